Background: an optimization exercise with open tools, aiming at small area, a short achievable clock period and few clock cycles. Do not read the settings as production practice. The RTL was checked by simulation tests, not by an equivalence proof against the original design. The runs stand in the order in which they began. Some may have run side by side, so a run need not build on the results above it, and the first need not be the original design. Some runs may be left out. An edit can pass the tests and still lose a function that they never use.

File: run.sh
#!/bin/bash
# synth_recipe.tcl (not shown) runs the flow's synth.tcl, then flattens the netlist and writes it again
# the make line also repeats each setting of config.mk as NAME=value (left out here)
make -C /OpenROAD-flow-scripts/flow DESIGN_CONFIG=/design/flow/config.mk WORK_HOME=/design/flow/orfs CLKGATE_MAP_FILE= SYNTH_SCRIPT=/design/flow/synth_recipe.tcl finish
File: config.mk
export PLATFORM = sky130hd
export DESIGN_NAME = pwe_encoder
export DESIGN_NICKNAME = pwe_encoder
export VERILOG_FILES = /design/flow/design.v
export SDC_FILE = /design/flow/constraint.sdc
export NUM_CORES = 4
export LEC_CHECK = 0
export CAP_MARGIN = 20
export CORE_MARGIN = 2
export CORE_UTILIZATION = 30
export PLACE_DENSITY = 0.5
export SLEW_MARGIN = 20
File: constraint.sdc
create_clock -name core_clock -period 6.0 [get_ports {clk}]
set_input_delay 1.2000 -clock core_clock [delete_from_list [all_inputs] [get_ports {clk}]]
set_output_delay 1.2000 -clock core_clock [all_outputs]
set_load 0.01 [all_outputs]
File: design.v
module pwe_encoder (
    input  wire         clk,
    input  wire         rst,
    input  wire         req_valid,
    output wire         req_ready,
    input  wire [15:0]  req_opcode,
    input  wire [15:0]  req_version,
    input  wire [31:0]  req_request_id,
    input  wire [31:0]  f_status,
    input  wire [31:0]  f_word,
    input  wire [31:0]  f_vnet_id,
    input  wire [15:0]  f_vlan_id,
    input  wire [15:0]  f_port,
    input  wire [7:0]   f_src_prefix_len,
    input  wire [7:0]   f_dst_prefix_len,
    input  wire [47:0]  f_mac,
    input  wire [47:0]  f_mac2,
    input  wire [127:0] f_ip,
    input  wire [127:0] f_ip2,
    output wire         tx_valid,
    input  wire         tx_ready,
    output wire [7:0]   tx_data,
    output wire         tx_last,
    output reg          ev_valid,
    output reg  [7:0]   ev_code,
    output reg  [15:0]  ev_opcode,
    output reg  [31:0]  ev_request_id
);
    localparam integer MAXLEN = 62;             
    localparam [1:0] S_IDLE = 2'd0;
    localparam [1:0] S_CRC  = 2'd1;
    localparam [1:0] S_SEND = 2'd2;
    localparam [7:0] EV_ENCODE_UNKNOWN_OPCODE = 8'h05;
    reg [1:0]  state;
    reg [7:0]  frame [0:MAXLEN-1];
    reg [5:0]  len;               
    reg [5:0]  idx;               
    reg [31:0] crc;
    reg         known;
    reg [5:0]   psz;
    reg [367:0] body;             
    always @(*) begin
        known = 1'b1;
        psz   = 6'd0;
        body  = 368'd0;
        case (req_opcode)
            16'h0001, 16'h0002: begin                         
                psz = 6'd0;
            end
            16'h0003: begin                                   
                psz = 6'd12;
                body[367 -: 96] = {f_mac, 16'd0, f_vnet_id};
            end
            16'h0004: begin                                   
                psz = 6'd20;
                body[367 -: 160] = {f_status[15:0], f_port, f_ip};
            end
            16'h0005: begin                                   
                psz = 6'd24;
                body[367 -: 192] = {f_ip, f_word, f_vnet_id};
            end
            16'h0006: begin                                   
                psz = 6'd28;
                body[367 -: 224] = {f_status, f_mac, f_port, f_ip};
            end
            16'h0009: begin                                   
                psz = 6'd20;
                body[367 -: 160] = {f_word, f_ip};
            end
            16'h000C: begin                                   
                psz = 6'd4;
                body[367 -: 32] = f_status;
            end
            16'h000E: begin                                   
                psz = 6'd40;
                body[367 -: 320] = {f_vnet_id, f_vlan_id, 16'd0, f_ip, f_ip2};
            end
            16'h000F: begin                                   
                psz = 6'd46;
                body[367 -: 368] = {f_status, f_word, f_vnet_id, f_vlan_id,
                                    f_src_prefix_len, f_dst_prefix_len,
                                    f_mac, f_mac2, f_port, f_ip};
            end
            default: known = 1'b0;
        endcase
    end
    wire [495:0] image = {req_version, req_opcode, 26'd0, psz, req_request_id, 32'd0, body};
    function [31:0] crc32_byte;
        input [31:0] c;
        input [7:0]  b;
        integer i;
        reg [31:0] r;
        begin
            r = c ^ {24'd0, b};
            for (i = 0; i < 8; i = i + 1)
                r = r[0] ? ((r >> 1) ^ 32'hEDB88320) : (r >> 1);
            crc32_byte = r;
        end
    endfunction
    wire [31:0] crc_next  = crc32_byte(crc, frame[idx]);
    wire [31:0] crc_final = crc_next ^ 32'hFFFFFFFF;
    assign req_ready = (state == S_IDLE);
    assign tx_valid  = (state == S_SEND);
    assign tx_data   = frame[idx];
    assign tx_last   = (idx == len - 6'd1);
    integer k;
    always @(posedge clk) begin
        if (rst) begin
            state    <= S_IDLE;
            len      <= 6'd0;
            idx      <= 6'd0;
            crc      <= 32'hFFFFFFFF;
            ev_valid <= 1'b0;
            ev_code  <= 8'd0;
            ev_opcode     <= 16'd0;
            ev_request_id <= 32'd0;
            for (k = 0; k < MAXLEN; k = k + 1)
                frame[k] <= 8'd0;
        end else begin
            ev_valid <= 1'b0;
            case (state)
                S_IDLE: begin
                    if (req_valid) begin
                        if (known) begin
                            for (k = 0; k < MAXLEN; k = k + 1)
                                frame[k] <= image[495 - 8*k -: 8];
                            len   <= psz + 6'd16;
                            idx   <= 6'd0;
                            crc   <= 32'hFFFFFFFF;
                            state <= S_CRC;
                        end else begin
                            ev_valid      <= 1'b1;
                            ev_code       <= EV_ENCODE_UNKNOWN_OPCODE;
                            ev_opcode     <= req_opcode;
                            ev_request_id <= req_request_id;
                        end
                    end
                end
                S_CRC: begin
                    crc <= crc_next;
                    if (idx == len - 6'd1) begin
                        frame[12] <= crc_final[31:24];
                        frame[13] <= crc_final[23:16];
                        frame[14] <= crc_final[15:8];
                        frame[15] <= crc_final[7:0];
                        idx   <= 6'd0;
                        state <= S_SEND;
                    end else begin
                        idx <= idx + 6'd1;
                    end
                end
                S_SEND: begin
                    if (tx_ready) begin
                        if (tx_last) begin
                            idx   <= 6'd0;
                            state <= S_IDLE;
                        end else begin
                            idx <= idx + 6'd1;
                        end
                    end
                end
                default: state <= S_IDLE;
            endcase
        end
    end
endmodule
==> metrics.yaml, run 1 <==
synth.distinct_cells: 84
synth_seq_cells: 561
min-delay-start: "ev_opcode[15]"
die_w_um: 329
gr-total-overflow: 0
post-place-ws_ns: 0.795
multiInputGateArea_um2: 18800
rr_worst_depth: 13
ys_top_cells_by_count: "dfxtp_1, nand2_1, nor2_1, a21oi_1, clkbuf_1"
max-slew-margin-rel_pct: 20.6
routed-via-count: 36410
grt_antenna_before_repair: 20
final_area_um2: 41600
clock_skew_ns: 0.0394
holdWs_ns: 0.452
worstPathArrival_ns: 4.74
drt_iter0_drc: 7183
cts_buffer_depth: 3
startpoint_type: "flop"
cts_made_buffers: 67
path_cells: "buf_4 -> nor4bb_4 -> buf_4 -> nand3_1 -> nand4_1 -> nor4_1 -> nand4_1 -> mux2_2 -> clkdlybuf4s50_1"
worst_pin_slew_ns: 1.19
fp-row-count: 119
port_buffers: 625
via_per_inst: 6.37
rrSetupSlack_ns: 0.91
synth_edf_count: 0
crit_path_max_incr_delay_ns: 0.81
fin_crit_sh_pct: 99.0
cts.sinks: 561
synth_most_common_cell: "dfxtp_1"
synth.area.top_cells: "dfxtp_1, mux2_2, a222oi_1"
synth-seq-area-share_pct: 35.5
yosys_warnings: 2
worst_ep_required_time_ns: 4.80
fillCellCount: 10752
synth_largest_area_cell: "dfxtp_1"
drc: 0
setup_viol: 0
ff_latch_area_um2: 11200
dp_hpwl_um: 157000
hold_class: "reg -> reg"
netlist_instances: 3858
synth_top_cell_area_share_pct: 35.5
min_period_ns: 5.94
cts_tree: "done"
cts.clk_slew.worst_paths_ns: 0.06
nNetsFinal: 4840
tns_ns: 0
synth_ff_type: "dfxtp_1"
core_area_um2: 105000
pin_count: 632
drv_cap: 0
cts.htree.levels: 3
crit_slowest_cell: "dfxtp_2"
ant_nets: 0
clkLatencyLatePin_ns: 0.65
reg2reg_from: "idx[5]"
postSynth.asyncResetShare_pct: 0
dieArea_um2: 108000
die_y_um: 329
finalHoldViolCount: 0
r2r_end: "crc[6]"
cp-end-kind: "output pin"
holdPathStages: 2
place_congestion: 1.10
max_freq_ghz: 0.168
netlist_area_um2: 31600
drtPass1Iterations: 13
grt_pass1_vias: 34095
place_area_um2: 39300
drive_gt1_share_pct: 12.2
grt_max_degree: 207
rsz0062_at_grt: "false"
status: "complete, no violations"
start_util_pct: 30.1
grt_pass1_wl_um: 278000
syn_area_per_cell_um2: 8.19
area_growth_pct: 31.4
cp_max_fo: 27
drv_slew: 0
cts-root-buf: "clkbuf_16"
hold_path_end: "ev_opcode[15]"
layout_setup_ws_ns: 0.0626
wl_um: 204000
crit_type: "reg -> out"
track_usage_pct: 36.2
setup.worst_path.start: "idx[5]"
wire_per_inst_um: 35.6
## area by class of cell
cell class              count  area share (%)
multi-input cells        2873            45.3
flip-flops and latches    561            27.0
repair buffers            746            18.1
clock buffers              96            4.77
well taps                1391            4.19
clock inverters            19           0.376
inverters                  18           0.163
diodes                     12          0.0723
## per-stage QoR
step	util, %	cells
final	39.6	5716
after global routing	39.6	5709
after CTS	39.5	5704
after detailed placement	37.5	5589
after global placement	37.4	5587
after floorplan	-	3863
## worst max path at each step
stage | endpoint | slack [ns] | cells after the start
2_1_floorplan | frame[12][2] | 1.99 | 14
3_3_place_gp | tx_data[6] | 0.80 | 10
3_5_place_dp | tx_data[6] | 0.79 | 10
4_1_cts | tx_data[6] | 0.12 | 10
5_1_grt | tx_data[6] | 0.06 | 10
6_report | tx_data[4] | 0.06 | 9
## registers in the layout (all words and copies together), names as in the netlist
| register | cells |
|---|---|
| ev_valid | 1 |
| len | 5 |
| ev_request_id | 32 |
| frame | 466 |
| state | 2 |
| ev_opcode | 16 |
| crc | 32 |
| ev_code | 1 |
| idx | 6 |
## cells in the final DEF, fill, tap and decap left out, types with 10 or more instances in the layout
| cell type | netlist | routed |
|---|---|---|
| a22oi_1 | 132 | 132 |
| mux2_2 | 231 | 231 |
| o21ai_0 | 48 | 47 |
| a221oi_1 | 56 | 55 |
| nor3b_1 | 11 | 11 |
| clkinv_2 | 0 | 13 |
| o211ai_1 | 10 | 10 |
| xnor3_1 | 12 | 12 |
| diode_2 | 0 | 12 |
| and3_1 | 23 | 22 |
| and3b_1 | 10 | 10 |
| clkbuf_16 | 0 | 71 |
| buf_4 | 15 | 95 |
| a31oi_1 | 46 | 46 |
| buf_12 | 0 | 24 |
| nand2_1 | 479 | 479 |
| clkdlybuf4s50_1 | 0 | 623 |
| and2_1 | 22 | 21 |
| a222oi_1 | 213 | 213 |
| clkbuf_1 | 308 | 14 |
| or2_2 | 14 | 13 |
| nor2_1 | 398 | 391 |
| nor4_1 | 18 | 16 |
| nand4_1 | 57 | 57 |
| dfxtp_1 | 561 | 557 |
| mux2i_1 | 38 | 38 |
| nand2b_1 | 23 | 23 |
| xor2_1 | 22 | 22 |
| nand3_1 | 254 | 252 |
| a21oi_1 | 342 | 342 |
| xnor2_1 | 23 | 23 |
| nor3_1 | 59 | 57 |
| inv_1 | 17 | 17 |
| a22o_1 | 30 | 30 |
| o22ai_1 | 11 | 11 |
| a211oi_1 | 58 | 58 |
| a311oi_1 | 73 | 73 |
| a32oi_1 | 22 | 22 |
| clkbuf_8 | 0 | 11 |
## critical path: cells and delay by family (launching register included)
kind,cells,cell delay [ns]
flip-flops,1,0.81
multiplexers,1,0.38
buffers and inverters,3,1.15
AND/OR/NAND/NOR,5,1.71
## per-layer routing
metal | share of wire, % | GRT usage [%] | vias to the layer above
met5 | 0.032 | 0 | -
met4 | 5.5 | 17.9 | 10
met3 | 12 | 9.61 | 462
met2 | 42 | 52.3 | 2595
met1 | 41 | 49.4 | 17924
li1 | - | - | 15419
## cell families (layout without fill, tap and decap cells)
kind of cell / after synthesis / after routing / share of synthesized area, %
AOI/OAI and AO/OA: 1102 / 1102 / 25.6
xor gates and xnor gates: 72 / 72 / 3.12
adders and majority gates: 9 / 9 / 0.356
buffers and inverters: 429 / 879 / 5.64
DFF: 561 / 561 / 35.5
muxes: 271 / 271 / 9.53
other: 1 / 18 / 0.0119
and+or+nand+nor: 1413 / 1413 / 20.2
## what timing repair did
action | in CTS | in global routing
endpoints found under the setup margin | 0 | 2
setup buffers | 0 | 0
resized for setup | 0 | 7
hold buffers | 0 | 0
Testbench counts, summed over its fixed seeds: cycles 241,812.
Power of run 1 is not shown: the default activity estimate is doubtful for this run.
==> run 2, diff against run 1 <==
==> design.v (replaced) <==
module pwe_encoder (
    input  wire         clk,
    input  wire         rst,
    input  wire         req_valid,
    output wire         req_ready,
    input  wire [15:0]  req_opcode,
    input  wire [15:0]  req_version,
    input  wire [31:0]  req_request_id,
    input  wire [31:0]  f_status,
    input  wire [31:0]  f_word,
    input  wire [31:0]  f_vnet_id,
    input  wire [15:0]  f_vlan_id,
    input  wire [15:0]  f_port,
    input  wire [7:0]   f_src_prefix_len,
    input  wire [7:0]   f_dst_prefix_len,
    input  wire [47:0]  f_mac,
    input  wire [47:0]  f_mac2,
    input  wire [127:0] f_ip,
    input  wire [127:0] f_ip2,
    output wire         tx_valid,
    input  wire         tx_ready,
    output wire [7:0]   tx_data,
    output wire         tx_last,
    output reg          ev_valid,
    output wire [7:0]   ev_code,
    output wire [15:0]  ev_opcode,
    output wire [31:0]  ev_request_id
);
    localparam [7:0] EV_ENCODE_UNKNOWN_OPCODE = 8'h05;
    wire op_hi0 = (req_opcode[15:4] == 12'd0);
    wire cls_p = op_hi0 & ((req_opcode[3:0] == 4'h1) | (req_opcode[3:0] == 4'h2));
    wire cls_c3 = op_hi0 & ((req_opcode[3:0] == 4'h3));
    wire cls_c4 = op_hi0 & ((req_opcode[3:0] == 4'h4));
    wire cls_c5 = op_hi0 & ((req_opcode[3:0] == 4'h5));
    wire cls_c6 = op_hi0 & ((req_opcode[3:0] == 4'h6));
    wire cls_c9 = op_hi0 & ((req_opcode[3:0] == 4'h9));
    wire cls_cc = op_hi0 & ((req_opcode[3:0] == 4'hC));
    wire cls_ce = op_hi0 & ((req_opcode[3:0] == 4'hE));
    wire cls_cf = op_hi0 & ((req_opcode[3:0] == 4'hF));
    wire known = cls_p | cls_c3 | cls_c4 | cls_c5 | cls_c6 | cls_c9 | cls_cc | cls_ce | cls_cf;
    wire [4:0] lasth = ({5{cls_p}} & 5'd7) | ({5{cls_c3}} & 5'd13) | ({5{cls_c4}} & 5'd17) | ({5{cls_c5}} & 5'd19) | ({5{cls_c6}} & 5'd21) | ({5{cls_c9}} & 5'd17) | ({5{cls_cc}} & 5'd9) | ({5{cls_ce}} & 5'd27) | ({5{cls_cf}} & 5'd30);
    wire [5:0] psz = ({6{cls_p}} & 6'd0) | ({6{cls_c3}} & 6'd12) | ({6{cls_c4}} & 6'd20) | ({6{cls_c5}} & 6'd24) | ({6{cls_c6}} & 6'd28) | ({6{cls_c9}} & 6'd20) | ({6{cls_cc}} & 6'd4) | ({6{cls_ce}} & 6'd40) | ({6{cls_cf}} & 6'd46);
    reg        crc_run;       
    reg [4:0]  hidx;          
    reg [31:0] crc;
    reg [3:0]  bcnt;          
    reg        hdr_done;      
    reg        bsel;          
    reg        tx_v;
    reg [7:0]  tx_d;
    reg        tx_l;
    wire h_0 = (hidx == 5'd0);
    wire h_1 = (hidx == 5'd1);
    wire h_2 = (hidx == 5'd2);
    wire h_3 = (hidx == 5'd3);
    wire h_4 = (hidx == 5'd4);
    wire h_5 = (hidx == 5'd5);
    wire h_6 = (hidx == 5'd6);
    wire h_7 = (hidx == 5'd7);
    wire h_8 = (hidx == 5'd8);
    wire h_9 = (hidx == 5'd9);
    wire h_10 = (hidx == 5'd10);
    wire h_11 = (hidx == 5'd11);
    wire h_12 = (hidx == 5'd12);
    wire h_13 = (hidx == 5'd13);
    wire h_14 = (hidx == 5'd14);
    wire h_15 = (hidx == 5'd15);
    wire h_16 = (hidx == 5'd16);
    wire h_17 = (hidx == 5'd17);
    wire h_18 = (hidx == 5'd18);
    wire h_19 = (hidx == 5'd19);
    wire h_20 = (hidx == 5'd20);
    wire h_21 = (hidx == 5'd21);
    wire h_22 = (hidx == 5'd22);
    wire h_23 = (hidx == 5'd23);
    wire h_24 = (hidx == 5'd24);
    wire h_25 = (hidx == 5'd25);
    wire h_26 = (hidx == 5'd26);
    wire h_27 = (hidx == 5'd27);
    wire h_28 = (hidx == 5'd28);
    wire h_29 = (hidx == 5'd29);
    wire h_30 = (hidx == 5'd30);
    wire h_31 = (hidx == 5'd31);
    wire s_0 = (cls_p & h_0) | (cls_c3 & h_0) | (cls_c4 & h_0) | (cls_c5 & h_0) | (cls_c6 & h_0) | (cls_c9 & h_0) | (cls_cc & h_0) | (cls_ce & h_0) | (cls_cf & h_0);
    wire s_1 = (cls_p & h_1) | (cls_c3 & h_1) | (cls_c4 & h_1) | (cls_c5 & h_1) | (cls_c6 & h_1) | (cls_c9 & h_1) | (cls_cc & h_1) | (cls_ce & h_1) | (cls_cf & h_1);
    wire s_2 = (cls_p & h_3) | (cls_c3 & h_3) | (cls_c4 & h_3) | (cls_c5 & h_3) | (cls_c6 & h_3) | (cls_c9 & h_3) | (cls_cc & h_3) | (cls_ce & h_3) | (cls_cf & h_3);
    wire s_3 = (cls_p & h_4) | (cls_c3 & h_4) | (cls_c4 & h_4) | (cls_c5 & h_4) | (cls_c6 & h_4) | (cls_c9 & h_4) | (cls_cc & h_4) | (cls_ce & h_4) | (cls_cf & h_4);
    wire s_4 = (cls_p & h_5) | (cls_c3 & h_5) | (cls_c4 & h_5) | (cls_c5 & h_5) | (cls_c6 & h_5) | (cls_c9 & h_5) | (cls_cc & h_5) | (cls_ce & h_5) | (cls_cf & h_5);
    wire s_5 = (cls_c3 & h_8) | (cls_c6 & h_10) | (cls_cf & h_16);
    wire s_6 = (cls_c3 & h_9) | (cls_c6 & h_11) | (cls_cf & h_17);
    wire s_7 = (cls_c3 & h_10) | (cls_c6 & h_12) | (cls_cf & h_18);
    wire s_8 = (cls_c3 & h_12) | (cls_c5 & h_18) | (cls_ce & h_8) | (cls_cf & h_12);
    wire s_9 = (cls_c3 & h_13) | (cls_c5 & h_19) | (cls_ce & h_9) | (cls_cf & h_13);
    wire s_10 = (cls_c4 & h_8) | (cls_c6 & h_9) | (cls_cc & h_9) | (cls_cf & h_9);
    wire s_11 = (cls_c4 & h_9) | (cls_c6 & h_13) | (cls_cf & h_22);
    wire s_12 = (cls_c4 & h_10) | (cls_c5 & h_8) | (cls_c6 & h_14) | (cls_c9 & h_10) | (cls_ce & h_12) | (cls_cf & h_23);
    wire s_13 = (cls_c4 & h_11) | (cls_c5 & h_9) | (cls_c6 & h_15) | (cls_c9 & h_11) | (cls_ce & h_13) | (cls_cf & h_24);
    wire s_14 = (cls_c4 & h_12) | (cls_c5 & h_10) | (cls_c6 & h_16) | (cls_c9 & h_12) | (cls_ce & h_14) | (cls_cf & h_25);
    wire s_15 = (cls_c4 & h_13) | (cls_c5 & h_11) | (cls_c6 & h_17) | (cls_c9 & h_13) | (cls_ce & h_15) | (cls_cf & h_26);
    wire s_16 = (cls_c4 & h_14) | (cls_c5 & h_12) | (cls_c6 & h_18) | (cls_c9 & h_14) | (cls_ce & h_16) | (cls_cf & h_27);
    wire s_17 = (cls_c4 & h_15) | (cls_c5 & h_13) | (cls_c6 & h_19) | (cls_c9 & h_15) | (cls_ce & h_17) | (cls_cf & h_28);
    wire s_18 = (cls_c4 & h_16) | (cls_c5 & h_14) | (cls_c6 & h_20) | (cls_c9 & h_16) | (cls_ce & h_18) | (cls_cf & h_29);
    wire s_19 = (cls_c4 & h_17) | (cls_c5 & h_15) | (cls_c6 & h_21) | (cls_c9 & h_17) | (cls_ce & h_19) | (cls_cf & h_30);
    wire s_20 = (cls_c5 & h_16) | (cls_c9 & h_8) | (cls_cf & h_10);
    wire s_21 = (cls_c5 & h_17) | (cls_c9 & h_9) | (cls_cf & h_11);
    wire s_22 = (cls_c6 & h_8) | (cls_cc & h_8) | (cls_cf & h_8);
    wire s_23 = (cls_ce & h_10) | (cls_cf & h_14);
    wire s_24 = (cls_ce & h_20);
    wire s_25 = (cls_ce & h_21);
    wire s_26 = (cls_ce & h_22);
    wire s_27 = (cls_ce & h_23);
    wire s_28 = (cls_ce & h_24);
    wire s_29 = (cls_ce & h_25);
    wire s_30 = (cls_ce & h_26);
    wire s_31 = (cls_ce & h_27);
    wire s_32 = (cls_cf & h_15);
    wire s_33 = (cls_cf & h_19);
    wire s_34 = (cls_cf & h_20);
    wire s_35 = (cls_cf & h_21);
    wire [15:0] hw =
        ({16{s_0}} & req_version) |
        ({16{s_1}} & {12'd0, req_opcode[3:0]}) |
        ({16{s_2}} & {10'd0, psz}) |
        ({16{s_3}} & req_request_id[31:16]) |
        ({16{s_4}} & req_request_id[15:0]) |
        ({16{s_5}} & f_mac[47:32]) |
        ({16{s_6}} & f_mac[31:16]) |
        ({16{s_7}} & f_mac[15:0]) |
        ({16{s_8}} & f_vnet_id[31:16]) |
        ({16{s_9}} & f_vnet_id[15:0]) |
        ({16{s_10}} & f_status[15:0]) |
        ({16{s_11}} & f_port) |
        ({16{s_12}} & f_ip[127:112]) |
        ({16{s_13}} & f_ip[111:96]) |
        ({16{s_14}} & f_ip[95:80]) |
        ({16{s_15}} & f_ip[79:64]) |
        ({16{s_16}} & f_ip[63:48]) |
        ({16{s_17}} & f_ip[47:32]) |
        ({16{s_18}} & f_ip[31:16]) |
        ({16{s_19}} & f_ip[15:0]) |
        ({16{s_20}} & f_word[31:16]) |
        ({16{s_21}} & f_word[15:0]) |
        ({16{s_22}} & f_status[31:16]) |
        ({16{s_23}} & f_vlan_id) |
        ({16{s_24}} & f_ip2[127:112]) |
        ({16{s_25}} & f_ip2[111:96]) |
        ({16{s_26}} & f_ip2[95:80]) |
        ({16{s_27}} & f_ip2[79:64]) |
        ({16{s_28}} & f_ip2[63:48]) |
        ({16{s_29}} & f_ip2[47:32]) |
        ({16{s_30}} & f_ip2[31:16]) |
        ({16{s_31}} & f_ip2[15:0]) |
        ({16{s_32}} & {f_src_prefix_len, f_dst_prefix_len}) |
        ({16{s_33}} & f_mac2[47:32]) |
        ({16{s_34}} & f_mac2[31:16]) |
        ({16{s_35}} & f_mac2[15:0]);
    function [31:0] crc32_byte;
        input [31:0] c;
        input [7:0]  b;
        integer i;
        reg [31:0] r;
        begin
            r = c ^ {24'd0, b};
            for (i = 0; i < 8; i = i + 1)
                r = r[0] ? ((r >> 1) ^ 32'hEDB88320) : (r >> 1);
            crc32_byte = r;
        end
    endfunction
    wire [31:0] crc_next = crc32_byte(crc32_byte(crc, hw[15:8]), hw[7:0]);
    wire [31:0] crc_fin  = ~crc;
    reg [7:0] hbyte;
    always @(*) begin
        case (bcnt)
            4'd0:  hbyte = req_version[15:8];
            4'd1:  hbyte = req_version[7:0];
            4'd3:  hbyte = {4'd0, req_opcode[3:0]};
            4'd7:  hbyte = {2'd0, psz};
            4'd8:  hbyte = req_request_id[31:24];
            4'd9:  hbyte = req_request_id[23:16];
            4'd10: hbyte = req_request_id[15:8];
            4'd11: hbyte = req_request_id[7:0];
            4'd12: hbyte = crc_fin[31:24];
            4'd13: hbyte = crc_fin[23:16];
            4'd14: hbyte = crc_fin[15:8];
            4'd15: hbyte = crc_fin[7:0];
            default: hbyte = 8'd0;
        endcase
    end
    wire go       = req_valid & known;
    wire can_load = ~tx_v | tx_ready;
    wire hdr_ok   = ~bcnt[3] | ~bcnt[2] | ~crc_run;       
    wire last_hw  = (hidx == lasth);
    wire ld_hdr   = go & can_load & ~hdr_done & hdr_ok;
    wire ld_body  = go & can_load & hdr_done;
    wire ld       = ld_hdr | ld_body;
    wire ld_last  = hdr_done ? (bsel & last_hw) : ((bcnt == 4'd15) & cls_p);
    wire done     = ld & ld_last;
    assign req_ready = done | ev_valid;
    assign tx_valid  = tx_v;
    assign tx_data   = tx_d;
    assign tx_last   = tx_l;
    assign ev_code       = EV_ENCODE_UNKNOWN_OPCODE;
    assign ev_opcode     = req_opcode;
    assign ev_request_id = req_request_id;
    always @(posedge clk) begin
        if (ld) begin
            tx_d <= hdr_done ? (bsel ? hw[7:0] : hw[15:8]) : hbyte;
            tx_l <= ld_last;
        end
        if (go & crc_run)
            crc <= crc_next;
        if (rst | done)
            crc <= 32'hFFFFFFFF;
    end
    always @(posedge clk) begin
        if (rst) begin
            crc_run  <= 1'b1;
            hidx     <= 5'd0;
            bcnt     <= 4'd0;
            hdr_done <= 1'b0;
            bsel     <= 1'b0;
            tx_v     <= 1'b0;
            ev_valid <= 1'b0;
        end else begin
            ev_valid <= req_valid & ~known & ~ev_valid;
            if (ld)
                tx_v <= 1'b1;
            else if (tx_ready)
                tx_v <= 1'b0;
            if (done) begin
                crc_run  <= 1'b1;
                hidx     <= 5'd0;
                bcnt     <= 4'd0;
                hdr_done <= 1'b0;
                bsel     <= 1'b0;
            end else begin
                if (go & crc_run) begin
                    if (last_hw) begin
                        crc_run <= 1'b0;
                        hidx    <= 5'd8;
                    end else
                        hidx <= hidx + 5'd1;
                end
                if (ld_hdr) begin
                    bcnt <= bcnt + 4'd1;
                    if (bcnt == 4'd15)
                        hdr_done <= 1'b1;
                end
                if (ld_body) begin
                    bsel <= ~bsel;
                    if (bsel)
                        hidx <= hidx + 5'd1;
                end
            end
        end
    end
endmodule
==> run 2 against run 1 <==
- critical path type is now in -> reg
- final area is 45% lower
- highest routed layer unchanged
- largest cell class is now buffers
- synthesized cell count is 60% lower
- clock-buffer cell count is 91 lower
- the layout now fails its checks (setup timing)
- final cell count is 46% lower
==> metrics.yaml, run 2 <==
status: "failed layout checks"
so.violations: "setup timing"
synth_largest_area_cell: "a22oi_1"
syn_area_per_cell_um2: 7.50
place_congestion: 1.18
netlist_instances: 1556
synthXorXnorAreaFrac_pct: 13.3
cts_buffer_depth: 2
crit_top_cell: "buf_4"
netlist_area_um2: 11700
synth.mux.area_fraction_pct: 0.900
path_cells: "clkbuf_2 -> buf_4 -> buf_4 -> nand2b_2 -> o211ai_2 -> and2_4 -> nor4_2 -> buf_4 -> a222oi_1 -> and4b_1 -> nand4_4 -> xor2_4 -> xnor2_2 -> xnor3_2 -> xnor3_2 -> buf_4 -> xnor2_1 -> xnor2_1 -> buf_4 -> o211ai_1"
cts.htree.levels: 2
worst_pin_slew_ns: 1.24
synthAdderAreaFrac_pct: 0.964
hold_class: "reg -> reg"
max_freq_ghz: 0.164
synth_seq_cells: 55
max-slew-margin-rel_pct: 17.1
worstPathArrival_ns: 6.28
grt_pass1_vias: 20069
ant_nets: 0
area_growth_pct: 95.9
cp_max_fo: 12
worst_ep_required_time_ns: 6.19
postSynth.asyncResetShare_pct: 0
holdWs_ns: 0.500
via_per_inst: 6.70
drive_gt1_share_pct: 27.8
largest_register_ff_count: 32
yosys.area_share.simple_pct: 27.2
tns_ns: -0.286
synth_most_common_cell: "nand2_1"
layout_common_cells: "clkdlybuf4s50_1, buf_4, nand2_1"
final_common_cell: "clkdlybuf4s50_1"
worst-path-buf-inv: 6
drtPass1Iterations: 9
setup_viol: 5
routed-via-count: 20652
final_area_um2: 22900
drc: 0
die_y_um: 201
ys_top_cells_by_count: "nand2_1, a22oi_1, xnor2_1, nor2_1, a222oi_1"
min_period_ns: 6.09
dieArea_um2: 40500
startpoint_type: "input port"
crit_path_max_incr_delay_ns: 1.04
synth_ff_type: "dfxtp_1"
synth_top_cell_area_share_pct: 7.91
grt_pass1_wl_um: 152000
core_area_um2: 38600
crit_type: "in -> reg"
track_usage_pct: 52.7
crit_slowest_cell: "a222oi_1"
synth.area.top_cells: "a22oi_1, dfxtp_1, xnor2_1"
cp-end-kind: "flop"
cts_tree: "done"
top_register: "crc"
synth_comb_area_leader: "compound AO/OA/AOI/OAI gates"
wire_per_inst_um: 36.6
gr-total-overflow: 0
fp-row-count: 72
place_area_um2: 21600
cts_made_buffers: 5
rsz0062_at_grt: "true"
pin_count: 632
fin_crit_sh_pct: 102
grt_max_degree: 53
finish.utilization_pct: 59.3
grt_antenna_before_repair: 7
synth_edf_count: 9
die_w_um: 201
port_buffers: 623
drt_iter0_drc: 4175
start_util_pct: 30.3
reg_top3: "crc: 32 flops, tx_d: 8 flops, hidx: 5 flops"
drv_slew: 0
critPathTopFamily: "XOR/XNOR gates"
yosys_warnings: 1
clkLatencyLatePin_ns: 0.33
cts-root-buf: "clkbuf_16"
wl_um: 113000
drv_cap: 0
synth_compound_area_share_pct: 37.2
cts.clk_slew.worst_paths_ns: 0.09
finalHoldViolCount: 0
clock_skew_ns: 0.0160
nNetsFinal: 3129
synth-seq-area-share_pct: 10.2
dp_hpwl_um: 95700
cts.sinks: 55
layout_setup_ws_ns: -0.0915
synth.distinct_cells: 104
[run 2: cell count changes in the layout (fill, tap and decap cells not counted), sizes merged, moves of 49 or more]
cell    previous run  this run
clkbuf            96         8
nand2            479       160
buf              123       550
a211oi            58         9
nor2             398        86
a311oi            73         5
dfxtp            561        46
nand3            254        52
mux2             233         2
a222oi           213        74
xnor2             27        94
a21oi            343        64
[run 2: logic make-up (layout without fill, tap and decap cells)]
group | Yosys count | after routing
AOI/OAI and AO/OA | 550 | 550
DFF | 55 | 55
adders and majority gates | 9 | 9
other | 2 | 14
xor gates and xnor gates | 144 | 144
buffers and inverters | 214 | 1209
and+or+nand+nor | 573 | 573
muxes | 9 | 9
[run 2: area by class of cell]
type / instances / area (µm²)
inverter: 27 / 101
antenna: 6 / 15.0
clock buffer: 5 / 125
tap: 518 / 648
clock inverter: 3 / 31.3
fill: 3581 / 15700
multi-input combinational: 1293 / 10000
sequential: 55 / 1190
timing repair buffer: 1174 / 10800
[run 2: timing repair]
| action | 4_1_cts | 5_1_grt |
|---|---|---|
| gates resized for setup | 65 | 92 |
| setup endpoints to repair | 24 | 24 |
| pin swaps | 29 | 39 |
| setup buffers | 21 | 20 |
| cloned | 0 | 2 |
| hold buffers | 0 | 0 |
[run 2: worst paths after layout]
kind                               startpoint      end  slack (ns)  depth (start not counted)
worst max-delay path            req_opcode[3]  crc[18]       -0.09                         20
worst min-delay path                  crc[16]  crc[16]        0.50                          2
worst max register to register        hidx[1]  crc[18]        0.11                         22
worst min register to register        crc[16]  crc[16]        0.50                          2
[run 2: per-stage QoR]
stage          cells  setup slack [ns]
2_1_floorplan   1562             0.299
3_3_place_gp    3024             -1.11
3_5_place_dp    3024             -1.00
4_1_cts         3053           -0.0383
5_1_grt         3076            -0.139
6_report        3081           -0.0915
[run 2: routing by layer]
layer | share of wire, % | up-vias | global-route usage, %
met5 | 0.056 | - | 0
met4 | 9.1 | 4 | 36.9
met3 | 15 | 587 | 21.0
met2 | 40 | 2107 | 77.6
met1 | 36 | 9726 | 62.4
li1 | - | 8228 | -
[run 2: worst reg2reg max path: cells and delay by family, from the launching register on]
family | cells | cell delay (ns)
compound gates | 5 | 0.77
simple gates | 3 | 1.00
fa+ha+maj | 1 | 0.66
buf+inv | 7 | 1.42
flops | 1 | 0.37
xor+xnor | 6 | 1.54
Testbench counts for the RTL of run 2, summed over its fixed seeds: cycles 143,857.
Power of run 2 is not shown: the default activity estimate is doubtful for this run.
==> run 3, diff against run 2 <==
--- a/design.v
+++ b/design.v
@@ -28,26 +28,45 @@
 );
     localparam [7:0] EV_ENCODE_UNKNOWN_OPCODE = 8'h05;
+    reg [8:0] cls_r;
     wire op_hi0 = (req_opcode[15:4] == 12'd0);
-    wire cls_p = op_hi0 & ((req_opcode[3:0] == 4'h1) | (req_opcode[3:0] == 4'h2));
-    wire cls_c3 = op_hi0 & ((req_opcode[3:0] == 4'h3));
-    wire cls_c4 = op_hi0 & ((req_opcode[3:0] == 4'h4));
-    wire cls_c5 = op_hi0 & ((req_opcode[3:0] == 4'h5));
-    wire cls_c6 = op_hi0 & ((req_opcode[3:0] == 4'h6));
-    wire cls_c9 = op_hi0 & ((req_opcode[3:0] == 4'h9));
-    wire cls_cc = op_hi0 & ((req_opcode[3:0] == 4'hC));
-    wire cls_ce = op_hi0 & ((req_opcode[3:0] == 4'hE));
-    wire cls_cf = op_hi0 & ((req_opcode[3:0] == 4'hF));
-    wire known = cls_p | cls_c3 | cls_c4 | cls_c5 | cls_c6 | cls_c9 | cls_cc | cls_ce | cls_cf;
+    wire dcls_p = op_hi0 & ((req_opcode[3:0] == 4'h1) | (req_opcode[3:0] == 4'h2));
+    wire dcls_c3 = op_hi0 & ((req_opcode[3:0] == 4'h3));
+    wire dcls_c4 = op_hi0 & ((req_opcode[3:0] == 4'h4));
+    wire dcls_c5 = op_hi0 & ((req_opcode[3:0] == 4'h5));
+    wire dcls_c6 = op_hi0 & ((req_opcode[3:0] == 4'h6));
+    wire dcls_c9 = op_hi0 & ((req_opcode[3:0] == 4'h9));
+    wire dcls_cc = op_hi0 & ((req_opcode[3:0] == 4'hC));
+    wire dcls_ce = op_hi0 & ((req_opcode[3:0] == 4'hE));
+    wire dcls_cf = op_hi0 & ((req_opcode[3:0] == 4'hF));
+    wire dknown = dcls_p | dcls_c3 | dcls_c4 | dcls_c5 | dcls_c6 | dcls_c9 | dcls_cc | dcls_ce | dcls_cf;
+    wire [8:0] dcls = {dcls_p, dcls_c3, dcls_c4, dcls_c5, dcls_c6, dcls_c9, dcls_cc, dcls_ce, dcls_cf};
+    wire cls_p = cls_r[8];
+    wire cls_c3 = cls_r[7];
+    wire cls_c4 = cls_r[6];
+    wire cls_c5 = cls_r[5];
+    wire cls_c6 = cls_r[4];
+    wire cls_c9 = cls_r[3];
+    wire cls_cc = cls_r[2];
+    wire cls_ce = cls_r[1];
+    wire cls_cf = cls_r[0];
     wire [4:0] lasth = ({5{cls_p}} & 5'd7) | ({5{cls_c3}} & 5'd13) | ({5{cls_c4}} & 5'd17) | ({5{cls_c5}} & 5'd19) | ({5{cls_c6}} & 5'd21) | ({5{cls_c9}} & 5'd17) | ({5{cls_cc}} & 5'd9) | ({5{cls_ce}} & 5'd27) | ({5{cls_cf}} & 5'd30);
     wire [5:0] psz = ({6{cls_p}} & 6'd0) | ({6{cls_c3}} & 6'd12) | ({6{cls_c4}} & 6'd20) | ({6{cls_c5}} & 6'd24) | ({6{cls_c6}} & 6'd28) | ({6{cls_c9}} & 6'd20) | ({6{cls_cc}} & 6'd4) | ({6{cls_ce}} & 6'd40) | ({6{cls_cf}} & 6'd46);
-    reg        crc_run;       
-    reg [4:0]  hidx;          
+    reg        fresh;         
+    reg        known_r;       
+    reg        ev_p;          
+    reg [4:0]  fidx;          
+    reg        cfetch;        
+    reg        cpend;         
+    reg        cfirst;        
+    reg [15:0] hw_r;
     reg [31:0] crc;
     reg [3:0]  bcnt;          
     reg        hdr_done;      
+    reg        bfull;         
+    reg        blast;         
     reg        bsel;          
-    reg        tx_v;
-    reg [7:0]  tx_d;
-    reg        tx_l;
+    reg [8:0]  q0, q1;        
+    reg        q0v, q1v;
+    wire [4:0] hidx = fidx;
     wire h_0 = (hidx == 5'd0);
     wire h_1 = (hidx == 5'd1);
@@ -82,9 +101,9 @@
     wire h_30 = (hidx == 5'd30);
     wire h_31 = (hidx == 5'd31);
-    wire s_0 = (cls_p & h_0) | (cls_c3 & h_0) | (cls_c4 & h_0) | (cls_c5 & h_0) | (cls_c6 & h_0) | (cls_c9 & h_0) | (cls_cc & h_0) | (cls_ce & h_0) | (cls_cf & h_0);
-    wire s_1 = (cls_p & h_1) | (cls_c3 & h_1) | (cls_c4 & h_1) | (cls_c5 & h_1) | (cls_c6 & h_1) | (cls_c9 & h_1) | (cls_cc & h_1) | (cls_ce & h_1) | (cls_cf & h_1);
-    wire s_2 = (cls_p & h_3) | (cls_c3 & h_3) | (cls_c4 & h_3) | (cls_c5 & h_3) | (cls_c6 & h_3) | (cls_c9 & h_3) | (cls_cc & h_3) | (cls_ce & h_3) | (cls_cf & h_3);
-    wire s_3 = (cls_p & h_4) | (cls_c3 & h_4) | (cls_c4 & h_4) | (cls_c5 & h_4) | (cls_c6 & h_4) | (cls_c9 & h_4) | (cls_cc & h_4) | (cls_ce & h_4) | (cls_cf & h_4);
-    wire s_4 = (cls_p & h_5) | (cls_c3 & h_5) | (cls_c4 & h_5) | (cls_c5 & h_5) | (cls_c6 & h_5) | (cls_c9 & h_5) | (cls_cc & h_5) | (cls_ce & h_5) | (cls_cf & h_5);
+    wire s_0 = h_0;
+    wire s_1 = h_1;
+    wire s_2 = h_3;
+    wire s_3 = h_4;
+    wire s_4 = h_5;
     wire s_5 = (cls_c3 & h_8) | (cls_c6 & h_10) | (cls_cf & h_16);
     wire s_6 = (cls_c3 & h_9) | (cls_c6 & h_11) | (cls_cf & h_17);
@@ -120,5 +139,5 @@
     wire [15:0] hw =
         ({16{s_0}} & req_version) |
-        ({16{s_1}} & {12'd0, req_opcode[3:0]}) |
+        ({16{s_1}} & req_opcode) |
         ({16{s_2}} & {10'd0, psz}) |
         ({16{s_3}} & req_request_id[31:16]) |
@@ -167,5 +186,6 @@
         end
     endfunction
-    wire [31:0] crc_next = crc32_byte(crc32_byte(crc, hw[15:8]), hw[7:0]);
+    wire [31:0] crc_base = cfirst ? 32'hFFFFFFFF : crc;
+    wire [31:0] crc_next = crc32_byte(crc32_byte(crc_base, hw_r[15:8]), hw_r[7:0]);
     wire [31:0] crc_fin  = ~crc;
     reg [7:0] hbyte;
@@ -187,69 +207,114 @@
         endcase
     end
-    wire go       = req_valid & known;
-    wire can_load = ~tx_v | tx_ready;
-    wire hdr_ok   = ~bcnt[3] | ~bcnt[2] | ~crc_run;       
-    wire last_hw  = (hidx == lasth);
-    wire ld_hdr   = go & can_load & ~hdr_done & hdr_ok;
-    wire ld_body  = go & can_load & hdr_done;
-    wire ld       = ld_hdr | ld_body;
-    wire ld_last  = hdr_done ? (bsel & last_hw) : ((bcnt == 4'd15) & cls_p);
-    wire done     = ld & ld_last;
+    wire start    = fresh & req_valid;
+    wire cfet     = cfetch & req_valid;
+    wire crc_ok   = ~cfetch & ~cpend;
+    wire hdr_ok   = ~bcnt[3] | ~bcnt[2] | crc_ok;        
+    wire space    = ~q1v;
+    wire push_h   = known_r & space & ~hdr_done & hdr_ok;
+    wire push_b   = known_r & space & hdr_done & bfull;
+    wire push     = push_h | push_b;
+    wire last_h   = cls_p & (bcnt == 4'd15);
+    wire last_b   = bsel & blast;
+    wire done     = push_h & last_h | push_b & last_b;
+    wire [8:0] pbyte = hdr_done ? {last_b, bsel ? hw_r[7:0] : hw_r[15:8]} : {last_h, hbyte};
+    wire bfet     = ~cfetch & ~(fidx > lasth) & (~bfull | push_b & bsel);
+    wire pop      = q0v & tx_ready;
     assign req_ready = done | ev_valid;
-    assign tx_valid  = tx_v;
-    assign tx_data   = tx_d;
-    assign tx_last   = tx_l;
+    assign tx_valid  = q0v;
+    assign tx_data   = q0[7:0];
+    assign tx_last   = q0[8];
     assign ev_code       = EV_ENCODE_UNKNOWN_OPCODE;
-    assign ev_opcode     = req_opcode;
-    assign ev_request_id = req_request_id;
+    assign ev_opcode     = hw_r;
+    assign ev_request_id = crc;
     always @(posedge clk) begin
-        if (ld) begin
-            tx_d <= hdr_done ? (bsel ? hw[7:0] : hw[15:8]) : hbyte;
-            tx_l <= ld_last;
+        if (start)
+            cls_r <= dcls;
+        if (cfet | bfet)
+            hw_r <= hw;
+        if (start)
+            crc <= req_request_id;
+        else if (cpend & known_r)
+            crc <= crc_next;
+        if (q1v) begin
+            if (pop)
+                q0 <= q1;
+        end else if (push & (pop | ~q0v)) begin
+            q0 <= pbyte;
+        end else if (push) begin
+            q1 <= pbyte;
         end
-        if (go & crc_run)
-            crc <= crc_next;
-        if (rst | done)
-            crc <= 32'hFFFFFFFF;
     end
+    wire finish = done | ev_valid;
     always @(posedge clk) begin
         if (rst) begin
-            crc_run  <= 1'b1;
-            hidx     <= 5'd0;
+            fresh    <= 1'b1;
+            known_r  <= 1'b0;
+            ev_p     <= 1'b0;
+            ev_valid <= 1'b0;
+            fidx     <= 5'd0;
+            cfetch   <= 1'b1;
+            cpend    <= 1'b0;
+            cfirst   <= 1'b1;
             bcnt     <= 4'd0;
             hdr_done <= 1'b0;
+            bfull    <= 1'b0;
+            blast    <= 1'b0;
             bsel     <= 1'b0;
-            tx_v     <= 1'b0;
-            ev_valid <= 1'b0;
+            q0v      <= 1'b0;
+            q1v      <= 1'b0;
         end else begin
-            ev_valid <= req_valid & ~known & ~ev_valid;
-            if (ld)
-                tx_v <= 1'b1;
-            else if (tx_ready)
-                tx_v <= 1'b0;
-            if (done) begin
-                crc_run  <= 1'b1;
-                hidx     <= 5'd0;
+            ev_p     <= start & ~dknown;
+            ev_valid <= ev_p;
+            if (q1v) begin
+                if (pop)
+                    q1v <= 1'b0;
+            end else if (push & (pop | ~q0v)) begin
+                q0v <= 1'b1;
+            end else if (push) begin
+                q1v <= 1'b1;
+            end else if (pop) begin
+                q0v <= 1'b0;
+            end
+            if (finish) begin
+                fresh    <= 1'b1;
+                known_r  <= 1'b0;
+                fidx     <= 5'd0;
+                cfetch   <= 1'b1;
+                cpend    <= 1'b0;
+                cfirst   <= 1'b1;
                 bcnt     <= 4'd0;
                 hdr_done <= 1'b0;
+                bfull    <= 1'b0;
+                blast    <= 1'b0;
                 bsel     <= 1'b0;
             end else begin
-                if (go & crc_run) begin
-                    if (last_hw) begin
-                        crc_run <= 1'b0;
-                        hidx    <= 5'd8;
+                if (start) begin
+                    fresh   <= 1'b0;
+                    known_r <= dknown;
+                end
+                cpend <= cfet;
+                if (cpend & known_r)
+                    cfirst <= 1'b0;
+                if (cfet) begin
+                    if (~fresh & (fidx == lasth)) begin
+                        cfetch <= 1'b0;
+                        fidx   <= 5'd8;
                     end else
-                        hidx <= hidx + 5'd1;
+                        fidx <= fidx + 5'd1;
                 end
-                if (ld_hdr) begin
+                if (bfet) begin
+                    fidx  <= fidx + 5'd1;
+                    bfull <= 1'b1;
+                    blast <= (fidx == lasth);
+                end else if (push_b & bsel)
+                    bfull <= 1'b0;
+                if (push_h) begin
                     bcnt <= bcnt + 4'd1;
                     if (bcnt == 4'd15)
                         hdr_done <= 1'b1;
                 end
-                if (ld_body) begin
+                if (push_b)
                     bsel <= ~bsel;
-                    if (bsel)
-                        hidx <= hidx + 5'd1;
-                end
             end
         end
==> flow/run.sh (new file) <==
#!/bin/bash
# Standard ORFS layout; the port buffers are the smallest buffer cell
# (buf_1) instead of the cell buffer_ports picks by default.
set -euo pipefail
bash standard.sh "BUFFER_PORTS_ARGS=-buffer_cell sky130_fd_sc_hd__buf_1" finish > orfs_make.log 2>&1
==> standard.sh (new file) <==
#!/bin/bash
# synth_recipe.tcl (not shown) runs the flow's synth.tcl, then flattens the netlist and writes it again
# the make line also repeats each setting of config.mk as NAME=value (left out here)
make -C /OpenROAD-flow-scripts/flow DESIGN_CONFIG=/design/flow/config.mk WORK_HOME=/design/flow/orfs CLKGATE_MAP_FILE= SYNTH_SCRIPT=/design/flow/synth_recipe.tcl "${@:-finish}"
removed: run.sh
==> run 3 against run 2 <==
- maximum frequency up 48%
- core utilization fell by 20 points
- worst setup slack improved by 2.0 ns
- worst hold slack worse by 0.040 ns
- first-iteration DRC count decreased by 50%
- now clean on timing, DRC and antenna
- critical path depth shrank 11
- die area down 7.8%
- largest cell class is now multi-input combinational cells
- register-to-register slack gained 1.8 ns
- flip-flop and latch count grew 42
- clock-buffer cell count grew 4
- area after synthesis is 7.9% lower
==> metrics.yaml, run 3 <==
status: "complete, no violations"
synth-seq-area-share_pct: 25.0
nNetsFinal: 2371
max_freq_ghz: 0.243
synth.distinct_cells: 72
place_congestion: 1.18
via_per_inst: 6.41
track_usage_pct: 45.8
cts.clk_slew.worst_paths_ns: 0.08
cts_made_buffers: 9
grt_pass1_wl_um: 117000
syn_area_per_cell_um2: 8.69
reg_top3: "crc: 32 flops, hw_r: 16 flops"
place_area_um2: 13500
worst_pin_slew_ns: 1.18
final_area_um2: 13800
wl_um: 89400
cp-end-kind: "flop"
cts.htree.levels: 3
top_register: "crc"
pin_count: 632
start_util_pct: 30.4
cts_hold_buf: 0
worst_ep_required_time_ns: 6.11
finalHoldViolCount: 0
drc: 0
rsz0062_at_grt: "false"
finish.utilization_pct: 39.1
startpoint_type: "flop"
cts.sinks: 97
routed-via-count: 14574
netlist_instances: 1237
synth_ff_type: "edfxtp_1"
cp_max_fo: 25
ant_nets: 0
hold_class: "reg -> reg"
synth_most_common_cell: "a22oi_1"
worstPathArrival_ns: 4.22
clkLatencyLatePin_ns: 0.38
grt_antenna_before_repair: 23
drv_cap: 0
netlist_area_um2: 10800
fin_crit_sh_pct: 68.5
holdWs_ns: 0.460
postSynth.asyncResetShare_pct: 0
dieArea_um2: 37400
port_buffers: 623
cts_setup_buffers: 0
drtPass1Iterations: 8
area_growth_pct: 28.7
crit_type: "reg -> reg"
synth_largest_area_cell: "edfxtp_1"
core_area_um2: 35400
tns_ns: 0
layout_common_cells: "buf_1, a22oi_1, nor2_1"
gr-total-overflow: 0
synth_edf_count: 75
min_period_ns: 4.11
synth_seq_cells: 97
yosys_warnings: 1
largest_register_ff_count: 32
synth_top_cell_area_share_pct: 20.9
ys_top_cells_by_count: "a22oi_1, nand2_1, nor2_1, xnor2_1, clkbuf_1"
drt_iter0_drc: 2108
drv_slew: 0
cts_resized: 0
fp-row-count: 69
drive_gt1_share_pct: 5.56
final_common_cell: "buf_1"
cts_tree: "done"
die_w_um: 193
max-slew-margin-rel_pct: 21.1
dp_hpwl_um: 75500
setup_viol: 0
grt_pass1_vias: 13618
wire_per_inst_um: 39.3
cts_buffer_depth: 2
cts-root-buf: "clkbuf_16"
grt_max_degree: 48
die_y_um: 193
clock_skew_ns: 0.00982
synth.area.top_cells: "edfxtp_1, a22oi_1, xnor2_1"
run 3: cell types whose count changed after synthesis, moves of 23 or more:
cell      delta
a222oi_1    -50
buf_2       -31
buf_4       -59
dfxtp_1     -24
edfxtp_1    +66
mux2i_1     +24
nand2_1     -52
nor3_1      -23
o211ai_1    -25
run 3: area by class of cell:
type                       count  area, µm²
antenna                       14       35.0
clock buffer                   9        225
timing repair buffer         648       2530
tap                          461        577
inverter                      24       90.1
sequential                    97       2690
fill                        3899      21600
clock inverter                 7       65.1
multi-input combinational   1013       7610
run 3: kinds of logic after synthesis:
| kind of cell | count (synthesis) | share of synthesized area (%) |
|---|---|---|
| buf+inv | 133 | 5.21 |
| compound gates | 409 | 28.9 |
| mux | 50 | 4.89 |
| fa+ha+maj | 14 | 1.63 |
| simple gates | 378 | 16.7 |
| flops | 97 | 25.0 |
| other cells | 2 | 0.0699 |
| xor+xnor | 154 | 17.6 |
run 3: critical path, cell delays in order (launching register included):
cell and delay [ns]:
dfxtp_1 0.50, buf_4 0.35, inv_1 0.23, ha_1 0.33, and2_1 0.46, a32o_1 0.35, a211oi_1 0.80, nand4_1 0.42
nor4_1 0.29, nand2_1 0.09
run 3: routing by layer:
| metal | routed length, µm | up-vias | part of all wire, % | track usage, % |
|---|---|---|---|---|
| met2 | 39300 | 1198 | 44 | 69.4 |
| met3 | 9050 | 218 | 10 | 9.85 |
| met1 | 32900 | 7200 | 37 | 56.2 |
| li1 | - | 5952 | - | - |
| met4 | 8070 | 6 | 9.0 | 36.4 |
| met5 | 34 | - | 0.038 | 0 |
run 3: path summary, 6_finish.rpt:
kind | start | cells past startpoint | slack [ns] | endpoint
setup reg to reg | fidx[4] | 9 | 1.89 | hw_r[3]
hold reg to reg | ev_p | 1 | 0.46 | ev_valid
setup / recovery | fidx[4] | 9 | 1.89 | hw_r[3]
hold / removal | ev_p | 1 | 0.46 | ev_valid
run 3: stage by stage:
stage | setup slack (ns) | cells
after global routing | 1.69 | 2270
final | 1.89 | 2273
after CTS | 1.95 | 2259
after floorplan | 2.97 | 1243
after detailed placement | 1.93 | 2243
after global placement | 2.02 | 2242
Testbench counts for the RTL of run 3, summed over its fixed seeds: cycles 147,057.
Power of run 3 is not shown: the default activity estimate is doubtful for this run.
==> run 4, diff against run 3 <==
--- a/design.v
+++ b/design.v
@@ -50,10 +50,10 @@
     wire cls_ce = cls_r[1];
     wire cls_cf = cls_r[0];
-    wire [4:0] lasth = ({5{cls_p}} & 5'd7) | ({5{cls_c3}} & 5'd13) | ({5{cls_c4}} & 5'd17) | ({5{cls_c5}} & 5'd19) | ({5{cls_c6}} & 5'd21) | ({5{cls_c9}} & 5'd17) | ({5{cls_cc}} & 5'd9) | ({5{cls_ce}} & 5'd27) | ({5{cls_cf}} & 5'd30);
     wire [5:0] psz = ({6{cls_p}} & 6'd0) | ({6{cls_c3}} & 6'd12) | ({6{cls_c4}} & 6'd20) | ({6{cls_c5}} & 6'd24) | ({6{cls_c6}} & 6'd28) | ({6{cls_c9}} & 6'd20) | ({6{cls_cc}} & 6'd4) | ({6{cls_ce}} & 6'd40) | ({6{cls_cf}} & 6'd46);
     reg        fresh;         
     reg        known_r;       
     reg        ev_p;          
-    reg [4:0]  fidx;          
+    reg [3:0]  fl;            
+    reg [7:0]  fh;            
     reg        cfetch;        
     reg        cpend;         
@@ -68,37 +68,37 @@
     reg [8:0]  q0, q1;        
     reg        q0v, q1v;
-    wire [4:0] hidx = fidx;
-    wire h_0 = (hidx == 5'd0);
-    wire h_1 = (hidx == 5'd1);
-    wire h_2 = (hidx == 5'd2);
-    wire h_3 = (hidx == 5'd3);
-    wire h_4 = (hidx == 5'd4);
-    wire h_5 = (hidx == 5'd5);
-    wire h_6 = (hidx == 5'd6);
-    wire h_7 = (hidx == 5'd7);
-    wire h_8 = (hidx == 5'd8);
-    wire h_9 = (hidx == 5'd9);
-    wire h_10 = (hidx == 5'd10);
-    wire h_11 = (hidx == 5'd11);
-    wire h_12 = (hidx == 5'd12);
-    wire h_13 = (hidx == 5'd13);
-    wire h_14 = (hidx == 5'd14);
-    wire h_15 = (hidx == 5'd15);
-    wire h_16 = (hidx == 5'd16);
-    wire h_17 = (hidx == 5'd17);
-    wire h_18 = (hidx == 5'd18);
-    wire h_19 = (hidx == 5'd19);
-    wire h_20 = (hidx == 5'd20);
-    wire h_21 = (hidx == 5'd21);
-    wire h_22 = (hidx == 5'd22);
-    wire h_23 = (hidx == 5'd23);
-    wire h_24 = (hidx == 5'd24);
-    wire h_25 = (hidx == 5'd25);
-    wire h_26 = (hidx == 5'd26);
-    wire h_27 = (hidx == 5'd27);
-    wire h_28 = (hidx == 5'd28);
-    wire h_29 = (hidx == 5'd29);
-    wire h_30 = (hidx == 5'd30);
-    wire h_31 = (hidx == 5'd31);
+    wire h_0 = fl[0] & fh[0];
+    wire h_1 = fl[1] & fh[0];
+    wire h_2 = fl[2] & fh[0];
+    wire h_3 = fl[3] & fh[0];
+    wire h_4 = fl[0] & fh[1];
+    wire h_5 = fl[1] & fh[1];
+    wire h_6 = fl[2] & fh[1];
+    wire h_7 = fl[3] & fh[1];
+    wire h_8 = fl[0] & fh[2];
+    wire h_9 = fl[1] & fh[2];
+    wire h_10 = fl[2] & fh[2];
+    wire h_11 = fl[3] & fh[2];
+    wire h_12 = fl[0] & fh[3];
+    wire h_13 = fl[1] & fh[3];
+    wire h_14 = fl[2] & fh[3];
+    wire h_15 = fl[3] & fh[3];
+    wire h_16 = fl[0] & fh[4];
+    wire h_17 = fl[1] & fh[4];
+    wire h_18 = fl[2] & fh[4];
+    wire h_19 = fl[3] & fh[4];
+    wire h_20 = fl[0] & fh[5];
+    wire h_21 = fl[1] & fh[5];
+    wire h_22 = fl[2] & fh[5];
+    wire h_23 = fl[3] & fh[5];
+    wire h_24 = fl[0] & fh[6];
+    wire h_25 = fl[1] & fh[6];
+    wire h_26 = fl[2] & fh[6];
+    wire h_27 = fl[3] & fh[6];
+    wire h_28 = fl[0] & fh[7];
+    wire h_29 = fl[1] & fh[7];
+    wire h_30 = fl[2] & fh[7];
+    wire h_31 = fl[3] & fh[7];
+    wire at_last = (cls_p & h_7) | (cls_c3 & h_13) | (cls_c4 & h_17) | (cls_c5 & h_19) | (cls_c6 & h_21) | (cls_c9 & h_17) | (cls_cc & h_9) | (cls_ce & h_27) | (cls_cf & h_30);
     wire s_0 = h_0;
     wire s_1 = h_1;
@@ -219,5 +219,5 @@
     wire done     = push_h & last_h | push_b & last_b;
     wire [8:0] pbyte = hdr_done ? {last_b, bsel ? hw_r[7:0] : hw_r[15:8]} : {last_h, hbyte};
-    wire bfet     = ~cfetch & ~(fidx > lasth) & (~bfull | push_b & bsel);
+    wire bfet     = ~cfetch & ~cls_p & ~blast & (~bfull | push_b & bsel);
     wire pop      = q0v & tx_ready;
     assign req_ready = done | ev_valid;
@@ -253,5 +253,6 @@
             ev_p     <= 1'b0;
             ev_valid <= 1'b0;
-            fidx     <= 5'd0;
+            fl       <= 4'b0001;
+            fh       <= 8'b00000001;
             cfetch   <= 1'b1;
             cpend    <= 1'b0;
@@ -280,5 +281,6 @@
                 fresh    <= 1'b1;
                 known_r  <= 1'b0;
-                fidx     <= 5'd0;
+                fl       <= 4'b0001;
+            fh       <= 8'b00000001;
                 cfetch   <= 1'b1;
                 cpend    <= 1'b0;
@@ -298,14 +300,20 @@
                     cfirst <= 1'b0;
                 if (cfet) begin
-                    if (~fresh & (fidx == lasth)) begin
+                    if (~fresh & at_last) begin
                         cfetch <= 1'b0;
-                        fidx   <= 5'd8;
-                    end else
-                        fidx <= fidx + 5'd1;
+                        fl     <= 4'b0001;
+                        fh     <= 8'b00000100;
+                    end else begin
+                        fl <= {fl[2:0], fl[3]};
+                        if (fl[3])
+                            fh <= {fh[6:0], fh[7]};
+                    end
                 end
                 if (bfet) begin
-                    fidx  <= fidx + 5'd1;
+                    fl    <= {fl[2:0], fl[3]};
+                    if (fl[3])
+                        fh <= {fh[6:0], fh[7]};
                     bfull <= 1'b1;
-                    blast <= (fidx == lasth);
+                    blast <= at_last;
                 end else if (push_b & bsel)
                     bfull <= 1'b0;
--- a/config.mk
+++ b/config.mk
@@ -8,5 +8,5 @@
 export CAP_MARGIN = 20
 export CORE_MARGIN = 2
-export CORE_UTILIZATION = 30
-export PLACE_DENSITY = 0.5
+export CORE_UTILIZATION = 50
+export PLACE_DENSITY = 0.65
 export SLEW_MARGIN = 20
==> run 4 against run 3 <==
- the flow now stops in I/O pin placement (3_2_place_iop)
- area after synthesis shrank 1.5%
- synthesized cell count grew 0.16%
==> metrics.yaml, run 4 <==
synth_ff_type: "edfxtp_1"
synthAdderAreaFrac_pct: 0.473
synth.mux.area_fraction_pct: 1.91
synthXorXnorAreaFrac_pct: 16.9
haltStage: "I/O pin placement (3_2_place_iop)"
synth-seq-area-share_pct: 26.8
start_util_pct: 50.7
die_w_um: 150
synth_top_cell_area_share_pct: 21.3
netlist_instances: 1239
synth_most_common_cell: "a22oi_1"
postSynth.asyncResetShare_pct: 0
die_y_um: 150
fp-row-count: 53
synth.area.top_cells: "edfxtp_1, a22oi_1, xnor2_1"
yosys.area_share.simple_pct: 13.0
synth_largest_area_cell: "edfxtp_1"
ys_top_cells_by_count: "a22oi_1, xnor2_1, nor2_1, clkbuf_1, nand2_1"
synth_seq_cells: 104
yosys_warnings: 1
synth_edf_count: 75
synth_compound_area_share_pct: 35.3
status: "did not finish"
synth.distinct_cells: 71
synth_comb_area_leader: "compound AO/OA/AOI/OAI gates"
firstError: "[ERROR PPL-0024] Number of IO pins (632) exceeds maximum number of available positions (534). Increase the die perimeter from 598.00um to 859.52um."
syn_area_per_cell_um2: 8.54
netlist_area_um2: 10600
run 4: cell count changes after synthesis, sizes merged, moves of 12 or more:
cell / previous run / this run
a22oi: 126 / 160
nand2: 108 / 81
o21ai: 30 / 49
mux2i: 30 / 9
nor4: 21 / 5
o22ai: 24 / 37
a222oi: 24 / 43
xnor2: 98 / 120
a22o: 48 / 36
run 4: cell families after synthesis:
logic type / count (synthesis)
compound gates: 499
simple gates: 302
xor+xnor: 164
buf+inv: 145
flops: 104
mux: 19
fa+ha+maj: 4
other cells: 2
Testbench counts for the RTL of run 4, summed over its fixed seeds: cycles 147,057.
==> run 5, diff against run 4 <==
--- a/config.mk
+++ b/config.mk
@@ -8,5 +8,5 @@
 export CAP_MARGIN = 20
 export CORE_MARGIN = 2
-export CORE_UTILIZATION = 50
-export PLACE_DENSITY = 0.65
+export CORE_UTILIZATION = 30
+export PLACE_DENSITY = 0.5
 export SLEW_MARGIN = 20
==> run 5 against run 4 <==
- synthesized cell count stayed put
- the run now finishes clean
- area after synthesis stayed put
==> metrics.yaml, run 5 <==
status: "complete, no violations"
ys_top_cells_by_count: "a22oi_1, xnor2_1, nor2_1, clkbuf_1, nand2_1"
routed-via-count: 15131
drive_gt1_share_pct: 4.62
max-slew-margin-rel_pct: 15.2
rsz0062_at_grt: "false"
port_buffers: 623
place_congestion: 1.10
cp-end-kind: "flop"
synth-seq-area-share_pct: 26.8
synth_seq_cells: 104
cts_tree: "done"
via_per_inst: 6.66
area_growth_pct: 28.8
dp_hpwl_um: 79000
die_w_um: 192
clock_skew_ns: 0.0146
cts.sinks: 104
holdWs_ns: 0.455
wire_per_inst_um: 41.6
grt_pass1_wl_um: 122000
synth.area.top_cells: "edfxtp_1, a22oi_1, xnor2_1"
final_common_cell: "buf_1"
wl_um: 94700
fp-row-count: 68
synth_edf_count: 75
cts-root-buf: "clkbuf_16"
top_register: "crc"
cp_max_fo: 23
cts_made_buffers: 9
ant_nets: 0
drv_cap: 0
drv_slew: 0
track_usage_pct: 49.8
max_freq_ghz: 0.265
postSynth.asyncResetShare_pct: 0
pin_count: 632
drc: 0
reg_top3: "crc: 32 flops, hw_r: 16 flops"
start_util_pct: 30.6
clkLatencyLatePin_ns: 0.37
fin_crit_sh_pct: 62.9
synth_largest_area_cell: "edfxtp_1"
dieArea_um2: 36800
core_area_um2: 34600
startpoint_type: "flop"
grt_antenna_before_repair: 27
netlist_instances: 1239
cts_resized: 0
cts.clk_slew.worst_paths_ns: 0.08
largest_register_ff_count: 32
die_y_um: 192
synth_ff_type: "edfxtp_1"
grt_pass1_vias: 13846
finalHoldViolCount: 0
drt_iter0_drc: 2438
cts_buffer_depth: 2
cts_setup_buffers: 0
worst_ep_required_time_ns: 6.13
layout_common_cells: "buf_1, a22oi_1, xnor2_1"
yosys_warnings: 1
synth_top_cell_area_share_pct: 21.3
worstPathArrival_ns: 3.90
cts.htree.levels: 3
crit_type: "reg -> reg"
grt_max_degree: 42
hold_class: "reg -> reg"
gr-total-overflow: 0
syn_area_per_cell_um2: 8.54
setup_viol: 0
synth_most_common_cell: "a22oi_1"
min_period_ns: 3.78
drtPass1Iterations: 9
cts_hold_buf: 0
synth.distinct_cells: 71
nNetsFinal: 2360
netlist_area_um2: 10600
worst_pin_slew_ns: 1.27
tns_ns: 0
## run 5: metal layers
metal	wire [µm]	track usage, %	part of all wire (%)
met3	10600	12.4	11
met5	65	0	0.069
met2	40000	72.1	42
met1	35200	62.3	37
met4	8740	40.8	9.2
## run 5: final cells by class
type / count / area, µm²
inverters: 23 / 86.3
well taps: 455 / 569
clock inverters: 6 / 66.3
diodes: 21 / 52.6
flip-flops and latches: 104 / 2840
multi-input cells: 996 / 7190
repair buffers: 658 / 2600
clock buffers: 10 / 229
fillers: 3784 / 21000
## run 5: per-stage QoR
stage | cell area (µm²) | setup slack [ns] | instances | utilization (%)
5_1_grt | 13600 | 2.16 | 2266 | 39.3
6_report | 13600 | 2.22 | 2273 | 39.4
3_5_place_dp | 13300 | 2.28 | 2236 | 38.4
3_3_place_gp | 13300 | 2.31 | 2236 | 38.4
4_1_cts | 13600 | 2.26 | 2252 | 39.2
2_1_floorplan | 10600 | 3.12 | 1245 | -
## run 5: final timing paths
path,startpoint,endpoint,slack (ns),depth (start not counted)
worst max register to register,cfirst,crc[25],2.22,7
worst min-delay path,ev_p,ev_valid,0.46,1
worst min register to register,ev_p,ev_valid,0.46,1
worst max-delay path,cfirst,crc[25],2.22,7
## run 5: critical path, cell delays in order, from the launching register on
cell and delay [ns]:
dfxtp_1 1.07, nor2_1 0.19, xnor2_2 0.35, xnor3_2 0.43, xnor2_4 0.37, xor3_2 0.61, xnor3_1 0.22, mux2_2 0.27
## run 5: cell families (layout without fill, tap and decap cells)
| kind of cell | after synthesis | count (layout) | synth area share (%) |
|---|---|---|---|
| buf+inv | 145 | 697 | 5.63 |
| xor+xnor | 164 | 164 | 16.9 |
| compound gates | 499 | 499 | 35.3 |
| mux | 19 | 19 | 1.91 |
| flops | 104 | 104 | 26.8 |
| other cells | 2 | 29 | 0.0709 |
| simple gates | 302 | 302 | 13.0 |
| fa+ha+maj | 4 | 4 | 0.473 |
Power of run 5 is not shown: the default activity estimate is doubtful for this run.
==> run 6, diff against run 5 <==
--- a/config.mk
+++ b/config.mk
@@ -10,3 +10,4 @@
 export CORE_UTILIZATION = 30
 export PLACE_DENSITY = 0.5
+export SETUP_SLACK_MARGIN = 2.5
 export SLEW_MARGIN = 20
==> run 6 against run 5 <==
- still clean on timing, DRC and antenna
- wire length is essentially flat
- clock-buffer cell count is the same
- first-iteration DRC count grew 1.6%
- area after synthesis is the same
- critical path type unchanged
- critical endpoint is now hw_r[6]
- highest routed layer unchanged
==> metrics.yaml, run 6 <==
place_congestion: 1.10
synth_largest_area_cell: "edfxtp_1"
tns_ns: 0
setup_viol: 0
cp_max_fo: 41
cts.htree.levels: 3
wire_per_inst_um: 41.7
worst_pin_slew_ns: 1.25
finalHoldViolCount: 0
synth_edf_count: 75
rr_worst_depth: 8
startpoint_type: "flop"
cts.clk_slew.worst_paths_ns: 0.08
synth_seq_cells: 104
postSynth.asyncResetShare_pct: 0
synth_ff_type: "edfxtp_1"
layout_common_cells: "buf_1, a22oi_1, xnor2_1"
die_w_um: 192
fin_crit_sh_pct: 59.1
core_area_um2: 34600
routed-via-count: 15160
worstPathArrival_ns: 3.67
ant_nets: 0
fp-row-count: 68
ff_latch_area_um2: 2840
cts_tree: "done"
place_inst: 2236
finish.utilization_pct: 39.4
top_register: "crc"
post-place-ws_ns: 2.28
clock_skew_ns: 0.0143
synth_most_common_cell: "a22oi_1"
area_growth_pct: 29.0
drc: 0
final_common_cell: "buf_1"
layout_setup_ws_ns: 2.45
layoutNonFillerInstCount: 2272
syn_area_per_cell_um2: 8.54
nNetsFinal: 2361
pin_count: 632
fillCellCount: 3780
grt_max_degree: 42
netlist_instances: 1239
drv_slew: 0
rsz0062_at_grt: "true"
crit_path_max_incr_delay_ns: 0.62
cp-end-kind: "flop"
synth.distinct_cells: 71
clkLatencyLatePin_ns: 0.37
max_freq_ghz: 0.282
worst_ep_required_time_ns: 6.13
crit_slowest_cell: "dfxtp_2"
synth-seq-area-share_pct: 26.8
yosys_warnings: 1
wl_um: 94700
synth_top_cell_area_share_pct: 21.3
status: "complete, no violations"
drtPass1Iterations: 9
cts_hold_buf: 0
path_cells: "buf_4 -> a22oi_1 -> o22ai_1 -> a2111oi_1 -> nand3_1 -> a221oi_1 -> nand4_1 -> a211o_1"
port_buffers: 623
crit_type: "reg -> reg"
hold_class: "reg -> reg"
dieArea_um2: 36800
grt_pass1_wl_um: 122000
max-slew-margin-rel_pct: 16.7
drt_iter0_drc: 2478
gr-total-overflow: 0
drv_cap: 0
dp_hpwl_um: 79000
die_y_um: 192
cts_made_buffers: 9
cts.sinks: 104
holdPathStages: 1
ys_top_cells_by_count: "a22oi_1, xnor2_1, nor2_1, clkbuf_1, nand2_1"
reg_top3: "crc: 32 flops, hw_r: 16 flops"
synth.area.top_cells: "edfxtp_1, a22oi_1, xnor2_1"
track_usage_pct: 49.8
drive_gt1_share_pct: 4.89
grt_antenna_before_repair: 27
largest_register_ff_count: 32
cts-root-buf: "clkbuf_16"
cts_buffer_depth: 2
netlist_area_um2: 10600
via_per_inst: 6.67
grt_pass1_vias: 13846
start_util_pct: 30.6
min_period_ns: 3.55
multiInputGateArea_um2: 7200
[run 6: cell counts after synthesis]
No cell type changed its count.
[run 6: critical path: cells and delay by family, from the launching register on]
family / cells / cell delay [ns]
AOI/OAI and AO/OA: 5 / 1.67
DFF: 1 / 0.62
and+or+nand+nor: 2 / 0.56
buffers and inverters: 1 / 0.43
[run 6: path summary, 6_finish.rpt]
kind          from  endpoint  slack, ns
min reg2reg   ev_p  ev_valid       0.45
max          fl[0]   hw_r[6]       2.45
min           ev_p  ev_valid       0.45
max reg2reg  fl[0]   hw_r[6]       2.45
[run 6: final cells by class]
type	instances	area share, %
clock inverters	6	0.486
flip-flops and latches	104	20.8
inverters	23	0.660
repair buffers	659	19.1
well taps	455	4.17
diodes	19	0.348
clock buffers	10	1.68
multi-input cells	996	52.7
[run 6: logic make-up (layout without fill, tap and decap cells)]
kind of cell | count (synthesis) | after routing | synth area share [%]
XOR/XNOR | 164 | 164 | 16.9
AO/OA/AOI/OAI | 499 | 499 | 35.3
other | 2 | 27 | 0.0709
flip-flops | 104 | 104 | 26.8
AND/OR/NAND/NOR | 302 | 302 | 13.0
multiplexers | 19 | 19 | 1.91
buffers and inverters | 145 | 698 | 5.63
adder cells (fa/ha/maj) | 4 | 4 | 0.473
[run 6: per-stage QoR]
step                hold slack, ns  cell area [µm²]
global route                 0.476            13600
floorplan                    0.414            10600
finish                       0.453            13700
detailed placement           0.431            13300
global placement             0.424            13300
CTS                          0.456            13600
[run 6: timing repair]
| action | in CTS | in global routing |
|---|---|---|
| setup buffers | 0 | 1 |
| gates resized for setup | 3 | 4 |
| endpoints found under the setup margin | 15 | 5 |
| hold endpoints to repair | 0 | 0 |
| pin swaps | 0 | 1 |
[run 6: layer usage]
metal	vias to the layer above	routed length, µm	track usage, %
met4	14	8620	40.8
met3	285	10700	12.4
li1	6013	-	-
met1	7506	34900	62.3
met2	1342	40400	72.1
met5	-	77	0
Power of run 6 is not shown: the default activity estimate is doubtful for this run.
==> run 7, diff against run 6 <==
--- a/design.v
+++ b/design.v
@@ -68,4 +68,5 @@
     reg [8:0]  q0, q1;        
     reg        q0v, q1v;
+    reg        rdy;           
     wire h_0 = fl[0] & fh[0];
     wire h_1 = fl[1] & fh[0];
@@ -207,6 +208,4 @@
         endcase
     end
-    wire start    = fresh & req_valid;
-    wire cfet     = cfetch & req_valid;
     wire crc_ok   = ~cfetch & ~cpend;
     wire hdr_ok   = ~bcnt[3] | ~bcnt[2] | crc_ok;        
@@ -217,9 +216,10 @@
     wire last_h   = cls_p & (bcnt == 4'd15);
     wire last_b   = bsel & blast;
-    wire done     = push_h & last_h | push_b & last_b;
     wire [8:0] pbyte = hdr_done ? {last_b, bsel ? hw_r[7:0] : hw_r[15:8]} : {last_h, hbyte};
     wire bfet     = ~cfetch & ~cls_p & ~blast & (~bfull | push_b & bsel);
     wire pop      = q0v & tx_ready;
-    assign req_ready = done | ev_valid;
+    wire finish   = rdy | ev_valid;
+    wire adv      = req_valid | ~fresh;                  
+    assign req_ready = rdy | ev_valid;
     assign tx_valid  = q0v;
     assign tx_data   = q0[7:0];
@@ -229,9 +229,9 @@
     assign ev_request_id = crc;
     always @(posedge clk) begin
-        if (start)
+        if (fresh)
             cls_r <= dcls;
-        if (cfet | bfet)
+        if (cfetch | bfet)
             hw_r <= hw;
-        if (start)
+        if (fresh)
             crc <= req_request_id;
         else if (cpend & known_r)
@@ -246,85 +246,123 @@
         end
     end
-    wire finish = done | ev_valid;
-    always @(posedge clk) begin
-        if (rst) begin
-            fresh    <= 1'b1;
-            known_r  <= 1'b0;
-            ev_p     <= 1'b0;
-            ev_valid <= 1'b0;
-            fl       <= 4'b0001;
-            fh       <= 8'b00000001;
-            cfetch   <= 1'b1;
-            cpend    <= 1'b0;
-            cfirst   <= 1'b1;
-            bcnt     <= 4'd0;
-            hdr_done <= 1'b0;
-            bfull    <= 1'b0;
-            blast    <= 1'b0;
-            bsel     <= 1'b0;
-            q0v      <= 1'b0;
-            q1v      <= 1'b0;
+    reg        fresh_n, known_n, ev_p_n, ev_n, cfetch_n, cpend_n, cfirst_n;
+    reg        hdr_done_n, bfull_n, blast_n, bsel_n, q0v_n, q1v_n;
+    reg [3:0]  fl_n, bcnt_n;
+    reg [7:0]  fh_n;
+    always @(*) begin
+        fresh_n    = fresh;
+        known_n    = known_r;
+        ev_p_n     = fresh & req_valid & ~dknown;
+        ev_n       = ev_p;
+        fl_n       = fl;
+        fh_n       = fh;
+        cfetch_n   = cfetch;
+        cpend_n    = cpend;
+        cfirst_n   = cfirst;
+        bcnt_n     = bcnt;
+        hdr_done_n = hdr_done;
+        bfull_n    = bfull;
+        blast_n    = blast;
+        bsel_n     = bsel;
+        q0v_n      = q0v;
+        q1v_n      = q1v;
+        if (q1v) begin
+            if (pop)
+                q1v_n = 1'b0;
+        end else if (push & (pop | ~q0v)) begin
+            q0v_n = 1'b1;
+        end else if (push) begin
+            q1v_n = 1'b1;
+        end else if (pop) begin
+            q0v_n = 1'b0;
+        end
+        if (finish) begin
+            fresh_n    = 1'b1;
+            known_n    = 1'b0;
+            fl_n       = 4'b0001;
+            fh_n       = 8'b00000001;
+            cfetch_n   = 1'b1;
+            cpend_n    = 1'b0;
+            cfirst_n   = 1'b1;
+            bcnt_n     = 4'd0;
+            hdr_done_n = 1'b0;
+            bfull_n    = 1'b0;
+            blast_n    = 1'b0;
+            bsel_n     = 1'b0;
         end else begin
-            ev_p     <= start & ~dknown;
-            ev_valid <= ev_p;
-            if (q1v) begin
-                if (pop)
-                    q1v <= 1'b0;
-            end else if (push & (pop | ~q0v)) begin
-                q0v <= 1'b1;
-            end else if (push) begin
-                q1v <= 1'b1;
-            end else if (pop) begin
-                q0v <= 1'b0;
+            if (fresh & req_valid) begin
+                fresh_n = 1'b0;
+                known_n = dknown;
             end
-            if (finish) begin
-                fresh    <= 1'b1;
-                known_r  <= 1'b0;
-                fl       <= 4'b0001;
-            fh       <= 8'b00000001;
-                cfetch   <= 1'b1;
-                cpend    <= 1'b0;
-                cfirst   <= 1'b1;
-                bcnt     <= 4'd0;
-                hdr_done <= 1'b0;
-                bfull    <= 1'b0;
-                blast    <= 1'b0;
-                bsel     <= 1'b0;
-            end else begin
-                if (start) begin
-                    fresh   <= 1'b0;
-                    known_r <= dknown;
-                end
-                cpend <= cfet;
-                if (cpend & known_r)
-                    cfirst <= 1'b0;
-                if (cfet) begin
-                    if (~fresh & at_last) begin
-                        cfetch <= 1'b0;
-                        fl     <= 4'b0001;
-                        fh     <= 8'b00000100;
-                    end else begin
-                        fl <= {fl[2:0], fl[3]};
-                        if (fl[3])
-                            fh <= {fh[6:0], fh[7]};
-                    end
-                end
-                if (bfet) begin
-                    fl    <= {fl[2:0], fl[3]};
+            cpend_n = cfetch & adv;
+            if (cpend & known_r)
+                cfirst_n = 1'b0;
+            if (cfetch & adv) begin
+                if (~fresh & at_last) begin
+                    cfetch_n = 1'b0;
+                    fl_n     = 4'b0001;
+                    fh_n     = 8'b00000100;
+                end else begin
+                    fl_n = {fl[2:0], fl[3]};
                     if (fl[3])
-                        fh <= {fh[6:0], fh[7]};
-                    bfull <= 1'b1;
-                    blast <= at_last;
-                end else if (push_b & bsel)
-                    bfull <= 1'b0;
-                if (push_h) begin
-                    bcnt <= bcnt + 4'd1;
-                    if (bcnt == 4'd15)
-                        hdr_done <= 1'b1;
+                        fh_n = {fh[6:0], fh[7]};
                 end
-                if (push_b)
-                    bsel <= ~bsel;
             end
+            if (bfet) begin
+                fl_n    = {fl[2:0], fl[3]};
+                if (fl[3])
+                    fh_n = {fh[6:0], fh[7]};
+                bfull_n = 1'b1;
+                blast_n = at_last;
+            end else if (push_b & bsel)
+                bfull_n = 1'b0;
+            if (push_h) begin
+                bcnt_n = bcnt + 4'd1;
+                if (bcnt == 4'd15)
+                    hdr_done_n = 1'b1;
+            end
+            if (push_b)
+                bsel_n = ~bsel;
         end
+        if (rst) begin
+            fresh_n    = 1'b1;
+            known_n    = 1'b0;
+            ev_p_n     = 1'b0;
+            ev_n       = 1'b0;
+            fl_n       = 4'b0001;
+            fh_n       = 8'b00000001;
+            cfetch_n   = 1'b1;
+            cpend_n    = 1'b0;
+            cfirst_n   = 1'b1;
+            bcnt_n     = 4'd0;
+            hdr_done_n = 1'b0;
+            bfull_n    = 1'b0;
+            blast_n    = 1'b0;
+            bsel_n     = 1'b0;
+            q0v_n      = 1'b0;
+            q1v_n      = 1'b0;
+        end
+    end
+    wire rdy_n = known_n & ~q1v_n &
+                 (~hdr_done_n & cls_p & (bcnt_n == 4'd15) & ~cfetch_n & ~cpend_n |
+                  hdr_done_n & bfull_n & bsel_n & blast_n);
+    always @(posedge clk) begin
+        fresh    <= fresh_n;
+        known_r  <= known_n;
+        ev_p     <= ev_p_n;
+        ev_valid <= ev_n;
+        fl       <= fl_n;
+        fh       <= fh_n;
+        cfetch   <= cfetch_n;
+        cpend    <= cpend_n;
+        cfirst   <= cfirst_n;
+        bcnt     <= bcnt_n;
+        hdr_done <= hdr_done_n;
+        bfull    <= bfull_n;
+        blast    <= blast_n;
+        bsel     <= bsel_n;
+        q0v      <= q0v_n;
+        q1v      <= q1v_n;
+        rdy      <= rdy_n;
     end
 endmodule
--- a/config.mk
+++ b/config.mk
@@ -10,4 +10,4 @@
 export CORE_UTILIZATION = 30
 export PLACE_DENSITY = 0.5
-export SETUP_SLACK_MARGIN = 2.5
+export SETUP_SLACK_MARGIN = 3.2
 export SLEW_MARGIN = 20
==> run 7 against run 6 <==
- worst hold slack better by 0.0014 ns
- synthesized cell count up 0.16%
- critical path depth did not move
- core utilization up 4.5 points
- clock-buffer cell count fell by 1
- maximum frequency increased by 17%
- die area up 1.4%
- global-route usage up 0.81 points
- wire length is 4.3% higher
- critical endpoint is now hw_r[3]
- highest routed layer unchanged
==> metrics.yaml, run 7 <==
status: "complete, no violations"
reg2reg_from: "cls_r[0]"
fp-row-count: 69
max_freq_ghz: 0.329
cts_tree: "done"
area_growth_pct: 44.7
min_period_ns: 3.04
cts.clk_slew.worst_paths_ns: 0.10
routed-via-count: 15805
drtPass1Iterations: 7
finalHoldViolCount: 0
wl_um: 98800
crit_type: "reg -> reg"
synth_top_cell_area_share_pct: 21.0
track_usage_pct: 50.6
port_buffers: 623
reg_top3: "crc: 32 flops, hw_r: 16 flops"
syn_area_per_cell_um2: 8.65
setup_viol: 0
cp-end-kind: "flop"
gr-total-overflow: 0
grt_pass1_vias: 14346
postSynth.asyncResetShare_pct: 0
dp_hpwl_um: 80700
fin_crit_sh_pct: 50.7
clkLatencyLatePin_ns: 0.39
rrSetupSlack_ns: 2.96
path_cells: "buf_6 -> a22o_1 -> a32o_4 -> buf_4 -> buf_4 -> a222oi_1 -> and3_4 -> nand4_1"
grt_pass1_wl_um: 125000
pin_count: 632
cts-root-buf: "clkbuf_16"
cp_max_fo: 9
grt_max_degree: 64
drive_gt1_share_pct: 16.6
via_per_inst: 6.64
crit_path_max_incr_delay_ns: 0.70
synth_edf_count: 75
synth_ff_type: "edfxtp_1"
synth.distinct_cells: 65
final_common_cell: "buf_1"
synth_most_common_cell: "a22oi_1"
rsz0062_at_grt: "true"
die_w_um: 193
cts_buffer_depth: 2
worst_pin_slew_ns: 1.14
drv_cap: 0
nNetsFinal: 2464
netlist_instances: 1241
cts_made_buffers: 9
top_register: "crc"
startpoint_type: "flop"
setup.worst_path.start: "cls_r[0]"
tns_ns: 0
start_util_pct: 30.3
ant_nets: 0
worst-path-buf-inv: 3
drt_iter0_drc: 2793
dieArea_um2: 37300
synth.area.top_cells: "edfxtp_1, a22oi_1, xnor2_1"
yosys_warnings: 1
place_congestion: 1.10
crit_slowest_cell: "a222oi_1"
largest_register_ff_count: 32
core_area_um2: 35400
layout_common_cells: "buf_1, a22oi_1, buf_4"
wire_per_inst_um: 41.5
grt_antenna_before_repair: 22
min-delay-start: "ev_p"
clock_skew_ns: 0.0138
synth_largest_area_cell: "edfxtp_1"
ys_top_cells_by_count: "a22oi_1, nand2_1, xnor2_1, clkbuf_1, edfxtp_1"
worstPathArrival_ns: 3.17
drc: 0
cts.htree.levels: 3
drv_slew: 0
die_y_um: 193
netlist_area_um2: 10700
cts.sinks: 105
cts_hold_buf: 0
critPathTopFamily: "compound AO/OA/AOI/OAI gates"
worst_ep_required_time_ns: 6.13
synth_seq_cells: 105
max-slew-margin-rel_pct: 24.1
synth-seq-area-share_pct: 26.6
hold_class: "reg -> reg"
crit_top_cell: "buf_4"
[run 7: cells by family (layout without fill, tap and decap cells)]
| group | count (synthesis) | after routing | share of synthesized area (%) |
|---|---|---|---|
| AO/OA/AOI/OAI | 498 | 498 | 34.6 |
| AND/OR/NAND/NOR | 301 | 302 | 13.1 |
| XOR/XNOR | 149 | 149 | 16.0 |
| buffers and inverters | 145 | 797 | 5.47 |
| flip-flops | 105 | 105 | 26.6 |
| multiplexers | 36 | 36 | 3.61 |
| adder cells (fa/ha/maj) | 5 | 5 | 0.583 |
| other | 2 | 29 | 0.0699 |
[run 7: final timing paths]
check	endpoint	cells past startpoint
max	hw_r[3]	8
min	ev_valid	1
max reg2reg	hw_r[3]	8
min reg2reg	ev_valid	1
[run 7: final cells by class]
| cell class | count | area [µm²] |
|---|---|---|
| clock buffer | 9 | 225 |
| clock inverter | 7 | 96.3 |
| timing repair buffer | 758 | 3440 |
| fill | 3722 | 19900 |
| inverter | 23 | 92.6 |
| multi-input combinational | 998 | 8190 |
| antenna | 21 | 52.6 |
| tap | 461 | 577 |
| sequential | 105 | 2870 |
[run 7: worst register-to-register path, delay by kind of cell (launching register included)]
family	cells	cell delay (ns)
buffers and inverters	3	0.56
AO/OA/AOI/OAI	3	1.26
flip-flops	1	0.50
AND/OR/NAND/NOR	2	0.47
[run 7: timing repair]
item                       4_1_cts  5_1_grt
gates resized for setup        113       67
setup buffers                   59       45
hold endpoints to repair         0        0
gates cloned                     0        1
setup endpoints to repair       81       39
pin swaps                       32       35
[run 7: metal layers]
metal | part of all wire (%) | GRT usage, %
met5 | 0.044 | 0
met4 | 12 | 49.8
met3 | 11 | 11.2
met2 | 44 | 77.9
met1 | 34 | 57.4
[run 7: through the flow]
stage | instance area (µm²) | hold WS (ns) | setup WS (ns) | util (%) | instances
floorplan | 10800 | 0.414 | 3.13 | - | 1247
global placement | 13500 | 0.427 | 2.34 | 38.0 | 2240
detailed placement | 13500 | 0.440 | 2.36 | 38.0 | 2240
CTS | 14800 | 0.458 | 3.08 | 41.8 | 2315
global route | 15500 | 0.467 | 3.02 | 43.9 | 2376
finish | 15500 | 0.454 | 2.96 | 43.9 | 2382
Testbench counts for the RTL of run 7, summed over its fixed seeds: cycles 147,057.
Power of run 7 is not shown: the default activity estimate is doubtful for this run.
==> run 8, diff against run 7 <==
--- a/design.v
+++ b/design.v
@@ -102,77 +102,42 @@
     wire h_31 = fl[3] & fh[7];
     wire at_last = (cls_p & h_7) | (cls_c3 & h_13) | (cls_c4 & h_17) | (cls_c5 & h_19) | (cls_c6 & h_21) | (cls_c9 & h_17) | (cls_cc & h_9) | (cls_ce & h_27) | (cls_cf & h_30);
-    wire s_0 = h_0;
-    wire s_1 = h_1;
-    wire s_2 = h_3;
-    wire s_3 = h_4;
-    wire s_4 = h_5;
-    wire s_5 = (cls_c3 & h_8) | (cls_c6 & h_10) | (cls_cf & h_16);
-    wire s_6 = (cls_c3 & h_9) | (cls_c6 & h_11) | (cls_cf & h_17);
-    wire s_7 = (cls_c3 & h_10) | (cls_c6 & h_12) | (cls_cf & h_18);
-    wire s_8 = (cls_c3 & h_12) | (cls_c5 & h_18) | (cls_ce & h_8) | (cls_cf & h_12);
-    wire s_9 = (cls_c3 & h_13) | (cls_c5 & h_19) | (cls_ce & h_9) | (cls_cf & h_13);
-    wire s_10 = (cls_c4 & h_8) | (cls_c6 & h_9) | (cls_cc & h_9) | (cls_cf & h_9);
-    wire s_11 = (cls_c4 & h_9) | (cls_c6 & h_13) | (cls_cf & h_22);
-    wire s_12 = (cls_c4 & h_10) | (cls_c5 & h_8) | (cls_c6 & h_14) | (cls_c9 & h_10) | (cls_ce & h_12) | (cls_cf & h_23);
-    wire s_13 = (cls_c4 & h_11) | (cls_c5 & h_9) | (cls_c6 & h_15) | (cls_c9 & h_11) | (cls_ce & h_13) | (cls_cf & h_24);
-    wire s_14 = (cls_c4 & h_12) | (cls_c5 & h_10) | (cls_c6 & h_16) | (cls_c9 & h_12) | (cls_ce & h_14) | (cls_cf & h_25);
-    wire s_15 = (cls_c4 & h_13) | (cls_c5 & h_11) | (cls_c6 & h_17) | (cls_c9 & h_13) | (cls_ce & h_15) | (cls_cf & h_26);
-    wire s_16 = (cls_c4 & h_14) | (cls_c5 & h_12) | (cls_c6 & h_18) | (cls_c9 & h_14) | (cls_ce & h_16) | (cls_cf & h_27);
-    wire s_17 = (cls_c4 & h_15) | (cls_c5 & h_13) | (cls_c6 & h_19) | (cls_c9 & h_15) | (cls_ce & h_17) | (cls_cf & h_28);
-    wire s_18 = (cls_c4 & h_16) | (cls_c5 & h_14) | (cls_c6 & h_20) | (cls_c9 & h_16) | (cls_ce & h_18) | (cls_cf & h_29);
-    wire s_19 = (cls_c4 & h_17) | (cls_c5 & h_15) | (cls_c6 & h_21) | (cls_c9 & h_17) | (cls_ce & h_19) | (cls_cf & h_30);
-    wire s_20 = (cls_c5 & h_16) | (cls_c9 & h_8) | (cls_cf & h_10);
-    wire s_21 = (cls_c5 & h_17) | (cls_c9 & h_9) | (cls_cf & h_11);
-    wire s_22 = (cls_c6 & h_8) | (cls_cc & h_8) | (cls_cf & h_8);
-    wire s_23 = (cls_ce & h_10) | (cls_cf & h_14);
-    wire s_24 = (cls_ce & h_20);
-    wire s_25 = (cls_ce & h_21);
-    wire s_26 = (cls_ce & h_22);
-    wire s_27 = (cls_ce & h_23);
-    wire s_28 = (cls_ce & h_24);
-    wire s_29 = (cls_ce & h_25);
-    wire s_30 = (cls_ce & h_26);
-    wire s_31 = (cls_ce & h_27);
-    wire s_32 = (cls_cf & h_15);
-    wire s_33 = (cls_cf & h_19);
-    wire s_34 = (cls_cf & h_20);
-    wire s_35 = (cls_cf & h_21);
+    reg [35:0] sel_r;       
     wire [15:0] hw =
-        ({16{s_0}} & req_version) |
-        ({16{s_1}} & req_opcode) |
-        ({16{s_2}} & {10'd0, psz}) |
-        ({16{s_3}} & req_request_id[31:16]) |
-        ({16{s_4}} & req_request_id[15:0]) |
-        ({16{s_5}} & f_mac[47:32]) |
-        ({16{s_6}} & f_mac[31:16]) |
-        ({16{s_7}} & f_mac[15:0]) |
-        ({16{s_8}} & f_vnet_id[31:16]) |
-        ({16{s_9}} & f_vnet_id[15:0]) |
-        ({16{s_10}} & f_status[15:0]) |
-        ({16{s_11}} & f_port) |
-        ({16{s_12}} & f_ip[127:112]) |
-        ({16{s_13}} & f_ip[111:96]) |
-        ({16{s_14}} & f_ip[95:80]) |
-        ({16{s_15}} & f_ip[79:64]) |
-        ({16{s_16}} & f_ip[63:48]) |
-        ({16{s_17}} & f_ip[47:32]) |
-        ({16{s_18}} & f_ip[31:16]) |
-        ({16{s_19}} & f_ip[15:0]) |
-        ({16{s_20}} & f_word[31:16]) |
-        ({16{s_21}} & f_word[15:0]) |
-        ({16{s_22}} & f_status[31:16]) |
-        ({16{s_23}} & f_vlan_id) |
-        ({16{s_24}} & f_ip2[127:112]) |
-        ({16{s_25}} & f_ip2[111:96]) |
-        ({16{s_26}} & f_ip2[95:80]) |
-        ({16{s_27}} & f_ip2[79:64]) |
-        ({16{s_28}} & f_ip2[63:48]) |
-        ({16{s_29}} & f_ip2[47:32]) |
-        ({16{s_30}} & f_ip2[31:16]) |
-        ({16{s_31}} & f_ip2[15:0]) |
-        ({16{s_32}} & {f_src_prefix_len, f_dst_prefix_len}) |
-        ({16{s_33}} & f_mac2[47:32]) |
-        ({16{s_34}} & f_mac2[31:16]) |
-        ({16{s_35}} & f_mac2[15:0]);
+        ({16{sel_r[0]}} & req_version) |
+        ({16{sel_r[1]}} & req_opcode) |
+        ({16{sel_r[2]}} & {10'd0, psz}) |
+        ({16{sel_r[3]}} & req_request_id[31:16]) |
+        ({16{sel_r[4]}} & req_request_id[15:0]) |
+        ({16{sel_r[5]}} & f_mac[47:32]) |
+        ({16{sel_r[6]}} & f_mac[31:16]) |
+        ({16{sel_r[7]}} & f_mac[15:0]) |
+        ({16{sel_r[8]}} & f_vnet_id[31:16]) |
+        ({16{sel_r[9]}} & f_vnet_id[15:0]) |
+        ({16{sel_r[10]}} & f_status[15:0]) |
+        ({16{sel_r[11]}} & f_port) |
+        ({16{sel_r[12]}} & f_ip[127:112]) |
+        ({16{sel_r[13]}} & f_ip[111:96]) |
+        ({16{sel_r[14]}} & f_ip[95:80]) |
+        ({16{sel_r[15]}} & f_ip[79:64]) |
+        ({16{sel_r[16]}} & f_ip[63:48]) |
+        ({16{sel_r[17]}} & f_ip[47:32]) |
+        ({16{sel_r[18]}} & f_ip[31:16]) |
+        ({16{sel_r[19]}} & f_ip[15:0]) |
+        ({16{sel_r[20]}} & f_word[31:16]) |
+        ({16{sel_r[21]}} & f_word[15:0]) |
+        ({16{sel_r[22]}} & f_status[31:16]) |
+        ({16{sel_r[23]}} & f_vlan_id) |
+        ({16{sel_r[24]}} & f_ip2[127:112]) |
+        ({16{sel_r[25]}} & f_ip2[111:96]) |
+        ({16{sel_r[26]}} & f_ip2[95:80]) |
+        ({16{sel_r[27]}} & f_ip2[79:64]) |
+        ({16{sel_r[28]}} & f_ip2[63:48]) |
+        ({16{sel_r[29]}} & f_ip2[47:32]) |
+        ({16{sel_r[30]}} & f_ip2[31:16]) |
+        ({16{sel_r[31]}} & f_ip2[15:0]) |
+        ({16{sel_r[32]}} & {f_src_prefix_len, f_dst_prefix_len}) |
+        ({16{sel_r[33]}} & f_mac2[47:32]) |
+        ({16{sel_r[34]}} & f_mac2[31:16]) |
+        ({16{sel_r[35]}} & f_mac2[15:0]);
     function [31:0] crc32_byte;
         input [31:0] c;
@@ -347,4 +312,85 @@
                  (~hdr_done_n & cls_p & (bcnt_n == 4'd15) & ~cfetch_n & ~cpend_n |
                   hdr_done_n & bfull_n & bsel_n & blast_n);
+    wire hn_0 = fl_n[0] & fh_n[0];
+    wire hn_1 = fl_n[1] & fh_n[0];
+    wire hn_2 = fl_n[2] & fh_n[0];
+    wire hn_3 = fl_n[3] & fh_n[0];
+    wire hn_4 = fl_n[0] & fh_n[1];
+    wire hn_5 = fl_n[1] & fh_n[1];
+    wire hn_6 = fl_n[2] & fh_n[1];
+    wire hn_7 = fl_n[3] & fh_n[1];
+    wire hn_8 = fl_n[0] & fh_n[2];
+    wire hn_9 = fl_n[1] & fh_n[2];
+    wire hn_10 = fl_n[2] & fh_n[2];
+    wire hn_11 = fl_n[3] & fh_n[2];
+    wire hn_12 = fl_n[0] & fh_n[3];
+    wire hn_13 = fl_n[1] & fh_n[3];
+    wire hn_14 = fl_n[2] & fh_n[3];
+    wire hn_15 = fl_n[3] & fh_n[3];
+    wire hn_16 = fl_n[0] & fh_n[4];
+    wire hn_17 = fl_n[1] & fh_n[4];
+    wire hn_18 = fl_n[2] & fh_n[4];
+    wire hn_19 = fl_n[3] & fh_n[4];
+    wire hn_20 = fl_n[0] & fh_n[5];
+    wire hn_21 = fl_n[1] & fh_n[5];
+    wire hn_22 = fl_n[2] & fh_n[5];
+    wire hn_23 = fl_n[3] & fh_n[5];
+    wire hn_24 = fl_n[0] & fh_n[6];
+    wire hn_25 = fl_n[1] & fh_n[6];
+    wire hn_26 = fl_n[2] & fh_n[6];
+    wire hn_27 = fl_n[3] & fh_n[6];
+    wire hn_28 = fl_n[0] & fh_n[7];
+    wire hn_29 = fl_n[1] & fh_n[7];
+    wire hn_30 = fl_n[2] & fh_n[7];
+    wire hn_31 = fl_n[3] & fh_n[7];
+    wire [8:0] cls_n = fresh ? dcls : cls_r;
+    wire cn_p = cls_n[8];
+    wire cn_c3 = cls_n[7];
+    wire cn_c4 = cls_n[6];
+    wire cn_c5 = cls_n[5];
+    wire cn_c6 = cls_n[4];
+    wire cn_c9 = cls_n[3];
+    wire cn_cc = cls_n[2];
+    wire cn_ce = cls_n[1];
+    wire cn_cf = cls_n[0];
+    wire [35:0] sel_n;
+    assign sel_n[0] = hn_0;
+    assign sel_n[1] = hn_1;
+    assign sel_n[2] = hn_3;
+    assign sel_n[3] = hn_4;
+    assign sel_n[4] = hn_5;
+    assign sel_n[5] = (cn_c3 & hn_8) | (cn_c6 & hn_10) | (cn_cf & hn_16);
+    assign sel_n[6] = (cn_c3 & hn_9) | (cn_c6 & hn_11) | (cn_cf & hn_17);
+    assign sel_n[7] = (cn_c3 & hn_10) | (cn_c6 & hn_12) | (cn_cf & hn_18);
+    assign sel_n[8] = (cn_c3 & hn_12) | (cn_c5 & hn_18) | (cn_ce & hn_8) | (cn_cf & hn_12);
+    assign sel_n[9] = (cn_c3 & hn_13) | (cn_c5 & hn_19) | (cn_ce & hn_9) | (cn_cf & hn_13);
+    assign sel_n[10] = (cn_c4 & hn_8) | (cn_c6 & hn_9) | (cn_cc & hn_9) | (cn_cf & hn_9);
+    assign sel_n[11] = (cn_c4 & hn_9) | (cn_c6 & hn_13) | (cn_cf & hn_22);
+    assign sel_n[12] = (cn_c4 & hn_10) | (cn_c5 & hn_8) | (cn_c6 & hn_14) | (cn_c9 & hn_10) | (cn_ce & hn_12) | (cn_cf & hn_23);
+    assign sel_n[13] = (cn_c4 & hn_11) | (cn_c5 & hn_9) | (cn_c6 & hn_15) | (cn_c9 & hn_11) | (cn_ce & hn_13) | (cn_cf & hn_24);
+    assign sel_n[14] = (cn_c4 & hn_12) | (cn_c5 & hn_10) | (cn_c6 & hn_16) | (cn_c9 & hn_12) | (cn_ce & hn_14) | (cn_cf & hn_25);
+    assign sel_n[15] = (cn_c4 & hn_13) | (cn_c5 & hn_11) | (cn_c6 & hn_17) | (cn_c9 & hn_13) | (cn_ce & hn_15) | (cn_cf & hn_26);
+    assign sel_n[16] = (cn_c4 & hn_14) | (cn_c5 & hn_12) | (cn_c6 & hn_18) | (cn_c9 & hn_14) | (cn_ce & hn_16) | (cn_cf & hn_27);
+    assign sel_n[17] = (cn_c4 & hn_15) | (cn_c5 & hn_13) | (cn_c6 & hn_19) | (cn_c9 & hn_15) | (cn_ce & hn_17) | (cn_cf & hn_28);
+    assign sel_n[18] = (cn_c4 & hn_16) | (cn_c5 & hn_14) | (cn_c6 & hn_20) | (cn_c9 & hn_16) | (cn_ce & hn_18) | (cn_cf & hn_29);
+    assign sel_n[19] = (cn_c4 & hn_17) | (cn_c5 & hn_15) | (cn_c6 & hn_21) | (cn_c9 & hn_17) | (cn_ce & hn_19) | (cn_cf & hn_30);
+    assign sel_n[20] = (cn_c5 & hn_16) | (cn_c9 & hn_8) | (cn_cf & hn_10);
+    assign sel_n[21] = (cn_c5 & hn_17) | (cn_c9 & hn_9) | (cn_cf & hn_11);
+    assign sel_n[22] = (cn_c6 & hn_8) | (cn_cc & hn_8) | (cn_cf & hn_8);
+    assign sel_n[23] = (cn_ce & hn_10) | (cn_cf & hn_14);
+    assign sel_n[24] = (cn_ce & hn_20);
+    assign sel_n[25] = (cn_ce & hn_21);
+    assign sel_n[26] = (cn_ce & hn_22);
+    assign sel_n[27] = (cn_ce & hn_23);
+    assign sel_n[28] = (cn_ce & hn_24);
+    assign sel_n[29] = (cn_ce & hn_25);
+    assign sel_n[30] = (cn_ce & hn_26);
+    assign sel_n[31] = (cn_ce & hn_27);
+    assign sel_n[32] = (cn_cf & hn_15);
+    assign sel_n[33] = (cn_cf & hn_19);
+    assign sel_n[34] = (cn_cf & hn_20);
+    assign sel_n[35] = (cn_cf & hn_21);
+    always @(posedge clk)
+        sel_r <= sel_n;
     always @(posedge clk) begin
         fresh    <= fresh_n;
==> run 8 against run 7 <==
- still clean on timing, DRC and antenna
- clock-buffer cell count increased by 10
- worst setup slack improved by 0.17 ns
- first-iteration DRC count decreased by 15%
- core utilization shrank 1.4 points
- sequential share of layout area rose by 3.5 points
- worst hold slack worse by 0.0061 ns
- critical endpoint is now crc[5]
- largest cell class unchanged
==> metrics.yaml, run 8 <==
reg_top3: "sel_r: 36 flops, crc: 32 flops, hw_r: 16 flops"
cts.clk_slew.worst_paths_ns: 0.06
cts-root-buf: "clkbuf_16"
netlist_area_um2: 11400
synth_largest_area_cell: "edfxtp_1"
ys_top_cells_by_count: "a22oi_1, xnor2_1, clkbuf_1, nand2_1, nor2_1"
rsz0062_at_grt: "true"
via_per_inst: 6.34
grt_max_degree: 62
grt_pass1_wl_um: 125000
port_buffers: 623
drv_cap: 0
netlist_instances: 1304
synth_edf_count: 67
die_w_um: 199
worst_ep_required_time_ns: 6.19
max-slew-margin-rel_pct: 24.2
core_area_um2: 37500
synth.distinct_cells: 70
grt_pass1_vias: 14547
status: "complete, no violations"
cts.htree.levels: 4
pin_count: 632
cts.sinks: 141
ant_nets: 0
layout_common_cells: "buf_1, a22oi_1, xnor2_1, buf_4, nand2_1"
syn_area_per_cell_um2: 8.72
startpoint_type: "flop"
grt_antenna_before_repair: 14
drc: 0
place_congestion: 1.12
cp-end-kind: "flop"
cts_buffer_depth: 2
worstPathArrival_ns: 3.06
area_growth_pct: 40.1
drt_iter0_drc: 2366
fp-row-count: 71
cts_made_buffers: 17
finalHoldViolCount: 0
wl_um: 97600
cp_max_fo: 3
top_register: "sel_r"
start_util_pct: 30.3
fillCellCount: 4019
min_period_ns: 2.87
place_area_um2: 14100
largest_register_ff_count: 36
track_usage_pct: 47.9
drtPass1Iterations: 7
tns_ns: 0
postSynth.asyncResetShare_pct: 0
synth-seq-area-share_pct: 30.7
drive_gt1_share_pct: 13.6
final_area_um2: 15900
die_y_um: 199
dp_hpwl_um: 80100
gr-total-overflow: 0
synth_ff_type: "dfxtp_1"
crit_type: "reg -> reg"
clkLatencyLatePin_ns: 0.44
synth_most_common_cell: "a22oi_1"
fin_crit_sh_pct: 47.8
drv_slew: 0
routed-via-count: 15654
wire_per_inst_um: 39.5
clock_skew_ns: 0.0116
nNetsFinal: 2506
setup_viol: 0
worst_pin_slew_ns: 1.14
yosys_warnings: 1
synth_seq_cells: 141
synth_top_cell_area_share_pct: 17.7
holdWs_ns: 0.448
max_freq_ghz: 0.349
final_common_cell: "buf_1"
dieArea_um2: 39500
cts_tree: "done"
hold_class: "reg -> reg"
synth.area.top_cells: "edfxtp_1, a22oi_1, dfxtp_1"
run 8: cell count changes after synthesis, moves of 19 or more:
cell / change
and3_1: -21
a221oi_1: -33
dfxtp_1: +44
a22o_1: -29
a22oi_1: +89
nand4_1: +30
xnor2_1: +19
o22ai_1: -42
nor2_1: +25
run 8: repair_timing:
| action | 4_1_cts | 5_1_grt |
|---|---|---|
| setup buffers | 53 | 20 |
| pin swaps | 20 | 18 |
| resized for setup | 77 | 48 |
| hold buffers | 0 | 0 |
| setup endpoints to repair | 93 | 68 |
run 8: logic make-up (layout without fill, tap and decap cells):
kind of cell | Yosys count | after routing | share of synthesized area (%)
AO/OA/AOI/OAI | 459 | 459 | 30.0
AND/OR/NAND/NOR | 337 | 337 | 13.8
XOR/XNOR | 167 | 167 | 16.0
buffers and inverters | 163 | 802 | 5.97
flip-flops | 141 | 141 | 30.7
multiplexers | 30 | 30 | 2.85
adder cells (fa/ha/maj) | 5 | 5 | 0.550
other | 2 | 18 | 0.0660
run 8: area by class of cell:
cell class / count / area (µm²) / area share [%]
Multi-Input combinational cell: 1006 / 7780 / 48.8
Sequential cell: 141 / 3500 / 22.0
Timing Repair Buffer: 733 / 3240 / 20.3
Tap cell: 511 / 639 / 4.01
Clock buffer: 19 / 433 / 2.72
Clock inverter: 12 / 160 / 1.01
Inverter: 38 / 153 / 0.958
Antenna cell: 10 / 25.0 / 0.157
run 8: critical path, cell delays in order, from the launching register on:
cell and delay (ns):
edfxtp_1 0.51, xnor2_4 0.20, nor2_4 0.16, xor3_2 0.53, xnor2_4 0.19, xnor2_4 0.26, xor2_2 0.25, xnor3_1 0.25
mux2_4 0.26
run 8: worst paths after layout:
path	from	endpoint	slack [ns]	cells past startpoint
setup / recovery	crc[6]	crc[5]	3.13	8
hold / removal	ev_p	ev_valid	0.45	1
setup reg to reg	crc[6]	crc[5]	3.13	8
hold reg to reg	ev_p	ev_valid	0.45	1
run 8: routing by layer:
metal  track usage [%]  part of all wire, %  vias to the layer above  routed length [µm]
li1                  -                    -                     6306                   -
met1              59.8                   37                     7695               36200
met2              71.7                   43                     1353               41900
met3              12.4                   12                      292               11300
met4              33.3                  8.3                        8                8090
met5              2.43                 0.16                        -                 161
run 8: metrics by stage:
step	cells	utilization (%)	worst slack, ns
after floorplan	1310	-	3.22
after global placement	2355	37.7	2.09
after detailed placement	2355	37.7	2.16
after CTS	2439	41.4	3.04
after global routing	2466	42.5	3.10
final	2470	42.5	3.13
Testbench counts for the RTL of run 8, summed over its fixed seeds: cycles 147,057.
Power of run 8 is not shown: the default activity estimate is doubtful for this run.
==> run 9, diff against run 8 <==
--- a/design.v
+++ b/design.v
@@ -58,5 +58,4 @@
     reg        cfetch;        
     reg        cpend;         
-    reg        cfirst;        
     reg [15:0] hw_r;
     reg [31:0] crc;
@@ -102,42 +101,77 @@
     wire h_31 = fl[3] & fh[7];
     wire at_last = (cls_p & h_7) | (cls_c3 & h_13) | (cls_c4 & h_17) | (cls_c5 & h_19) | (cls_c6 & h_21) | (cls_c9 & h_17) | (cls_cc & h_9) | (cls_ce & h_27) | (cls_cf & h_30);
-    reg [35:0] sel_r;       
+    wire s_0 = h_0;
+    wire s_1 = h_1;
+    wire s_2 = h_3;
+    wire s_3 = h_4;
+    wire s_4 = h_5;
+    wire s_5 = (cls_c3 & h_8) | (cls_c6 & h_10) | (cls_cf & h_16);
+    wire s_6 = (cls_c3 & h_9) | (cls_c6 & h_11) | (cls_cf & h_17);
+    wire s_7 = (cls_c3 & h_10) | (cls_c6 & h_12) | (cls_cf & h_18);
+    wire s_8 = (cls_c3 & h_12) | (cls_c5 & h_18) | (cls_ce & h_8) | (cls_cf & h_12);
+    wire s_9 = (cls_c3 & h_13) | (cls_c5 & h_19) | (cls_ce & h_9) | (cls_cf & h_13);
+    wire s_10 = (cls_c4 & h_8) | (cls_c6 & h_9) | (cls_cc & h_9) | (cls_cf & h_9);
+    wire s_11 = (cls_c4 & h_9) | (cls_c6 & h_13) | (cls_cf & h_22);
+    wire s_12 = (cls_c4 & h_10) | (cls_c5 & h_8) | (cls_c6 & h_14) | (cls_c9 & h_10) | (cls_ce & h_12) | (cls_cf & h_23);
+    wire s_13 = (cls_c4 & h_11) | (cls_c5 & h_9) | (cls_c6 & h_15) | (cls_c9 & h_11) | (cls_ce & h_13) | (cls_cf & h_24);
+    wire s_14 = (cls_c4 & h_12) | (cls_c5 & h_10) | (cls_c6 & h_16) | (cls_c9 & h_12) | (cls_ce & h_14) | (cls_cf & h_25);
+    wire s_15 = (cls_c4 & h_13) | (cls_c5 & h_11) | (cls_c6 & h_17) | (cls_c9 & h_13) | (cls_ce & h_15) | (cls_cf & h_26);
+    wire s_16 = (cls_c4 & h_14) | (cls_c5 & h_12) | (cls_c6 & h_18) | (cls_c9 & h_14) | (cls_ce & h_16) | (cls_cf & h_27);
+    wire s_17 = (cls_c4 & h_15) | (cls_c5 & h_13) | (cls_c6 & h_19) | (cls_c9 & h_15) | (cls_ce & h_17) | (cls_cf & h_28);
+    wire s_18 = (cls_c4 & h_16) | (cls_c5 & h_14) | (cls_c6 & h_20) | (cls_c9 & h_16) | (cls_ce & h_18) | (cls_cf & h_29);
+    wire s_19 = (cls_c4 & h_17) | (cls_c5 & h_15) | (cls_c6 & h_21) | (cls_c9 & h_17) | (cls_ce & h_19) | (cls_cf & h_30);
+    wire s_20 = (cls_c5 & h_16) | (cls_c9 & h_8) | (cls_cf & h_10);
+    wire s_21 = (cls_c5 & h_17) | (cls_c9 & h_9) | (cls_cf & h_11);
+    wire s_22 = (cls_c6 & h_8) | (cls_cc & h_8) | (cls_cf & h_8);
+    wire s_23 = (cls_ce & h_10) | (cls_cf & h_14);
+    wire s_24 = (cls_ce & h_20);
+    wire s_25 = (cls_ce & h_21);
+    wire s_26 = (cls_ce & h_22);
+    wire s_27 = (cls_ce & h_23);
+    wire s_28 = (cls_ce & h_24);
+    wire s_29 = (cls_ce & h_25);
+    wire s_30 = (cls_ce & h_26);
+    wire s_31 = (cls_ce & h_27);
+    wire s_32 = (cls_cf & h_15);
+    wire s_33 = (cls_cf & h_19);
+    wire s_34 = (cls_cf & h_20);
+    wire s_35 = (cls_cf & h_21);
     wire [15:0] hw =
-        ({16{sel_r[0]}} & req_version) |
-        ({16{sel_r[1]}} & req_opcode) |
-        ({16{sel_r[2]}} & {10'd0, psz}) |
-        ({16{sel_r[3]}} & req_request_id[31:16]) |
-        ({16{sel_r[4]}} & req_request_id[15:0]) |
-        ({16{sel_r[5]}} & f_mac[47:32]) |
-        ({16{sel_r[6]}} & f_mac[31:16]) |
-        ({16{sel_r[7]}} & f_mac[15:0]) |
-        ({16{sel_r[8]}} & f_vnet_id[31:16]) |
-        ({16{sel_r[9]}} & f_vnet_id[15:0]) |
-        ({16{sel_r[10]}} & f_status[15:0]) |
-        ({16{sel_r[11]}} & f_port) |
-        ({16{sel_r[12]}} & f_ip[127:112]) |
-        ({16{sel_r[13]}} & f_ip[111:96]) |
-        ({16{sel_r[14]}} & f_ip[95:80]) |
-        ({16{sel_r[15]}} & f_ip[79:64]) |
-        ({16{sel_r[16]}} & f_ip[63:48]) |
-        ({16{sel_r[17]}} & f_ip[47:32]) |
-        ({16{sel_r[18]}} & f_ip[31:16]) |
-        ({16{sel_r[19]}} & f_ip[15:0]) |
-        ({16{sel_r[20]}} & f_word[31:16]) |
-        ({16{sel_r[21]}} & f_word[15:0]) |
-        ({16{sel_r[22]}} & f_status[31:16]) |
-        ({16{sel_r[23]}} & f_vlan_id) |
-        ({16{sel_r[24]}} & f_ip2[127:112]) |
-        ({16{sel_r[25]}} & f_ip2[111:96]) |
-        ({16{sel_r[26]}} & f_ip2[95:80]) |
-        ({16{sel_r[27]}} & f_ip2[79:64]) |
-        ({16{sel_r[28]}} & f_ip2[63:48]) |
-        ({16{sel_r[29]}} & f_ip2[47:32]) |
-        ({16{sel_r[30]}} & f_ip2[31:16]) |
-        ({16{sel_r[31]}} & f_ip2[15:0]) |
-        ({16{sel_r[32]}} & {f_src_prefix_len, f_dst_prefix_len}) |
-        ({16{sel_r[33]}} & f_mac2[47:32]) |
-        ({16{sel_r[34]}} & f_mac2[31:16]) |
-        ({16{sel_r[35]}} & f_mac2[15:0]);
+        ({16{s_0}} & req_version) |
+        ({16{s_1}} & req_opcode) |
+        ({16{s_2}} & {10'd0, psz}) |
+        ({16{s_3}} & req_request_id[31:16]) |
+        ({16{s_4}} & req_request_id[15:0]) |
+        ({16{s_5}} & f_mac[47:32]) |
+        ({16{s_6}} & f_mac[31:16]) |
+        ({16{s_7}} & f_mac[15:0]) |
+        ({16{s_8}} & f_vnet_id[31:16]) |
+        ({16{s_9}} & f_vnet_id[15:0]) |
+        ({16{s_10}} & f_status[15:0]) |
+        ({16{s_11}} & f_port) |
+        ({16{s_12}} & f_ip[127:112]) |
+        ({16{s_13}} & f_ip[111:96]) |
+        ({16{s_14}} & f_ip[95:80]) |
+        ({16{s_15}} & f_ip[79:64]) |
+        ({16{s_16}} & f_ip[63:48]) |
+        ({16{s_17}} & f_ip[47:32]) |
+        ({16{s_18}} & f_ip[31:16]) |
+        ({16{s_19}} & f_ip[15:0]) |
+        ({16{s_20}} & f_word[31:16]) |
+        ({16{s_21}} & f_word[15:0]) |
+        ({16{s_22}} & f_status[31:16]) |
+        ({16{s_23}} & f_vlan_id) |
+        ({16{s_24}} & f_ip2[127:112]) |
+        ({16{s_25}} & f_ip2[111:96]) |
+        ({16{s_26}} & f_ip2[95:80]) |
+        ({16{s_27}} & f_ip2[79:64]) |
+        ({16{s_28}} & f_ip2[63:48]) |
+        ({16{s_29}} & f_ip2[47:32]) |
+        ({16{s_30}} & f_ip2[31:16]) |
+        ({16{s_31}} & f_ip2[15:0]) |
+        ({16{s_32}} & {f_src_prefix_len, f_dst_prefix_len}) |
+        ({16{s_33}} & f_mac2[47:32]) |
+        ({16{s_34}} & f_mac2[31:16]) |
+        ({16{s_35}} & f_mac2[15:0]);
     function [31:0] crc32_byte;
         input [31:0] c;
@@ -152,6 +186,5 @@
         end
     endfunction
-    wire [31:0] crc_base = cfirst ? 32'hFFFFFFFF : crc;
-    wire [31:0] crc_next = crc32_byte(crc32_byte(crc_base, hw_r[15:8]), hw_r[7:0]);
+    wire [31:0] crc_next = crc32_byte(crc32_byte(crc, hw_r[15:8]), hw_r[7:0]);
     wire [31:0] crc_fin  = ~crc;
     reg [7:0] hbyte;
@@ -199,5 +232,5 @@
             hw_r <= hw;
         if (fresh)
-            crc <= req_request_id;
+            crc <= req_request_id | {32{dknown}};
         else if (cpend & known_r)
             crc <= crc_next;
@@ -211,5 +244,5 @@
         end
     end
-    reg        fresh_n, known_n, ev_p_n, ev_n, cfetch_n, cpend_n, cfirst_n;
+    reg        fresh_n, known_n, ev_p_n, ev_n, cfetch_n, cpend_n;
     reg        hdr_done_n, bfull_n, blast_n, bsel_n, q0v_n, q1v_n;
     reg [3:0]  fl_n, bcnt_n;
@@ -224,5 +257,4 @@
         cfetch_n   = cfetch;
         cpend_n    = cpend;
-        cfirst_n   = cfirst;
         bcnt_n     = bcnt;
         hdr_done_n = hdr_done;
@@ -249,5 +281,4 @@
             cfetch_n   = 1'b1;
             cpend_n    = 1'b0;
-            cfirst_n   = 1'b1;
             bcnt_n     = 4'd0;
             hdr_done_n = 1'b0;
@@ -261,6 +292,4 @@
             end
             cpend_n = cfetch & adv;
-            if (cpend & known_r)
-                cfirst_n = 1'b0;
             if (cfetch & adv) begin
                 if (~fresh & at_last) begin
@@ -299,5 +328,4 @@
             cfetch_n   = 1'b1;
             cpend_n    = 1'b0;
-            cfirst_n   = 1'b1;
             bcnt_n     = 4'd0;
             hdr_done_n = 1'b0;
@@ -312,85 +340,4 @@
                  (~hdr_done_n & cls_p & (bcnt_n == 4'd15) & ~cfetch_n & ~cpend_n |
                   hdr_done_n & bfull_n & bsel_n & blast_n);
-    wire hn_0 = fl_n[0] & fh_n[0];
-    wire hn_1 = fl_n[1] & fh_n[0];
-    wire hn_2 = fl_n[2] & fh_n[0];
-    wire hn_3 = fl_n[3] & fh_n[0];
-    wire hn_4 = fl_n[0] & fh_n[1];
-    wire hn_5 = fl_n[1] & fh_n[1];
-    wire hn_6 = fl_n[2] & fh_n[1];
-    wire hn_7 = fl_n[3] & fh_n[1];
-    wire hn_8 = fl_n[0] & fh_n[2];
-    wire hn_9 = fl_n[1] & fh_n[2];
-    wire hn_10 = fl_n[2] & fh_n[2];
-    wire hn_11 = fl_n[3] & fh_n[2];
-    wire hn_12 = fl_n[0] & fh_n[3];
-    wire hn_13 = fl_n[1] & fh_n[3];
-    wire hn_14 = fl_n[2] & fh_n[3];
-    wire hn_15 = fl_n[3] & fh_n[3];
-    wire hn_16 = fl_n[0] & fh_n[4];
-    wire hn_17 = fl_n[1] & fh_n[4];
-    wire hn_18 = fl_n[2] & fh_n[4];
-    wire hn_19 = fl_n[3] & fh_n[4];
-    wire hn_20 = fl_n[0] & fh_n[5];
-    wire hn_21 = fl_n[1] & fh_n[5];
-    wire hn_22 = fl_n[2] & fh_n[5];
-    wire hn_23 = fl_n[3] & fh_n[5];
-    wire hn_24 = fl_n[0] & fh_n[6];
-    wire hn_25 = fl_n[1] & fh_n[6];
-    wire hn_26 = fl_n[2] & fh_n[6];
-    wire hn_27 = fl_n[3] & fh_n[6];
-    wire hn_28 = fl_n[0] & fh_n[7];
-    wire hn_29 = fl_n[1] & fh_n[7];
-    wire hn_30 = fl_n[2] & fh_n[7];
-    wire hn_31 = fl_n[3] & fh_n[7];
-    wire [8:0] cls_n = fresh ? dcls : cls_r;
-    wire cn_p = cls_n[8];
-    wire cn_c3 = cls_n[7];
-    wire cn_c4 = cls_n[6];
-    wire cn_c5 = cls_n[5];
-    wire cn_c6 = cls_n[4];
-    wire cn_c9 = cls_n[3];
-    wire cn_cc = cls_n[2];
-    wire cn_ce = cls_n[1];
-    wire cn_cf = cls_n[0];
-    wire [35:0] sel_n;
-    assign sel_n[0] = hn_0;
-    assign sel_n[1] = hn_1;
-    assign sel_n[2] = hn_3;
-    assign sel_n[3] = hn_4;
-    assign sel_n[4] = hn_5;
-    assign sel_n[5] = (cn_c3 & hn_8) | (cn_c6 & hn_10) | (cn_cf & hn_16);
-    assign sel_n[6] = (cn_c3 & hn_9) | (cn_c6 & hn_11) | (cn_cf & hn_17);
-    assign sel_n[7] = (cn_c3 & hn_10) | (cn_c6 & hn_12) | (cn_cf & hn_18);
-    assign sel_n[8] = (cn_c3 & hn_12) | (cn_c5 & hn_18) | (cn_ce & hn_8) | (cn_cf & hn_12);
-    assign sel_n[9] = (cn_c3 & hn_13) | (cn_c5 & hn_19) | (cn_ce & hn_9) | (cn_cf & hn_13);
-    assign sel_n[10] = (cn_c4 & hn_8) | (cn_c6 & hn_9) | (cn_cc & hn_9) | (cn_cf & hn_9);
-    assign sel_n[11] = (cn_c4 & hn_9) | (cn_c6 & hn_13) | (cn_cf & hn_22);
-    assign sel_n[12] = (cn_c4 & hn_10) | (cn_c5 & hn_8) | (cn_c6 & hn_14) | (cn_c9 & hn_10) | (cn_ce & hn_12) | (cn_cf & hn_23);
-    assign sel_n[13] = (cn_c4 & hn_11) | (cn_c5 & hn_9) | (cn_c6 & hn_15) | (cn_c9 & hn_11) | (cn_ce & hn_13) | (cn_cf & hn_24);
-    assign sel_n[14] = (cn_c4 & hn_12) | (cn_c5 & hn_10) | (cn_c6 & hn_16) | (cn_c9 & hn_12) | (cn_ce & hn_14) | (cn_cf & hn_25);
-    assign sel_n[15] = (cn_c4 & hn_13) | (cn_c5 & hn_11) | (cn_c6 & hn_17) | (cn_c9 & hn_13) | (cn_ce & hn_15) | (cn_cf & hn_26);
-    assign sel_n[16] = (cn_c4 & hn_14) | (cn_c5 & hn_12) | (cn_c6 & hn_18) | (cn_c9 & hn_14) | (cn_ce & hn_16) | (cn_cf & hn_27);
-    assign sel_n[17] = (cn_c4 & hn_15) | (cn_c5 & hn_13) | (cn_c6 & hn_19) | (cn_c9 & hn_15) | (cn_ce & hn_17) | (cn_cf & hn_28);
-    assign sel_n[18] = (cn_c4 & hn_16) | (cn_c5 & hn_14) | (cn_c6 & hn_20) | (cn_c9 & hn_16) | (cn_ce & hn_18) | (cn_cf & hn_29);
-    assign sel_n[19] = (cn_c4 & hn_17) | (cn_c5 & hn_15) | (cn_c6 & hn_21) | (cn_c9 & hn_17) | (cn_ce & hn_19) | (cn_cf & hn_30);
-    assign sel_n[20] = (cn_c5 & hn_16) | (cn_c9 & hn_8) | (cn_cf & hn_10);
-    assign sel_n[21] = (cn_c5 & hn_17) | (cn_c9 & hn_9) | (cn_cf & hn_11);
-    assign sel_n[22] = (cn_c6 & hn_8) | (cn_cc & hn_8) | (cn_cf & hn_8);
-    assign sel_n[23] = (cn_ce & hn_10) | (cn_cf & hn_14);
-    assign sel_n[24] = (cn_ce & hn_20);
-    assign sel_n[25] = (cn_ce & hn_21);
-    assign sel_n[26] = (cn_ce & hn_22);
-    assign sel_n[27] = (cn_ce & hn_23);
-    assign sel_n[28] = (cn_ce & hn_24);
-    assign sel_n[29] = (cn_ce & hn_25);
-    assign sel_n[30] = (cn_ce & hn_26);
-    assign sel_n[31] = (cn_ce & hn_27);
-    assign sel_n[32] = (cn_cf & hn_15);
-    assign sel_n[33] = (cn_cf & hn_19);
-    assign sel_n[34] = (cn_cf & hn_20);
-    assign sel_n[35] = (cn_cf & hn_21);
-    always @(posedge clk)
-        sel_r <= sel_n;
     always @(posedge clk) begin
         fresh    <= fresh_n;
@@ -402,5 +349,4 @@
         cfetch   <= cfetch_n;
         cpend    <= cpend_n;
-        cfirst   <= cfirst_n;
         bcnt     <= bcnt_n;
         hdr_done <= hdr_done_n;
==> run 9 against run 8 <==
- still clean on timing, DRC and antenna
- worst hold slack better by 0.0074 ns
- first-iteration DRC count is 25% higher
- flip-flop and latch count is 37 lower
- final area is 5.1% lower
- clock skew is 0.0030 ns higher
- global-route usage is 5.4 points higher
- worst setup slack worse by 0.13 ns
- register-to-register slack worse by 0.13 ns
- die area is 5.8% lower
- sequential share of layout area is 3.1 points lower
- wire length is 5.4% higher
- critical path type unchanged
- largest cell class unchanged
- highest routed layer unchanged
==> metrics.yaml, run 9 <==
status: "complete, no violations"
drtPass1Iterations: 8
layout_common_cells: "buf_1, a22oi_1, buf_4"
drv_cap: 0
fin_crit_sh_pct: 50.0
cts_made_buffers: 9
wl_um: 103000
rr_worst_depth: 6
grt_pass1_wl_um: 129000
die_y_um: 193
cts_buffer_depth: 2
dieArea_um2: 37200
synth.area.top_cells: "edfxtp_1, a22oi_1, xnor2_1"
netlist_instances: 1188
grt_max_degree: 58
synth_most_common_cell: "a22oi_1"
max_freq_ghz: 0.334
wire_per_inst_um: 44.2
max-slew-margin-rel_pct: 32.3
synth_seq_cells: 104
synth_largest_area_cell: "edfxtp_1"
nNetsFinal: 2397
core_area_um2: 35300
gr-total-overflow: 0
start_util_pct: 30.3
reg_top3: "crc: 32 flops, hw_r: 16 flops"
track_usage_pct: 53.3
holdPathStages: 1
synth_top_cell_area_share_pct: 21.1
synth-seq-area-share_pct: 26.5
postSynth.asyncResetShare_pct: 0
tns_ns: 0
drv_slew: 0
finalHoldViolCount: 0
yosys_warnings: 1
ant_nets: 0
pin_count: 632
drt_iter0_drc: 2953
clock_skew_ns: 0.0146
fp-row-count: 69
cts.htree.levels: 3
hold_class: "reg -> reg"
clkLatencyLatePin_ns: 0.39
min_period_ns: 3.00
ys_top_cells_by_count: "a22oi_1, clkbuf_1, edfxtp_1, xnor2_1, nor2_1"
port_buffers: 623
worst_ep_required_time_ns: 6.04
startpoint_type: "flop"
place_inst: 2195
setup_viol: 0
cts_hold_buf: 0
place_congestion: 1.16
final_area_um2: 15100
cts_tree: "done"
routed-via-count: 15933
cts-root-buf: "clkbuf_16"
cp-end-kind: "flop"
cts.sinks: 104
netlist_area_um2: 10700
syn_area_per_cell_um2: 9.00
die_w_um: 193
worst_pin_slew_ns: 1.02
cp_max_fo: 29
dp_hpwl_um: 83400
synth_edf_count: 75
cts.clk_slew.worst_paths_ns: 0.09
top_register: "crc"
area_growth_pct: 41.3
drive_gt1_share_pct: 15.6
largest_register_ff_count: 32
rsz0062_at_grt: "true"
synth_ff_type: "edfxtp_1"
via_per_inst: 6.85
grt_pass1_vias: 14270
crit_type: "reg -> reg"
grt_antenna_before_repair: 38
finish.utilization_pct: 42.8
drc: 0
place_area_um2: 13400
worstPathArrival_ns: 3.04
layoutNonFillerInstCount: 2326
final_common_cell: "buf_1"
synth.distinct_cells: 76
-- run 9: cell types whose count changed after synthesis, moves of 19 or more --
| cell | previous run | this run |
|---|---|---|
| a21oi_1 | 22 | 51 |
| nand3_1 | 31 | 50 |
| xnor2_1 | 112 | 71 |
| nor2_1 | 99 | 67 |
| nand2_1 | 99 | 54 |
| nand4_1 | 52 | 23 |
| dfxtp_1 | 74 | 29 |
| and3_1 | 4 | 24 |
| a22oi_1 | 220 | 171 |
-- run 9: repair_timing --
action	in CTS	in global routing
resized for setup	73	61
setup buffers	41	39
gates cloned	0	3
endpoints found under the setup margin	110	40
endpoints found under the hold margin	0	0
pin swaps	19	35
-- run 9: cell type report --
cell class	instances	area (µm²)
Clock buffer	9	225
Fill cell	3789	20200
Clock inverter	7	76.3
Antenna cell	32	80.1
Inverter	20	85.1
Timing Repair Buffer	737	3300
Tap cell	461	577
Multi-Input combinational cell	956	7930
Sequential cell	104	2850
-- run 9: per-layer routing --
metal | vias to the layer above | routed length, µm | GRT usage [%]
li1 | 6113 | - | -
met1 | 7862 | 35600 | 62.1
met2 | 1540 | 42800 | 75.9
met3 | 400 | 12400 | 17.1
met4 | 18 | 11800 | 51.5
met5 | - | 160 | 0
-- run 9: worst paths after layout --
path                                  to  startpoint  slack [ns]
worst min-delay path            ev_valid        ev_p        0.46
worst min register to register  ev_valid        ev_p        0.46
worst max-delay path             hw_r[9]       fl[2]        3.00
worst max register to register   hw_r[9]       fl[2]        3.00
-- run 9: cells by family after synthesis --
kind of cell	synth area share [%]
AO/OA/AOI/OAI	35.1
XOR/XNOR	16.4
adder cells (fa/ha/maj)	0.585
buffers and inverters	5.18
flip-flops	26.5
multiplexers	3.21
other	0.0702
AND/OR/NAND/NOR	13.0
-- run 9: critical path, stage by stage (launching register included) --
cell      delay (ns)
dfxtp_2         0.45
buf_6           0.26
a22oi_1         0.31
o21ai_4         0.20
a222oi_1        0.89
and3_1          0.28
nand4_1         0.24
-- run 9: stage by stage --
stage	setup WS (ns)	hold slack (ns)
floorplan	3.24	0.414
global placement	2.52	0.423
detailed placement	2.51	0.426
CTS	3.00	0.446
global route	3.10	0.473
finish	3.00	0.456
Testbench counts for the RTL of run 9, summed over its fixed seeds: cycles 147,057.
Power of run 9 is not shown: the default activity estimate is doubtful for this run.
==> run 10, diff against run 9 <==
--- a/design.v
+++ b/design.v
@@ -101,77 +101,42 @@
     wire h_31 = fl[3] & fh[7];
     wire at_last = (cls_p & h_7) | (cls_c3 & h_13) | (cls_c4 & h_17) | (cls_c5 & h_19) | (cls_c6 & h_21) | (cls_c9 & h_17) | (cls_cc & h_9) | (cls_ce & h_27) | (cls_cf & h_30);
-    wire s_0 = h_0;
-    wire s_1 = h_1;
-    wire s_2 = h_3;
-    wire s_3 = h_4;
-    wire s_4 = h_5;
-    wire s_5 = (cls_c3 & h_8) | (cls_c6 & h_10) | (cls_cf & h_16);
-    wire s_6 = (cls_c3 & h_9) | (cls_c6 & h_11) | (cls_cf & h_17);
-    wire s_7 = (cls_c3 & h_10) | (cls_c6 & h_12) | (cls_cf & h_18);
-    wire s_8 = (cls_c3 & h_12) | (cls_c5 & h_18) | (cls_ce & h_8) | (cls_cf & h_12);
-    wire s_9 = (cls_c3 & h_13) | (cls_c5 & h_19) | (cls_ce & h_9) | (cls_cf & h_13);
-    wire s_10 = (cls_c4 & h_8) | (cls_c6 & h_9) | (cls_cc & h_9) | (cls_cf & h_9);
-    wire s_11 = (cls_c4 & h_9) | (cls_c6 & h_13) | (cls_cf & h_22);
-    wire s_12 = (cls_c4 & h_10) | (cls_c5 & h_8) | (cls_c6 & h_14) | (cls_c9 & h_10) | (cls_ce & h_12) | (cls_cf & h_23);
-    wire s_13 = (cls_c4 & h_11) | (cls_c5 & h_9) | (cls_c6 & h_15) | (cls_c9 & h_11) | (cls_ce & h_13) | (cls_cf & h_24);
-    wire s_14 = (cls_c4 & h_12) | (cls_c5 & h_10) | (cls_c6 & h_16) | (cls_c9 & h_12) | (cls_ce & h_14) | (cls_cf & h_25);
-    wire s_15 = (cls_c4 & h_13) | (cls_c5 & h_11) | (cls_c6 & h_17) | (cls_c9 & h_13) | (cls_ce & h_15) | (cls_cf & h_26);
-    wire s_16 = (cls_c4 & h_14) | (cls_c5 & h_12) | (cls_c6 & h_18) | (cls_c9 & h_14) | (cls_ce & h_16) | (cls_cf & h_27);
-    wire s_17 = (cls_c4 & h_15) | (cls_c5 & h_13) | (cls_c6 & h_19) | (cls_c9 & h_15) | (cls_ce & h_17) | (cls_cf & h_28);
-    wire s_18 = (cls_c4 & h_16) | (cls_c5 & h_14) | (cls_c6 & h_20) | (cls_c9 & h_16) | (cls_ce & h_18) | (cls_cf & h_29);
-    wire s_19 = (cls_c4 & h_17) | (cls_c5 & h_15) | (cls_c6 & h_21) | (cls_c9 & h_17) | (cls_ce & h_19) | (cls_cf & h_30);
-    wire s_20 = (cls_c5 & h_16) | (cls_c9 & h_8) | (cls_cf & h_10);
-    wire s_21 = (cls_c5 & h_17) | (cls_c9 & h_9) | (cls_cf & h_11);
-    wire s_22 = (cls_c6 & h_8) | (cls_cc & h_8) | (cls_cf & h_8);
-    wire s_23 = (cls_ce & h_10) | (cls_cf & h_14);
-    wire s_24 = (cls_ce & h_20);
-    wire s_25 = (cls_ce & h_21);
-    wire s_26 = (cls_ce & h_22);
-    wire s_27 = (cls_ce & h_23);
-    wire s_28 = (cls_ce & h_24);
-    wire s_29 = (cls_ce & h_25);
-    wire s_30 = (cls_ce & h_26);
-    wire s_31 = (cls_ce & h_27);
-    wire s_32 = (cls_cf & h_15);
-    wire s_33 = (cls_cf & h_19);
-    wire s_34 = (cls_cf & h_20);
-    wire s_35 = (cls_cf & h_21);
+    reg [35:0] sel_r;       
     wire [15:0] hw =
-        ({16{s_0}} & req_version) |
-        ({16{s_1}} & req_opcode) |
-        ({16{s_2}} & {10'd0, psz}) |
-        ({16{s_3}} & req_request_id[31:16]) |
-        ({16{s_4}} & req_request_id[15:0]) |
-        ({16{s_5}} & f_mac[47:32]) |
-        ({16{s_6}} & f_mac[31:16]) |
-        ({16{s_7}} & f_mac[15:0]) |
-        ({16{s_8}} & f_vnet_id[31:16]) |
-        ({16{s_9}} & f_vnet_id[15:0]) |
-        ({16{s_10}} & f_status[15:0]) |
-        ({16{s_11}} & f_port) |
-        ({16{s_12}} & f_ip[127:112]) |
-        ({16{s_13}} & f_ip[111:96]) |
-        ({16{s_14}} & f_ip[95:80]) |
-        ({16{s_15}} & f_ip[79:64]) |
-        ({16{s_16}} & f_ip[63:48]) |
-        ({16{s_17}} & f_ip[47:32]) |
-        ({16{s_18}} & f_ip[31:16]) |
-        ({16{s_19}} & f_ip[15:0]) |
-        ({16{s_20}} & f_word[31:16]) |
-        ({16{s_21}} & f_word[15:0]) |
-        ({16{s_22}} & f_status[31:16]) |
-        ({16{s_23}} & f_vlan_id) |
-        ({16{s_24}} & f_ip2[127:112]) |
-        ({16{s_25}} & f_ip2[111:96]) |
-        ({16{s_26}} & f_ip2[95:80]) |
-        ({16{s_27}} & f_ip2[79:64]) |
-        ({16{s_28}} & f_ip2[63:48]) |
-        ({16{s_29}} & f_ip2[47:32]) |
-        ({16{s_30}} & f_ip2[31:16]) |
-        ({16{s_31}} & f_ip2[15:0]) |
-        ({16{s_32}} & {f_src_prefix_len, f_dst_prefix_len}) |
-        ({16{s_33}} & f_mac2[47:32]) |
-        ({16{s_34}} & f_mac2[31:16]) |
-        ({16{s_35}} & f_mac2[15:0]);
+        ({16{sel_r[0]}} & req_version) |
+        ({16{sel_r[1]}} & req_opcode) |
+        ({16{sel_r[2]}} & {10'd0, psz}) |
+        ({16{sel_r[3]}} & req_request_id[31:16]) |
+        ({16{sel_r[4]}} & req_request_id[15:0]) |
+        ({16{sel_r[5]}} & f_mac[47:32]) |
+        ({16{sel_r[6]}} & f_mac[31:16]) |
+        ({16{sel_r[7]}} & f_mac[15:0]) |
+        ({16{sel_r[8]}} & f_vnet_id[31:16]) |
+        ({16{sel_r[9]}} & f_vnet_id[15:0]) |
+        ({16{sel_r[10]}} & f_status[15:0]) |
+        ({16{sel_r[11]}} & f_port) |
+        ({16{sel_r[12]}} & f_ip[127:112]) |
+        ({16{sel_r[13]}} & f_ip[111:96]) |
+        ({16{sel_r[14]}} & f_ip[95:80]) |
+        ({16{sel_r[15]}} & f_ip[79:64]) |
+        ({16{sel_r[16]}} & f_ip[63:48]) |
+        ({16{sel_r[17]}} & f_ip[47:32]) |
+        ({16{sel_r[18]}} & f_ip[31:16]) |
+        ({16{sel_r[19]}} & f_ip[15:0]) |
+        ({16{sel_r[20]}} & f_word[31:16]) |
+        ({16{sel_r[21]}} & f_word[15:0]) |
+        ({16{sel_r[22]}} & f_status[31:16]) |
+        ({16{sel_r[23]}} & f_vlan_id) |
+        ({16{sel_r[24]}} & f_ip2[127:112]) |
+        ({16{sel_r[25]}} & f_ip2[111:96]) |
+        ({16{sel_r[26]}} & f_ip2[95:80]) |
+        ({16{sel_r[27]}} & f_ip2[79:64]) |
+        ({16{sel_r[28]}} & f_ip2[63:48]) |
+        ({16{sel_r[29]}} & f_ip2[47:32]) |
+        ({16{sel_r[30]}} & f_ip2[31:16]) |
+        ({16{sel_r[31]}} & f_ip2[15:0]) |
+        ({16{sel_r[32]}} & {f_src_prefix_len, f_dst_prefix_len}) |
+        ({16{sel_r[33]}} & f_mac2[47:32]) |
+        ({16{sel_r[34]}} & f_mac2[31:16]) |
+        ({16{sel_r[35]}} & f_mac2[15:0]);
     function [31:0] crc32_byte;
         input [31:0] c;
@@ -340,4 +305,85 @@
                  (~hdr_done_n & cls_p & (bcnt_n == 4'd15) & ~cfetch_n & ~cpend_n |
                   hdr_done_n & bfull_n & bsel_n & blast_n);
+    wire hn_0 = fl_n[0] & fh_n[0];
+    wire hn_1 = fl_n[1] & fh_n[0];
+    wire hn_2 = fl_n[2] & fh_n[0];
+    wire hn_3 = fl_n[3] & fh_n[0];
+    wire hn_4 = fl_n[0] & fh_n[1];
+    wire hn_5 = fl_n[1] & fh_n[1];
+    wire hn_6 = fl_n[2] & fh_n[1];
+    wire hn_7 = fl_n[3] & fh_n[1];
+    wire hn_8 = fl_n[0] & fh_n[2];
+    wire hn_9 = fl_n[1] & fh_n[2];
+    wire hn_10 = fl_n[2] & fh_n[2];
+    wire hn_11 = fl_n[3] & fh_n[2];
+    wire hn_12 = fl_n[0] & fh_n[3];
+    wire hn_13 = fl_n[1] & fh_n[3];
+    wire hn_14 = fl_n[2] & fh_n[3];
+    wire hn_15 = fl_n[3] & fh_n[3];
+    wire hn_16 = fl_n[0] & fh_n[4];
+    wire hn_17 = fl_n[1] & fh_n[4];
+    wire hn_18 = fl_n[2] & fh_n[4];
+    wire hn_19 = fl_n[3] & fh_n[4];
+    wire hn_20 = fl_n[0] & fh_n[5];
+    wire hn_21 = fl_n[1] & fh_n[5];
+    wire hn_22 = fl_n[2] & fh_n[5];
+    wire hn_23 = fl_n[3] & fh_n[5];
+    wire hn_24 = fl_n[0] & fh_n[6];
+    wire hn_25 = fl_n[1] & fh_n[6];
+    wire hn_26 = fl_n[2] & fh_n[6];
+    wire hn_27 = fl_n[3] & fh_n[6];
+    wire hn_28 = fl_n[0] & fh_n[7];
+    wire hn_29 = fl_n[1] & fh_n[7];
+    wire hn_30 = fl_n[2] & fh_n[7];
+    wire hn_31 = fl_n[3] & fh_n[7];
+    wire [8:0] cls_n = fresh ? dcls : cls_r;
+    wire cn_p = cls_n[8];
+    wire cn_c3 = cls_n[7];
+    wire cn_c4 = cls_n[6];
+    wire cn_c5 = cls_n[5];
+    wire cn_c6 = cls_n[4];
+    wire cn_c9 = cls_n[3];
+    wire cn_cc = cls_n[2];
+    wire cn_ce = cls_n[1];
+    wire cn_cf = cls_n[0];
+    wire [35:0] sel_n;
+    assign sel_n[0] = hn_0;
+    assign sel_n[1] = hn_1;
+    assign sel_n[2] = hn_3;
+    assign sel_n[3] = hn_4;
+    assign sel_n[4] = hn_5;
+    assign sel_n[5] = (cn_c3 & hn_8) | (cn_c6 & hn_10) | (cn_cf & hn_16);
+    assign sel_n[6] = (cn_c3 & hn_9) | (cn_c6 & hn_11) | (cn_cf & hn_17);
+    assign sel_n[7] = (cn_c3 & hn_10) | (cn_c6 & hn_12) | (cn_cf & hn_18);
+    assign sel_n[8] = (cn_c3 & hn_12) | (cn_c5 & hn_18) | (cn_ce & hn_8) | (cn_cf & hn_12);
+    assign sel_n[9] = (cn_c3 & hn_13) | (cn_c5 & hn_19) | (cn_ce & hn_9) | (cn_cf & hn_13);
+    assign sel_n[10] = (cn_c4 & hn_8) | (cn_c6 & hn_9) | (cn_cc & hn_9) | (cn_cf & hn_9);
+    assign sel_n[11] = (cn_c4 & hn_9) | (cn_c6 & hn_13) | (cn_cf & hn_22);
+    assign sel_n[12] = (cn_c4 & hn_10) | (cn_c5 & hn_8) | (cn_c6 & hn_14) | (cn_c9 & hn_10) | (cn_ce & hn_12) | (cn_cf & hn_23);
+    assign sel_n[13] = (cn_c4 & hn_11) | (cn_c5 & hn_9) | (cn_c6 & hn_15) | (cn_c9 & hn_11) | (cn_ce & hn_13) | (cn_cf & hn_24);
+    assign sel_n[14] = (cn_c4 & hn_12) | (cn_c5 & hn_10) | (cn_c6 & hn_16) | (cn_c9 & hn_12) | (cn_ce & hn_14) | (cn_cf & hn_25);
+    assign sel_n[15] = (cn_c4 & hn_13) | (cn_c5 & hn_11) | (cn_c6 & hn_17) | (cn_c9 & hn_13) | (cn_ce & hn_15) | (cn_cf & hn_26);
+    assign sel_n[16] = (cn_c4 & hn_14) | (cn_c5 & hn_12) | (cn_c6 & hn_18) | (cn_c9 & hn_14) | (cn_ce & hn_16) | (cn_cf & hn_27);
+    assign sel_n[17] = (cn_c4 & hn_15) | (cn_c5 & hn_13) | (cn_c6 & hn_19) | (cn_c9 & hn_15) | (cn_ce & hn_17) | (cn_cf & hn_28);
+    assign sel_n[18] = (cn_c4 & hn_16) | (cn_c5 & hn_14) | (cn_c6 & hn_20) | (cn_c9 & hn_16) | (cn_ce & hn_18) | (cn_cf & hn_29);
+    assign sel_n[19] = (cn_c4 & hn_17) | (cn_c5 & hn_15) | (cn_c6 & hn_21) | (cn_c9 & hn_17) | (cn_ce & hn_19) | (cn_cf & hn_30);
+    assign sel_n[20] = (cn_c5 & hn_16) | (cn_c9 & hn_8) | (cn_cf & hn_10);
+    assign sel_n[21] = (cn_c5 & hn_17) | (cn_c9 & hn_9) | (cn_cf & hn_11);
+    assign sel_n[22] = (cn_c6 & hn_8) | (cn_cc & hn_8) | (cn_cf & hn_8);
+    assign sel_n[23] = (cn_ce & hn_10) | (cn_cf & hn_14);
+    assign sel_n[24] = (cn_ce & hn_20);
+    assign sel_n[25] = (cn_ce & hn_21);
+    assign sel_n[26] = (cn_ce & hn_22);
+    assign sel_n[27] = (cn_ce & hn_23);
+    assign sel_n[28] = (cn_ce & hn_24);
+    assign sel_n[29] = (cn_ce & hn_25);
+    assign sel_n[30] = (cn_ce & hn_26);
+    assign sel_n[31] = (cn_ce & hn_27);
+    assign sel_n[32] = (cn_cf & hn_15);
+    assign sel_n[33] = (cn_cf & hn_19);
+    assign sel_n[34] = (cn_cf & hn_20);
+    assign sel_n[35] = (cn_cf & hn_21);
+    always @(posedge clk)
+        sel_r <= sel_n;
     always @(posedge clk) begin
         fresh    <= fresh_n;
==> run 10 against run 9 <==
- worst hold slack got worse by 0.014 ns
- synthesized cell count up 4.5%
- sequential share of layout area up 4.0 points
- wire length is 7.0% lower
- first-iteration DRC count is 15% lower
- worst setup slack improved by 0.14 ns
- clock-buffer cell count increased by 8
- area after synthesis grew 3.0%
- register-to-register slack better by 0.17 ns
- clock skew increased by 0.0018 ns
- maximum frequency rose by 5.1%
- critical path type is now in -> reg
==> metrics.yaml, run 10 <==
cts_tree: "done"
hold_path_end: "ev_valid"
dp_hpwl_um: 78800
final_common_cell: "buf_1"
gr-total-overflow: 0
wire_per_inst_um: 40.7
postSynth.asyncResetShare_pct: 0
rsz0062_at_grt: "true"
ant_nets: 0
synth_largest_area_cell: "edfxtp_1"
max_freq_ghz: 0.351
netlist_instances: 1241
synth_edf_count: 67
place_area_um2: 13800
synth_ff_type: "dfxtp_1"
nNetsFinal: 2416
reg_top3: "sel_r: 36 flops, crc: 32 flops, hw_r: 16 flops"
clkLatencyLatePin_ns: 0.44
syn_area_per_cell_um2: 8.88
worstPathArrival_ns: 3.14
hold_class: "reg -> reg"
via_per_inst: 6.53
rr_worst_depth: 7
tns_ns: 0
die_w_um: 196
start_util_pct: 30.3
synth-seq-area-share_pct: 31.5
drv_cap: 0
cts.sinks: 140
layout_common_cells: "buf_1, a22oi_1, nor2_1"
min_period_ns: 2.85
dieArea_um2: 38300
drc: 0
port_buffers: 623
cp_max_fo: 9
grt_pass1_wl_um: 124000
routed-via-count: 15360
grt_pass1_vias: 14307
reg2reg_from: "hw_r[13]"
synth_top_cell_area_share_pct: 18.3
finish.utilization_pct: 42.0
top_register: "sel_r"
drt_iter0_drc: 2499
worst_pin_slew_ns: 1.26
core_area_um2: 36300
grt_antenna_before_repair: 30
cts_made_buffers: 17
min-delay-start: "ev_p"
wl_um: 95700
synth.distinct_cells: 67
holdPathStages: 1
grt_max_degree: 69
worst_ep_required_time_ns: 6.29
cts_buffer_depth: 2
cts.clk_slew.worst_paths_ns: 0.07
largest_register_ff_count: 36
netlist_area_um2: 11000
max-slew-margin-rel_pct: 15.9
cts-root-buf: "clkbuf_16"
setup_viol: 0
crit_type: "in -> reg"
fin_crit_sh_pct: 47.5
synth_seq_cells: 140
status: "complete, no violations"
finalHoldViolCount: 0
rrSetupSlack_ns: 3.17
fp-row-count: 70
yosys_warnings: 1
startpoint_type: "input port"
clock_skew_ns: 0.0164
r2r_end: "crc[19]"
drtPass1Iterations: 7
cts_hold_buf: 0
track_usage_pct: 48.3
ys_top_cells_by_count: "a22oi_1, clkbuf_1, xnor2_1, nor2_1, dfxtp_1"
final_area_um2: 15300
place_congestion: 1.10
drv_slew: 0
area_growth_pct: 38.5
synth.area.top_cells: "edfxtp_1, a22oi_1, dfxtp_1"
die_y_um: 196
synth_most_common_cell: "a22oi_1"
pin_count: 632
cp-end-kind: "flop"
cts.htree.levels: 4
drive_gt1_share_pct: 12.0
## run 10: cell types whose count changed after synthesis, moves of 20 or more
| cell | delta |
|---|---|
| a21oi_1 | -24 |
| a22oi_1 | +47 |
| and3_1 | -22 |
| dfxtp_1 | +44 |
| nand4_1 | +31 |
| nor2_1 | +20 |
| xnor2_1 | +21 |
## run 10: worst max path at each step
stage                        startpoint        end  slack, ns  cells past startpoint
after global routing          req_valid  sel_r[14]       3.08                      9
after global placement        req_valid  sel_r[14]       2.33                      8
after floorplan                  crc[0]    crc[26]       3.20                      7
after CTS                      cls_r[4]   sel_r[5]       3.16                      7
after detailed placement  req_opcode[7]    crc[28]       2.28                      5
final                     req_opcode[1]  sel_r[14]       3.15                      8
## run 10: logic make-up after synthesis
kind of cell,share of synthesized area (%)
AOI/OAI and AO/OA,32.6
and+or+nand+nor,13.6
buffers and inverters,5.22
DFF,31.5
xor gates and xnor gates,13.7
muxes,2.66
adders and majority gates,0.568
other,0.0682
## run 10: worst max-delay path: stages
cell      delay, ns
buf_1          0.23
and2_0         0.24
and4_4         0.21
nand2_1        0.07
o22a_1         0.34
clkinv_2       0.28
a222oi_1       0.36
o221ai_1       0.20
## run 10: routing by layer
layer	up-vias	GRT usage [%]	share of wire (%)
li1	6149	-	-
met1	7611	58.2	36
met2	1297	70.9	42
met3	299	12.2	11
met4	4	43.8	11
met5	-	0	0.030
## run 10: area by class of cell
type                            instances  area, µm²
Fill cell                            3854      21100
Multi-Input combinational cell        962       7480
Sequential cell                       140       3490
Timing Repair Buffer                  697       2940
Tap cell                              468        586
Clock buffer                           17        425
Clock inverter                         15        169
Inverter                               29        110
Antenna cell                           26       65.1
## run 10: repair_timing
item	4_1_cts	5_1_grt
setup endpoints to repair	96	54
pin swaps	15	12
hold endpoints to repair	0	0
resized for setup	59	31
setup buffers	26	14
## run 10: stage by stage
| stage | setup WS [ns] | std cells | hold slack, ns |
|---|---|---|---|
| CTS | 3.16 | 2314 | 0.446 |
| finish | 3.15 | 2354 | 0.442 |
| global route | 3.08 | 2349 | 0.461 |
| detailed placement | 2.28 | 2256 | 0.429 |
| global placement | 2.33 | 2256 | 0.418 |
| floorplan | 3.20 | 1247 | 0.414 |
Testbench counts for the RTL of run 10, summed over its fixed seeds: cycles 147,057.
Power of run 10 is not shown: the default activity estimate is doubtful for this run.
==> run 11, diff against run 10 <==
--- a/design.v
+++ b/design.v
@@ -302,5 +302,5 @@
         end
     end
-    wire rdy_n = known_n & ~q1v_n &
+    wire rdy_n = known_r & ~finish & ~rst & ~q1v_n &
                  (~hdr_done_n & cls_p & (bcnt_n == 4'd15) & ~cfetch_n & ~cpend_n |
                   hdr_done_n & bfull_n & bsel_n & blast_n);
@@ -337,14 +337,13 @@
     wire hn_30 = fl_n[2] & fh_n[7];
     wire hn_31 = fl_n[3] & fh_n[7];
-    wire [8:0] cls_n = fresh ? dcls : cls_r;
-    wire cn_p = cls_n[8];
-    wire cn_c3 = cls_n[7];
-    wire cn_c4 = cls_n[6];
-    wire cn_c5 = cls_n[5];
-    wire cn_c6 = cls_n[4];
-    wire cn_c9 = cls_n[3];
-    wire cn_cc = cls_n[2];
-    wire cn_ce = cls_n[1];
-    wire cn_cf = cls_n[0];
+    wire cn_p = cls_r[8];
+    wire cn_c3 = cls_r[7];
+    wire cn_c4 = cls_r[6];
+    wire cn_c5 = cls_r[5];
+    wire cn_c6 = cls_r[4];
+    wire cn_c9 = cls_r[3];
+    wire cn_cc = cls_r[2];
+    wire cn_ce = cls_r[1];
+    wire cn_cf = cls_r[0];
     wire [35:0] sel_n;
     assign sel_n[0] = hn_0;
==> run 11 against run 10 <==
- synthesized cell count shrank 1.4%
- still clean
- register-to-register slack gained 0.02 ns
- clock skew is essentially flat
- global-route usage grew 2.0 points
- final area shrank 0.17%
- highest routed layer unchanged
- flip-flop and latch count is the same
- critical endpoint is now hw_r[6]
- non-clock buffer count grew 12
- worst setup slack lost 0.044 ns
==> metrics.yaml, run 11 <==
status: "complete, no violations"
drv_slew: 0
netlist_area_um2: 11000
clkLatencyLatePin_ns: 0.46
hold_class: "reg -> reg"
synth.mux.area_fraction_pct: 2.12
min_period_ns: 2.90
place_congestion: 1.07
synth_ff_type: "edfxtp_1"
setup_viol: 0
worst_pin_slew_ns: 1.36
fillCellCount: 3928
synth_seq_cells: 140
reg_top3: "sel_r: 36 flops, crc: 32 flops, hw_r: 16 flops"
clock_skew_ns: 0.0164
fp-row-count: 70
place_area_um2: 13800
crit_type: "in -> reg"
nNetsFinal: 2404
cts_made_buffers: 17
synthXorXnorAreaFrac_pct: 14.1
cts_tree: "done"
routed-via-count: 15345
globalRouteMet1Util_pct: 57.9
netlist_instances: 1224
pin_count: 632
core_area_um2: 36400
cp-end-kind: "flop"
start_util_pct: 30.3
final_common_cell: "buf_1"
synth_comb_area_leader: "compound AO/OA/AOI/OAI gates"
die_w_um: 196
dp_hpwl_um: 81800
drive_gt1_share_pct: 11.9
critPathTopFamily: "simple AND/OR/NAND/NOR gates"
yosys.area_share.simple_pct: 13.8
drtPass1Iterations: 8
worst-path-buf-inv: 1
rr_worst_depth: 7
max-slew-margin-rel_pct: 9.28
cp_max_fo: 3
synth_compound_area_share_pct: 31.9
busiest_layer: "met2"
grt_pass1_wl_um: 128000
drc: 0
track_usage_pct: 50.3
worstPathArrival_ns: 3.07
grt_max_degree: 48
fin_crit_sh_pct: 48.3
synth_most_common_cell: "a22oi_1"
drv_cap: 0
die_y_um: 196
rsz0062_at_grt: "true"
wire_per_inst_um: 42.8
postSynth.asyncResetShare_pct: 0
max_freq_ghz: 0.345
crit_slowest_cell: "nor4_1"
layout_common_cells: "buf_1, a22oi_1, buf_4"
synth.area.top_cells: "edfxtp_1, a22oi_1, dfxtp_1"
grt_antenna_before_repair: 13
synthAdderAreaFrac_pct: 0.566
grt_use_met3_pct: 12.4
rrSetupSlack_ns: 3.19
syn_area_per_cell_um2: 9.02
synth_largest_area_cell: "edfxtp_1"
ys_top_cells_by_count: "a22oi_1, clkbuf_1, xnor2_1, edfxtp_1"
via_per_inst: 6.61
synth-seq-area-share_pct: 32.2
tns_ns: 0
final_area_um2: 15200
largest_register_ff_count: 36
drt_iter0_drc: 2514
cp.depth: 5
cts.clk_slew.worst_paths_ns: 0.07
cts_hold_buf: 0
finish.utilization_pct: 41.8
worst_ep_required_time_ns: 6.18
ant_nets: 0
path_cells: "buf_1 -> a22oi_1 -> nand4_1 -> nor4_1 -> nand2_1"
yosys_warnings: 1
area_growth_pct: 37.9
cts.htree.levels: 4
synth_edf_count: 75
synth.distinct_cells: 71
startpoint_type: "input port"
crit_path_max_incr_delay_ns: 0.92
wl_um: 99400
holdPathStages: 1
finalHoldViolCount: 0
synth_top_cell_area_share_pct: 20.4
port_buffers: 623
grt_pass1_vias: 14398
dieArea_um2: 38400
top_register: "sel_r"
cts.sinks: 140
gr-total-overflow: 0
met2_usage_pct: 74.9
cts_buffer_depth: 2
cts-root-buf: "clkbuf_16"
==> run 11: changes by cell type in the layout (fill, tap and decap cells not counted), moves of 7 or more <==
| cell | before | now |
|---|---|---|
| a21oi_1 | 25 | 32 |
| nand2_1 | 52 | 62 |
| buf_4 | 70 | 82 |
| edfxtp_1 | 67 | 75 |
| diode_2 | 26 | 6 |
| nor2_1 | 81 | 50 |
| and3_1 | 2 | 20 |
| mux2i_1 | 9 | 2 |
==> run 11: final cells by class <==
type	count	area, µm²	share of cell area (%)
antenna	6	15.0	0.0986
sequential	140	3560	23.4
clock inverter	13	163	1.07
tap	468	586	3.84
timing repair buffer	709	3030	19.9
inverter	25	101	0.665
multi-input combinational	942	7340	48.2
clock buffer	19	443	2.91
==> run 11: worst reg2reg max path: stages (launching register included) <==
cell	delay (ns)
edfxtp_1	0.54
xnor2_4	0.39
xnor2_4	0.23
xor3_2	0.53
xor2_4	0.27
xnor3_1	0.43
nor2_1	0.10
a21oi_1	0.06
==> run 11: timing repair <==
action	4_1_cts	5_1_grt
setup endpoints to repair	109	82
gates resized for setup	45	29
setup buffers	25	23
pin swaps	12	12
==> run 11: worst paths after layout <==
check,from,endpoint
min reg2reg,ev_p,ev_valid
max,req_request_id[6],hw_r[6]
min,ev_p,ev_valid
max reg2reg,hw_r[12],crc[19]
==> run 11: metrics by stage <==
stage,std cells,setup slack (ns),hold slack (ns)
floorplan,1230,3.20,0.414
global placement,2236,2.50,0.438
detailed placement,2236,2.42,0.425
CTS,2293,3.13,0.440
global route,2319,3.14,0.462
finish,2322,3.10,0.439
==> run 11: cells by family (layout without fill, tap and decap cells) <==
group / after synthesis / count (layout)
and+or+nand+nor: 298 / 298
xor gates and xnor gates: 140 / 140
muxes: 20 / 20
AOI/OAI and AO/OA: 471 / 471
buffers and inverters: 148 / 766
DFF: 140 / 140
adders and majority gates: 5 / 5
other: 2 / 14
==> run 11: per-layer routing <==
metal / vias up / wire length (µm) / part of all wire, %
met5: - / 58 / 0.058
met4: 10 / 12500 / 13
met3: 366 / 10800 / 11
met2: 1402 / 42200 / 42
met1: 7488 / 33900 / 34
li1: 6079 / - / -
Testbench counts for the RTL of run 11, summed over its fixed seeds: cycles 147,057.
Power of run 11 is not shown: the default activity estimate is doubtful for this run.
==> run 12, diff against run 11 <==
--- a/config.mk
+++ b/config.mk
@@ -8,6 +8,6 @@
 export CAP_MARGIN = 20
 export CORE_MARGIN = 2
-export CORE_UTILIZATION = 30
-export PLACE_DENSITY = 0.5
+export CORE_UTILIZATION = 34
+export PLACE_DENSITY = 0.7
 export SETUP_SLACK_MARGIN = 3.2
 export SLEW_MARGIN = 20
==> run 12 against run 11 <==
- final area rose by 0.39%
- via count increased by 3.3%
- synthesized cell count unchanged
- clock-buffer cell count down 2
- area after synthesis is the same
- maximum frequency decreased by 2.5%
- flip-flop and latch count stayed put
- critical endpoint is now hw_r[5]
==> metrics.yaml, run 12 <==
synth_ff_type: "edfxtp_1"
crit_slowest_cell: "a22oi_1"
final_common_cell: "buf_1"
cp_max_fo: 11
track_usage_pct: 54.8
wl_um: 96000
netlist_instances: 1224
fillCellCount: 3318
die_y_um: 184
final_area_um2: 15300
synth-seq-area-share_pct: 32.2
postSynth.asyncResetShare_pct: 0
drv_cap: 0
cts.sinks: 140
worst_ep_required_time_ns: 6.17
drc: 0
worstPathArrival_ns: 3.14
fp-row-count: 66
via_per_inst: 6.87
cts.clk_slew.worst_paths_ns: 0.07
holdWs_ns: 0.463
hold_class: "reg -> reg"
crit_path_max_incr_delay_ns: 0.76
area_growth_pct: 38.4
nNetsFinal: 2411
synth_edf_count: 75
gr-total-overflow: 0
rsz0062_at_grt: "true"
clkLatencyLatePin_ns: 0.45
min_period_ns: 2.97
netlist_area_um2: 11000
cts_buffer_depth: 2
max_freq_ghz: 0.337
cts_hold_buf: 0
drv_slew: 0
start_util_pct: 34.2
worst_pin_slew_ns: 1.21
dieArea_um2: 33900
grt_antenna_before_repair: 20
path_cells: "buf_4 -> a22oi_1 -> nand4_1 -> nor3_1 -> nand4_1"
holdPathStages: 1
routed-via-count: 15851
cp-end-kind: "flop"
cts_made_buffers: 17
ys_top_cells_by_count: "a22oi_1, clkbuf_1, xnor2_1, edfxtp_1"
synth.area.top_cells: "edfxtp_1, a22oi_1, dfxtp_1"
place_inst: 2214
cts.htree.levels: 4
grt_pass1_wl_um: 123000
core_area_um2: 32300
synth_most_common_cell: "a22oi_1"
grt_max_degree: 33
clock_skew_ns: 0.0177
ant_nets: 0
crit_type: "reg -> reg"
drt_iter0_drc: 3015
synth_top_cell_area_share_pct: 20.4
finalHoldViolCount: 0
yosys_warnings: 1
synth_largest_area_cell: "edfxtp_1"
max-slew-margin-rel_pct: 19.1
rr_worst_depth: 5
synth.distinct_cells: 71
place_congestion: 1.10
drive_gt1_share_pct: 12.5
port_buffers: 623
synth_seq_cells: 140
dp_hpwl_um: 77800
place_area_um2: 13800
worst-path-buf-inv: 1
fin_crit_sh_pct: 49.5
layout_common_cells: "buf_1, a22oi_1, buf_4"
reg_top3: "sel_r: 36 flops, crc: 32 flops, hw_r: 16 flops"
crit_top_cell: "nand4_1"
syn_area_per_cell_um2: 9.02
layoutNonFillerInstCount: 2307
cts_tree: "done"
top_register: "sel_r"
status: "complete, no violations"
cts-root-buf: "clkbuf_16"
tns_ns: 0
drtPass1Iterations: 8
largest_register_ff_count: 36
critPathTopFamily: "simple AND/OR/NAND/NOR gates"
grt_pass1_vias: 14399
die_w_um: 184
wire_per_inst_um: 41.6
cp.depth: 5
setup_viol: 0
pin_count: 632
startpoint_type: "flop"
-- run 12: cell counts after synthesis --
No cell type changed its count.
-- run 12: logic make-up after synthesis --
| family | synth area share [%] |
|---|---|
| simple gates | 13.8 |
| other cells | 0.0680 |
| buf+inv | 5.34 |
| xor+xnor | 14.1 |
| compound gates | 31.9 |
| flops | 32.2 |
| fa+ha+maj | 0.566 |
| mux | 2.12 |
-- run 12: worst reg2reg max path: cells and delay by family, from the launching register on --
kind,cells,cell delay [ns]
flip-flops,1,0.48
AO/OA/AOI/OAI,1,0.77
buffers and inverters,1,0.32
AND/OR/NAND/NOR,3,1.14
-- run 12: layer usage --
layer  GRT usage (%)  share of wire, %
met1            63.4                33
met2            75.5                39
met4            55.9                13
met3            20.5                14
met5           0.741              0.10
-- run 12: per-stage QoR --
step | util, % | setup slack (ns)
4_1_cts | 46.4 | 3.19
2_1_floorplan | - | 3.20
6_report | 47.4 | 3.03
3_5_place_dp | 42.7 | 2.36
3_3_place_gp | 42.7 | 2.38
5_1_grt | 47.3 | 3.14
-- run 12: repair_timing --
item | 4_1_cts | 5_1_grt
setup endpoints to repair | 124 | 90
gates resized for setup | 46 | 32
setup buffers | 40 | 10
cloned | 0 | 1
pin swaps | 13 | 13
-- run 12: final timing paths --
check / slack [ns] / end / startpoint
worst max-delay path: 3.03 / hw_r[5] / sel_r[18]
worst min register to register: 0.46 / ev_valid / ev_p
worst min-delay path: 0.46 / ev_valid / ev_p
worst max register to register: 3.03 / hw_r[5] / sel_r[18]
-- run 12: area by class of cell --
class	count	area, µm²	share of cell area (%)
diodes	10	25.0	0.164
clock buffers	17	425	2.78
clock inverters	15	151	0.990
inverters	25	97.6	0.638
multi-input cells	943	7360	48.1
flip-flops and latches	140	3570	23.3
well taps	442	553	3.62
repair buffers	715	3110	20.3
Power of run 12 is not shown: the default activity estimate is doubtful for this run.
==> run 13, diff against run 12 <==
--- a/design.v
+++ b/design.v
@@ -302,5 +302,5 @@
         end
     end
-    wire rdy_n = known_r & ~finish & ~rst & ~q1v_n &
+    wire rdy_n = known_n & ~q1v_n &
                  (~hdr_done_n & cls_p & (bcnt_n == 4'd15) & ~cfetch_n & ~cpend_n |
                   hdr_done_n & bfull_n & bsel_n & blast_n);
@@ -337,13 +337,14 @@
     wire hn_30 = fl_n[2] & fh_n[7];
     wire hn_31 = fl_n[3] & fh_n[7];
-    wire cn_p = cls_r[8];
-    wire cn_c3 = cls_r[7];
-    wire cn_c4 = cls_r[6];
-    wire cn_c5 = cls_r[5];
-    wire cn_c6 = cls_r[4];
-    wire cn_c9 = cls_r[3];
-    wire cn_cc = cls_r[2];
-    wire cn_ce = cls_r[1];
-    wire cn_cf = cls_r[0];
+    wire [8:0] cls_n = fresh ? dcls : cls_r;
+    wire cn_p = cls_n[8];
+    wire cn_c3 = cls_n[7];
+    wire cn_c4 = cls_n[6];
+    wire cn_c5 = cls_n[5];
+    wire cn_c6 = cls_n[4];
+    wire cn_c9 = cls_n[3];
+    wire cn_cc = cls_n[2];
+    wire cn_ce = cls_n[1];
+    wire cn_cf = cls_n[0];
     wire [35:0] sel_n;
     assign sel_n[0] = hn_0;
--- a/config.mk
+++ b/config.mk
@@ -8,6 +8,7 @@
 export CAP_MARGIN = 20
 export CORE_MARGIN = 2
-export CORE_UTILIZATION = 34
-export PLACE_DENSITY = 0.7
+export CORE_UTILIZATION = 30
+export CTS_BUF_LIST = sky130_fd_sc_hd__clkbuf_8
+export PLACE_DENSITY = 0.5
 export SETUP_SLACK_MARGIN = 3.2
 export SLEW_MARGIN = 20
==> run 13 against run 12 <==
- still clean
- first-iteration DRC count decreased by 14%
- clock-buffer cell count unchanged
- area after synthesis decreased by 0.27%
- critical path type is now in -> reg
- highest routed layer unchanged
==> metrics.yaml, run 13 <==
yosys.area_share.simple_pct: 13.6
nNetsFinal: 2421
synthAdderAreaFrac_pct: 0.568
wire_per_inst_um: 40.6
place_congestion: 1.10
synth_top_cell_area_share_pct: 18.3
track_usage_pct: 48.2
critPathTopFamily: "simple AND/OR/NAND/NOR gates"
hold_class: "reg -> reg"
cts.clk_slew.worst_paths_ns: 0.10
cts.sinks: 140
fp-row-count: 70
max-slew-margin-rel_pct: 16.6
via_per_inst: 6.55
routed-via-count: 15436
start_util_pct: 30.3
rsz0062_at_grt: "true"
dieArea_um2: 38300
dp_hpwl_um: 78800
max_freq_ghz: 0.340
busiest_layer: "met2"
synth_edf_count: 67
synth_ff_type: "dfxtp_1"
top_register: "sel_r"
tns_ns: 0
synth.mux.area_fraction_pct: 2.66
globalRouteMet1Util_pct: 59.0
clkLatencyLatePin_ns: 0.50
drtPass1Iterations: 6
cts-root-buf: "clkbuf_8"
syn_area_per_cell_um2: 8.88
cts_tree: "done"
rrSetupSlack_ns: 3.06
synth_most_common_cell: "a22oi_1"
grt_pass1_vias: 14299
core_area_um2: 36300
setup_viol: 0
netlist_area_um2: 11000
port_buffers: 623
cts_made_buffers: 17
grt_max_degree: 69
fillCellCount: 3882
drt_iter0_drc: 2586
grt_pass1_wl_um: 124000
cp-end-kind: "flop"
crit_type: "in -> reg"
cts_buffer_depth: 2
cts.htree.levels: 4
wl_um: 95700
cp_max_fo: 3
path_cells: "buf_1 -> a22oi_1 -> nand4_1 -> nor4_1 -> nand2_1"
drv_cap: 0
status: "complete, no violations"
synth_largest_area_cell: "edfxtp_1"
finalHoldViolCount: 0
synth_comb_area_leader: "compound AO/OA/AOI/OAI gates"
synth-seq-area-share_pct: 31.5
final_common_cell: "buf_1"
gr-total-overflow: 0
min_period_ns: 2.94
fin_crit_sh_pct: 49.1
ant_nets: 0
clock_skew_ns: 0.0266
crit_slowest_cell: "nor4_1"
finish.utilization_pct: 41.5
yosys_warnings: 1
drive_gt1_share_pct: 12.1
die_y_um: 196
drc: 0
synth.distinct_cells: 67
grt_antenna_before_repair: 30
grt_use_met3_pct: 11.3
met2_usage_pct: 70.7
layout_common_cells: "buf_1, a22oi_1, nor2_1"
die_w_um: 196
startpoint_type: "input port"
synth.area.top_cells: "edfxtp_1, a22oi_1, dfxtp_1"
netlist_instances: 1241
pin_count: 632
largest_register_ff_count: 36
area_growth_pct: 37.0
worst-path-buf-inv: 1
drv_slew: 0
worstPathArrival_ns: 3.15
worst_ep_required_time_ns: 6.21
ys_top_cells_by_count: "a22oi_1, clkbuf_1, xnor2_1, nor2_1, dfxtp_1"
synth_seq_cells: 140
reg_top3: "sel_r: 36 flops, crc: 32 flops, hw_r: 16 flops"
postSynth.asyncResetShare_pct: 0
synthXorXnorAreaFrac_pct: 13.7
crit_path_max_incr_delay_ns: 0.90
synth_compound_area_share_pct: 32.6
worst_pin_slew_ns: 1.25
[run 13: logic make-up after synthesis]
| kind of cell | after synthesis |
|---|---|
| multiplexers | 27 |
| other | 2 |
| adder cells (fa/ha/maj) | 5 |
| flip-flops | 140 |
| AO/OA/AOI/OAI | 477 |
| buffers and inverters | 145 |
| XOR/XNOR | 139 |
| AND/OR/NAND/NOR | 306 |
[run 13: metal layers]
metal / up-vias / routed length, µm
met5: - / 36
met4: 6 / 10000
met3: 306 / 10600
met2: 1365 / 40500
met1: 7605 / 34500
li1: 6154 / -
[run 13: worst reg2reg max path: stages, from the launching register on]
cell     delay (ns)
dfxtp_1        0.61
buf_4          0.35
a22oi_1        0.22
nand4_1        0.35
nor4_1         1.03
nand2_1        0.11
[run 13: final timing paths]
check	startpoint	end	cells after the start
setup / recovery	req_request_id[26]	hw_r[10]	5
hold / removal	ev_p	ev_valid	1
setup reg to reg	sel_r[5]	hw_r[10]	5
hold reg to reg	ev_p	ev_valid	1
[run 13: metrics by stage]
step	hold slack [ns]	worst slack, ns	instance area, µm²	std cells
2_1_floorplan	0.414	3.20	11100	1247
3_3_place_gp	0.418	2.33	13800	2256
3_5_place_dp	0.429	2.28	13800	2256
4_1_cts	0.452	3.17	14700	2314
5_1_grt	0.466	3.09	15100	2352
6_report	0.449	3.06	15100	2356
[run 13: cell type report]
cell class                      count  area, µm²  share of cell area [%]
Timing Repair Buffer              702       2980                    19.7
Tap cell                          468        586                    3.88
Multi-Input combinational cell    962       7470                    49.5
Antenna cell                       23       57.6                   0.381
Inverter                           29        114                   0.755
Clock buffer                       17        234                    1.55
Clock inverter                     15        169                    1.12
Sequential cell                   140       3490                    23.1
[run 13: repair_timing]
item                                    in CTS  in global routing
pin swaps                                   15                 12
resized for setup                           57                 30
setup buffers                               26                 19
endpoints found under the setup margin      91                 54
hold buffers                                 0                  0
endpoints found under the hold margin        0                  0
Testbench counts for the RTL of run 13, summed over its fixed seeds: cycles 147,057.
Power of run 13 is not shown: the default activity estimate is doubtful for this run.
==> run 14, diff against run 13 <==
--- a/config.mk
+++ b/config.mk
@@ -9,6 +9,5 @@
 export CORE_MARGIN = 2
 export CORE_UTILIZATION = 30
-export CTS_BUF_LIST = sky130_fd_sc_hd__clkbuf_8
 export PLACE_DENSITY = 0.5
-export SETUP_SLACK_MARGIN = 3.2
+export SETUP_SLACK_MARGIN = 3.5
 export SLEW_MARGIN = 20
==> run 14 against run 13 <==
- maximum frequency rose by 7.5%
- wire length rose by 4.0%
- final cell count rose by 2.7%
- final area rose by 12%
- die area did not move
- critical endpoint is now crc[26]
==> metrics.yaml, run 14 <==
place_area_um2: 14100
cts_buffer_depth: 2
cts-root-buf: "clkbuf_16"
startpoint_type: "flop"
drv_cap: 0
yosys_warnings: 1
grt_pass1_wl_um: 129000
cp-end-kind: "flop"
netlist_instances: 1241
via_per_inst: 6.61
cts_hold_buf: 0
worstPathArrival_ns: 2.92
cts.sinks: 140
ys_top_cells_by_count: "a22oi_1, clkbuf_1, xnor2_1, nor2_1, dfxtp_1"
place_congestion: 1.09
top_register: "sel_r"
syn_area_per_cell_um2: 8.88
drive_gt1_share_pct: 21.8
pin_count: 632
worst_ep_required_time_ns: 6.18
synth_largest_area_cell: "edfxtp_1"
max_freq_ghz: 0.365
reg_top3: "sel_r: 36 flops, crc: 32 flops, hw_r: 16 flops"
dieArea_um2: 38300
synth_most_common_cell: "a22oi_1"
drv_slew: 0
largest_register_ff_count: 36
hold_class: "reg -> reg"
min_period_ns: 2.74
track_usage_pct: 50.1
finalHoldViolCount: 0
area_growth_pct: 53.9
synth.area.top_cells: "edfxtp_1, a22oi_1, dfxtp_1"
drt_iter0_drc: 2552
grt_max_degree: 69
port_buffers: 623
wire_per_inst_um: 41.1
die_y_um: 196
synth_seq_cells: 140
cp_max_fo: 3
cts_tree: "done"
crit_type: "reg -> reg"
gr-total-overflow: 0
postSynth.asyncResetShare_pct: 0
nNetsFinal: 2497
cts.htree.levels: 4
rsz0062_at_grt: "true"
layout_common_cells: "buf_1, a22oi_1, buf_4"
final_area_um2: 17000
start_util_pct: 30.3
drc: 0
fin_crit_sh_pct: 45.6
synth_top_cell_area_share_pct: 18.3
netlist_area_um2: 11000
max-slew-margin-rel_pct: 21.4
synth-seq-area-share_pct: 31.5
clock_skew_ns: 0.00979
core_area_um2: 36300
synth_ff_type: "dfxtp_1"
cts_made_buffers: 17
routed-via-count: 15995
clkLatencyLatePin_ns: 0.45
layoutNonFillerInstCount: 2420
fp-row-count: 70
finish.utilization_pct: 46.7
die_w_um: 196
setup_viol: 0
final_common_cell: "buf_1"
wl_um: 99500
cts.clk_slew.worst_paths_ns: 0.07
grt_pass1_vias: 14866
synth.distinct_cells: 67
dp_hpwl_um: 81000
place_inst: 2264
status: "complete, no violations"
ant_nets: 0
drtPass1Iterations: 9
grt_antenna_before_repair: 13
tns_ns: 0
worst_pin_slew_ns: 1.18
synth_edf_count: 67
[run 14: kinds of logic after synthesis]
| logic type | count (synthesis) | share of synthesized area [%] |
|---|---|---|
| AOI/OAI and AO/OA | 477 | 32.6 |
| adders and majority gates | 5 | 0.568 |
| DFF | 140 | 31.5 |
| and+or+nand+nor | 306 | 13.6 |
| muxes | 27 | 2.66 |
| xor gates and xnor gates | 139 | 13.7 |
| buffers and inverters | 145 | 5.22 |
| other | 2 | 0.0682 |
[run 14: timing repair]
action | in CTS | in global routing
setup buffers | 72 | 40
endpoints found under the setup margin | 127 | 105
resized for setup | 137 | 164
pin swaps | 48 | 56
gates cloned | 0 | 1
[run 14: final cells by class]
| class | count | area, µm² |
|---|---|---|
| Inverter | 29 | 124 |
| Timing Repair Buffer | 777 | 3890 |
| Antenna cell | 11 | 27.5 |
| Clock buffer | 17 | 425 |
| Multi-Input combinational cell | 963 | 8250 |
| Sequential cell | 140 | 3500 |
| Tap cell | 468 | 586 |
| Clock inverter | 15 | 151 |
| Fill cell | 3659 | 19400 |
[run 14: worst paths after layout]
| path | depth (start not counted) | start | slack [ns] | endpoint |
|---|---|---|---|---|
| setup reg to reg | 8 | crc[0] | 3.26 | crc[26] |
| hold reg to reg | 1 | ev_p | 0.44 | ev_valid |
| hold / removal | 1 | ev_p | 0.44 | ev_valid |
| setup / recovery | 8 | crc[0] | 3.26 | crc[26] |
[run 14: stage by stage]
step | hold slack [ns] | setup slack, ns
floorplan | 0.414 | 3.28
detailed placement | 0.426 | 2.56
CTS | 0.442 | 3.28
global route | 0.449 | 3.24
finish | 0.441 | 3.26
global placement | 0.420 | 2.57
[run 14: metal layers]
metal,global-route usage [%],vias to the layer above,routed length (µm)
li1,-,6284,-
met2,74.7,1484,42300
met1,59.7,7820,34700
met5,0,-,28
met4,46.7,4,11600
met3,11.2,403,11000
[run 14: critical path, stage by stage (launching register included)]
cell	delay, ns
edfxtp_1	0.50
xnor2_4	0.22
buf_12	0.14
xor3_2	0.45
xnor3_2	0.30
xnor3_2	0.51
xnor2_2	0.19
nor2_1	0.10
a21oi_1	0.05
Power of run 14 is not shown: the default activity estimate is doubtful for this run.
==> run 15, diff against run 14 <==
--- a/design.v
+++ b/design.v
@@ -302,5 +302,5 @@
         end
     end
-    wire rdy_n = known_n & ~q1v_n &
+    wire rdy_n = known_r & ~finish & ~rst & ~q1v_n &
                  (~hdr_done_n & cls_p & (bcnt_n == 4'd15) & ~cfetch_n & ~cpend_n |
                   hdr_done_n & bfull_n & bsel_n & blast_n);
@@ -337,14 +337,13 @@
     wire hn_30 = fl_n[2] & fh_n[7];
     wire hn_31 = fl_n[3] & fh_n[7];
-    wire [8:0] cls_n = fresh ? dcls : cls_r;
-    wire cn_p = cls_n[8];
-    wire cn_c3 = cls_n[7];
-    wire cn_c4 = cls_n[6];
-    wire cn_c5 = cls_n[5];
-    wire cn_c6 = cls_n[4];
-    wire cn_c9 = cls_n[3];
-    wire cn_cc = cls_n[2];
-    wire cn_ce = cls_n[1];
-    wire cn_cf = cls_n[0];
+    wire cn_p = cls_r[8];
+    wire cn_c3 = cls_r[7];
+    wire cn_c4 = cls_r[6];
+    wire cn_c5 = cls_r[5];
+    wire cn_c6 = cls_r[4];
+    wire cn_c9 = cls_r[3];
+    wire cn_cc = cls_r[2];
+    wire cn_ce = cls_r[1];
+    wire cn_cf = cls_r[0];
     wire [35:0] sel_n;
     assign sel_n[0] = hn_0;
--- a/config.mk
+++ b/config.mk
@@ -10,4 +10,5 @@
 export CORE_UTILIZATION = 30
 export PLACE_DENSITY = 0.5
-export SETUP_SLACK_MARGIN = 3.5
+export SETUP_SLACK_MARGIN = 3.2
 export SLEW_MARGIN = 20
+export TNS_END_PERCENT = 0
==> run 15 against run 14 <==
- global-route usage about the same
- clock skew is 0.0051 ns higher
- register-to-register slack got worse by 0.27 ns
- worst hold slack better by 0.0047 ns
- final cell count shrank 4.5%
- critical path depth decreased by 2
- via count decreased by 3.1%
- first-iteration DRC count down 11%
- maximum frequency decreased by 10%
- wire length rose by 0.28%
==> metrics.yaml, run 15 <==
die_w_um: 196
finish.utilization_pct: 41.0
crit_path_max_incr_delay_ns: 0.79
final_area_um2: 14900
routed-via-count: 15495
setup_viol: 0
path_cells: "buf_1 -> a22o_1 -> a221oi_1 -> nand3_1 -> nor4_1 -> nand2_1"
gr-total-overflow: 0
status: "complete, no violations"
place_congestion: 1.10
drive_gt1_share_pct: 10.2
nNetsFinal: 2393
fin_crit_sh_pct: 51.0
dp_hpwl_um: 81800
drc: 0
synth.distinct_cells: 71
drt_iter0_drc: 2272
cts_made_buffers: 17
clkLatencyLatePin_ns: 0.45
top_register: "sel_r"
grt_pass1_vias: 14323
pin_count: 632
yosys_warnings: 1
dieArea_um2: 38400
cp_max_fo: 3
cts-root-buf: "clkbuf_16"
netlist_area_um2: 11000
synth_seq_cells: 140
area_growth_pct: 35.3
cts.htree.levels: 4
synth-seq-area-share_pct: 32.2
drv_cap: 0
port_buffers: 623
fp-row-count: 70
cts.sinks: 140
cts.clk_slew.worst_paths_ns: 0.06
clock_skew_ns: 0.0149
synth_largest_area_cell: "edfxtp_1"
synth_ff_type: "edfxtp_1"
die_y_um: 196
startpoint_type: "input port"
largest_register_ff_count: 36
finalHoldViolCount: 0
max_freq_ghz: 0.327
post-place-ws_ns: 2.30
grt_antenna_before_repair: 10
reg_top3: "sel_r: 36 flops, crc: 32 flops, hw_r: 16 flops"
cp-end-kind: "flop"
track_usage_pct: 50.1
cts_buffer_depth: 2
netlist_instances: 1224
wl_um: 99800
synth_top_cell_area_share_pct: 20.4
drv_slew: 0
crit_type: "in -> reg"
postSynth.asyncResetShare_pct: 0
grt_pass1_wl_um: 128000
worst_ep_required_time_ns: 6.15
synth.area.top_cells: "edfxtp_1, a22oi_1, dfxtp_1"
cts_tree: "done"
syn_area_per_cell_um2: 9.02
rsz0062_at_grt: "true"
synth_most_common_cell: "a22oi_1"
tns_ns: 0
via_per_inst: 6.71
grt_max_degree: 39
worstPathArrival_ns: 3.21
core_area_um2: 36400
ant_nets: 0
drtPass1Iterations: 10
hold_class: "reg -> reg"
place_area_um2: 13800
min_period_ns: 3.06
layout_common_cells: "buf_1, a22oi_1, xnor2_1"
wire_per_inst_um: 43.2
ys_top_cells_by_count: "a22oi_1, clkbuf_1, xnor2_1, edfxtp_1"
crit_slowest_cell: "a221oi_1"
start_util_pct: 30.3
worst_pin_slew_ns: 1.01
max-slew-margin-rel_pct: 32.6
final_common_cell: "buf_1"
layout_setup_ws_ns: 2.94
synth_edf_count: 75
## run 15: area by class of cell
type / instances / area [µm²]
timing repair buffer: 698 / 2940
multi-input combinational: 942 / 7120
clock inverter: 9 / 68.8
sequential: 140 / 3560
antenna: 5 / 12.5
fill: 3946 / 21500
clock buffer: 23 / 543
inverter: 25 / 113
tap: 468 / 586
## run 15: cell families (layout without fill, tap and decap cells)
| family | Yosys count | after routing | share of synthesized area (%) |
|---|---|---|---|
| AOI/OAI and AO/OA | 471 | 471 | 31.9 |
| and+or+nand+nor | 298 | 298 | 13.8 |
| buffers and inverters | 148 | 755 | 5.34 |
| xor gates and xnor gates | 140 | 140 | 14.1 |
| DFF | 140 | 140 | 32.2 |
| muxes | 20 | 20 | 2.12 |
| adders and majority gates | 5 | 5 | 0.566 |
| other | 2 | 13 | 0.0680 |
## run 15: path summary, 6_finish.rpt
| kind | end | slack, ns | depth (start not counted) | startpoint |
|---|---|---|---|---|
| setup / recovery | hw_r[12] | 2.94 | 6 | req_request_id[28] |
| hold / removal | ev_valid | 0.45 | 1 | ev_p |
| setup reg to reg | crc[17] | 2.99 | 8 | hw_r[11] |
| hold reg to reg | ev_valid | 0.45 | 1 | ev_p |
## run 15: repair_timing
item | CTS | global route
endpoints found under the setup margin | 112 | 101
hold buffers | 0 | 0
gates resized for setup | 23 | 15
pin swaps | 2 | 6
setup buffers | 5 | 28
## run 15: metrics by stage
stage	hold slack, ns	cells
floorplan	0.414	1230
global placement	0.425	2239
detailed placement	0.427	2239
CTS	0.442	2276
global route	0.459	2307
finish	0.446	2310
## run 15: layer usage
metal	global-route usage, %	part of all wire, %	up-vias
met5	0	0.043	-
met4	51.4	12	6
met3	13.4	11	359
met2	73.3	42	1413
met1	57.9	35	7665
li1	-	-	6052
## run 15: worst max-delay path: cells and delay by family
kind	cells	cell delay (ns)
AOI/OAI and AO/OA	2	1.03
and+or+nand+nor	3	0.83
buffers and inverters	1	0.15
Testbench counts for the RTL of run 15, summed over its fixed seeds: cycles 147,057.
Power of run 15 is not shown: the default activity estimate is doubtful for this run.
==> run 16, diff against run 15 <==
--- a/design.v
+++ b/design.v
@@ -1,3 +1,3 @@
-module pwe_encoder (
+module pwe_core (
     input  wire         clk,
     input  wire         rst,
@@ -302,5 +302,5 @@
         end
     end
-    wire rdy_n = known_r & ~finish & ~rst & ~q1v_n &
+    wire rdy_n = known_n & ~q1v_n &
                  (~hdr_done_n & cls_p & (bcnt_n == 4'd15) & ~cfetch_n & ~cpend_n |
                   hdr_done_n & bfull_n & bsel_n & blast_n);
@@ -337,13 +337,14 @@
     wire hn_30 = fl_n[2] & fh_n[7];
     wire hn_31 = fl_n[3] & fh_n[7];
-    wire cn_p = cls_r[8];
-    wire cn_c3 = cls_r[7];
-    wire cn_c4 = cls_r[6];
-    wire cn_c5 = cls_r[5];
-    wire cn_c6 = cls_r[4];
-    wire cn_c9 = cls_r[3];
-    wire cn_cc = cls_r[2];
-    wire cn_ce = cls_r[1];
-    wire cn_cf = cls_r[0];
+    wire [8:0] cls_n = fresh ? dcls : cls_r;
+    wire cn_p = cls_n[8];
+    wire cn_c3 = cls_n[7];
+    wire cn_c4 = cls_n[6];
+    wire cn_c5 = cls_n[5];
+    wire cn_c6 = cls_n[4];
+    wire cn_c9 = cls_n[3];
+    wire cn_cc = cls_n[2];
+    wire cn_ce = cls_n[1];
+    wire cn_cf = cls_n[0];
     wire [35:0] sel_n;
     assign sel_n[0] = hn_0;
@@ -404,2 +405,74 @@
     end
 endmodule
+module pwe_encoder (
+    input  wire         clk,
+    input  wire         rst,
+    input  wire         req_valid,
+    output wire         req_ready,
+    input  wire [15:0]  req_opcode,
+    input  wire [15:0]  req_version,
+    input  wire [31:0]  req_request_id,
+    input  wire [31:0]  f_status,
+    input  wire [31:0]  f_word,
+    input  wire [31:0]  f_vnet_id,
+    input  wire [15:0]  f_vlan_id,
+    input  wire [15:0]  f_port,
+    input  wire [7:0]   f_src_prefix_len,
+    input  wire [7:0]   f_dst_prefix_len,
+    input  wire [47:0]  f_mac,
+    input  wire [47:0]  f_mac2,
+    input  wire [127:0] f_ip,
+    input  wire [127:0] f_ip2,
+    output wire         tx_valid,
+    input  wire         tx_ready,
+    output wire [7:0]   tx_data,
+    output wire         tx_last,
+    output wire         ev_valid,
+    output wire [7:0]   ev_code,
+    output wire [15:0]  ev_opcode,
+    output wire [31:0]  ev_request_id
+);
+    reg         b_full;
+    reg [15:0]  b_opcode, b_version, b_vlan_id, b_port;
+    reg [31:0]  b_request_id, b_status, b_word, b_vnet_id;
+    reg [7:0]   b_src_prefix_len, b_dst_prefix_len;
+    reg [47:0]  b_mac, b_mac2;
+    reg [127:0] b_ip, b_ip2;
+    wire        c_ready;
+    assign req_ready = ~b_full | c_ready;
+    wire take = req_valid & req_ready;
+    always @(posedge clk) begin
+        if (rst)
+            b_full <= 1'b0;
+        else if (take)
+            b_full <= 1'b1;
+        else if (c_ready)
+            b_full <= 1'b0;
+        if (take) begin
+            b_opcode         <= req_opcode;
+            b_version        <= req_version;
+            b_request_id     <= req_request_id;
+            b_status         <= f_status;
+            b_word           <= f_word;
+            b_vnet_id        <= f_vnet_id;
+            b_vlan_id        <= f_vlan_id;
+            b_port           <= f_port;
+            b_src_prefix_len <= f_src_prefix_len;
+            b_dst_prefix_len <= f_dst_prefix_len;
+            b_mac            <= f_mac;
+            b_mac2           <= f_mac2;
+            b_ip             <= f_ip;
+            b_ip2            <= f_ip2;
+        end
+    end
+    pwe_core core (
+        .clk(clk), .rst(rst),
+        .req_valid(b_full), .req_ready(c_ready), .req_opcode(b_opcode),
+        .req_version(b_version), .req_request_id(b_request_id),
+        .f_status(b_status), .f_word(b_word), .f_vnet_id(b_vnet_id), .f_vlan_id(b_vlan_id),
+        .f_port(b_port), .f_src_prefix_len(b_src_prefix_len), .f_dst_prefix_len(b_dst_prefix_len),
+        .f_mac(b_mac), .f_mac2(b_mac2), .f_ip(b_ip), .f_ip2(b_ip2),
+        .tx_valid(tx_valid), .tx_ready(tx_ready), .tx_data(tx_data), .tx_last(tx_last),
+        .ev_valid(ev_valid), .ev_code(ev_code), .ev_opcode(ev_opcode), .ev_request_id(ev_request_id)
+    );
+endmodule
--- a/config.mk
+++ b/config.mk
@@ -12,3 +12,2 @@
 export SETUP_SLACK_MARGIN = 3.2
 export SLEW_MARGIN = 20
-export TNS_END_PERCENT = 0
==> run 16 against run 15 <==
- still clean
- core utilization decreased by 2.9 points
- wire length up 27%
- clock skew rose by 0.017 ns
- maximum frequency grew 11%
- final area up 130%
- first-iteration DRC count grew 4.8%
- largest cell class is now sequential cells
- highest routed layer unchanged
==> metrics.yaml, run 16 <==
routed-via-count: 20253
place_area_um2: 31600
cp-end-kind: "flop"
startpoint_type: "flop"
cts.sinks: 701
worst_pin_slew_ns: 1.00
cts_hold_buf: 0
tns_ns: 0
holdWs_ns: 0.441
clkLatencyLatePin_ns: 0.67
synth_ff_type: "edfxtp_1"
synth.distinct_cells: 66
hold_class: "reg -> reg"
ant_nets: 0
area_growth_pct: 25.8
reg_top3: "b_ip2: 128 flops, b_ip: 128 flops"
wire_per_inst_um: 33.9
synth_most_common_cell: "edfxtp_1"
max_freq_ghz: 0.362
drc: 0
drive_gt1_share_pct: 11.5
via_per_inst: 5.45
cts_buffer_depth: 3
finalHoldViolCount: 0
rsz0062_at_grt: "true"
gr-total-overflow: 0
place_congestion: 0.944
fp-row-count: 111
max-slew-margin-rel_pct: 33.2
cts.htree.levels: 3
syn_area_per_cell_um2: 15.5
die_w_um: 308
track_usage_pct: 26.0
drtPass1Iterations: 6
crit_type: "reg -> reg"
synth_largest_area_cell: "edfxtp_1"
port_buffers: 623
cts-root-buf: "clkbuf_16"
worstPathArrival_ns: 3.16
synth_seq_cells: 701
post-place-ws_ns: 2.45
final_area_um2: 34900
core_area_um2: 91700
layout_setup_ws_ns: 3.24
layout_common_cells: "edfxtp_1, buf_1, a22oi_1"
synth-seq-area-share_pct: 73.1
synth_edf_count: 627
cp_max_fo: 4
synth.area.top_cells: "edfxtp_1, a22oi_1, dfxtp_1"
yosys_warnings: 2
drv_slew: 0
min_period_ns: 2.76
synth_top_cell_area_share_pct: 67.8
clock_skew_ns: 0.0321
grt_max_degree: 139
postSynth.asyncResetShare_pct: 0
setup_viol: 0
cts.clk_slew.worst_paths_ns: 0.07
netlist_instances: 1788
status: "complete, no violations"
crit_path_max_incr_delay_ns: 0.58
crit_top_cell: "xor2_1"
drv_cap: 0
path_cells: "xor2_1 -> xnor3_1 -> xor3_2 -> xor2_4 -> xor2_1 -> xnor2_1 -> mux2i_1"
cts_tree: "done"
pin_count: 632
fin_crit_sh_pct: 46.1
start_util_pct: 30.3
nNetsFinal: 3035
dp_hpwl_um: 93900
final_common_cell: "edfxtp_1"
grt_pass1_wl_um: 168000
grt_antenna_before_repair: 18
netlist_area_um2: 27800
crit_slowest_cell: "xnor3_1"
worst_ep_required_time_ns: 6.40
die_y_um: 308
ys_top_cells_by_count: "edfxtp_1, a22oi_1, clkbuf_1, xnor2_1, nor2_1"
dieArea_um2: 95000
drt_iter0_drc: 2381
cts_made_buffers: 79
wl_um: 126000
grt_pass1_vias: 20566
==> run 16: changes by cell type after synthesis, moves of 5 or more <==
cell       before  now
edfxtp_1       75  627
nor2_1         52   75
and3_1         20    4
nand2_1        65   52
mux2i_1         2   14
dfxtp_1        65   74
mux2_2         17    9
nor2b_1         3   11
o22ai_1        13   21
a21oi_1        34   28
nand3_1        41   47
a2111oi_0       2    7
a32oi_1        10    5
xor2_1         27   22
==> run 16: worst max-delay path, delay by kind of cell (launching register included) <==
kind,cells,cell delay [ns]
flops,1,0.52
mux,1,0.08
xor+xnor,6,1.90
==> run 16: path summary, 6_finish.rpt <==
path,startpoint,endpoint,slack [ns],cells after the start
max,core.crc[3],core.crc[19],3.24,7
min,core.ev_p,core.ev_valid,0.44,1
max reg2reg,core.crc[3],core.crc[19],3.24,7
min reg2reg,core.ev_p,core.ev_valid,0.44,1
==> run 16: logic make-up after synthesis <==
| family | share of synthesized area, % |
|---|---|
| DFF | 73.1 |
| and+or+nand+nor | 5.33 |
| adders and majority gates | 0.225 |
| AOI/OAI and AO/OA | 12.8 |
| other | 0.0270 |
| xor gates and xnor gates | 5.54 |
| buffers and inverters | 2.10 |
| muxes | 0.870 |
==> run 16: area by class of cell <==
| type | count | area [µm²] |
|---|---|---|
| Fill cell | 8869 | 56700 |
| Sequential cell | 701 | 20300 |
| Multi-Input combinational cell | 946 | 7310 |
| Timing Repair Buffer | 709 | 3120 |
| Clock buffer | 97 | 2070 |
| Tap cell | 1186 | 1480 |
| Clock inverter | 45 | 500 |
| Inverter | 29 | 110 |
| Antenna cell | 6 | 15.0 |
==> run 16: per-layer routing <==
metal  up-vias  track usage, %  share of wire [%]
met3       241            6.21                7.9
met4        22            9.18                3.7
li1       8539               -                  -
met5         -               0               0.11
met1     10321            33.0                 40
met2      1130            43.4                 48
==> run 16: per-stage QoR <==
step | instances | utilization, %
floorplan | 1794 | -
global placement | 3538 | 34.5
detailed placement | 3538 | 34.5
CTS | 3696 | 37.8
global route | 3716 | 38.1
finish | 3719 | 38.1
==> run 16: timing repair <==
item,CTS,global route
setup buffers,16,15
hold endpoints to repair,0,0
endpoints found under the setup margin,70,121
resized for setup,45,35
cloned,0,1
pin swaps,12,4
Testbench counts for the RTL of run 16, summed over its fixed seeds: cycles 147,065.
Power of run 16 is not shown: the default activity estimate is doubtful for this run.
==> run 17, diff against run 16 <==
==> design.v: back to that of run 11 <==
--- a/config.mk
+++ b/config.mk
@@ -10,4 +10,4 @@
 export CORE_UTILIZATION = 30
 export PLACE_DENSITY = 0.5
-export SETUP_SLACK_MARGIN = 3.2
+export SETUP_SLACK_MARGIN = 3.0
 export SLEW_MARGIN = 20
==> run 17 against run 16 <==
- final cell count decreased by 38%
- die area decreased by 60%
- flip-flop and latch count decreased by 561
- worst setup slack got worse by 0.45 ns
- via count decreased by 24%
- core utilization increased by 2.5 points
- final area decreased by 58%
- non-clock buffer count decreased by 26
- global-route usage increased by 24 points
==> metrics.yaml, run 17 <==
yosys_warnings: 1
synth_edf_count: 75
m1WireLength_um: 34800
drv_slew: 0
drt_iter0_drc: 2538
crit_path_end: "hw_r[6]"
synth.distinct_cells: 71
wire_per_inst_um: 43.3
dr_wl_met3_um: 10300
via_per_inst: 6.72
pin_count: 632
critPathTopFamily: "simple AND/OR/NAND/NOR gates"
cts_hold_buf: 0
die_w_um: 196
route.top_layer_used: "met5"
worst_pin_slew_ns: 1.36
start_util_pct: 30.3
crit_path_max_incr_delay_ns: 1.15
fp-row-count: 70
holdWs_ns: 0.439
synth_seq_cells: 140
postSynth.asyncResetShare_pct: 0
setup.worst_path.start: "sel_r[7]"
rr_worst_depth: 6
grt_antenna_before_repair: 15
cts_made_buffers: 17
area_growth_pct: 34.0
die_y_um: 196
largest_register_ff_count: 36
setup_viol: 0
cts_tree: "done"
wl_um: 99700
clkLatencyLatePin_ns: 0.47
grt_pass1_vias: 14237
worst_ep_required_time_ns: 6.17
track_usage_pct: 50.2
layout_common_cells: "buf_1, a22oi_1, xnor2_1"
nNetsFinal: 2378
gr-total-overflow: 0
cts.sinks: 140
core_area_um2: 36400
synth-seq-area-share_pct: 32.2
cts-root-buf: "clkbuf_16"
cts.htree.levels: 4
synth_most_common_cell: "a22oi_1"
dieArea_um2: 38400
cts.clk_slew.worst_paths_ns: 0.06
tns_ns: 0
cp.depth: 6
synth_largest_area_cell: "edfxtp_1"
finalHoldViolCount: 0
syn_area_per_cell_um2: 9.02
ys_top_cells_by_count: "a22oi_1, clkbuf_1, xnor2_1, edfxtp_1"
cp-end-kind: "flop"
synth.area.top_cells: "edfxtp_1, a22oi_1, dfxtp_1"
final_common_cell: "buf_1"
max-slew-margin-rel_pct: 8.70
ant_nets: 0
netlist_instances: 1224
drc: 0
hold_class: "reg -> reg"
worstPathArrival_ns: 3.39
reg2reg_from: "sel_r[7]"
reg_top3: "sel_r: 36 flops, crc: 32 flops, hw_r: 16 flops"
place_congestion: 1.09
grt_max_degree: 33
min_period_ns: 3.22
cts_buffer_depth: 2
drv_cap: 0
top_register: "sel_r"
routed-via-count: 15461
netlist_area_um2: 11000
r2r_end: "hw_r[6]"
synth_top_cell_area_share_pct: 20.4
drive_gt1_share_pct: 9.06
wl_met2_um: 42200
crit_slowest_cell: "nor4_1"
status: "complete, no violations"
grt_pass1_wl_um: 128000
synth_ff_type: "edfxtp_1"
path_cells: "buf_4 -> a22o_1 -> a221oi_1 -> nand3_1 -> nor4_1 -> nand2_1"
holdPathStages: 1
drtPass1Iterations: 7
rsz0062_at_grt: "true"
startpoint_type: "flop"
rrSetupSlack_ns: 2.78
worst-path-buf-inv: 1
port_buffers: 623
dp_hpwl_um: 82400
max_freq_ghz: 0.311
crit_type: "reg -> reg"
clock_skew_ns: 0.0147
cp_max_fo: 13
fin_crit_sh_pct: 53.6
## run 17: cells by family after synthesis
| family | share of synthesized area (%) |
|---|---|
| AOI/OAI and AO/OA | 31.9 |
| xor gates and xnor gates | 14.1 |
| adders and majority gates | 0.566 |
| buffers and inverters | 5.34 |
| DFF | 32.2 |
| muxes | 2.12 |
| other | 0.0680 |
| and+or+nand+nor | 13.8 |
## run 17: final cells by class
cell class	count	area [µm²]
repair buffers	683	2800
well taps	468	586
clock buffers	26	558
fillers	3928	21600
diodes	10	25.0
flip-flops and latches	140	3560
multi-input cells	942	7120
clock inverters	6	46.3
inverters	25	98.8
## run 17: what timing repair did
action / in CTS / in global routing
setup buffers: 9 / 8
gates resized for setup: 23 / 14
endpoints found under the setup margin: 94 / 58
pin swaps: 2 / 2
## run 17: metrics by stage
| stage | std cells | cell area (µm²) | setup slack [ns] | utilization, % |
|---|---|---|---|---|
| 2_1_floorplan | 1230 | 11100 | 3.03 | - |
| 3_3_place_gp | 2240 | 13800 | 2.39 | 37.9 |
| 3_5_place_dp | 2240 | 13800 | 2.35 | 38.0 |
| 4_1_cts | 2281 | 14600 | 2.95 | 40.1 |
| 5_1_grt | 2296 | 14800 | 2.98 | 40.6 |
| 6_report | 2300 | 14800 | 2.78 | 40.6 |
## run 17: worst min path at each step
stage	endpoint	startpoint
after floorplan	ev_valid	ev_p
after global placement	ev_valid	ev_p
after detailed placement	ev_valid	ev_p
after CTS	ev_valid	ev_p
after global routing	ev_valid	ev_p
final	ev_valid	ev_p
## run 17: layer usage
layer  track usage (%)  vias to the layer above
met2              74.8                     1444
met5                 0                        -
li1                  -                     6027
met3              10.1                      356
met1              59.3                     7628
met4              51.0                        6
Testbench counts for the RTL of run 17, summed over its fixed seeds: cycles 147,057.
Power of run 17 is not shown: the default activity estimate is doubtful for this run.
==> run 18, diff against run 17 <==
--- a/design.v
+++ b/design.v
@@ -302,5 +302,5 @@
         end
     end
-    wire rdy_n = known_r & ~finish & ~rst & ~q1v_n &
+    wire rdy_n = known_n & ~q1v_n &
                  (~hdr_done_n & cls_p & (bcnt_n == 4'd15) & ~cfetch_n & ~cpend_n |
                   hdr_done_n & bfull_n & bsel_n & blast_n);
@@ -337,13 +337,14 @@
     wire hn_30 = fl_n[2] & fh_n[7];
     wire hn_31 = fl_n[3] & fh_n[7];
-    wire cn_p = cls_r[8];
-    wire cn_c3 = cls_r[7];
-    wire cn_c4 = cls_r[6];
-    wire cn_c5 = cls_r[5];
-    wire cn_c6 = cls_r[4];
-    wire cn_c9 = cls_r[3];
-    wire cn_cc = cls_r[2];
-    wire cn_ce = cls_r[1];
-    wire cn_cf = cls_r[0];
+    wire [8:0] cls_n = fresh ? dcls : cls_r;
+    wire cn_p = cls_n[8];
+    wire cn_c3 = cls_n[7];
+    wire cn_c4 = cls_n[6];
+    wire cn_c5 = cls_n[5];
+    wire cn_c6 = cls_n[4];
+    wire cn_c9 = cls_n[3];
+    wire cn_cc = cls_n[2];
+    wire cn_ce = cls_n[1];
+    wire cn_cf = cls_n[0];
     wire [35:0] sel_n;
     assign sel_n[0] = hn_0;
--- a/config.mk
+++ b/config.mk
@@ -9,5 +9,6 @@
 export CORE_MARGIN = 2
 export CORE_UTILIZATION = 30
+export GPL_TIMING_DRIVEN = 0
 export PLACE_DENSITY = 0.5
-export SETUP_SLACK_MARGIN = 3.0
+export SETUP_SLACK_MARGIN = 3.2
 export SLEW_MARGIN = 20
==> run 18 against run 17 <==
- via count is 4.7% higher
- largest cell class unchanged
- critical endpoint is now hw_r[8]
- worst hold slack lost 0.0016 ns
- worst setup slack gained 0.27 ns
- wire length grew 4.2%
- critical path depth unchanged
- highest routed layer unchanged
- clock-buffer cell count shrank 8
==> metrics.yaml, run 18 <==
synth-seq-area-share_pct: 31.5
postSynth.asyncResetShare_pct: 0
cts_hold_buf: 0
max_freq_ghz: 0.340
crit_type: "reg -> reg"
core_area_um2: 36300
cts.htree.levels: 4
rr_worst_depth: 6
worst_ep_required_time_ns: 6.19
cts.sinks: 140
min-delay-start: "ev_p"
grt_antenna_before_repair: 6
synth_most_common_cell: "a22oi_1"
cts_made_buffers: 17
clock_skew_ns: 0.0109
drv_slew: 0
cts_buffer_depth: 2
synth_ff_type: "dfxtp_1"
netlist_area_um2: 11000
startpoint_type: "flop"
cts.clk_slew.worst_paths_ns: 0.07
drive_gt1_share_pct: 13.2
layout_setup_ws_ns: 3.06
wire_per_inst_um: 42.8
synth_largest_area_cell: "edfxtp_1"
worst_pin_slew_ns: 1.33
post-place-ws_ns: 1.80
status: "complete, no violations"
syn_area_per_cell_um2: 8.88
netlist_instances: 1241
tns_ns: 0
ant_nets: 0
finalHoldViolCount: 0
setup.worst_path.start: "sel_r[5]"
grt_pass1_wl_um: 134000
grt_max_degree: 18
grt_use_met3_pct: 14.4
drt_iter0_drc: 2517
min_period_ns: 2.94
drv_cap: 0
largest_register_ff_count: 36
yosys_warnings: 1
synth.area.top_cells: "edfxtp_1, a22oi_1, dfxtp_1"
busiest_layer: "met2"
fp-row-count: 70
dieArea_um2: 38300
layout_common_cells: "buf_1, a22oi_1, nor2_1"
cp-end-kind: "flop"
reg_top3: "sel_r: 36 flops, crc: 32 flops, hw_r: 16 flops"
globalRouteMet1Util_pct: 61.2
fin_crit_sh_pct: 49.1
area_growth_pct: 43.5
place_congestion: 1.11
top_register: "sel_r"
drtPass1Iterations: 8
holdPathStages: 1
grt_pass1_vias: 15225
via_per_inst: 6.67
setup_viol: 0
die_w_um: 196
start_util_pct: 30.3
dp_hpwl_um: 86100
routed-via-count: 16186
clkLatencyLatePin_ns: 0.46
ys_top_cells_by_count: "a22oi_1, clkbuf_1, xnor2_1, nor2_1, dfxtp_1"
die_y_um: 196
track_usage_pct: 52.6
nNetsFinal: 2510
final_common_cell: "buf_1"
hold_class: "reg -> reg"
rsz0062_at_grt: "true"
worstPathArrival_ns: 3.14
synth_seq_cells: 140
port_buffers: 619
cts-root-buf: "clkbuf_16"
pin_count: 632
cts_tree: "done"
met2_usage_pct: 78.3
drc: 0
reg2reg_from: "sel_r[5]"
synth.distinct_cells: 67
gr-total-overflow: 0
cp_max_fo: 10
synth_edf_count: 67
wl_um: 104000
synth_top_cell_area_share_pct: 18.3
max-slew-margin-rel_pct: 11.4
-- run 18: worst paths after layout --
kind	endpoint	slack (ns)
worst min register to register	ev_valid	0.44
worst min-delay path	ev_valid	0.44
worst max-delay path	hw_r[8]	3.06
worst max register to register	hw_r[8]	3.06
-- run 18: metal layers --
metal | wire length (µm) | vias up
li1 | - | 6315
met1 | 36400 | 8007
met2 | 43500 | 1504
met3 | 11800 | 358
met4 | 12200 | 2
met5 | 18 | -
-- run 18: kinds of logic (layout without fill, tap and decap cells) --
group	after synthesis	count (layout)	synth area share (%)
AO/OA/AOI/OAI	477	477	32.6
XOR/XNOR	139	139	13.7
adder cells (fa/ha/maj)	5	5	0.568
buffers and inverters	145	852	5.22
flip-flops	140	140	31.5
multiplexers	27	27	2.66
other	2	12	0.0682
AND/OR/NAND/NOR	306	306	13.6
-- run 18: area by class of cell --
| class | count | area [µm²] |
|---|---|---|
| fill | 3805 | 20500 |
| multi-input combinational | 962 | 7700 |
| sequential | 140 | 3480 |
| timing repair buffer | 675 | 2810 |
| tap | 468 | 586 |
| buffer | 116 | 519 |
| clock buffer | 18 | 429 |
| clock inverter | 14 | 160 |
| inverter | 29 | 110 |
| antenna | 4 | 10.0 |
-- run 18: worst max-delay path, stage by stage (launching register included) --
cell	delay [ns]
dfxtp_1	0.30
clkbuf_1	0.38
clkbuf_1	0.57
a22oi_1	0.34
nand4_1	0.37
nor4_2	0.59
nand2_1	0.10
-- run 18: stage by stage --
step,utilization [%],hold WS (ns),instance area (µm²),cells
after detailed placement,38.5,0.429,14000,2335
after global routing,43.5,0.456,15800,2423
final,43.5,0.437,15800,2426
after floorplan,-,0.414,11100,1247
after global placement,38.4,0.422,14000,2334
after CTS,42.8,0.442,15600,2415
-- run 18: timing repair --
item | CTS | global route
gates resized for setup | 122 | 42
setup endpoints to repair | 132 | 50
setup buffers | 48 | 6
pin swaps | 22 | 9
cloned | 0 | 0
Testbench counts for the RTL of run 18, summed over its fixed seeds: cycles 147,057.
Power of run 18 is not shown: the default activity estimate is doubtful for this run.
==> run 19, diff against run 18 <==
--- a/config.mk
+++ b/config.mk
@@ -9,6 +9,5 @@
 export CORE_MARGIN = 2
 export CORE_UTILIZATION = 30
-export GPL_TIMING_DRIVEN = 0
 export PLACE_DENSITY = 0.5
-export SETUP_SLACK_MARGIN = 3.2
+export SETUP_SLACK_MARGIN = 3.3
 export SLEW_MARGIN = 20
==> run 19 against run 18 <==
- worst hold slack better by 0.0094 ns
- final cell count down 1.9%
- via count down 2.7%
- clock skew up 0.014 ns
==> metrics.yaml, run 19 <==
synth.distinct_cells: 67
finish.utilization_pct: 43.2
largest_register_ff_count: 36
clkLatencyLatePin_ns: 0.47
nNetsFinal: 2449
grt_antenna_before_repair: 23
hold_class: "reg -> reg"
min_period_ns: 2.83
worst-path-buf-inv: 1
top_register: "sel_r"
synth_largest_area_cell: "edfxtp_1"
reg_top3: "sel_r: 36 flops, crc: 32 flops, hw_r: 16 flops"
track_usage_pct: 49.5
cts.clk_slew.worst_paths_ns: 0.07
cts_made_buffers: 17
port_buffers: 623
cp-end-kind: "flop"
final_common_cell: "buf_1"
worst_ep_required_time_ns: 6.18
clock_skew_ns: 0.0246
synth_top_cell_area_share_pct: 18.3
drv_slew: 0
cts.sinks: 140
finalHoldViolCount: 0
synth_most_common_cell: "a22oi_1"
pin_count: 632
cts_buffer_depth: 2
synth-seq-area-share_pct: 31.5
synth.area.top_cells: "edfxtp_1, a22oi_1, dfxtp_1"
drc: 0
start_util_pct: 30.3
crit_path_max_incr_delay_ns: 0.80
area_growth_pct: 42.5
postSynth.asyncResetShare_pct: 0
synth_ff_type: "dfxtp_1"
max_freq_ghz: 0.353
grt_pass1_vias: 14459
multiInputGateArea_um2: 7650
drtPass1Iterations: 7
cts-root-buf: "clkbuf_16"
drive_gt1_share_pct: 14.7
drv_cap: 0
layout_common_cells: "buf_1, a22oi_1, buf_4"
netlist_area_um2: 11000
routed-via-count: 15743
cts.htree.levels: 4
status: "complete, no violations"
max-slew-margin-rel_pct: 17.7
gr-total-overflow: 0
worst_pin_slew_ns: 1.23
path_cells: "buf_1 -> a22oi_1 -> nand4_1 -> nor4_1 -> nand2_1"
fillCellCount: 3817
yosys_warnings: 1
rsz0062_at_grt: "true"
syn_area_per_cell_um2: 8.88
synth_edf_count: 67
grt_max_degree: 69
ys_top_cells_by_count: "a22oi_1, clkbuf_1, xnor2_1, nor2_1, dfxtp_1"
die_w_um: 196
place_congestion: 1.06
crit_slowest_cell: "nor4_1"
crit_type: "in -> reg"
via_per_inst: 6.62
ant_nets: 0
synth_seq_cells: 140
startpoint_type: "input port"
worstPathArrival_ns: 3.01
cp_max_fo: 1
die_y_um: 196
grt_pass1_wl_um: 127000
netlist_instances: 1241
tns_ns: 0
fin_crit_sh_pct: 47.2
setup_viol: 0
critPathTopFamily: "simple AND/OR/NAND/NOR gates"
wire_per_inst_um: 41.2
ff_latch_area_um2: 3480
drt_iter0_drc: 2643
cts_tree: "done"
dieArea_um2: 38300
wl_um: 98000
core_area_um2: 36300
dp_hpwl_um: 79600
fp-row-count: 70
==> run 19: cell counts after synthesis <==
No cell type changed its count.
==> run 19: path summary, 6_finish.rpt <==
check | slack [ns] | from | depth (start not counted) | to
worst max-delay path | 3.17 | f_status[24] | 5 | hw_r[8]
worst min-delay path | 0.45 | ev_p | 1 | ev_valid
worst max register to register | 3.27 | sel_r[8] | 5 | hw_r[1]
worst min register to register | 0.45 | ev_p | 1 | ev_valid
==> run 19: cell families (layout without fill, tap and decap cells) <==
family                     after synthesis  after routing  synth area share, %
DFF                                    140            140                 31.5
xor gates and xnor gates               139            139                 13.7
adders and majority gates                5              5                0.568
muxes                                   27             27                 2.66
AOI/OAI and AO/OA                      477            478                 32.6
other                                    2             26               0.0682
and+or+nand+nor                        306            306                 13.6
buffers and inverters                  145            790                 5.22
==> run 19: repair_timing <==
action / CTS / global route
endpoints found under the setup margin: 92 / 49
pin swaps: 24 / 26
setup buffers: 37 / 27
cloned: 0 / 1
hold buffers: 0 / 0
gates resized for setup: 79 / 43
==> run 19: worst register-to-register path: cells and delay by family, from the launching register on <==
kind            cells  cell delay (ns)
compound gates      2             0.70
flops               1             0.73
simple gates        3             1.03
==> run 19: metrics by stage <==
stage          cells  setup slack (ns)  area (µm²)  hold WS (ns)
3_5_place_dp    2264              2.37       13900         0.435
2_1_floorplan   1247              3.21       11100         0.414
3_3_place_gp    2264              2.37       13900         0.435
5_1_grt         2374              3.20       15700         0.460
4_1_cts         2333              3.20       15200         0.450
6_report        2379              3.17       15700         0.447
==> run 19: area by class of cell <==
class	instances	share of cell area, %
Antenna cell	18	0.287
Multi-Input combinational cell	963	48.7
Tap cell	468	3.73
Clock buffer	21	3.20
Clock inverter	11	0.574
Inverter	29	0.749
Timing Repair Buffer	729	20.5
Sequential cell	140	22.2
==> run 19: per-layer routing <==
layer / GRT usage [%] / vias up / wire, µm
li1: - / 6213 / -
met2: 72.0 / 1475 / 41100
met3: 14.3 / 324 / 11900
met4: 43.9 / 8 / 10100
met5: 0 / - / 46
met1: 59.4 / 7723 / 34800
Power of run 19 is not shown: the default activity estimate is doubtful for this run.
==> run 20, diff against run 19 <==
--- a/design.v
+++ b/design.v
@@ -302,5 +302,5 @@
         end
     end
-    wire rdy_n = known_n & ~q1v_n &
+    wire rdy_n = known_r & ~finish & ~rst & ~q1v_n &
                  (~hdr_done_n & cls_p & (bcnt_n == 4'd15) & ~cfetch_n & ~cpend_n |
                   hdr_done_n & bfull_n & bsel_n & blast_n);
@@ -337,14 +337,13 @@
     wire hn_30 = fl_n[2] & fh_n[7];
     wire hn_31 = fl_n[3] & fh_n[7];
-    wire [8:0] cls_n = fresh ? dcls : cls_r;
-    wire cn_p = cls_n[8];
-    wire cn_c3 = cls_n[7];
-    wire cn_c4 = cls_n[6];
-    wire cn_c5 = cls_n[5];
-    wire cn_c6 = cls_n[4];
-    wire cn_c9 = cls_n[3];
-    wire cn_cc = cls_n[2];
-    wire cn_ce = cls_n[1];
-    wire cn_cf = cls_n[0];
+    wire cn_p = cls_r[8];
+    wire cn_c3 = cls_r[7];
+    wire cn_c4 = cls_r[6];
+    wire cn_c5 = cls_r[5];
+    wire cn_c6 = cls_r[4];
+    wire cn_c9 = cls_r[3];
+    wire cn_cc = cls_r[2];
+    wire cn_ce = cls_r[1];
+    wire cn_cf = cls_r[0];
     wire [35:0] sel_n;
     assign sel_n[0] = hn_0;
==> run 20 against run 19 <==
- final area increased by 0.42%
- worst setup slack got worse by 0.043 ns
- clock skew is 0.0062 ns lower
- final cell count is 0.80% lower
- via count fell by 0.42%
- sequential share of layout area up 0.42 points
- wire length up 3.9%
- synthesized cell count fell by 1.4%
- maximum frequency shrank 1.5%
- flip-flop and latch count unchanged
- global-route usage up 2.2 points
==> metrics.yaml, run 20 <==
wl_um: 102000
path_cells: "buf_4 -> a22oi_1 -> nand4_1 -> nor4_1 -> nand2_1"
yosys_warnings: 1
die_y_um: 196
synth_seq_cells: 140
place_congestion: 1.08
wl_met2_um: 42400
hold_class: "reg -> reg"
cts-root-buf: "clkbuf_16"
worst_ep_required_time_ns: 6.19
crit_slowest_cell: "a22oi_1"
cts.sinks: 140
grt_pass1_wl_um: 131000
postSynth.asyncResetShare_pct: 0
top_register: "sel_r"
worst-path-buf-inv: 1
grt_antenna_before_repair: 11
drv_slew: 0
finalHoldViolCount: 0
fp-row-count: 70
reg_top3: "sel_r: 36 flops, crc: 32 flops, hw_r: 16 flops"
drtPass1Iterations: 9
synth_ff_type: "edfxtp_1"
dieArea_um2: 38400
area_growth_pct: 42.7
track_usage_pct: 51.7
die_w_um: 196
final_area_um2: 15800
cts.htree.levels: 4
startpoint_type: "flop"
grt_max_degree: 34
synth_edf_count: 75
synth_top_cell_area_share_pct: 20.4
grt_pass1_vias: 14745
layout_common_cells: "buf_1, a22oi_1, buf_4"
place_area_um2: 13800
cts_made_buffers: 17
multiInputGateArea_um2: 7530
drc: 0
synth.area.top_cells: "edfxtp_1, a22oi_1, dfxtp_1"
syn_area_per_cell_um2: 9.02
layout_setup_ws_ns: 3.13
drv_cap: 0
ant_nets: 0
synth_most_common_cell: "a22oi_1"
cp-end-kind: "flop"
max-slew-margin-rel_pct: 24.2
cts.clk_slew.worst_paths_ns: 0.07
start_util_pct: 30.3
route.top_layer_used: "met4"
netlist_instances: 1224
min_period_ns: 2.87
max_freq_ghz: 0.348
clock_skew_ns: 0.0184
wire_per_inst_um: 43.1
post-place-ws_ns: 2.48
synth.distinct_cells: 71
core_area_um2: 36400
ff_latch_area_um2: 3570
setup_viol: 0
ys_top_cells_by_count: "a22oi_1, clkbuf_1, xnor2_1, edfxtp_1"
gr-total-overflow: 0
drive_gt1_share_pct: 14.9
cts_tree: "done"
port_buffers: 623
cts_buffer_depth: 2
synth-seq-area-share_pct: 32.2
nNetsFinal: 2438
cts_hold_buf: 0
fin_crit_sh_pct: 47.9
rsz0062_at_grt: "true"
synth_largest_area_cell: "edfxtp_1"
via_per_inst: 6.64
crit_path_max_incr_delay_ns: 0.67
crit_type: "reg -> reg"
dp_hpwl_um: 82800
clkLatencyLatePin_ns: 0.47
m1WireLength_um: 35400
final_common_cell: "buf_1"
fillCellCount: 3837
critPathTopFamily: "simple AND/OR/NAND/NOR gates"
tns_ns: 0
drt_iter0_drc: 2237
pin_count: 632
status: "complete, no violations"
worst_pin_slew_ns: 1.13
cp_max_fo: 12
dr_wl_met3_um: 10900
largest_register_ff_count: 36
netlist_area_um2: 11000
routed-via-count: 15677
worstPathArrival_ns: 3.07
[run 20: cells by family (layout without fill, tap and decap cells)]
kind of cell,Yosys count,in the layout,share of synthesized area [%]
multiplexers,20,20,2.12
flip-flops,140,140,32.2
AND/OR/NAND/NOR,298,299,13.8
XOR/XNOR,140,140,14.1
buffers and inverters,148,799,5.34
other,2,18,0.0680
adder cells (fa/ha/maj),5,5,0.566
AO/OA/AOI/OAI,471,471,31.9
[run 20: stage by stage]
step	hold WS (ns)	cells	utilization, %
3_5_place_dp	0.423	2239	38.0
5_1_grt	0.448	2357	43.2
2_1_floorplan	0.414	1230	-
3_3_place_gp	0.422	2239	38.0
6_report	0.441	2360	43.3
4_1_cts	0.438	2324	41.9
[run 20: final timing paths]
path	endpoint	from	depth (start not counted)	slack, ns
setup / recovery	hw_r[9]	sel_r[9]	5	3.13
hold / removal	ev_valid	ev_p	1	0.44
setup reg to reg	hw_r[9]	sel_r[9]	5	3.13
hold reg to reg	ev_valid	ev_p	1	0.44
[run 20: repair_timing]
action,4_1_cts,5_1_grt
setup buffers,52,26
cloned,1,0
pin swaps,17,11
resized for setup,63,44
endpoints found under the hold margin,0,0
setup endpoints to repair,142,88
[run 20: final cells by class]
cell class | instances | share of cell area [%]
clock buffer | 26 | 3.46
inverter | 25 | 0.635
antenna | 10 | 0.159
timing repair buffer | 742 | 21.3
multi-input combinational | 943 | 47.8
tap | 468 | 3.72
clock inverter | 6 | 0.286
sequential | 140 | 22.6
[run 20: routing by layer]
metal / GRT usage, % / vias up
met2: 75.9 / 1416
met5: 0 / -
met1: 59.6 / 7703
met4: 52.1 / 0
met3: 14.0 / 403
li1: - / 6155
Testbench counts for the RTL of run 20, summed over its fixed seeds: cycles 147,057.
Power of run 20 is not shown: the default activity estimate is doubtful for this run.
==> run 21, diff against run 20 <==
--- a/design.v
+++ b/design.v
@@ -302,5 +302,5 @@
         end
     end
-    wire rdy_n = known_r & ~finish & ~rst & ~q1v_n &
+    wire rdy_n = known_n & ~q1v_n &
                  (~hdr_done_n & cls_p & (bcnt_n == 4'd15) & ~cfetch_n & ~cpend_n |
                   hdr_done_n & bfull_n & bsel_n & blast_n);
@@ -337,13 +337,14 @@
     wire hn_30 = fl_n[2] & fh_n[7];
     wire hn_31 = fl_n[3] & fh_n[7];
-    wire cn_p = cls_r[8];
-    wire cn_c3 = cls_r[7];
-    wire cn_c4 = cls_r[6];
-    wire cn_c5 = cls_r[5];
-    wire cn_c6 = cls_r[4];
-    wire cn_c9 = cls_r[3];
-    wire cn_cc = cls_r[2];
-    wire cn_ce = cls_r[1];
-    wire cn_cf = cls_r[0];
+    wire [8:0] cls_n = fresh ? dcls : cls_r;
+    wire cn_p = cls_n[8];
+    wire cn_c3 = cls_n[7];
+    wire cn_c4 = cls_n[6];
+    wire cn_c5 = cls_n[5];
+    wire cn_c6 = cls_n[4];
+    wire cn_c9 = cls_n[3];
+    wire cn_cc = cls_n[2];
+    wire cn_ce = cls_n[1];
+    wire cn_cf = cls_n[0];
     wire [35:0] sel_n;
     assign sel_n[0] = hn_0;
--- a/config.mk
+++ b/config.mk
@@ -9,5 +9,5 @@
 export CORE_MARGIN = 2
 export CORE_UTILIZATION = 30
-export PLACE_DENSITY = 0.5
-export SETUP_SLACK_MARGIN = 3.3
+export PLACE_DENSITY = 0.4
+export SETUP_SLACK_MARGIN = 3.2
 export SLEW_MARGIN = 20
==> run 21 against run 20 <==
- non-clock buffer count decreased by 24
- register-to-register slack about the same
- worst hold slack improved by 0.0032 ns
- critical path depth increased by 3
- final cell count decreased by 0.25%
- sequential share of layout area increased by 0.082 points
- wire length decreased by 3.2%
==> metrics.yaml, run 21 <==
status: "complete, no violations"
cts.htree.levels: 4
pin_count: 632
track_usage_pct: 49.7
synth_most_common_cell: "a22oi_1"
drc: 0
cp_max_fo: 3
yosys_warnings: 1
max_freq_ghz: 0.348
dp_hpwl_um: 80200
cts_made_buffers: 17
max-slew-margin-rel_pct: 22.2
synth_edf_count: 67
synth_ff_type: "dfxtp_1"
core_area_um2: 36300
place_congestion: 1.08
gr-total-overflow: 0
clkLatencyLatePin_ns: 0.44
cts.clk_slew.worst_paths_ns: 0.08
path_cells: "xnor2_1 -> xnor2_1 -> xor2_4 -> buf_4 -> xnor2_2 -> xnor2_1 -> xnor2_1 -> mux2i_1"
rsz0062_at_grt: "true"
grt_pass1_wl_um: 127000
crit_top_cell: "xnor2_1"
netlist_area_um2: 11000
nNetsFinal: 2437
crit_type: "reg -> reg"
min_period_ns: 2.87
startpoint_type: "flop"
die_y_um: 196
worst-path-buf-inv: 1
cp-end-kind: "flop"
critPathTopFamily: "XOR/XNOR gates"
fillCellCount: 3819
hold_class: "reg -> reg"
cts_buffer_depth: 2
worst_pin_slew_ns: 1.17
cts_tree: "done"
wl_um: 98500
synth.distinct_cells: 67
synth_seq_cells: 140
synth.area.top_cells: "edfxtp_1, a22oi_1, dfxtp_1"
setup_viol: 0
ys_top_cells_by_count: "a22oi_1, clkbuf_1, xnor2_1, nor2_1, dfxtp_1"
netlist_instances: 1241
ant_nets: 0
final_area_um2: 15400
fp-row-count: 70
grt_antenna_before_repair: 13
largest_register_ff_count: 36
drv_slew: 0
cts-root-buf: "clkbuf_16"
synth_largest_area_cell: "edfxtp_1"
synth_top_cell_area_share_pct: 18.3
final_common_cell: "buf_1"
area_growth_pct: 39.4
synth-seq-area-share_pct: 31.5
clock_skew_ns: 0.0155
drt_iter0_drc: 2338
worst_ep_required_time_ns: 6.15
crit_slowest_cell: "edfxtp_1"
dieArea_um2: 38300
drv_cap: 0
die_w_um: 196
syn_area_per_cell_um2: 8.88
port_buffers: 623
postSynth.asyncResetShare_pct: 0
grt_max_degree: 69
top_register: "sel_r"
worstPathArrival_ns: 3.03
cts_hold_buf: 0
crit_path_max_incr_delay_ns: 0.53
drive_gt1_share_pct: 12.9
cts.sinks: 140
start_util_pct: 30.3
reg_top3: "sel_r: 36 flops, crc: 32 flops, hw_r: 16 flops"
finalHoldViolCount: 0
layout_common_cells: "buf_1, a22oi_1, buf_4"
via_per_inst: 6.63
wire_per_inst_um: 41.8
routed-via-count: 15601
tns_ns: 0
drtPass1Iterations: 11
fin_crit_sh_pct: 47.9
place_area_um2: 13800
grt_pass1_vias: 14191
## run 21: logic make-up after synthesis
| group | Yosys count | synth area share [%] |
|---|---|---|
| multiplexers | 27 | 2.66 |
| buffers and inverters | 145 | 5.22 |
| other | 2 | 0.0682 |
| AND/OR/NAND/NOR | 306 | 13.6 |
| flip-flops | 140 | 31.5 |
| XOR/XNOR | 139 | 13.7 |
| adder cells (fa/ha/maj) | 5 | 0.568 |
| AO/OA/AOI/OAI | 477 | 32.6 |
## run 21: final timing paths
path	start	to	slack, ns	cells after the start
max	hw_r[3]	crc[19]	3.13	8
min	ev_p	ev_valid	0.44	1
max reg2reg	hw_r[3]	crc[19]	3.13	8
min reg2reg	ev_p	ev_valid	0.44	1
## run 21: per-layer routing
metal	track usage [%]	vias to the layer above	routed length, µm
met5	0	-	63
met4	44.5	10	10900
met3	12.4	342	11000
met2	73.8	1467	41400
met1	59.4	7617	35200
li1	-	6165	-
## run 21: area by class of cell
type / instances / area [µm²] / area share (%)
Sequential cell: 140 / 3490 / 22.7
Multi-Input combinational cell: 962 / 7500 / 48.9
Clock buffer: 19 / 454 / 2.96
Clock inverter: 13 / 115 / 0.750
Antenna cell: 5 / 12.5 / 0.0815
Tap cell: 468 / 586 / 3.81
Inverter: 29 / 118 / 0.766
Timing Repair Buffer: 718 / 3080 / 20.1
## run 21: what timing repair did
item | 4_1_cts | 5_1_grt
pin swaps | 15 | 13
gates resized for setup | 61 | 35
setup buffers | 25 | 27
setup endpoints to repair | 97 | 68
hold endpoints to repair | 0 | 0
## run 21: worst register-to-register path, cell delays in order (launching register included)
cell      delay (ns)
edfxtp_1        0.53
xnor2_1         0.51
xnor2_1         0.28
xor2_4          0.26
buf_4           0.19
xnor2_2         0.37
xnor2_1         0.19
xnor2_1         0.15
mux2i_1         0.10
## run 21: metrics by stage
| stage | hold WS (ns) | cells | utilization, % | worst slack (ns) |
|---|---|---|---|---|
| after floorplan | 0.414 | 1247 | - | 3.20 |
| after global placement | 0.419 | 2265 | 38.1 | 2.13 |
| after detailed placement | 0.425 | 2265 | 38.1 | 2.11 |
| after CTS | 0.443 | 2322 | 41.2 | 3.09 |
| after global routing | 0.467 | 2350 | 42.2 | 3.13 |
| final | 0.444 | 2354 | 42.2 | 3.13 |
Testbench counts for the RTL of run 21, summed over its fixed seeds: cycles 147,057.
Power of run 21 is not shown: the default activity estimate is doubtful for this run.
==> run 22, diff against run 21 <==
--- a/config.mk
+++ b/config.mk
@@ -6,8 +6,8 @@
 export NUM_CORES = 4
 export LEC_CHECK = 0
-export CAP_MARGIN = 20
+export CAP_MARGIN = 5
 export CORE_MARGIN = 2
 export CORE_UTILIZATION = 30
-export PLACE_DENSITY = 0.4
+export PLACE_DENSITY = 0.5
 export SETUP_SLACK_MARGIN = 3.2
-export SLEW_MARGIN = 20
+export SLEW_MARGIN = 5
==> run 22 against run 21 <==
- maximum frequency increased by 0.86%
- wire length decreased by 2.8%
- flip-flop and latch count unchanged
- final cell count up 0.81%
- clock-buffer cell count down 2
==> metrics.yaml, run 22 <==
worst_pin_slew_ns: 1.36
cts_made_buffers: 17
critPathTopFamily: "XOR/XNOR gates"
drv_cap: 0
drc: 0
cp-end-kind: "flop"
worstPathArrival_ns: 3.01
ant_nets: 0
netlist_area_um2: 11000
crit_slowest_cell: "xor3_2"
cts_tree: "done"
synth.area.top_cells: "edfxtp_1, a22oi_1, dfxtp_1"
layout_common_cells: "buf_1, a22oi_1, buf_4"
nNetsFinal: 2437
area_growth_pct: 40.4
cts-root-buf: "clkbuf_16"
syn_area_per_cell_um2: 8.88
fp-row-count: 70
tns_ns: 0
track_usage_pct: 48.4
finalHoldViolCount: 0
synth_largest_area_cell: "edfxtp_1"
grt_antenna_before_repair: 33
startpoint_type: "flop"
synth_top_cell_area_share_pct: 18.3
dieArea_um2: 38300
status: "complete, no violations"
via_per_inst: 6.53
largest_register_ff_count: 36
grt_pass1_vias: 14230
synth_edf_count: 67
grt_max_degree: 69
rsz0062_at_grt: "true"
clock_skew_ns: 0.0237
synth-seq-area-share_pct: 31.5
pin_count: 632
drv_slew: 0
hold_class: "reg -> reg"
grt_pass1_wl_um: 124000
core_area_um2: 36300
synth_seq_cells: 140
cts.htree.levels: 4
wire_per_inst_um: 40.3
place_congestion: 1.10
wl_um: 95700
cp_max_fo: 5
netlist_instances: 1241
dp_hpwl_um: 78800
yosys_warnings: 1
crit_path_max_incr_delay_ns: 0.66
clkLatencyLatePin_ns: 0.45
cts.sinks: 140
gr-total-overflow: 0
max_freq_ghz: 0.351
synth_most_common_cell: "a22oi_1"
postSynth.asyncResetShare_pct: 0
ys_top_cells_by_count: "a22oi_1, clkbuf_1, xnor2_1, nor2_1, dfxtp_1"
routed-via-count: 15487
drtPass1Iterations: 9
start_util_pct: 30.3
final_common_cell: "buf_1"
die_w_um: 196
drt_iter0_drc: 2310
drive_gt1_share_pct: 13.1
path_cells: "xnor2_4 -> xor3_2 -> xnor2_4 -> xnor3_1 -> xnor2_2 -> mux2i_1"
cts_buffer_depth: 2
crit_type: "reg -> reg"
reg_top3: "sel_r: 36 flops, crc: 32 flops, hw_r: 16 flops"
cts.clk_slew.worst_paths_ns: 0.07
die_y_um: 196
top_register: "sel_r"
port_buffers: 623
synth_ff_type: "dfxtp_1"
synth.distinct_cells: 67
fin_crit_sh_pct: 47.5
min_period_ns: 2.85
worst-path-buf-inv: 0
crit_top_cell: "xnor2_4"
worst_ep_required_time_ns: 6.16
max-slew-margin-rel_pct: 9.28
setup_viol: 0
[run 22: final timing paths]
| kind | cells after the start | slack (ns) | from | endpoint |
|---|---|---|---|---|
| setup / recovery | 6 | 3.15 | hw_r[12] | crc[19] |
| hold / removal | 1 | 0.44 | ev_p | ev_valid |
| setup reg to reg | 6 | 3.15 | hw_r[12] | crc[19] |
| hold reg to reg | 1 | 0.44 | ev_p | ev_valid |
[run 22: area by class of cell]
class / instances / area [µm²]
fill: 3848 / 20900
multi-input combinational: 962 / 7510
sequential: 140 / 3480
timing repair buffer: 718 / 3150
tap: 468 / 586
clock buffer: 17 / 425
clock inverter: 15 / 149
inverter: 29 / 114
antenna: 24 / 60.1
[run 22: logic make-up (layout without fill, tap and decap cells)]
logic type      Yosys count  count (layout)  share of synthesized area (%)
other cells               2              32                         0.0682
flops                   140             140                           31.5
xor+xnor                139             139                           13.7
simple gates            306             306                           13.6
compound gates          477             477                           32.6
fa+ha+maj                 5               5                          0.568
mux                      27              27                           2.66
buf+inv                 145             779                           5.22
[run 22: layer usage]
layer  wire length, µm  global-route usage, %  vias up
met5                43                      0        -
met4              9560                   43.4        8
met3             10900                   13.0      292
met2             41000                   71.1     1299
met1             34200                   57.9     7690
li1                  -                      -     6198
[run 22: worst reg2reg max path: stages, from the launching register on]
cell and delay [ns]:
edfxtp_1 0.53, xnor2_4 0.40, xor3_2 0.66, xnor2_4 0.27, xnor3_1 0.35, xnor2_2 0.26
mux2i_1 0.10
[run 22: per-stage QoR]
step / worst slack (ns) / instance area [µm²] / hold WS [ns] / instances / utilization, %
2_1_floorplan: 3.20 / 11100 / 0.414 / 1247 / -
3_3_place_gp: 2.33 / 13800 / 0.418 / 2256 / 37.9
5_1_grt: 3.14 / 15500 / 0.462 / 2372 / 42.6
6_report: 3.15 / 15500 / 0.444 / 2373 / 42.6
3_5_place_dp: 2.27 / 13800 / 0.429 / 2256 / 37.9
4_1_cts: 3.14 / 14900 / 0.446 / 2312 / 41.0
[run 22: what timing repair did]
item,in CTS,in global routing
resized for setup,63,34
hold buffers,0,0
endpoints found under the setup margin,103,59
setup buffers,24,37
pin swaps,13,12
Power of run 22 is not shown: the default activity estimate is doubtful for this run.

port drivers added, routing unchanged:
The results above use ideal ports. As a check the final layouts listed here were re-extracted and re-timed, cells and wires unchanged. Step 1 assumes that a clkbuf_16 drives the clock port and a buf_2 every other input. Step 2 moves the port delays by t, midway between the first and last clock arrival at a register: inputs arrive t later, outputs are due t later. That takes back most of the time a late clock gives input paths. Three values: ideal, step 1, step 2; two values: the first two.
run	t, ns	setup WS [ns]	worst setup path at the end
run 1	0.708	0.063 / -0.015 / 0.692	register to output
run 2	0.372	-0.092 / -0.064 / -0.436	input to register
run 3	0.421	1.889 / 1.889 / 1.889	register to register
run 5	0.419	2.225 / 2.225 / 1.962	input to register
run 6	0.418	2.454 / 2.454 / 2.134	input to register
run 7	0.437	2.959 / 2.959 / 2.741	input to register
run 8	0.492	3.132 / 3.132 / 2.685	input to register
run 9	0.434	3.003 / 3.003 / 2.728	input to register
run 10	0.484	3.147 / 3.144 / 2.659	input to register
run 11	0.514	3.103 / 3.144 / 2.629	input to register
run 12	0.494	3.029 / 3.029 / 2.564	input to register
run 13	0.538	3.057 / 3.058 / 2.542	input to register
run 14	0.502	3.263 / 3.263 / 2.916	input to register
run 15	0.505	2.942 / 2.982 / 2.477	input to register
run 16	0.723	3.236 / 3.195 / 2.666	input to register
run 17	0.518	2.782 / 2.782 / 2.423	input to register
run 18	0.512	3.056 / 3.056 / 2.674	input to register
run 19	0.509	3.170 / 3.195 / 2.686	input to register
run 20	0.523	3.127 / 3.127 / 2.719	input to register
run 21	0.491	3.127 / 3.127 / 2.674	input to register
run 22	0.495	3.151 / 3.151 / 2.735	input to register
For run 16, which loses most, drivers alone change the setup slack by -0.041 ns; drivers and shift together by -0.570 ns.
